What follows belongs to an exercise in optimizing a design on an open flow for small area and a short achievable clock period; a production flow would make more cautious choices. Where RTL was checked, it was by simulation tests only, not by an equivalence proof against the original. The runs stand in the order in which they began. Some may have run side by side, so a run need not build on the results above it, and the first need not be the original design. The series may have gaps, and a smaller design here may also do less where the tests do not look. Function not checked in runs 2 to 4: the RTL went through the layout flow alone. Power is estimated from default activity; no workload was simulated.

===== design/flow/design.v =====
module proto_rx (
    input  wire         clk,
    input  wire         rst,             
    input  wire         rx_valid,
    input  wire [7:0]   rx_byte,
    input  wire         sync_wait,       
    output reg          frame_valid,
    output reg  [1:0]   frame_status,    
    output reg  [15:0]  frame_len,
    output reg  [15:0]  frame_rid,
    output reg  [15:0]  frame_sid,
    output reg  [15:0]  frame_cmd,
    output reg  [15:0]  frame_seq,
    output reg          ev_valid,
    output reg  [2:0]   ev_code,         
    output reg  [119:0] ev_data,
    output reg          diag_valid,
    output reg          diag_stale,
    output reg          diag_large,
    output reg  [15:0]  diag_diff,
    output reg  [15:0]  expected_next,
    output reg  [31:0]  missing_count
);
    localparam [7:0]  START_BYTE      = 8'hAA;
    localparam [15:0] AUTH_TOKEN      = 16'hABCD;
    localparam [15:0] JUMP_THRESHOLD  = 16'd3;
    localparam [15:0] WRAP_WINDOW     = 16'h8000;
    localparam [15:0] CMD_PING               = 16'h0001;
    localparam [15:0] CMD_STATUS_SYNC_ACK    = 16'h8002;
    localparam [15:0] CMD_SESSION_SYNC       = 16'h0003;
    localparam [15:0] CMD_SESSION_SYNC_ACK   = 16'h8003;
    localparam [15:0] CMD_MAIN_POWER_ACK     = 16'h8100;
    localparam [15:0] CMD_PLAY_CONTROL_ACK   = 16'h8101;
    localparam [15:0] CMD_FILE_RECEIVE       = 16'h0200;
    localparam [15:0] CMD_CONFIG             = 16'h0300;
    localparam [1:0] ST_OK = 2'd0, ST_SHORT = 2'd1, ST_STALE = 2'd2, ST_CRC = 2'd3;
    localparam [2:0] EV_POWER = 3'd1, EV_PLAY = 3'd2, EV_UNKNOWN = 3'd3,
                     EV_SNAPSHOT = 3'd4, EV_SYNC_OK = 3'd5;
    function [15:0] crc16_rom(input [7:0] idx);
        case (idx)
      8'h00: crc16_rom = 16'h0000;
      8'h01: crc16_rom = 16'h1021;
      8'h02: crc16_rom = 16'h2042;
      8'h03: crc16_rom = 16'h3063;
      8'h04: crc16_rom = 16'h4084;
      8'h05: crc16_rom = 16'h50A5;
      8'h06: crc16_rom = 16'h60C6;
      8'h07: crc16_rom = 16'h70E7;
      8'h08: crc16_rom = 16'h8108;
      8'h09: crc16_rom = 16'h9129;
      8'h0A: crc16_rom = 16'hA14A;
      8'h0B: crc16_rom = 16'hB16B;
      8'h0C: crc16_rom = 16'hC18C;
      8'h0D: crc16_rom = 16'hD1AD;
      8'h0E: crc16_rom = 16'hE1CE;
      8'h0F: crc16_rom = 16'hF1EF;
      8'h10: crc16_rom = 16'h1231;
      8'h11: crc16_rom = 16'h0210;
      8'h12: crc16_rom = 16'h3273;
      8'h13: crc16_rom = 16'h2252;
      8'h14: crc16_rom = 16'h52B5;
      8'h15: crc16_rom = 16'h4294;
      8'h16: crc16_rom = 16'h72F7;
      8'h17: crc16_rom = 16'h62D6;
      8'h18: crc16_rom = 16'h9339;
      8'h19: crc16_rom = 16'h8318;
      8'h1A: crc16_rom = 16'hB37B;
      8'h1B: crc16_rom = 16'hA35A;
      8'h1C: crc16_rom = 16'hD3BD;
      8'h1D: crc16_rom = 16'hC39C;
      8'h1E: crc16_rom = 16'hF3FF;
      8'h1F: crc16_rom = 16'hE3DE;
      8'h20: crc16_rom = 16'h2462;
      8'h21: crc16_rom = 16'h3443;
      8'h22: crc16_rom = 16'h0420;
      8'h23: crc16_rom = 16'h1401;
      8'h24: crc16_rom = 16'h64E6;
      8'h25: crc16_rom = 16'h74C7;
      8'h26: crc16_rom = 16'h44A4;
      8'h27: crc16_rom = 16'h5485;
      8'h28: crc16_rom = 16'hA56A;
      8'h29: crc16_rom = 16'hB54B;
      8'h2A: crc16_rom = 16'h8528;
      8'h2B: crc16_rom = 16'h9509;
      8'h2C: crc16_rom = 16'hE5EE;
      8'h2D: crc16_rom = 16'hF5CF;
      8'h2E: crc16_rom = 16'hC5AC;
      8'h2F: crc16_rom = 16'hD58D;
      8'h30: crc16_rom = 16'h3653;
      8'h31: crc16_rom = 16'h2672;
      8'h32: crc16_rom = 16'h1611;
      8'h33: crc16_rom = 16'h0630;
      8'h34: crc16_rom = 16'h76D7;
      8'h35: crc16_rom = 16'h66F6;
      8'h36: crc16_rom = 16'h5695;
      8'h37: crc16_rom = 16'h46B4;
      8'h38: crc16_rom = 16'hB75B;
      8'h39: crc16_rom = 16'hA77A;
      8'h3A: crc16_rom = 16'h9719;
      8'h3B: crc16_rom = 16'h8738;
      8'h3C: crc16_rom = 16'hF7DF;
      8'h3D: crc16_rom = 16'hE7FE;
      8'h3E: crc16_rom = 16'hD79D;
      8'h3F: crc16_rom = 16'hC7BC;
      8'h40: crc16_rom = 16'h48C4;
      8'h41: crc16_rom = 16'h58E5;
      8'h42: crc16_rom = 16'h6886;
      8'h43: crc16_rom = 16'h78A7;
      8'h44: crc16_rom = 16'h0840;
      8'h45: crc16_rom = 16'h1861;
      8'h46: crc16_rom = 16'h2802;
      8'h47: crc16_rom = 16'h3823;
      8'h48: crc16_rom = 16'hC9CC;
      8'h49: crc16_rom = 16'hD9ED;
      8'h4A: crc16_rom = 16'hE98E;
      8'h4B: crc16_rom = 16'hF9AF;
      8'h4C: crc16_rom = 16'h8948;
      8'h4D: crc16_rom = 16'h9969;
      8'h4E: crc16_rom = 16'hA90A;
      8'h4F: crc16_rom = 16'hB92B;
      8'h50: crc16_rom = 16'h5AF5;
      8'h51: crc16_rom = 16'h4AD4;
      8'h52: crc16_rom = 16'h7AB7;
      8'h53: crc16_rom = 16'h6A96;
      8'h54: crc16_rom = 16'h1A71;
      8'h55: crc16_rom = 16'h0A50;
      8'h56: crc16_rom = 16'h3A33;
      8'h57: crc16_rom = 16'h2A12;
      8'h58: crc16_rom = 16'hDBFD;
      8'h59: crc16_rom = 16'hCBDC;
      8'h5A: crc16_rom = 16'hFBBF;
      8'h5B: crc16_rom = 16'hEB9E;
      8'h5C: crc16_rom = 16'h9B79;
      8'h5D: crc16_rom = 16'h8B58;
      8'h5E: crc16_rom = 16'hBB3B;
      8'h5F: crc16_rom = 16'hAB1A;
      8'h60: crc16_rom = 16'h6CA6;
      8'h61: crc16_rom = 16'h7C87;
      8'h62: crc16_rom = 16'h4CE4;
      8'h63: crc16_rom = 16'h5CC5;
      8'h64: crc16_rom = 16'h2C22;
      8'h65: crc16_rom = 16'h3C03;
      8'h66: crc16_rom = 16'h0C60;
      8'h67: crc16_rom = 16'h1C41;
      8'h68: crc16_rom = 16'hEDAE;
      8'h69: crc16_rom = 16'hFD8F;
      8'h6A: crc16_rom = 16'hCDEC;
      8'h6B: crc16_rom = 16'hDDCD;
      8'h6C: crc16_rom = 16'hAD2A;
      8'h6D: crc16_rom = 16'hBD0B;
      8'h6E: crc16_rom = 16'h8D68;
      8'h6F: crc16_rom = 16'h9D49;
      8'h70: crc16_rom = 16'h7E97;
      8'h71: crc16_rom = 16'h6EB6;
      8'h72: crc16_rom = 16'h5ED5;
      8'h73: crc16_rom = 16'h4EF4;
      8'h74: crc16_rom = 16'h3E13;
      8'h75: crc16_rom = 16'h2E32;
      8'h76: crc16_rom = 16'h1E51;
      8'h77: crc16_rom = 16'h0E70;
      8'h78: crc16_rom = 16'hFF9F;
      8'h79: crc16_rom = 16'hEFBE;
      8'h7A: crc16_rom = 16'hDFDD;
      8'h7B: crc16_rom = 16'hCFFC;
      8'h7C: crc16_rom = 16'hBF1B;
      8'h7D: crc16_rom = 16'hAF3A;
      8'h7E: crc16_rom = 16'h9F59;
      8'h7F: crc16_rom = 16'h8F78;
      8'h80: crc16_rom = 16'h9188;
      8'h81: crc16_rom = 16'h81A9;
      8'h82: crc16_rom = 16'hB1CA;
      8'h83: crc16_rom = 16'hA1EB;
      8'h84: crc16_rom = 16'hD10C;
      8'h85: crc16_rom = 16'hC12D;
      8'h86: crc16_rom = 16'hF14E;
      8'h87: crc16_rom = 16'hE16F;
      8'h88: crc16_rom = 16'h1080;
      8'h89: crc16_rom = 16'h00A1;
      8'h8A: crc16_rom = 16'h30C2;
      8'h8B: crc16_rom = 16'h20E3;
      8'h8C: crc16_rom = 16'h5004;
      8'h8D: crc16_rom = 16'h4025;
      8'h8E: crc16_rom = 16'h7046;
      8'h8F: crc16_rom = 16'h6067;
      8'h90: crc16_rom = 16'h83B9;
      8'h91: crc16_rom = 16'h9398;
      8'h92: crc16_rom = 16'hA3FB;
      8'h93: crc16_rom = 16'hB3DA;
      8'h94: crc16_rom = 16'hC33D;
      8'h95: crc16_rom = 16'hD31C;
      8'h96: crc16_rom = 16'hE37F;
      8'h97: crc16_rom = 16'hF35E;
      8'h98: crc16_rom = 16'h02B1;
      8'h99: crc16_rom = 16'h1290;
      8'h9A: crc16_rom = 16'h22F3;
      8'h9B: crc16_rom = 16'h32D2;
      8'h9C: crc16_rom = 16'h4235;
      8'h9D: crc16_rom = 16'h5214;
      8'h9E: crc16_rom = 16'h6277;
      8'h9F: crc16_rom = 16'h7256;
      8'hA0: crc16_rom = 16'hB5EA;
      8'hA1: crc16_rom = 16'hA5CB;
      8'hA2: crc16_rom = 16'h95A8;
      8'hA3: crc16_rom = 16'h8589;
      8'hA4: crc16_rom = 16'hF56E;
      8'hA5: crc16_rom = 16'hE54F;
      8'hA6: crc16_rom = 16'hD52C;
      8'hA7: crc16_rom = 16'hC50D;
      8'hA8: crc16_rom = 16'h34E2;
      8'hA9: crc16_rom = 16'h24C3;
      8'hAA: crc16_rom = 16'h14A0;
      8'hAB: crc16_rom = 16'h0481;
      8'hAC: crc16_rom = 16'h7466;
      8'hAD: crc16_rom = 16'h6447;
      8'hAE: crc16_rom = 16'h5424;
      8'hAF: crc16_rom = 16'h4405;
      8'hB0: crc16_rom = 16'hA7DB;
      8'hB1: crc16_rom = 16'hB7FA;
      8'hB2: crc16_rom = 16'h8799;
      8'hB3: crc16_rom = 16'h97B8;
      8'hB4: crc16_rom = 16'hE75F;
      8'hB5: crc16_rom = 16'hF77E;
      8'hB6: crc16_rom = 16'hC71D;
      8'hB7: crc16_rom = 16'hD73C;
      8'hB8: crc16_rom = 16'h26D3;
      8'hB9: crc16_rom = 16'h36F2;
      8'hBA: crc16_rom = 16'h0691;
      8'hBB: crc16_rom = 16'h16B0;
      8'hBC: crc16_rom = 16'h6657;
      8'hBD: crc16_rom = 16'h7676;
      8'hBE: crc16_rom = 16'h4615;
      8'hBF: crc16_rom = 16'h5634;
      8'hC0: crc16_rom = 16'hD94C;
      8'hC1: crc16_rom = 16'hC96D;
      8'hC2: crc16_rom = 16'hF90E;
      8'hC3: crc16_rom = 16'hE92F;
      8'hC4: crc16_rom = 16'h99C8;
      8'hC5: crc16_rom = 16'h89E9;
      8'hC6: crc16_rom = 16'hB98A;
      8'hC7: crc16_rom = 16'hA9AB;
      8'hC8: crc16_rom = 16'h5844;
      8'hC9: crc16_rom = 16'h4865;
      8'hCA: crc16_rom = 16'h7806;
      8'hCB: crc16_rom = 16'h6827;
      8'hCC: crc16_rom = 16'h18C0;
      8'hCD: crc16_rom = 16'h08E1;
      8'hCE: crc16_rom = 16'h3882;
      8'hCF: crc16_rom = 16'h28A3;
      8'hD0: crc16_rom = 16'hCB7D;
      8'hD1: crc16_rom = 16'hDB5C;
      8'hD2: crc16_rom = 16'hEB3F;
      8'hD3: crc16_rom = 16'hFB1E;
      8'hD4: crc16_rom = 16'h8BF9;
      8'hD5: crc16_rom = 16'h9BD8;
      8'hD6: crc16_rom = 16'hABBB;
      8'hD7: crc16_rom = 16'hBB9A;
      8'hD8: crc16_rom = 16'h4A75;
      8'hD9: crc16_rom = 16'h5A54;
      8'hDA: crc16_rom = 16'h6A37;
      8'hDB: crc16_rom = 16'h7A16;
      8'hDC: crc16_rom = 16'h0AF1;
      8'hDD: crc16_rom = 16'h1AD0;
      8'hDE: crc16_rom = 16'h2AB3;
      8'hDF: crc16_rom = 16'h3A92;
      8'hE0: crc16_rom = 16'hFD2E;
      8'hE1: crc16_rom = 16'hED0F;
      8'hE2: crc16_rom = 16'hDD6C;
      8'hE3: crc16_rom = 16'hCD4D;
      8'hE4: crc16_rom = 16'hBDAA;
      8'hE5: crc16_rom = 16'hAD8B;
      8'hE6: crc16_rom = 16'h9DE8;
      8'hE7: crc16_rom = 16'h8DC9;
      8'hE8: crc16_rom = 16'h7C26;
      8'hE9: crc16_rom = 16'h6C07;
      8'hEA: crc16_rom = 16'h5C64;
      8'hEB: crc16_rom = 16'h4C45;
      8'hEC: crc16_rom = 16'h3CA2;
      8'hED: crc16_rom = 16'h2C83;
      8'hEE: crc16_rom = 16'h1CE0;
      8'hEF: crc16_rom = 16'h0CC1;
      8'hF0: crc16_rom = 16'hEF1F;
      8'hF1: crc16_rom = 16'hFF3E;
      8'hF2: crc16_rom = 16'hCF5D;
      8'hF3: crc16_rom = 16'hDF7C;
      8'hF4: crc16_rom = 16'hAF9B;
      8'hF5: crc16_rom = 16'hBFBA;
      8'hF6: crc16_rom = 16'h8FD9;
      8'hF7: crc16_rom = 16'h9FF8;
      8'hF8: crc16_rom = 16'h6E17;
      8'hF9: crc16_rom = 16'h7E36;
      8'hFA: crc16_rom = 16'h4E55;
      8'hFB: crc16_rom = 16'h5E74;
      8'hFC: crc16_rom = 16'h2E93;
      8'hFD: crc16_rom = 16'h3EB2;
      8'hFE: crc16_rom = 16'h0ED1;
      8'hFF: crc16_rom = 16'h1EF0;
        endcase
    endfunction
    reg         aligned;         
    reg  [1:0]  mark_cnt;        
    reg  [16:0] pos;             
    reg  [7:0]  len_hi;
    reg  [15:0] len;
    reg  [15:0] rid, sid, cmd, seq;
    reg  [15:0] crc;             
    reg  [7:0]  prev0, prev1, prev2;     
    reg  [7:0]  snap [0:14];     
    wire [15:0] cur_len   = (pos == 17'd5) ? {len_hi, rx_byte} : len;
    wire [16:0] last_pos  = {1'b0, cur_len} + 17'd5;
    wire        last_byte = aligned && (pos >= 17'd5) && (pos == last_pos);
    wire        crc_byte  = (pos >= 17'd6) && (pos <= {1'b0, len} + 17'd3);
    wire [16:0] pl_idx    = pos - 17'd14;
    wire [15:0] crc_next  = {crc[7:0], 8'h00} ^ crc16_rom(crc[15:8] ^ rx_byte);
    wire [15:0] n          = len - 16'd10;
    wire        is_short   = (cur_len < 16'd10);
    wire [15:0] crc_field  = {prev0, rx_byte};
    wire [15:0] tail_token = {prev2, prev1};
    wire        ss_shortcut = (cmd == CMD_SESSION_SYNC) && (n >= 16'd6) && (tail_token == AUTH_TOKEN);
    wire [15:0] diff       = seq - expected_next;
    wire        behind     = (seq < expected_next);
    wire        in_order   = (diff == 16'd0);
    wire        stale      = !ss_shortcut && !in_order && behind && (diff >= WRAP_WINDOW);
    wire        crc_ok     = (crc == crc_field);
    integer i;
    always @(posedge clk) begin
        if (rst) begin
            aligned       <= 1'b0;
            mark_cnt      <= 2'd0;
            pos           <= 17'd0;
            expected_next <= 16'd0;
            missing_count <= 32'd0;
            frame_valid   <= 1'b0;
            ev_valid      <= 1'b0;
            diag_valid    <= 1'b0;
        end else begin
            frame_valid <= 1'b0;
            ev_valid    <= 1'b0;
            diag_valid  <= 1'b0;
            if (rx_valid) begin
                prev0 <= rx_byte;
                prev1 <= prev0;
                prev2 <= prev1;
                if (!aligned) begin
                    if (rx_byte == START_BYTE) begin
                        if (mark_cnt == 2'd3) begin
                            aligned  <= 1'b1;
                            mark_cnt <= 2'd0;
                            pos      <= 17'd4;
                        end else begin
                            mark_cnt <= mark_cnt + 2'd1;
                        end
                    end else begin
                        mark_cnt <= 2'd0;
                    end
                end else begin
                    pos <= pos + 17'd1;
                    case (pos)
                        17'd4:  len_hi     <= rx_byte;
                        17'd5:  len        <= {len_hi, rx_byte};
                        17'd6:  rid[15:8]  <= rx_byte;
                        17'd7:  rid[7:0]   <= rx_byte;
                        17'd8:  sid[15:8]  <= rx_byte;
                        17'd9:  sid[7:0]   <= rx_byte;
                        17'd10: cmd[15:8]  <= rx_byte;
                        17'd11: cmd[7:0]   <= rx_byte;
                        17'd12: seq[15:8]  <= rx_byte;
                        17'd13: seq[7:0]   <= rx_byte;
                        default: ;
                    endcase
                    if (pos == 17'd6)
                        crc <= crc16_rom(rx_byte);
                    else if (crc_byte)
                        crc <= crc_next;
                    if (pos >= 17'd14 && pl_idx < 17'd15 && crc_byte)
                        snap[pl_idx[3:0]] <= rx_byte;
                    if (last_byte) begin
                        aligned <= 1'b0;
                        pos     <= 17'd0;
                        frame_valid <= 1'b1;
                        frame_len   <= cur_len;
                        frame_rid   <= rid;
                        frame_sid   <= sid;
                        frame_cmd   <= cmd;
                        frame_seq   <= seq;
                        if (is_short) begin
                            frame_status <= ST_SHORT;
                        end else begin
                            if (ss_shortcut) begin
                                expected_next <= 16'd0;
                            end else if (in_order) begin
                                expected_next <= expected_next + 16'd1;
                            end else if (stale) begin
                                diag_valid <= 1'b1;
                                diag_stale <= 1'b1;
                                diag_large <= 1'b0;
                                diag_diff  <= diff;
                            end else begin
                                missing_count <= missing_count + {16'd0, diff};
                                expected_next <= seq + 16'd1;
                                diag_valid <= 1'b1;
                                diag_stale <= 1'b0;
                                diag_large <= (diff > JUMP_THRESHOLD);
                                diag_diff  <= diff;
                            end
                            if (stale) begin
                                frame_status <= ST_STALE;
                            end else if (!crc_ok) begin
                                frame_status <= ST_CRC;
                            end else begin
                                frame_status <= ST_OK;
                                case (cmd)
                                    CMD_STATUS_SYNC_ACK: begin
                                        if (n >= 16'd15) begin
                                            ev_valid <= 1'b1;
                                            ev_code  <= EV_SNAPSHOT;
                                            for (i = 0; i < 15; i = i + 1)
                                                ev_data[119 - 8*i -: 8] <= snap[i];
                                        end
                                    end
                                    CMD_MAIN_POWER_ACK: begin
                                        if (n >= 16'd1) begin
                                            ev_valid <= 1'b1;
                                            ev_code  <= EV_POWER;
                                            ev_data  <= {119'd0, (snap[0] != 8'h00)};
                                        end
                                    end
                                    CMD_PLAY_CONTROL_ACK: begin
                                        if (n >= 16'd1) begin
                                            ev_valid <= 1'b1;
                                            ev_code  <= EV_PLAY;
                                            ev_data  <= {112'd0, snap[0]};
                                        end
                                    end
                                    CMD_SESSION_SYNC: begin
                                        if (n >= 16'd6 && {snap[4], snap[5]} == AUTH_TOKEN) begin
                                            expected_next <= 16'd0;
                                            missing_count <= 32'd0;
                                        end
                                    end
                                    CMD_SESSION_SYNC_ACK: begin
                                        if (sync_wait) begin
                                            expected_next <= 16'd0;
                                            missing_count <= 32'd0;
                                            ev_valid <= 1'b1;
                                            ev_code  <= EV_SYNC_OK;
                                            ev_data  <= 120'd0;
                                        end
                                    end
                                    CMD_PING, CMD_FILE_RECEIVE, CMD_CONFIG: ;
                                    default: begin
                                        ev_valid <= 1'b1;
                                        ev_code  <= EV_UNKNOWN;
                                        ev_data  <= {104'd0, cmd};
                                    end
                                endcase
                            end
                        end
                    end
                end
            end
        end
    end
endmodule

===== design/flow/run.sh =====
#!/bin/bash
# synth_recipe.tcl (not shown) runs the flow's synth.tcl, then flattens the netlist and writes it again
# the make line also repeats each setting of config.mk as NAME=value (left out here)
make -C /OpenROAD-flow-scripts/flow DESIGN_CONFIG=/design/flow/config.mk WORK_HOME=/design/flow/orfs CLKGATE_MAP_FILE= SYNTH_SCRIPT=/design/flow/synth_recipe.tcl finish

===== design/flow/config.mk =====
export PLATFORM = sky130hd
export DESIGN_NAME = proto_rx
export DESIGN_NICKNAME = proto_rx
export VERILOG_FILES = /design/flow/design.v
export SDC_FILE = /design/flow/constraint.sdc
export NUM_CORES = 4
export LEC_CHECK = 0
export CAP_MARGIN = 20
export CORE_MARGIN = 2
export CORE_UTILIZATION = 40
export SLEW_MARGIN = 20

===== design/flow/constraint.sdc =====
create_clock -name core_clock -period 8.0 [get_ports {clk}]
set_input_delay 1.6000 -clock core_clock [delete_from_list [all_inputs] [get_ports {clk}]]
set_output_delay 1.6000 -clock core_clock [all_outputs]
set_load 0.01 [all_outputs]

==> flow_summary.ini, run 1 <==
[yosys]
ys_ff_latch = 542
synth-edff-count = 471
synth_seq_area_share_pct = 64.1
syn-instance-count = 1905
post_synth.cell_area_avg_sq_um = 12.7
syn_nets = 1988
synth_top_flop_cell = edfxtp_1
synth.area.top_cells = edfxtp_1 (58%), dfxtp_1 (5.9%), and2_1 (3.6%)
yosys.area.top_type_share_pct = 58.2
yosys_warnings = 1
yosysUniqueCellTypes = 81
synthArstFlopShare_pct = 0
netlist_area_sq_mm = 0.0243
yosysTopAreaCell = edfxtp_1

[final_layout]
stdcell_count = 3023
area_delta_synth_final_pct = 22.7
layout-drive-gt1-share_pct = 6.43
nNetsFinal = 2280
final_area_sq_mm = 0.0298
diodes = 0

[timing]
worstMarginPinSlew_ps = 1090
relSlewSlack_pct = 26.4
fmax_mhz = 150
holdWs_ps = 413
final_max_slew_viol_count = 0
setup_viol = 0
fin_setup_tns_ps = 0
hold_viol_final = 0
fin_worst_skew_ps = 25.2
period_needed_ps = 6680
fin_crit_sh_pct = 83.5
worst_slack_ps = 1320
rsz0062_at_grt = no

[critical_path]
endpoint_kind = flop
crit_family = simple AND/OR/NAND/NOR gates
worstPathRequired_ps = 8250
path_class = flop to flop
path_buf_inv = 2
setup.worst_path.start = pos[1]
cp_slowest_stage_delay_ps = 870
worstReg2RegStart = pos[1]
cp_slowest_cell = nor2_2
cp_max_fo = 112
crit_path_start_kind = flop
worstPathCellList = inv_1 -> ha_1 -> nor3b_1 -> nand4_1 -> nor2_2 -> o21ai_0 -> ha_1 -> xnor2_1 -> or3_1 -> a222oi_1 -> nand4_1 -> nor4_1 -> and3_1 -> nand2_1 -> a2111oi_4 -> buf_12
cp_data_arrival_time_ps = 6930

[die]
dieWidth_um = 250
initial_core_util_pct = 40.3
die_y_um = 250
pin_count = 286
num_rows = 90
coreArea_sq_mm = 0.0602
design.die.area_sq_mm = 0.0627

[routing]
vias = 16294
wl_per_cell_um = 22.0
ant_nets = 0
via_per_inst = 5.39
drt-initial-drc-count = 1288
route.detailed.drc = 0
routed_wl_um = 66400
drtPass1Iterations = 5

[clock_network]
post_cts_resized = 0
htreeDepth = 2
hold_buffers = 0
clk_path_buf_depth = 3
root_buffer = clkbuf_16
worst_setup_hold_path_clk_slew_ps = 60
postCtsSetupBuffers = 0
cts_sinks = 542
cts_tree = built
cts_buffers = 56
clock_latency_ps = 630

[global_route]
grt_pass1_wl_um = 99900
grt_usage_pct = 20.9
grt_start_max_net_pins = 120
grt_pass1_vias = 15744
antenna_found_initial = 1
grt.overflow.total = 0

[pwr]
ir_worst_vdd_mv = 0.167
leakagePower_nw = 10.1
p_per_area_mw_per_mm2 = 190

[place]
dp_hpwl_um = 46600
place_area_sq_mm = 0.0280
pre_cts_ws_ps = 1450
gp_congestion = 0.906
place_inst = 2921
io_buffers = 285

[status]
status = complete, no violations

[hold_path]
holdCritStartpoint = sid[3]
hold_class = flop to flop

[flow_run]
drv_cap = 0
## final timing paths
check | endpoint | slack [ps] | cells after the start
max | ev_data[61] | 1320 | 16
min | frame_sid[3] | 410 | 0
max reg2reg | ev_data[61] | 1320 | 16
min reg2reg | frame_sid[3] | 410 | 0
## cell type report
type	count	area, sq um
fill	5185	30400
sequential	542	15600
multi-input combinational	1227	8250
timing repair buffer	306	3000
clock buffer	76	1540
tap	782	978
inverter	64	241
clock inverter	26	239
## logic make-up after synthesis
logic type / synth area share [%]
compound gates: 8.65
xor+xnor: 4.89
fa+ha+maj: 3.72
buf+inv: 2.16
flops: 64.1
mux: 1.09
simple gates: 15.4
## layer usage
layer	wire (um)	share of wire, %	global-route usage, %	vias to the layer above
met1	30000	45	29.7	7987
met2	31000	47	33.5	528
li1	-	-	-	7698
met4	1360	2.1	5.00	2
met3	4100	6.2	3.69	79
met5	11	0.017	0	-
## placed cells by master (no fill, tap or decap), types with 7 or more instances in the layout
cell type,instances
edfxtp_1,471
clkdlybuf4s50_1,278
and2_1,141
nand2_1,137
nor2_1,111
xnor2_1,80
dfxtp_1,71
ha_1,69
a21oi_1,63
o21ai_0,62
inv_1,61
nand3_1,57
clkbuf_16,56
xor2_1,53
nor3_1,37
and3_1,33
nand4_1,31
nor4_1,26
mux2i_1,23
a21o_1,22
nand2b_1,19
o211ai_1,19
buf_4,19
o21a_1,17
clkbuf_1,14
o31ai_1,12
nor3b_1,12
or4_1,12
clkinv_2,11
or3_1,10
nor2b_1,9
o22a_1,9
clkinv_1,8
a211oi_1,8
a31oi_1,8
or2_2,7
o22ai_1,7
o311ai_0,7
buf_2,7
## registers in the layout, indices dropped and copies added (netlist names), 17 cells and up
| register | cells |
|---|---|
| pos | 17 |
| snap | 120 |
| ev_data | 120 |
| missing_count | 32 |
## cell usage after synthesis (22+ instances only)
cell type  count
nor3_1        37
nand2_1      137
a21oi_1       63
edfxtp_1     471
clkbuf_1      63
ha_1          69
inv_1         62
and2_1       141
o21ai_0       62
dfxtp_1       71
xor2_1        53
nand4_1       31
nor4_1        26
a21o_1        22
nor2_1       114
nand3_1       57
and3_1        33
mux2i_1       23
xnor2_1       80
## worst reg2reg max path: stages (launching register included)
cell and delay [ps]:
dfxtp_1 400, inv_1 170, ha_1 390, nor3b_1 290, nand4_1 530, nor2_2 880, o21ai_0 300, ha_1 330
xnor2_1 160, or3_1 340, a222oi_1 370, nand4_1 210, nor4_1 220, and3_1 420, nand2_1 370, a2111oi_4 360
buf_12 490
## power by group
group | switching (mW) | internal (mW)
clock | 1.11 | 1.42
combinational | 0.0585 | 0.0201
sequential | 0.00276 | 3.05
## metrics by stage
step	power, mW	utilization, %
6_report	5.66	49.5
2_1_floorplan	3.15	-
4_1_cts	5.71	49.5
3_3_place_gp	3.20	46.5
5_1_grt	5.82	49.5
3_5_place_dp	3.20	46.5
==> run 2, diff against run 1 <==
==> design/flow/design.v (replaced) <==
module proto_rx (
    input  wire         clk,
    input  wire         rst,             
    input  wire         rx_valid,
    input  wire [7:0]   rx_byte,
    input  wire         sync_wait,       
    output reg          frame_valid,
    output reg  [1:0]   frame_status,    
    output wire [15:0]  frame_len,
    output wire [15:0]  frame_rid,
    output wire [15:0]  frame_sid,
    output wire [15:0]  frame_cmd,
    output wire [15:0]  frame_seq,
    output reg          ev_valid,
    output reg  [2:0]   ev_code,         
    output reg  [119:0] ev_data,
    output reg          diag_valid,
    output reg          diag_stale,
    output reg          diag_large,
    output wire [15:0]  diag_diff,
    output reg  [15:0]  expected_next,
    output reg  [31:0]  missing_count
);
    localparam [7:0]  START_BYTE = 8'hAA;
    localparam [7:0]  TOK_HI     = 8'hAB;
    localparam [7:0]  TOK_LO     = 8'hCD;
    localparam [2:0] S_LH = 3'd4,    
                     S_LL = 3'd5,    
                     S_BD = 3'd6;    
    function [15:0] crc_step(input [15:0] c, input [7:0] b);
        reg [15:0] x;
        integer j;
        begin
            x = c ^ {b, 8'h00};
            for (j = 0; j < 8; j = j + 1)
                x = x[15] ? ((x << 1) ^ 16'h1021) : (x << 1);
            crc_step = x;
        end
    endfunction
    reg  [2:0]   st;             
    reg  [15:0]  k;              
    reg          lst;            
    reg  [15:0]  len;
    reg  [15:0]  rid, sid, cmd, seq;
    reg  [15:0]  crc;            
    reg          t_ab, t_abcd, t_tail;   
    reg          tok45;          
    reg  [16:0]  dif;            
    integer i;
    wire        in_body   = (st == S_BD);
    wire        k_small   = (k[15:5] == 11'd0);
    wire [15:0] len_lo    = {len[15:8], rx_byte};
    wire        last_ll   = (st == S_LL) && (len_lo == 16'd0);
    wire        last_bd   = in_body && lst;
    wire        hdr       = rx_valid && in_body && k_small;
    wire        clr7      = (k[4:0] == 5'd7);
    wire [7:0]  wbus      = rx_byte & {8{~clr7}};    
    wire is_short   = (len < 16'd10);
    wire n_ge1      = (len >= 16'd11);
    wire n_ge6      = (len >= 16'd16);
    wire n_ge15     = (len >= 16'd25);
    wire c_ping     = (cmd == 16'h0001);
    wire c_snap     = (cmd == 16'h8002);
    wire c_ss       = (cmd == 16'h0003);
    wire c_ssack    = (cmd == 16'h8003);
    wire c_power    = (cmd == 16'h8100);
    wire c_play     = (cmd == 16'h8101);
    wire c_file     = (cmd == 16'h0200);
    wire c_config   = (cmd == 16'h0300);
    wire c_unknown  = !(c_ping | c_snap | c_ss | c_ssack | c_power | c_play | c_file | c_config);
    wire shortcut   = c_ss && n_ge6 && t_tail;
    wire stale      = dif[16] && dif[15] && !shortcut;
    wire crc_ok     = (crc[7:0] == 8'h00) && (crc[15:8] == rx_byte);
    wire dispatch   = !stale && crc_ok;
    wire trk_clear  = dispatch && ((c_ss && n_ge6 && tok45) || (c_ssack && sync_wait));
    wire ev_any     = (c_snap && n_ge15) || ((c_power || c_play) && n_ge1) ||
                      (c_ssack && sync_wait) || c_unknown;
    wire dif_nz     = (dif[15:0] != 16'd0);
    assign frame_len  = len;
    assign frame_rid  = rid;
    assign frame_sid  = sid;
    assign frame_cmd  = cmd;
    assign frame_seq  = seq;
    assign diag_diff  = dif[15:0];
    always @(posedge clk) begin
        dif        <= {1'b0, seq} - {1'b0, expected_next};
        diag_stale <= dif[16] & dif[15];
        diag_large <= !(dif[16] & dif[15]) && (dif[15:2] != 14'd0);
        ev_code    <= c_snap  ? 3'd4 :
                      c_power ? 3'd1 :
                      c_play  ? 3'd2 :
                      c_ssack ? 3'd5 : 3'd3;
        if (rx_valid) begin
            t_ab   <= (rx_byte == TOK_HI);
            t_abcd <= t_ab && (rx_byte == TOK_LO);
            t_tail <= t_abcd;
            case (st)
                S_LH: len[15:8] <= rx_byte;
                S_LL: len[7:0]  <= rx_byte;
                default: ;
            endcase
            if (st == S_LL) begin
                k   <= 16'd1;
                lst <= (len_lo == 16'd1);
                crc <= 16'd0;
            end else if (in_body) begin
                k   <= k + 16'd1;
                lst <= (k + 16'd1 == len);
                crc <= crc_step(crc, rx_byte);
            end
        end
        if (hdr) begin
            case (k[4:0])
                5'd1: rid[15:8] <= rx_byte;
                5'd2: rid[7:0]  <= rx_byte;
                5'd3: sid[15:8] <= rx_byte;
                5'd4: sid[7:0]  <= rx_byte;
                5'd5: cmd[15:8] <= rx_byte;
                5'd6: cmd[7:0]  <= rx_byte;
                5'd7: seq[15:8] <= rx_byte;
                5'd8: seq[7:0]  <= rx_byte;
                5'd14: tok45    <= t_ab && (rx_byte == TOK_LO);
                default: ;
            endcase
            for (i = 0; i < 13; i = i + 1)
                if (clr7 || (c_snap && k[4:0] == i + 9))
                    ev_data[119 - 8*i -: 8] <= wbus;
            if (clr7 || (c_snap && k[4:0] == 5'd22))
                ev_data[15:8] <= clr7 ? (c_unknown ? cmd[15:8] : 8'd0) : rx_byte;
            if (clr7 || (c_snap && k[4:0] == 5'd23) || (c_play && k[4:0] == 5'd9))
                ev_data[7:1] <= clr7 ? (c_unknown ? cmd[7:1] : 7'd0) : rx_byte[7:1];
            if (clr7 || (c_snap && k[4:0] == 5'd23) || ((c_play || c_power) && k[4:0] == 5'd9))
                ev_data[0] <= clr7 ? (c_unknown & cmd[0]) :
                              c_power ? (rx_byte != 8'd0) : rx_byte[0];
        end
        if (rst) begin
            st            <= 3'd0;
            expected_next <= 16'd0;
            missing_count <= 32'd0;
            frame_valid   <= 1'b0;
            ev_valid      <= 1'b0;
            diag_valid    <= 1'b0;
        end else begin
            frame_valid <= 1'b0;
            ev_valid    <= 1'b0;
            diag_valid  <= 1'b0;
            if (rx_valid) begin
                if (!st[2]) begin
                    if (rx_byte == START_BYTE)
                        st <= st + 3'd1;         
                    else
                        st <= 3'd0;
                end else if (st == S_LH) begin
                    st <= S_LL;
                end else if (last_ll || last_bd) begin
                    st <= 3'd0;
                end else begin
                    st <= S_BD;
                end
                if (last_ll) begin
                    frame_valid  <= 1'b1;
                    frame_status <= 2'd1;
                end else if (last_bd) begin
                    frame_valid <= 1'b1;
                    if (is_short) begin
                        frame_status <= 2'd1;
                    end else begin
                        frame_status <= stale ? 2'd2 : crc_ok ? 2'd0 : 2'd3;
                        diag_valid   <= !shortcut && dif_nz;
                        ev_valid     <= dispatch && ev_any;
                        if (trk_clear || shortcut)
                            expected_next <= 16'd0;
                        else if (!stale)
                            expected_next <= seq + 16'd1;
                        if (trk_clear)
                            missing_count <= 32'd0;
                        else if (!stale && !shortcut)
                            missing_count <= missing_count + {16'd0, dif[15:0]};
                    end
                end
            end
        end
    end
endmodule
==> run 2 against run 1 <==
Still clean on timing, DRC and antenna. Sequential cell count fell by 227. Critical path depth fell by 7. Die area fell by 43%. Via count fell by 41%. Hold slack improved by 14 ps. First-iteration DRC count fell by 55%. Final cell count fell by 39%. Total power fell by 39%. Sequential power fell by 42%. Setup slack improved by 1800 ps. Synthesized cell count fell by 44%. Critical path type is now input port to flop. Largest power group unchanged.
==> flow_summary.ini, run 2 <==
[clock_network]
hold_buffers = 0
htreeDepth = 2
cts_buffers = 36
clk_path_buf_depth = 3
clock_latency_ps = 520
cts_sinks = 315
root_buffer = clkbuf_16
post_cts_resized = 0
cts_tree = built
worst_setup_hold_path_clk_slew_ps = 50
postCtsSetupBuffers = 0

[final_layout]
diodes = 0
final_common_cell = clkdlybuf4s50_1
final_area_sq_mm = 0.0181
stdcell_count = 1836
nFillCells = 2862
layout-drive-gt1-share_pct = 6.56
final_cell_mix = clkdlybuf4s50_1 (285), edfxtp_1 (239), nand2_1 (84)
area_delta_synth_final_pct = 32.6
top_register = ev_data
largest_reg_flops = 120
nNetsFinal = 1419

[global_route]
grt_usage_pct = 21.1
grt.overflow.total = 0
grt_start_max_net_pins = 48
grt_pass1_wl_um = 57600
antenna_found_initial = 1
grt_pass1_vias = 9442

[timing]
period_needed_ps = 4890
fin_setup_tns_ps = 0
hold_viol_final = 0
fin_worst_skew_ps = 19.5
worstMarginPinSlew_ps = 1040
relSlewSlack_pct = 30.4
final_max_slew_viol_count = 0
setup_viol = 0
fmax_mhz = 204
fin_crit_sh_pct = 61.2
rsz0062_at_grt = no
worst_slack_ps = 3110

[critical_path]
worstPathRequired_ps = 8440
cp_data_arrival_time_ps = 5340
path_class = input port to flop
cp_max_fo = 17
endpoint_kind = flop
crit_path_start_kind = input port

[routing]
drt-initial-drc-count = 583
ant_nets = 0
wl_per_cell_um = 20.7
routed_wl_um = 38000
route.detailed.drc = 0
drtPass1Iterations = 5
via_per_inst = 5.25
vias = 9641

[yosys]
yosys.area.top_type_share_pct = 52.7
yosysTopAreaCell = edfxtp_1
synth-edff-count = 239
synth_top_flop_cell = edfxtp_1
yosys_warnings = 1
synth_seq_area_share_pct = 63.9
synth_common_cells = edfxtp_1 (239), nand2_1 (84), nor2_1 (82)
syn-instance-count = 1072
synth_most_common_cell = edfxtp_1
synthArstFlopShare_pct = 0
synth.area.top_cells = edfxtp_1 (53%), dfxtp_1 (11%), ha_1 (3.9%)
post_synth.cell_area_avg_sq_um = 12.7
yosysUniqueCellTypes = 68
syn_nets = 1128
ys_ff_latch = 315
netlist_area_sq_mm = 0.0136

[pwr]
p_comb_share_pct = 1.9
p_sw_mw = 0.690
power_frac_clock_pct = 47.2
leakagePower_nw = 6.19
p_per_area_mw_per_mm2 = 191
p_seq_share_pct = 50.9
internal_power_mw = 2.76
total_power_mw = 3.45
p_sw_share_pct = 20.0
ir_worst_vdd_mv = 0.128

[hold_path]
hold_class = flop to flop

[die]
num_rows = 67
die_y_um = 189
coreArea_sq_mm = 0.0335
dieWidth_um = 189
design.die.area_sq_mm = 0.0355
initial_core_util_pct = 40.6
pin_count = 286

[place]
dp_hpwl_um = 27400
gp_congestion = 0.894
place_area_sq_mm = 0.0169
io_buffers = 285
pre_cts_ws_ps = 2670
place_inst = 1773

[flow_run]
drv_cap = 0

[status]
status = complete, no violations
## run 2: changes by cell type in the layout (fill, tap and decap cells not counted), sizes merged, moves of 28 or more
cell and change:
xor2 -28, nor2 -32, clkbuf -28, edfxtp -232, o21ai -41, nand2 -54
and2 -130
## run 2: cell families after synthesis
group / share of synthesized area (%)
compound gates: 9.40
xor+xnor: 5.66
fa+ha+maj: 4.15
buf+inv: 3.23
flops: 63.9
mux: 0.368
simple gates: 13.3
## run 2: worst paths after layout
path	cells past startpoint	from	slack [ps]	to
hold reg to reg	0	t_abcd	430	t_tail
setup / recovery	9	rx_byte[2]	3110	missing_count[13]
setup reg to reg	9	dif[0]	4140	missing_count[24]
hold / removal	0	t_abcd	430	t_tail
## run 2: per-stage QoR
stage          util (%)  hold slack (ps)
6_report           53.9              427
5_1_grt            53.9              443
4_1_cts            53.9              431
3_5_place_dp       50.4              412
3_3_place_gp       50.3              414
2_1_floorplan         -              400
## run 2: routing by layer
layer  wire length, um  track usage (%)
met2             18400             34.6
met5                 0                0
met4              1030             7.00
met1             16400             28.5
met3              2200             3.78
## run 2: cell type report
type / count / area [sq um] / area share, %
tap: 448 / 561 / 3.10
sequential: 315 / 8700 / 48.2
clock inverter: 15 / 155 / 0.859
inverter: 44 / 165 / 0.914
clock buffer: 48 / 1020 / 5.64
multi-input combinational: 665 / 4490 / 24.9
timing repair buffer: 301 / 2970 / 16.5
## run 2: critical path: stages
cell and delay, ps:
clkdlybuf4s50_1 810, xnor2_1 490, nand4_1 130, nor3_1 620, nand3_1 270, a211oi_4 720, buf_4 320, nor4b_2 210
a311o_1 140
## run 2: power by group through the flow
stage          Combinational (mW)  Sequential (mW)  Clock, mW
4_1_cts                    0.0667             1.76       1.66
5_1_grt                    0.0725             1.76       1.73
3_3_place_gp               0.0649             1.79          0
2_1_floorplan              0.0304             1.79          0
6_report                   0.0660             1.76       1.63
3_5_place_dp               0.0660             1.79          0
==> run 3, diff against run 2 <==
--- a/design/flow/design.v
+++ b/design/flow/design.v
@@ -41,3 +41,2 @@
     reg  [15:0]  k;              
-    reg          lst;            
     reg  [15:0]  len;
@@ -53,3 +52,3 @@
     wire        last_ll   = (st == S_LL) && (len_lo == 16'd0);
-    wire        last_bd   = in_body && lst;
+    wire        last_bd   = in_body && (k == len);
     wire        hdr       = rx_valid && in_body && k_small;
@@ -88,2 +87,4 @@
         diag_large <= !(dif[16] & dif[15]) && (dif[15:2] != 14'd0);
+        frame_status <= (st == S_LL || is_short) ? 2'd1 :
+                        stale ? 2'd2 : crc_ok ? 2'd0 : 2'd3;
         ev_code    <= c_snap  ? 3'd4 :
@@ -103,3 +104,2 @@
                 k   <= 16'd1;
-                lst <= (len_lo == 16'd1);
                 crc <= 16'd0;
@@ -107,3 +107,2 @@
                 k   <= k + 16'd1;
-                lst <= (k + 16'd1 == len);
                 crc <= crc_step(crc, rx_byte);
@@ -161,9 +160,5 @@
                     frame_valid  <= 1'b1;
-                    frame_status <= 2'd1;
                 end else if (last_bd) begin
                     frame_valid <= 1'b1;
-                    if (is_short) begin
-                        frame_status <= 2'd1;
-                    end else begin
-                        frame_status <= stale ? 2'd2 : crc_ok ? 2'd0 : 2'd3;
+                    if (!is_short) begin
                         diag_valid   <= !shortcut && dif_nz;
==> design/flow/flow/run.sh (new file) <==
#!/bin/bash
# The standard layout, with the port buffers made from the smallest plain buffer.
set -euo pipefail
export BUFFER_PORTS_ARGS="-buffer_cell sky130_fd_sc_hd__buf_1"
bash standard.sh > standard.log 2>&1
==> design/flow/standard.sh (new file) <==
#!/bin/bash
# synth_recipe.tcl (not shown) runs the flow's synth.tcl, then flattens the netlist and writes it again
# the make line also repeats each setting of config.mk as NAME=value (left out here)
make -C /OpenROAD-flow-scripts/flow DESIGN_CONFIG=/design/flow/config.mk WORK_HOME=/design/flow/orfs CLKGATE_MAP_FILE= SYNTH_SCRIPT=/design/flow/synth_recipe.tcl "${@:-finish}"
--- a/design/flow/config.mk
+++ b/design/flow/config.mk
@@ -9,3 +9,4 @@
 export CORE_MARGIN = 2
-export CORE_UTILIZATION = 40
+export CORE_UTILIZATION = 60
+export CTS_BUF_LIST = sky130_fd_sc_hd__clkbuf_4 sky130_fd_sc_hd__clkbuf_8
 export SLEW_MARGIN = 20
removed: design/flow/run.sh
==> run 3 against run 2 <==
Sequential share of layout area rose by 6.3 points. Area after synthesis fell by 0.82%. Critical endpoint is now expected_next[2]. Clock skew rose by 19 ps. Register-to-register slack improved by 310 ps. Clock power fell by 12%. Via count rose by 1.1%. Count of clock-buffer cells in the layout rose by 19. Highest routed layer unchanged. Routed wire length fell by 9.1%.
==> flow_summary.ini, run 3 <==
[timing]
fin_crit_sh_pct = 54.2
fin_worst_skew_ps = 38.5
fin_setup_tns_ps = 0
period_needed_ps = 4330
holdWs_ps = 438
setup_viol = 0
rsz0062_at_grt = no
worstMarginPinSlew_ps = 1060
final_max_slew_viol_count = 0
hold_viol_final = 0
fmax_mhz = 231
relSlewSlack_pct = 28.5

[yosys]
synth_common_cells = edfxtp_1 (236), nand2_1 (125), nor2_1 (90)
syn_nets = 1162
yosysUniqueCellTypes = 65
synth_top_flop_cell = edfxtp_1
synthArstFlopShare_pct = 0
synth_xor_area_share_pct = 6.07
yosys_warnings = 1
synth_most_common_cell = edfxtp_1
synth.area.mux_share_pct = 0.148
syn-instance-count = 1106
synth_seq_area_share_pct = 64.0
yosysTopAreaCell = edfxtp_1
synth_comb_area_leader = simple AND/OR/NAND/NOR gates
synth_compound_area_share_pct = 7.82
post_synth.cell_area_avg_sq_um = 12.2
yosys.area.top_type_share_pct = 52.5
synthSimpleGateAreaFrac_pct = 14.8
synth.area.top_cells = edfxtp_1 (52%), dfxtp_1 (12%), ha_1 (3.9%)
synth-edff-count = 236
synth_fa_ha_area_share_pct = 4.19
netlist_area_sq_mm = 0.0135
ys_ff_latch = 314

[routing]
routed_wl_um = 34600
ant_nets = 0
drt-initial-drc-count = 689
vias = 9745
drtPass1Iterations = 5
route.detailed.drc = 0
via_per_inst = 5.61
wl_per_cell_um = 19.9

[pwr]
ir_worst_vdd_mv = 0.207
p_per_area_mw_per_mm2 = 204
leakagePower_nw = 5.39
total_power_mw = 3.23

[global_route]
grt_start_max_net_pins = 43
grt.overflow.total = 0
grt_pass1_vias = 9400
grt_pass1_wl_um = 52700
antenna_found_initial = 0
grt_usage_pct = 28.8

[clock_network]
cts_buffers = 50
cts_sinks = 314
post_cts_resized = 0
cts_tree = built
clk_path_buf_depth = 3
clock_latency_ps = 580
hold_buffers = 0
root_buffer = clkbuf_8
postCtsSetupBuffers = 0
htreeDepth = 2
worst_setup_hold_path_clk_slew_ps = 60

[final_layout]
top_register = ev_data
diodes = 0
final_common_cell = buf_1
layout-drive-gt1-share_pct = 8.85
nFillCells = 1616
nNetsFinal = 1471
final_cell_mix = buf_1 (284), edfxtp_1 (236), nand2_1 (125)
largest_reg_flops = 120
area_delta_synth_final_pct = 17.6

[status]
status = complete, no violations

[die]
num_rows = 54
die_y_um = 154
design.die.area_sq_mm = 0.0237
initial_core_util_pct = 61.5
pin_count = 286
coreArea_sq_mm = 0.0220
dieWidth_um = 154

[critical_path]
worstPathCellList = buf_1 -> xnor2_1 -> nand4_1 -> or3_1 -> o31ai_4 -> nand2_1 -> buf_4 -> nor2_2 -> nand2_1 -> a21oi_1
crit_path_start_kind = input port
setup.worst_path.start = rx_byte[4]
cp_data_arrival_time_ps = 4810
cp_max_fo = 42
cp_slowest_stage_delay_ps = 630
path_class = input port to flop
cp_slowest_cell = nor2_2
worstPathRequired_ps = 8470
worstReg2RegStart = k[13]
crit_top_cell = nand2_1
endpoint_kind = flop

[place]
gp_congestion = 0.885
dp_hpwl_um = 24700
io_buffers = 285

[hold_path]
hold_class = flop to flop
holdCritStartpoint = t_abcd

[flow_run]
drv_cap = 0
run 3: cell types whose count changed in the layout (fill, tap and decap cells not counted), sizes merged, moves of 16 or more:
| cell | delta |
|---|---|
| nand2 | +41 |
| a22oi | -23 |
| clkdlybuf4s50 | -285 |
| clkbuf | +20 |
| a21oi | +18 |
| or4 | -16 |
| buf | +282 |
run 3: routing by layer:
metal | wire, um | track usage [%] | up-vias | part of all wire [%]
met3 | 2670 | 6.34 | 92 | 7.7
met4 | 1540 | 13.5 | 0 | 4.5
met1 | 13800 | 37.2 | 4631 | 40
met2 | 16600 | 46.8 | 397 | 48
li1 | - | - | 4625 | -
met5 | 0 | 0 | - | 0
run 3: cell type report:
type                            count  area [sq um]  share of cell area [%]
Multi-Input combinational cell    703          4480                    28.2
Tap cell                          280           350                    2.21
Inverter                           47           176                    1.11
Timing Repair Buffer              299          1180                    7.40
Clock inverter                     27           210                    1.32
Sequential cell                   314          8650                    54.4
Clock buffer                       67           847                    5.33
run 3: through the flow:
step                      area (sq um)  cells  setup WS, ps  utilization, %
after floorplan                  13500   1106          4240               -
after global placement           14800   1643          2890            67.5
after detailed placement         14800   1643          3150            67.5
after CTS                        15900   1737          3740            72.3
after global routing             15900   1737          3500            72.3
final                            15900   1737          3670            72.3
run 3: cell families after synthesis:
kind of cell / Yosys count
flops: 314
xor+xnor: 91
buf+inv: 89
simple gates: 397
fa+ha+maj: 44
compound gates: 169
mux: 2
run 3: where the power goes:
part           switching [mW]  internal (mW)  total [mW]
sequential           0.000881           1.75        1.75
combinational          0.0439         0.0151      0.0590
clock                   0.634          0.791        1.43
run 3: final timing paths:
check                      to  slack (ps)  cells past startpoint
max          expected_next[2]        3670                     10
min                    t_tail         440                      0
max reg2reg  expected_next[2]        4450                      9
min reg2reg            t_tail         440                      0
run 3: worst max-delay path, delay by kind of cell:
family	cells	cell delay, ps
compound gates	2	550
xor+xnor	1	320
buf+inv	2	910
simple gates	5	1420
==> run 4, diff against run 3 <==
--- a/design/flow/config.mk
+++ b/design/flow/config.mk
@@ -11,2 +11,3 @@
 export CTS_BUF_LIST = sky130_fd_sc_hd__clkbuf_4 sky130_fd_sc_hd__clkbuf_8
+export SETUP_SLACK_MARGIN = 4.5
 export SLEW_MARGIN = 20
==> run 4 against run 3 <==
Area after synthesis did not move. Global-route usage up 0.29 points. Clock skew shrank 2.9 ps. Routed wire length increased by 2.1%. Setup slack better by 860 ps. Sequential share of layout area fell by 1.3 points. Utilization increased by 1.8 points. Design area rose by 2.5%. Non-clock buffer count rose by 21. Combinational power rose by 18%. Count of clock-buffer cells in the layout increased by 13. Fmax increased by 25%. Critical path type unchanged. Critical endpoint is now missing_count[31]. Largest cell class unchanged.
==> flow_summary.ini, run 4 <==
[timing]
fmax_mhz = 288
period_needed_ps = 3480
hold_viol_final = 0
worstMarginPinSlew_ps = 960
relSlewSlack_pct = 35.4
rsz0062_at_grt = yes
fin_setup_tns_ps = 0
fin_crit_sh_pct = 43.4
final_max_slew_viol_count = 0
setup_viol = 0
fin_worst_skew_ps = 35.6

[hold_path]
hold_class = flop to flop
hold_path_end = t_tail
holdCritStartpoint = t_abcd
hold_path_depth = 0

[routing]
vias = 10091
drtPass1Iterations = 8
ant_nets = 0
wl_per_cell_um = 20.1
via_per_inst = 5.75
route.detailed.drc = 0
drt-initial-drc-count = 823
routed_wl_um = 35300

[clock_network]
root_buffer = clkbuf_8
worst_setup_hold_path_clk_slew_ps = 70
cts_tree = built
cts_sinks = 314
htreeDepth = 2
clk_path_buf_depth = 3
clock_latency_ps = 590
hold_buffers = 0
cts_buffers = 50

[critical_path]
cp_slowest_stage_delay_ps = 450
cp_slowest_cell = or4_1
worstReg2RegStart = dif[0]
worstPathRequired_ps = 8490
crit_family = simple AND/OR/NAND/NOR gates
r2r_slack_ps = 4870
endpoint_kind = flop
path_buf_inv = 2
reg2reg_to = missing_count[24]
ff2ff_path_depth = 10
path_class = input port to flop
cp_data_arrival_time_ps = 3970
crit_path_start_kind = input port
cp_max_fo = 6
worstPathCellList = buf_1 -> buf_8 -> xnor2_4 -> nand4_1 -> or3_4 -> o31ai_4 -> nand4_4 -> or4_1 -> or3_1 -> a21oi_1

[yosys]
synth_seq_area_share_pct = 64.0
syn_nets = 1162
synthArstFlopShare_pct = 0
yosysTopAreaCell = edfxtp_1
netlist_area_sq_mm = 0.0135
synth_most_common_cell = edfxtp_1
synth_common_cells = edfxtp_1 (236), nand2_1 (125), nor2_1 (90)
syn-instance-count = 1106
synth-edff-count = 236
yosys_warnings = 1
yosys.area.top_type_share_pct = 52.5
post_synth.cell_area_avg_sq_um = 12.2
yosysUniqueCellTypes = 65
ys_ff_latch = 314
synth.area.top_cells = edfxtp_1 (52%), dfxtp_1 (12%), ha_1 (3.9%)
synth_top_flop_cell = edfxtp_1

[final_layout]
fin_util_pct = 74.1
diodes = 0
final_cell_mix = buf_1 (281), edfxtp_1 (236), nand2_1 (125)
regArea_sq_mm = 0.00865
final_common_cell = buf_1
multi_input_area_sq_mm = 0.00463
largest_reg_flops = 120
layout-drive-gt1-share_pct = 11.3
nFillCells = 1532
nNetsFinal = 1492
area_delta_synth_final_pct = 20.5
top_register = ev_data

[global_route]
grt.overflow.total = 0
antenna_found_initial = 0
grt_pass1_vias = 9411
grt_usage_pct = 29.1
grt_pass1_wl_um = 53400
grt_start_max_net_pins = 43

[place]
gp_congestion = 0.918
dp_hpwl_um = 25200
io_buffers = 285

[flow_run]
drv_cap = 0

[die]
dieWidth_um = 154
coreArea_sq_mm = 0.0220
die_y_um = 154
design.die.area_sq_mm = 0.0237
pin_count = 286
initial_core_util_pct = 61.5
num_rows = 54

[pwr]
p_per_area_mw_per_mm2 = 199
total_power_mw = 3.25
leakagePower_nw = 5.58
ir_worst_vdd_mv = 0.202

[status]
status = complete, no violations
## run 4: layer usage
metal	GRT usage, %	routed length [um]
met1	40.1	14500
met2	46.3	16500
met3	6.20	3330
met4	10.1	958
met5	0	0
## run 4: repair_timing
item	CTS	global route
setup endpoints to repair	176	71
hold endpoints to repair	0	0
gates resized for setup	21	10
pin swaps	4	3
setup buffers	10	14
## run 4: cell type report
type | instances | share of cell area, %
timing repair buffer | 320 | 8.53
multi-input combinational | 703 | 28.5
inverter | 47 | 1.08
tap | 280 | 2.15
sequential | 314 | 53.1
clock buffer | 80 | 6.19
clock inverter | 11 | 0.454
## run 4: how the worst max path moves through the flow
| stage | slack (ps) | cells after the start | to | startpoint |
|---|---|---|---|---|
| finish | 4520 | 10 | missing_count[31] | rx_byte[6] |
| global placement | 2970 | 10 | expected_next[0] | rx_byte[7] |
| global route | 4440 | 10 | missing_count[31] | rx_byte[6] |
| detailed placement | 3100 | 8 | missing_count[17] | rx_byte[7] |
| CTS | 4500 | 10 | missing_count[31] | rx_byte[1] |
| floorplan | 4380 | 8 | missing_count[31] | rx_byte[7] |
## run 4: power breakdown
group	switching, mW	leakage, nW	internal (mW)
sequential	0.000693	2.71	1.75
combinational	0.0473	2.29	0.0225
clock	0.622	0.578	0.804
total	0.669	5.58	2.58
## run 4: stage by stage
stage                     instance area [sq um]  hold WS [ps]  setup WS, ps  std cells
after floorplan                           13600           400          4380       1106
after global placement                    14900           409          2970       1640
after detailed placement                  14900           411          3100       1640
after CTS                                 16100           427          4500       1741
after global routing                      16300           442          4440       1755
final                                     16300           427          4520       1755
## run 4: kinds of logic after synthesis
family          Yosys count  synth area share [%]
simple gates            397                  14.8
buf+inv                  89                  2.94
fa+ha+maj                44                  4.19
flops                   314                  64.0
xor+xnor                 91                  6.07
mux                       2                 0.148
compound gates          169                  7.82
==> run 5, diff against run 4 <==
--- a/design/flow/design.v
+++ b/design/flow/design.v
@@ -29,14 +29,5 @@
                      S_BD = 3'd6;    
-    function [15:0] crc_step(input [15:0] c, input [7:0] b);
-        reg [15:0] x;
-        integer j;
-        begin
-            x = c ^ {b, 8'h00};
-            for (j = 0; j < 8; j = j + 1)
-                x = x[15] ? ((x << 1) ^ 16'h1021) : (x << 1);
-            crc_step = x;
-        end
-    endfunction
     reg  [2:0]   st;             
     reg  [15:0]  k;              
+    reg          lst;            
     reg  [15:0]  len;
@@ -52,3 +43,3 @@
     wire        last_ll   = (st == S_LL) && (len_lo == 16'd0);
-    wire        last_bd   = in_body && (k == len);
+    wire        last_bd   = in_body && lst;
     wire        hdr       = rx_valid && in_body && k_small;
@@ -71,5 +62,7 @@
     wire stale      = dif[16] && dif[15] && !shortcut;
-    wire crc_ok     = (crc[7:0] == 8'h00) && (crc[15:8] == rx_byte);
+    wire [7:0]  crc_x    = crc[15:8] ^ rx_byte;
+    wire [7:0]  crc_y    = crc_x ^ {4'd0, crc_x[7:4]};
+    wire [15:0] crc_next = {crc[7:0], 8'd0} ^ {crc_y[3:0], 12'd0} ^ {3'd0, crc_y, 5'd0} ^ {8'd0, crc_y};
+    wire crc_ok     = (crc[7:0] == 8'h00) && (crc_x == 8'h00);
     wire dispatch   = !stale && crc_ok;
-    wire trk_clear  = dispatch && ((c_ss && n_ge6 && tok45) || (c_ssack && sync_wait));
     wire ev_any     = (c_snap && n_ge15) || ((c_power || c_play) && n_ge1) ||
@@ -77,2 +70,11 @@
     wire dif_nz     = (dif[15:0] != 16'd0);
+    wire fin        = last_bd && !is_short;
+    wire clr_pre    = fin && !stale && ((c_ss && n_ge6 && tok45) || (c_ssack && sync_wait));
+    wire kill       = rst || (rx_valid && crc_ok && clr_pre);
+    wire upd_e      = rx_valid && fin && !stale;
+    wire upd_mc     = upd_e && !shortcut;
+    wire [15:0] e_new = shortcut ? 16'd0 : seq + 16'd1;
+    wire e_snap     = (ev_code == 3'd4);
+    wire e_power    = (ev_code == 3'd1);
+    wire e_play     = (ev_code == 3'd2);
     assign frame_len  = len;
@@ -87,2 +89,10 @@
         diag_large <= !(dif[16] & dif[15]) && (dif[15:2] != 14'd0);
+        if (kill)
+            expected_next <= 16'd0;
+        else if (upd_e)
+            expected_next <= e_new;
+        if (kill)
+            missing_count <= 32'd0;
+        else if (upd_mc)
+            missing_count <= missing_count + {16'd0, dif[15:0]};
         frame_status <= (st == S_LL || is_short) ? 2'd1 :
@@ -104,2 +114,3 @@
                 k   <= 16'd1;
+                lst <= (len_lo == 16'd1);
                 crc <= 16'd0;
@@ -107,3 +118,4 @@
                 k   <= k + 16'd1;
-                crc <= crc_step(crc, rx_byte);
+                lst <= (k + 16'd1 == len);
+                crc <= crc_next;
             end
@@ -124,11 +136,11 @@
             for (i = 0; i < 13; i = i + 1)
-                if (clr7 || (c_snap && k[4:0] == i + 9))
+                if (clr7 || (e_snap && k[4:0] == i + 9))
                     ev_data[119 - 8*i -: 8] <= wbus;
-            if (clr7 || (c_snap && k[4:0] == 5'd22))
+            if (clr7 || (e_snap && k[4:0] == 5'd22))
                 ev_data[15:8] <= clr7 ? (c_unknown ? cmd[15:8] : 8'd0) : rx_byte;
-            if (clr7 || (c_snap && k[4:0] == 5'd23) || (c_play && k[4:0] == 5'd9))
+            if (clr7 || (e_snap && k[4:0] == 5'd23) || (e_play && k[4:0] == 5'd9))
                 ev_data[7:1] <= clr7 ? (c_unknown ? cmd[7:1] : 7'd0) : rx_byte[7:1];
-            if (clr7 || (c_snap && k[4:0] == 5'd23) || ((c_play || c_power) && k[4:0] == 5'd9))
+            if (clr7 || (e_snap && k[4:0] == 5'd23) || ((e_play || e_power) && k[4:0] == 5'd9))
                 ev_data[0] <= clr7 ? (c_unknown & cmd[0]) :
-                              c_power ? (rx_byte != 8'd0) : rx_byte[0];
+                              e_power ? (rx_byte != 8'd0) : rx_byte[0];
         end
@@ -136,4 +148,2 @@
             st            <= 3'd0;
-            expected_next <= 16'd0;
-            missing_count <= 32'd0;
             frame_valid   <= 1'b0;
@@ -165,10 +175,2 @@
                         ev_valid     <= dispatch && ev_any;
-                        if (trk_clear || shortcut)
-                            expected_next <= 16'd0;
-                        else if (!stale)
-                            expected_next <= seq + 16'd1;
-                        if (trk_clear)
-                            missing_count <= 32'd0;
-                        else if (!stale && !shortcut)
-                            missing_count <= missing_count + {16'd0, dif[15:0]};
                     end
==> design/flow/flow/run.sh (replaced) <==
#!/bin/bash
# The standard layout, with the port buffers made from the smallest plain buffer
# and a clock tree without dummy balancing loads.
set -euo pipefail
export BUFFER_PORTS_ARGS="-buffer_cell sky130_fd_sc_hd__buf_1"
export CTS_ARGS="-sink_clustering_enable -repair_clock_nets -dont_use_dummy_load -buf_list {sky130_fd_sc_hd__clkbuf_4 sky130_fd_sc_hd__clkbuf_8}"
bash standard.sh > standard.log 2>&1
--- a/design/flow/config.mk
+++ b/design/flow/config.mk
@@ -10,4 +10,3 @@
 export CORE_UTILIZATION = 60
-export CTS_BUF_LIST = sky130_fd_sc_hd__clkbuf_4 sky130_fd_sc_hd__clkbuf_8
-export SETUP_SLACK_MARGIN = 4.5
+export SETUP_SLACK_MARGIN = 5
 export SLEW_MARGIN = 20
==> run 5 against run 4 <==
Via count shrank 0.82%. Design area grew 1.3%. First-iteration DRC count grew 2.8%. Critical path depth is the same. Fmax grew 12%. Synthesized cell count grew 0.99%. Count of clock-buffer cells in the layout shrank 29. Largest cell class unchanged. Highest routed layer unchanged.
==> flow_summary.ini, run 5 <==
[final_layout]
largest_reg_flops = 120
final_cell_mix = buf_1 (282), edfxtp_1 (237), nand2_1 (95)
diodes = 0
multi_input_area_sq_mm = 0.00501
layout-drive-gt1-share_pct = 12.6
final_common_cell = buf_1
area_delta_synth_final_pct = 20.2
nFillCells = 1614
regArea_sq_mm = 0.00868
top_register = ev_data
nNetsFinal = 1503

[clock_network]
htreeDepth = 2
clock_latency_ps = 570
cts_sinks = 315
root_buffer = clkbuf_8
worst_setup_hold_path_clk_slew_ps = 60
cts_tree = built
clk_path_buf_depth = 3
cts_buffers = 51

[critical_path]
crit_family = simple AND/OR/NAND/NOR gates
endpoint_kind = flop
crit_path_start_kind = input port
cp_slowest_cell = a2111oi_4
cp_max_fo = 7
critical_path_depth = 10
worstPathRequired_ps = 8420
ff2ff_path_depth = 6
cp_data_arrival_time_ps = 3530
cp_slowest_stage_delay_ps = 320
path_buf_inv = 4
crit_top_cell = buf_12
worstPathCellList = buf_12 -> buf_12 -> xor2_4 -> nor4_2 -> nand4_1 -> a2111oi_4 -> or2_4 -> buf_12 -> clkbuf_16 -> nor2_1
path_class = input port to flop
r2r_slack_ps = 5070

[routing]
drt-initial-drc-count = 846
vias = 10008
routed_wl_um = 36200
drtPass1Iterations = 6
route.detailed.drc = 0
wl_per_cell_um = 20.9
ant_nets = 0
via_per_inst = 5.78

[yosys]
synthArstFlopShare_pct = 0
syn_nets = 1173
yosysTopAreaCell = edfxtp_1
synth-edff-count = 237
syn-instance-count = 1117
ys_ff_latch = 315
post_synth.cell_area_avg_sq_um = 12.3
netlist_area_sq_mm = 0.0137
synth_top_flop_cell = edfxtp_1
yosys.area.top_type_share_pct = 51.9
synth_seq_area_share_pct = 63.3
synth_common_cells = edfxtp_1 (237), nor2_1 (101), nand2_1 (100)
yosys_warnings = 1
synth.area.top_cells = edfxtp_1 (52%), dfxtp_1 (11%), ha_1 (3.8%)
yosysUniqueCellTypes = 67
synth_most_common_cell = edfxtp_1

[pwr]
total_power_mw = 2.95
internal_power_mw = 2.35
p_comb_share_pct = 3.0
p_sw_mw = 0.603
p_seq_share_pct = 59.5
p_sw_share_pct = 20.4
leakagePower_nw = 5.60
ir_worst_vdd_mv = 0.172
power_frac_clock_pct = 37.5
p_per_area_mw_per_mm2 = 179

[place]
dp_hpwl_um = 24800
gp_congestion = 0.888
io_buffers = 285

[timing]
fin_crit_sh_pct = 38.9
fmax_mhz = 321
hold_viol_final = 0
fin_worst_skew_ps = 59.6
fin_setup_tns_ps = 0
setup_viol = 0
rsz0062_at_grt = yes
final_max_slew_viol_count = 0
relSlewSlack_pct = 42.8
holdWs_ps = 434
worstMarginPinSlew_ps = 857
period_needed_ps = 3110

[global_route]
grt.overflow.total = 0
grt_pass1_wl_um = 52300
grt_pass1_vias = 9112
antenna_found_initial = 0
grt_usage_pct = 28.4
grt_start_max_net_pins = 34

[die]
pin_count = 286
num_rows = 55
coreArea_sq_mm = 0.0226
design.die.area_sq_mm = 0.0241
dieWidth_um = 155
die_y_um = 155
initial_core_util_pct = 60.8

[hold_path]
hold_path_depth = 0
hold_class = flop to flop

[flow_run]
drv_cap = 0

[status]
status = complete, no violations
[run 5: kinds of logic (layout without fill, tap and decap cells)]
| kind of cell | after synthesis | after routing | share of synthesized area (%) |
|---|---|---|---|
| DFF | 315 | 315 | 63.3 |
| xor gates and xnor gates | 87 | 87 | 5.61 |
| muxes | 6 | 6 | 0.438 |
| buffers and inverters | 91 | 419 | 3.22 |
| adders and majority gates | 45 | 45 | 4.19 |
| AOI/OAI and AO/OA | 184 | 184 | 9.05 |
| and+or+nand+nor | 389 | 389 | 14.2 |
[run 5: routing by layer]
| layer | routed length (um) | part of all wire, % | global-route usage, % | up-vias |
|---|---|---|---|---|
| met4 | 1080 | 3.0 | 9.31 | 0 |
| met1 | 15100 | 42 | 40.1 | 4762 |
| li1 | - | - | - | 4727 |
| met2 | 17200 | 48 | 45.4 | 437 |
| met5 | 0 | 0 | 0 | - |
| met3 | 2780 | 7.7 | 5.15 | 82 |
[run 5: path summary, 6_finish.rpt]
check | startpoint | end
max | rx_byte[6] | expected_next[4]
min | t_abcd | t_tail
max reg2reg | len[7] | missing_count[13]
min reg2reg | t_abcd | t_tail
[run 5: layout make-up]
type,count,area share [%]
Sequential cell,315,52.6
Multi-Input combinational cell,711,30.4
Timing Repair Buffer,325,9.59
Clock buffer,51,4.26
Tap cell,285,2.16
Inverter,43,0.979
[run 5: repair_timing]
| action | 4_1_cts | 5_1_grt |
|---|---|---|
| setup buffers | 10 | 14 |
| hold buffers | 0 | 0 |
| setup endpoints to repair | 251 | 146 |
| gates resized for setup | 28 | 56 |
| pin swaps | 9 | 18 |
| cloned | 2 | 4 |
[run 5: power by group through the flow]
stage / logic, mW / registers (mW) / clock network [mW]
floorplan: 0.0348 / 1.79 / 0
global placement: 0.0594 / 1.79 / 0
detailed placement: 0.0600 / 1.79 / 0
CTS: 0.0726 / 1.76 / 1.12
global route: 0.0951 / 1.76 / 1.19
finish: 0.0896 / 1.76 / 1.11
[run 5: through the flow]
stage,worst slack [ps],std cells,util [%],cell area (sq um)
after floorplan,4750,1117,-,13900
after global placement,3810,1649,66.9,15100
after detailed placement,3790,1649,66.9,15100
after CTS,4910,1712,71.3,16100
after global routing,4830,1730,73.1,16500
final,4890,1730,73.1,16500
==> run 6, diff against run 5 <==
==> design/flow/flow/run.sh (replaced) <==
#!/bin/bash
# The standard layout, with the port buffers made from the smallest plain buffer
# and a clock tree of larger sink clusters without dummy balancing loads.
set -euo pipefail
export BUFFER_PORTS_ARGS="-buffer_cell sky130_fd_sc_hd__buf_1"
export CTS_ARGS="-sink_clustering_enable -repair_clock_nets -dont_use_dummy_load -sink_clustering_size 16 -sink_clustering_max_diameter 60 -buf_list {sky130_fd_sc_hd__clkbuf_8}"
bash standard.sh > standard.log 2>&1
==> run 6 against run 5 <==
Setup slack improved by 79 ps. Sequential share of layout area increased by 1.4 points. Clock skew down 20 ps. First-iteration DRC count shrank 15%. Highest routed layer unchanged. Fmax grew 2.6%. Still clean on timing, DRC and antenna. Design area is 2.6% lower. Via count shrank 1.7%. Largest power group unchanged. Clock power down about 30%. Die area did not move. Synthesized cell count is the same. Utilization decreased by 1.9 points.
==> flow_summary.ini, run 6 <==
[status]
status = complete, no violations

[clock_network]
cts_tree = built
cts_buffers = 27
clk_path_buf_depth = 3
worst_setup_hold_path_clk_slew_ps = 100
clock_latency_ps = 570
cts_sinks = 315
htreeDepth = 1
root_buffer = clkbuf_8

[critical_path]
path_class = input port to flop
crit_top_cell = buf_12
reg2reg_to = missing_count[13]
worstPathCellList = buf_12 -> buf_12 -> xor2_4 -> nor4_2 -> nand4_1 -> a2111oi_4 -> or2_4 -> buf_12 -> buf_16 -> a21oi_1
r2r_slack_ps = 5090
cp_max_fo = 21
ff2ff_path_depth = 6
cp_slowest_cell = a2111oi_4
cp_slowest_stage_delay_ps = 330
crit_path_start_kind = input port
cp_data_arrival_time_ps = 3470
path_buf_inv = 4
crit_family = simple AND/OR/NAND/NOR gates
endpoint_kind = flop
worstPathRequired_ps = 8440
worstReg2RegStart = len[9]

[yosys]
synthArstFlopShare_pct = 0
post_synth.cell_area_avg_sq_um = 12.3
yosysTopAreaCell = edfxtp_1
synth_most_common_cell = edfxtp_1
synth-edff-count = 237
synth.area.top_cells = edfxtp_1 (52%), dfxtp_1 (11%), ha_1 (3.8%)
syn_nets = 1173
netlist_area_sq_mm = 0.0137
synth_seq_area_share_pct = 63.3
yosys.area.top_type_share_pct = 51.9
yosysUniqueCellTypes = 67
yosys_warnings = 1
synth_top_flop_cell = edfxtp_1
ys_ff_latch = 315
synth_common_cells = edfxtp_1 (237), nor2_1 (101), nand2_1 (100)
syn-instance-count = 1117

[final_layout]
area_delta_synth_final_pct = 17.1
largest_reg_flops = 120
nFillCells = 1666
final_area_sq_mm = 0.0161
layout-drive-gt1-share_pct = 9.81
final_cell_mix = buf_1 (282), edfxtp_1 (237), nand2_1 (95)
top_register = ev_data
fin_util_pct = 71.2
nNetsFinal = 1475
diodes = 0
final_common_cell = buf_1

[global_route]
antenna_found_initial = 0
grt_pass1_wl_um = 51700
grt.overflow.total = 0
grt_usage_pct = 28.0
grt_pass1_vias = 8882
grt_start_max_net_pins = 34

[timing]
relSlewSlack_pct = 49.1
setup_viol = 0
period_needed_ps = 3030
worstMarginPinSlew_ps = 763
hold_viol_final = 0
rsz0062_at_grt = yes
fin_worst_skew_ps = 39.7
fin_crit_sh_pct = 37.9
holdWs_ps = 415
final_max_slew_viol_count = 0
fin_setup_tns_ps = 0
fmax_mhz = 330

[place]
io_buffers = 285
dp_hpwl_um = 24800
place_area_sq_mm = 0.0151
gp_congestion = 0.888

[routing]
drtPass1Iterations = 6
wl_per_cell_um = 20.8
via_per_inst = 5.78
route.detailed.drc = 0
vias = 9838
drt-initial-drc-count = 717
routed_wl_um = 35400
ant_nets = 0

[die]
die_y_um = 155
pin_count = 286
coreArea_sq_mm = 0.0226
design.die.area_sq_mm = 0.0241
initial_core_util_pct = 60.8
dieWidth_um = 155
num_rows = 55

[hold_path]
holdCritStartpoint = t_abcd
hold_class = flop to flop
hold_path_end = t_tail
hold_path_depth = 0

[pwr]
leakagePower_nw = 5.40
ir_worst_vdd_mv = 0.138
p_per_area_mw_per_mm2 = 163
total_power_mw = 2.62

[flow_run]
drv_cap = 0
run 6: cell counts after synthesis:
No cell type changed its count.
run 6: where the power goes:
group          total (mW)  internal (mW)  switching [mW]
sequential           1.75           1.75        0.000900
clock               0.779          0.301           0.478
combinational      0.0834         0.0327          0.0506
total                2.62           2.09           0.530
run 6: worst max-delay path by stage:
stage                          start           endpoint  slack [ps]  cells past startpoint
after floorplan           rx_byte[6]  missing_count[21]        4750                      9
after global placement    rx_byte[6]  missing_count[13]        3810                     10
after detailed placement  rx_byte[6]  missing_count[13]        3790                     10
after CTS                 rx_byte[4]  missing_count[23]        4920                      9
after global routing      rx_byte[6]  expected_next[15]        4900                     10
final                     rx_byte[6]  expected_next[13]        4970                     10
run 6: layout make-up:
type	instances	area, sq um	area share [%]
clock buffers	27	372	2.31
multi-input cells	711	4980	31.0
inverters	43	161	1.00
repair buffers	321	1520	9.46
well taps	285	357	2.22
flip-flops and latches	315	8680	54.0
run 6: what timing repair did:
item                                    CTS  global route
setup buffers                            11            11
gates cloned                              3             1
endpoints found under the setup margin  250           150
hold endpoints to repair                  0             0
gates resized for setup                  32            37
pin swaps                                10            13
hold buffers                              0             0
run 6: through the flow:
step / cells / worst slack [ps]
after floorplan: 1117 / 4750
after global placement: 1649 / 3810
after detailed placement: 1649 / 3790
after CTS: 1690 / 4920
after global routing: 1702 / 4900
final: 1702 / 4970
run 6: layer usage:
metal	global-route usage, %	vias to the layer above	wire length (um)
met2	46.1	421	17100
met3	4.09	55	2590
met1	39.8	4713	14900
li1	-	4649	-
met5	0	-	0
met4	7.16	0	811
run 6: cells by family after synthesis:
family                     after synthesis  synth area share (%)
AOI/OAI and AO/OA                      184                  9.05
and+or+nand+nor                        389                  14.2
muxes                                    6                 0.438
buffers and inverters                   91                  3.22
DFF                                    315                  63.3
xor gates and xnor gates                87                  5.61
adders and majority gates               45                  4.19
==> run 7, diff against run 6 <==
==> design/flow/flow/run.sh (replaced) <==
#!/bin/bash
# The standard layout, with the port buffers made from the smallest plain buffer,
# a clock tree of larger sink clusters without dummy balancing loads, and timing
# repair aimed 6 ns inside the clock period.
set -euo pipefail
export BUFFER_PORTS_ARGS="-buffer_cell sky130_fd_sc_hd__buf_1"
export CTS_ARGS="-sink_clustering_enable -repair_clock_nets -dont_use_dummy_load -sink_clustering_size 16 -sink_clustering_max_diameter 60 -buf_list {sky130_fd_sc_hd__clkbuf_8}"
export SETUP_SLACK_MARGIN=6
bash standard.sh > standard.log 2>&1
--- a/design/flow/config.mk
+++ b/design/flow/config.mk
@@ -10,3 +10,2 @@
 export CORE_UTILIZATION = 60
-export SETUP_SLACK_MARGIN = 5
 export SLEW_MARGIN = 20
==> run 7 against run 6 <==
Utilization up 18 points. Clock power up 4.0%. Combinational power is 77% higher. Highest routed layer unchanged. Count of clock-buffer cells in the layout is 1 lower. Clock skew increased by 31 ps. Routed wire length grew 44%. Sequential share of layout area down 10 points.
==> flow_summary.ini, run 7 <==
[critical_path]
cp_max_fo = 10
cp_slowest_stage_delay_ps = 400
worstPathRequired_ps = 8470
endpoint_kind = flop
cp_slowest_cell = a2111oi_4
reg2reg_to = missing_count[13]
ff2ff_path_depth = 6
setup.worst_path.start = rx_byte[7]
worstPathCellList = buf_8 -> buf_8 -> xor2_4 -> nor4_2 -> nand4_1 -> a2111oi_4 -> or2_4 -> buf_12 -> buf_12 -> buf_16 -> nor2_1
crit_family = simple AND/OR/NAND/NOR gates
crit_path_start_kind = input port
cp_data_arrival_time_ps = 3660
path_buf_inv = 5
r2r_slack_ps = 4870
worstReg2RegStart = len[12]
path_class = input port to flop

[timing]
worstMarginPinSlew_ps = 829
period_needed_ps = 3190
setup_viol = 0
hold_viol_final = 0
worst_slack_ps = 4810
fin_crit_sh_pct = 39.9
final_max_slew_viol_count = 0
fin_worst_skew_ps = 71.2
fmax_mhz = 314
fin_setup_tns_ps = 0
relSlewSlack_pct = 44.7
rsz0062_at_grt = yes

[routing]
drtPass1Iterations = 5
drt-initial-drc-count = 1475
wl_per_cell_um = 26.4
routed_wl_um = 50800
ant_nets = 0
vias = 12295
route.detailed.drc = 0
via_per_inst = 6.39

[die]
die_y_um = 155
pin_count = 286
dieWidth_um = 155
coreArea_sq_mm = 0.0226
initial_core_util_pct = 60.8
design.die.area_sq_mm = 0.0241
num_rows = 55

[yosys]
synth-edff-count = 237
yosys_warnings = 1
syn-instance-count = 1117
yosysUniqueCellTypes = 67
synth_most_common_cell = edfxtp_1
syn_nets = 1173
netlist_area_sq_mm = 0.0137
yosysTopAreaCell = edfxtp_1
synth_seq_area_share_pct = 63.3
yosys.area.top_type_share_pct = 51.9
synth_common_cells = edfxtp_1 (237), nor2_1 (101), nand2_1 (100)
synthArstFlopShare_pct = 0
ys_ff_latch = 315
synth_top_flop_cell = edfxtp_1
post_synth.cell_area_avg_sq_um = 12.3
synth.area.top_cells = edfxtp_1 (52%), dfxtp_1 (11%), ha_1 (3.8%)

[final_layout]
area_delta_synth_final_pct = 46.8
largest_reg_flops = 120
final_area_sq_mm = 0.0201
fin_util_pct = 89.2
nNetsFinal = 1697
nFillCells = 913
top_register = ev_data
final_cell_mix = edfxtp_1 (237), buf_4 (168), buf_6 (128)
layout-drive-gt1-share_pct = 47.4
final_common_cell = edfxtp_1
diodes = 0

[clock_network]
cts_sinks = 315
root_buffer = clkbuf_8
clock_latency_ps = 620
worst_setup_hold_path_clk_slew_ps = 100
cts_tree = built
clk_path_buf_depth = 3
cts_buffers = 26
hold_buffers = 0
htreeDepth = 1

[global_route]
grt_start_max_net_pins = 29
grt_pass1_wl_um = 64600
grt_pass1_vias = 11177
grt_usage_pct = 35.3
antenna_found_initial = 0
grt.overflow.total = 0

[pwr]
total_power_mw = 2.70
ir_worst_vdd_mv = 0.149
leakagePower_nw = 7.79
p_per_area_mw_per_mm2 = 134

[place]
gp_congestion = 0.895
place_area_sq_mm = 0.0153
dp_hpwl_um = 25200
pre_cts_ws_ps = 3600
io_buffers = 285

[status]
status = complete, no violations

[hold_path]
hold_class = flop to flop
holdCritStartpoint = t_abcd
hold_path_depth = 0
hold_path_end = t_tail

[flow_run]
drv_cap = 0
-- run 7: changes by cell type in the layout (fill, tap and decap cells not counted), sizes merged --
| cell | change |
|---|---|
| and2 | +1 |
| buf | +102 |
| clkbuf | +116 |
| inv | +1 |
| nor2 | +2 |
-- run 7: layout make-up --
type,count,area [sq um],area share (%)
multi-input combinational,714,5770,28.6
timing repair buffer,540,4640,23.0
sequential,315,8810,43.8
timing repair inverter,1,11.3,0.0559
inverter,43,196,0.975
tap,285,357,1.77
clock buffer,26,358,1.78
-- run 7: cell families after synthesis --
kind of cell	count (synthesis)	share of synthesized area, %
adder cells (fa/ha/maj)	45	4.19
multiplexers	6	0.438
AND/OR/NAND/NOR	389	14.2
XOR/XNOR	87	5.61
AO/OA/AOI/OAI	184	9.05
flip-flops	315	63.3
buffers and inverters	91	3.22
-- run 7: worst max path at each step --
stage / end / slack, ps / cells after the start
after global placement: missing_count[13] / 3650 / 10
after global routing: expected_next[3] / 4790 / 11
after detailed placement: missing_count[13] / 3600 / 10
final: expected_next[3] / 4810 / 11
after floorplan: missing_count[21] / 4750 / 9
after CTS: missing_count[13] / 4950 / 11
-- run 7: power by group --
part / leakage [nW] / internal (mW) / switching, mW
Sequential: 2.75 / 1.75 / 0.00126
Combinational: 4.85 / 0.0703 / 0.0779
Clock: 0.187 / 0.291 / 0.520
Total: 7.79 / 2.11 / 0.599
-- run 7: what timing repair did --
action,CTS,global route
endpoints found under the setup margin,711,650
pin swaps,59,43
setup buffers,189,50
cloned,9,1
resized for setup,481,218
-- run 7: per-stage QoR --
stage               instances  hold WS, ps
floorplan                1117          400
global placement         1649          414
detailed placement       1649          415
CTS                      1873          432
global route             1924          454
finish                   1924          448
-- run 7: worst register-to-register path: stages, from the launching register on --
cell and delay [ps]:
edfxtp_1 530, nor4_4 430, nand4b_4 320, and4_1 530, or3_4 610, or4_4 570, nand3_2 70
-- run 7: layer usage --
layer | GRT usage (%) | up-vias | wire (um)
li1 | - | 5117 | -
met1 | 45.3 | 5906 | 17800
met5 | 0 | - | 0
met4 | 13.8 | 0 | 3220
met2 | 60.4 | 1029 | 24600
met3 | 6.13 | 243 | 5150
==> run 8, diff against run 7 <==
==> design/flow/flow/run.sh (replaced) <==
#!/bin/bash
# The standard layout, with the port buffers made from the smallest plain buffer
# and a clock tree of larger sink clusters without dummy balancing loads.
set -euo pipefail
export BUFFER_PORTS_ARGS="-buffer_cell sky130_fd_sc_hd__buf_1"
export CTS_ARGS="-sink_clustering_enable -repair_clock_nets -dont_use_dummy_load -sink_clustering_size 16 -sink_clustering_max_diameter 60 -buf_list {sky130_fd_sc_hd__clkbuf_8}"
bash standard.sh > standard.log 2>&1
--- a/design/flow/config.mk
+++ b/design/flow/config.mk
@@ -9,3 +9,4 @@
 export CORE_MARGIN = 2
-export CORE_UTILIZATION = 60
+export CORE_UTILIZATION = 75
+export SETUP_SLACK_MARGIN = 5
 export SLEW_MARGIN = 20
==> run 8 against run 7 <==
Still clean on timing, DRC and antenna. Combinational power is 46% lower. First-iteration DRC count is 21% lower. Critical path depth is 2 lower. Routed wire length is 26% lower. Sequential share of layout area is 11 points higher. Critical endpoint is now missing_count[24]. Largest cell class unchanged.
==> flow_summary.ini, run 8 <==
[final_layout]
regArea_sq_mm = 0.00868
largest_reg_flops = 120
top_register = ev_data
final_common_cell = buf_1
layout-drive-gt1-share_pct = 8.65
nFillCells = 838
multi_input_area_sq_mm = 0.00489
diodes = 0
nNetsFinal = 1468
area_delta_synth_final_pct = 15.1
final_cell_mix = buf_1 (280), edfxtp_1 (237), nand2_1 (95)

[yosys]
yosysTopAreaCell = edfxtp_1
netlist_area_sq_mm = 0.0137
syn-instance-count = 1117
synth-edff-count = 237
synth_top_flop_cell = edfxtp_1
synth.area.top_cells = edfxtp_1 (52%), dfxtp_1 (11%), ha_1 (3.8%)
synth_most_common_cell = edfxtp_1
ys_ff_latch = 315
synth_seq_area_share_pct = 63.3
synthArstFlopShare_pct = 0
synth_common_cells = edfxtp_1 (237), nor2_1 (101), nand2_1 (100)
yosys_warnings = 1
syn_nets = 1173
yosysUniqueCellTypes = 67
yosys.area.top_type_share_pct = 51.9
post_synth.cell_area_avg_sq_um = 12.3

[routing]
route.detailed.drc = 0
vias = 10594
drtPass1Iterations = 8
drt-initial-drc-count = 1162
ant_nets = 0
routed_wl_um = 37800
wl_per_cell_um = 23.1
via_per_inst = 6.46

[place]
io_buffers = 285
pre_cts_ws_ps = 3510
dp_hpwl_um = 26500
gp_congestion = 0.978

[clock_network]
hold_buffers = 0
clock_latency_ps = 570
clk_path_buf_depth = 3
cts_buffers = 25
root_buffer = clkbuf_8
htreeDepth = 1
cts_tree = built
cts_sinks = 315
worst_setup_hold_path_clk_slew_ps = 110

[critical_path]
cp_slowest_cell = a2111oi_4
endpoint_kind = flop
worstPathCellList = buf_4 -> xnor2_2 -> and4_1 -> nand4_1 -> a2111oi_4 -> or2_4 -> buf_12 -> a2111o_1 -> o21ai_0
path_class = input port to flop
crit_path_start_kind = input port
r2r_slack_ps = 5020
reg2reg_to = missing_count[24]
cp_slowest_stage_delay_ps = 330
cp_data_arrival_time_ps = 3470
cp_max_fo = 14
worstReg2RegStart = cmd[2]
worstPathRequired_ps = 8440
ff2ff_path_depth = 8

[global_route]
grt_usage_pct = 38.3
antenna_found_initial = 0
grt_start_max_net_pins = 29
grt_pass1_wl_um = 57200
grt.overflow.total = 0
grt_pass1_vias = 10352

[hold_path]
hold_path_end = t_tail
holdCritStartpoint = t_abcd
hold_path_depth = 0
hold_class = flop to flop

[die]
num_rows = 49
die_y_um = 139
initial_core_util_pct = 76.4
design.die.area_sq_mm = 0.0194
coreArea_sq_mm = 0.0180
pin_count = 286
dieWidth_um = 139

[timing]
worstMarginPinSlew_ps = 1090
fin_setup_tns_ps = 0
relSlewSlack_pct = 27.6
fmax_mhz = 331
fin_crit_sh_pct = 37.8
period_needed_ps = 3030
rsz0062_at_grt = yes
final_max_slew_viol_count = 0
setup_viol = 0
hold_viol_final = 0
fin_worst_skew_ps = 50.9
worst_slack_ps = 4970

[pwr]
p_per_area_mw_per_mm2 = 164
leakagePower_nw = 5.35
p_seq_share_pct = 67.8
p_comb_share_pct = 3.1
p_sw_mw = 0.528
internal_power_mw = 2.06
ir_worst_vdd_mv = 0.217
p_sw_share_pct = 20.4
power_frac_clock_pct = 29.2

[flow_run]
drv_cap = 0

[status]
status = complete, no violations
[run 8: power groups by stage]
stage / combinational (mW) / clock [mW] / sequential (mW)
finish: 0.0798 / 0.755 / 1.75
global route: 0.0838 / 0.798 / 1.75
CTS: 0.0734 / 0.750 / 1.75
detailed placement: 0.0608 / 0 / 1.79
global placement: 0.0571 / 0 / 1.79
floorplan: 0.0348 / 0 / 1.79
[run 8: how the worst max path moves through the flow]
stage / endpoint / cells past startpoint / slack, ps / from
floorplan: missing_count[21] / 9 / 4750 / rx_byte[6]
global placement: missing_count[13] / 9 / 3640 / rx_byte[6]
detailed placement: missing_count[24] / 9 / 3510 / rx_byte[6]
CTS: missing_count[26] / 10 / 4980 / rx_byte[7]
global route: missing_count[24] / 9 / 4950 / rx_byte[1]
finish: missing_count[24] / 9 / 4970 / rx_byte[1]
[run 8: cell type report]
class | instances | area share (%)
sequential | 315 | 55.0
multi-input combinational | 711 | 31.0
timing repair buffer | 316 | 9.07
clock buffer | 25 | 2.18
tap | 229 | 1.81
inverter | 43 | 1.02
[run 8: what timing repair did]
item                                    4_1_cts  5_1_grt
pin swaps                                     6        8
setup buffers                                 8       14
gates cloned                                  2        0
endpoints found under the setup margin      251      130
gates resized for setup                      39       10
[run 8: layer usage]
layer | wire, um | global-route usage, %
met1 | 12900 | 47.2
met2 | 18900 | 65.6
met3 | 4320 | 8.47
met4 | 1760 | 16.6
met5 | 0 | 0
[run 8: worst max-delay path: cells and delay by family]
kind | cells | cell delay, ps
XOR/XNOR | 1 | 260
buffers and inverters | 2 | 340
AND/OR/NAND/NOR | 3 | 700
AO/OA/AOI/OAI | 3 | 560
[run 8: cells by family (layout without fill, tap and decap cells)]
logic type / Yosys count / count (layout) / share of synthesized area, %
and+or+nand+nor: 389 / 389 / 14.2
muxes: 6 / 6 / 0.438
adders and majority gates: 45 / 45 / 4.19
AOI/OAI and AO/OA: 184 / 184 / 9.05
DFF: 315 / 315 / 63.3
buffers and inverters: 91 / 384 / 3.22
xor gates and xnor gates: 87 / 87 / 5.61
[run 8: metrics by stage]
step / total power, mW / utilization, % / area (sq um) / cells / hold slack, ps
5_1_grt: 2.64 / 87.9 / 15800 / 1639 / 467
3_5_place_dp: 1.85 / 83.6 / 15000 / 1590 / 428
3_3_place_gp: 1.85 / 83.6 / 15000 / 1590 / 412
2_1_floorplan: 1.83 / - / 13900 / 1117 / 400
6_report: 2.59 / 87.9 / 15800 / 1639 / 463
4_1_cts: 2.58 / 87.0 / 15600 / 1625 / 460
==> run 9, diff against run 8 <==
--- a/design/flow/config.mk
+++ b/design/flow/config.mk
@@ -9,4 +9,4 @@
 export CORE_MARGIN = 2
-export CORE_UTILIZATION = 75
-export SETUP_SLACK_MARGIN = 5
+export CORE_UTILIZATION = 60
+export SETUP_SLACK_MARGIN = 4.7
 export SLEW_MARGIN = 20
==> run 9 against run 8 <==
Still clean on timing, DRC and antenna. Design area down 1.8%. Register-to-register slack worse by 110 ps. Combinational power is 23% lower. Sequential cell count unchanged. Synthesized cell count did not move. Final cell count is 2.6% higher. Global-route usage shrank 11 points. Critical path type unchanged. Critical endpoint is now missing_count[13]. Largest cell class unchanged.
==> flow_summary.ini, run 9 <==
[status]
status = complete, no violations

[critical_path]
endpoint_kind = flop
cp_slowest_stage_delay_ps = 510
cp_max_fo = 43
ff2ff_path_depth = 5
setup.worst_path.start = rx_byte[6]
critical_path_depth = 10
crit_family = simple AND/OR/NAND/NOR gates
worstPathRequired_ps = 8510
cp_data_arrival_time_ps = 3760
worstPathCellList = buf_1 -> buf_4 -> xor2_1 -> nor4_1 -> nand4_1 -> a2111oi_4 -> or2_1 -> buf_12 -> or4_1 -> nand3_1
path_class = input port to flop
crit_path_start_kind = input port
cp_slowest_cell = or4_1
r2r_slack_ps = 4910
worstReg2RegStart = k[0]
reg2reg_to = ev_data[52]
worstSetupEndpoint = missing_count[13]
path_buf_inv = 3

[die]
design.die.area_sq_mm = 0.0241
pin_count = 286
initial_core_util_pct = 60.8
dieWidth_um = 155
num_rows = 55
coreArea_sq_mm = 0.0226
die_y_um = 155

[final_layout]
top_register = ev_data
diodes = 0
regArea_sq_mm = 0.00868
area_delta_synth_final_pct = 13.0
nNetsFinal = 1454
stdcell_count = 1681
fin_util_pct = 68.7
final_common_cell = buf_1
layout-drive-gt1-share_pct = 6.16
final_cell_mix = buf_1 (282), edfxtp_1 (237), nand2_1 (96)
multi_input_area_sq_mm = 0.00472
nFillCells = 1718
largest_reg_flops = 120
final_area_sq_mm = 0.0155

[timing]
fin_setup_tns_ps = 0
fin_worst_skew_ps = 58.9
worstMarginPinSlew_ps = 868
worst_slack_ps = 4750
period_needed_ps = 3250
fin_crit_sh_pct = 40.6
fmax_mhz = 308
hold_viol_final = 0
rsz0062_at_grt = yes
relSlewSlack_pct = 42.1
holdWs_ps = 449
setup_viol = 0
final_max_slew_viol_count = 0

[pwr]
ir_worst_vdd_mv = 0.152
p_per_area_mw_per_mm2 = 168
total_power_mw = 2.61
leakagePower_nw = 5.21

[clock_network]
clk_path_buf_depth = 3
root_buffer = clkbuf_8
worst_setup_hold_path_clk_slew_ps = 80
cts_tree = built
cts_sinks = 315
cts_buffers = 28
htreeDepth = 1
clock_latency_ps = 600

[hold_path]
hold_class = flop to flop

[routing]
drtPass1Iterations = 5
ant_nets = 0
drt-met1-wl_um = 14500
wl_per_cell_um = 20.3
drt-initial-drc-count = 826
via_per_inst = 5.75
route.detailed.drc = 0
routed_wl_um = 34000
dr.max_layer_used = met4
route.met3.wl_um = 2370
wl_met2_um = 16000
vias = 9660

[place]
place_area_sq_mm = 0.0150
dp_hpwl_um = 24800
pre_cts_ws_ps = 3530
place_inst = 1648
io_buffers = 285
gp_congestion = 0.937

[yosys]
synth.area.top_cells = edfxtp_1 (52%), dfxtp_1 (11%), ha_1 (3.8%)
synth_most_common_cell = edfxtp_1
synth_seq_area_share_pct = 63.3
syn_nets = 1173
syn-instance-count = 1117
synth_top_flop_cell = edfxtp_1
post_synth.cell_area_avg_sq_um = 12.3
yosys.area.top_type_share_pct = 51.9
synth-edff-count = 237
yosysUniqueCellTypes = 67
yosys_warnings = 1
yosysTopAreaCell = edfxtp_1
synthArstFlopShare_pct = 0
ys_ff_latch = 315
synth_common_cells = edfxtp_1 (237), nor2_1 (101), nand2_1 (100)
netlist_area_sq_mm = 0.0137

[global_route]
grt_pass1_wl_um = 51000
grt.overflow.total = 0
grt_usage_pct = 27.6
grt_pass1_vias = 8969
antenna_found_initial = 0
grt_start_max_net_pins = 44

[flow_run]
drv_cap = 0
[run 9: changes by cell type in the layout (fill, tap and decap cells not counted), moves of 3 or more]
cell / before / now
xnor2_2: 4 / 1
a21oi_2: 2 / 5
a21oi_4: 3 / 0
xnor2_1: 43 / 46
buf_12: 4 / 1
buf_6: 4 / 0
nor2_2: 10 / 6
clkbuf_8: 25 / 28
xor2_1: 37 / 40
nor2_1: 88 / 92
buf_4: 25 / 13
[run 9: kinds of logic after synthesis]
logic type               share of synthesized area [%]
AND/OR/NAND/NOR                                   14.2
flip-flops                                        63.3
AO/OA/AOI/OAI                                     9.05
buffers and inverters                             3.22
XOR/XNOR                                          5.61
adder cells (fa/ha/maj)                           4.19
multiplexers                                     0.438
[run 9: worst min path at each step]
stage | from | endpoint | slack, ps | cells past startpoint
global route | t_abcd | t_tail | 460 | 0
detailed placement | t_abcd | t_tail | 410 | 0
finish | t_abcd | t_tail | 450 | 0
CTS | t_abcd | t_tail | 440 | 0
floorplan | t_abcd | t_tail | 400 | 0
global placement | t_abcd | t_tail | 410 | 0
[run 9: cell type report]
type,instances,area share [%]
Sequential cell,315,56.0
Multi-Input combinational cell,711,30.5
Timing Repair Buffer,299,7.70
Clock buffer,28,2.49
Tap cell,285,2.30
Inverter,43,1.04
[run 9: report_power, final]
group | switching [mW] | total (mW) | internal (mW)
Clock | 0.484 | 0.795 | 0.311
Sequential | 0.000882 | 1.75 | 1.75
Combinational | 0.0446 | 0.0618 | 0.0172
[run 9: per-layer routing]
layer  GRT usage, %  vias to the layer above
li1               -                     4608
met1           39.0                     4593
met2           44.4                      391
met3           3.90                       68
met4           9.48                        0
met5              0                        -
[run 9: what timing repair did]
action                                  4_1_cts  5_1_grt
endpoints found under the setup margin      187      146
pin swaps                                     1        3
setup buffers                                 2        3
hold endpoints to repair                      0        0
hold buffers                                  0        0
gates resized for setup                       7       11
==> run 10, diff against run 9 <==
--- a/design/flow/config.mk
+++ b/design/flow/config.mk
@@ -7,6 +7,7 @@
 export LEC_CHECK = 0
-export CAP_MARGIN = 20
+export CAP_MARGIN = 0
 export CORE_MARGIN = 2
-export CORE_UTILIZATION = 60
-export SETUP_SLACK_MARGIN = 4.7
-export SLEW_MARGIN = 20
+export CORE_UTILIZATION = 70
+export SETUP_SLACK_MARGIN = 5
+export SLEW_MARGIN = 0
+export TNS_END_PERCENT = 5
==> run 10 against run 9 <==
Largest power group unchanged. Utilization up 12 points. Area after synthesis unchanged. Via count up 3.2%. Sequential cell count unchanged. Fmax up 5.0%. Total power down 1.8%. Design area up 0.31%. Non-clock buffer count up 2. First-iteration DRC count up 4.8%. Sequential share of layout area down 0.18 points. Critical endpoint is now missing_count[21]. Global-route usage up 5.2 points. Count of clock-buffer cells in the layout down 4.
==> flow_summary.ini, run 10 <==
[timing]
fin_setup_tns_ps = 0
final_max_slew_viol_count = 0
fin_worst_skew_ps = 60.0
fin_crit_sh_pct = 38.7
relSlewSlack_pct = 28.0
rsz0062_at_grt = yes
period_needed_ps = 3090
fmax_mhz = 323
setup_viol = 0
worstMarginPinSlew_ps = 1080
worst_slack_ps = 4910
holdWs_ps = 433
hold_viol_final = 0

[clock_network]
cts_sinks = 315
clk_path_buf_depth = 3
cts_tree = built
worst_setup_hold_path_clk_slew_ps = 100
htreeDepth = 1
root_buffer = clkbuf_8
clock_latency_ps = 570
cts_buffers = 24

[global_route]
grt_start_max_net_pins = 29
grt_pass1_wl_um = 51300
grt.overflow.total = 0
antenna_found_initial = 0
grt_usage_pct = 32.8
grt_pass1_vias = 9177

[die]
dieWidth_um = 144
num_rows = 51
die_y_um = 144
pin_count = 286
coreArea_sq_mm = 0.0193
initial_core_util_pct = 71.0
design.die.area_sq_mm = 0.0207

[routing]
vias = 9967
drt-initial-drc-count = 866
wl_per_cell_um = 21.0
routed_wl_um = 34800
route.detailed.drc = 0
drtPass1Iterations = 7
via_per_inst = 6.01
ant_nets = 0

[final_layout]
top_register = ev_data
layout-drive-gt1-share_pct = 6.60
stdcell_count = 1659
largest_reg_flops = 120
fin_util_pct = 80.4
diodes = 0
final_common_cell = buf_1
final_cell_mix = buf_1 (282), edfxtp_1 (237), nand2_1 (97)
area_delta_synth_final_pct = 13.3
final_area_sq_mm = 0.0155
nNetsFinal = 1452

[place]
place_inst = 1629
io_buffers = 285
place_area_sq_mm = 0.0150
gp_congestion = 0.986
pre_cts_ws_ps = 3620
dp_hpwl_um = 25100

[yosys]
synth_common_cells = edfxtp_1 (237), nor2_1 (101), nand2_1 (100)
synthArstFlopShare_pct = 0
netlist_area_sq_mm = 0.0137
syn-instance-count = 1117
synth_most_common_cell = edfxtp_1
yosysUniqueCellTypes = 67
yosysTopAreaCell = edfxtp_1
syn_nets = 1173
synth_seq_area_share_pct = 63.3
yosys.area.top_type_share_pct = 51.9
yosys_warnings = 1
ys_ff_latch = 315
synth.area.top_cells = edfxtp_1 (52%), dfxtp_1 (11%), ha_1 (3.8%)
synth_top_flop_cell = edfxtp_1
post_synth.cell_area_avg_sq_um = 12.3
synth-edff-count = 237

[critical_path]
cp_max_fo = 21
cp_slowest_stage_delay_ps = 330
cp_data_arrival_time_ps = 3550
crit_path_start_kind = input port
cp_slowest_cell = a2111oi_4
path_class = input port to flop
worstPathCellList = buf_1 -> buf_6 -> xor2_1 -> nor4_2 -> nand4_1 -> a2111oi_4 -> or2_4 -> bufbuf_16 -> a21oi_1
worstPathRequired_ps = 8460
endpoint_kind = flop

[flow_run]
drv_cap = 0

[pwr]
leakagePower_nw = 5.23
p_per_area_mw_per_mm2 = 165
ir_worst_vdd_mv = 0.199
total_power_mw = 2.56

[status]
status = complete, no violations

[hold_path]
hold_class = flop to flop
-- run 10: cell counts after synthesis --
Identical to the previous run, type by type.
-- run 10: final cells by class --
class                      instances  area [sq um]
clock buffer                      24           330
fill                            1235          3790
multi-input combinational        711          4790
sequential                       315          8680
inverter                          43           161
tap                              265           332
timing repair buffer             301          1260
-- run 10: what timing repair did --
item | in CTS | in global routing
setup buffers | 3 | 1
hold buffers | 0 | 0
cloned | 2 | 0
setup endpoints to repair | 252 | 141
resized for setup | 23 | 5
pin swaps | 4 | 2
-- run 10: worst paths after layout --
path                                 start                 to  slack, ps  cells after the start
worst max-delay path            rx_byte[0]  missing_count[21]       4910                      9
worst min-delay path                t_abcd             t_tail        430                      0
worst max register to register        k[0]        ev_data[23]       4970                      5
worst min register to register      t_abcd             t_tail        430                      0
-- run 10: worst max-delay path: cells and delay by family --
kind,cells,cell delay (ps)
compound gates,2,380
xor+xnor,1,210
buf+inv,3,550
simple gates,3,780
-- run 10: logic make-up (layout without fill, tap and decap cells) --
kind of cell	after synthesis	in the layout	synth area share, %
AOI/OAI and AO/OA	184	184	9.05
xor gates and xnor gates	87	87	5.61
adders and majority gates	45	45	4.19
buffers and inverters	91	368	3.22
DFF	315	315	63.3
muxes	6	6	0.438
and+or+nand+nor	389	389	14.2
-- run 10: layer usage --
layer	up-vias	routed length [um]	GRT usage, %
met2	550	16900	54.0
li1	4617	-	-
met4	0	1210	12.5
met5	-	0	0
met1	4724	13400	43.9
met3	76	3370	5.96
-- run 10: power breakdown --
group          total, mW  internal [mW]  switching (mW)
combinational     0.0701         0.0224          0.0477
clock              0.739          0.269           0.470
sequential          1.75           1.75        0.000938
total               2.56           2.04           0.519
==> run 11, diff against run 10 <==
==> design/flow/flow/run.sh (replaced) <==
#!/bin/bash
# The standard layout, with the port buffers made from the smallest plain buffer
# and a clock tree of larger sink clusters without dummy balancing loads.
set -euo pipefail
export BUFFER_PORTS_ARGS="-buffer_cell sky130_fd_sc_hd__buf_1"
export CTS_ARGS="-sink_clustering_enable -repair_clock_nets -dont_use_dummy_load -sink_clustering_size 30 -sink_clustering_max_diameter 80 -buf_list {sky130_fd_sc_hd__clkbuf_16}"
bash standard.sh > standard.log 2>&1
--- a/design/flow/config.mk
+++ b/design/flow/config.mk
@@ -12,2 +12 @@
 export SLEW_MARGIN = 0
-export TNS_END_PERCENT = 5
==> run 11 against run 10 <==
Critical path depth rose by 1. Largest power group unchanged. Area after synthesis did not move. Largest cell class unchanged. First-iteration DRC count rose by 3.6%. Via count rose by 3.1%. Combinational power rose by about 30%. Synthesized cell count did not move. Critical path type unchanged.
==> flow_summary.ini, run 11 <==
[critical_path]
worstPathCellList = buf_1 -> buf_6 -> xor2_4 -> nor4_2 -> nand4_1 -> a2111oi_4 -> or2_4 -> buf_12 -> clkbuf_16 -> a211oi_2
setup.worst_path.start = rx_byte[0]
r2r_slack_ps = 5100
worstReg2RegStart = dif[2]
cp_max_fo = 5
cp_slowest_stage_delay_ps = 310
ff2ff_path_depth = 8
cp_slowest_cell = a2111oi_4
reg2reg_to = missing_count[25]
crit_path_start_kind = input port
worstPathRequired_ps = 8350
cp_data_arrival_time_ps = 3400
endpoint_kind = flop
path_class = input port to flop

[final_layout]
final_cell_mix = buf_1 (282), edfxtp_1 (237), nand2_1 (95)
fin_util_pct = 83.6
final_area_sq_mm = 0.0162
nNetsFinal = 1466
layout-drive-gt1-share_pct = 10.7
largest_reg_flops = 120
nFillCells = 1075
area_delta_synth_final_pct = 17.8
stdcell_count = 1673
final_common_cell = buf_1
top_register = ev_data
diodes = 0

[routing]
ant_nets = 0
drtPass1Iterations = 6
drt-initial-drc-count = 897
via_per_inst = 6.14
route.detailed.drc = 0
routed_wl_um = 37100
vias = 10276
wl_per_cell_um = 22.2

[clock_network]
cts_tree = built
worst_setup_hold_path_clk_slew_ps = 120
clock_latency_ps = 510
root_buffer = clkbuf_16
cts_sinks = 315
cts_buffers = 15
clk_path_buf_depth = 3
htreeDepth = 1

[yosys]
post_synth.cell_area_avg_sq_um = 12.3
yosys_warnings = 1
synth-edff-count = 237
synth_most_common_cell = edfxtp_1
syn_nets = 1173
ys_ff_latch = 315
syn-instance-count = 1117
netlist_area_sq_mm = 0.0137
synthArstFlopShare_pct = 0
yosys.area.top_type_share_pct = 51.9
synth_top_flop_cell = edfxtp_1
synth.area.top_cells = edfxtp_1 (52%), dfxtp_1 (11%), ha_1 (3.8%)
synth_common_cells = edfxtp_1 (237), nor2_1 (101), nand2_1 (100)
yosysUniqueCellTypes = 67
synth_seq_area_share_pct = 63.3
yosysTopAreaCell = edfxtp_1

[timing]
worst_slack_ps = 4960
final_max_slew_viol_count = 0
holdWs_ps = 446
worstMarginPinSlew_ps = 1130
relSlewSlack_pct = 24.4
fin_worst_skew_ps = 54.7
rsz0062_at_grt = yes
fin_setup_tns_ps = 0
fin_crit_sh_pct = 38.1
hold_viol_final = 0
fmax_mhz = 328
setup_viol = 0
period_needed_ps = 3040

[global_route]
grt_pass1_vias = 9411
antenna_found_initial = 0
met1_usage_pct = 46.3
grtUsageMet2_pct = 57.7
busiest_layer = met2
grt_usage_pct = 34.2
grt.overflow.total = 0
grt_pass1_wl_um = 53300
use_met3_pct = 5.13
grt_start_max_net_pins = 31

[place]
place_area_sq_mm = 0.0151
gp_congestion = 1.00
pre_cts_ws_ps = 3770
place_inst = 1629
io_buffers = 285
dp_hpwl_um = 25500

[hold_path]
hold_path_depth = 0
holdCritStartpoint = t_abcd
hold_path_end = t_tail
hold_class = flop to flop

[pwr]
p_per_area_mw_per_mm2 = 163
power_frac_clock_pct = 30.1
p_sw_share_pct = 19.4
p_seq_share_pct = 66.5
total_power_mw = 2.64
internal_power_mw = 2.13
leakagePower_nw = 5.42
p_sw_mw = 0.513
p_comb_share_pct = 3.4
ir_worst_vdd_mv = 0.273

[die]
die_y_um = 144
coreArea_sq_mm = 0.0193
initial_core_util_pct = 71.0
pin_count = 286
dieWidth_um = 144
num_rows = 51
design.die.area_sq_mm = 0.0207

[status]
status = complete, no violations

[flow_run]
drv_cap = 0
==> run 11: worst max-delay path by stage <==
stage,to,slack (ps),depth (start not counted)
3_5_place_dp,missing_count[13],3770,9
2_1_floorplan,missing_count[21],4750,9
6_report,missing_count[2],4960,10
3_3_place_gp,missing_count[13],3870,9
4_1_cts,missing_count[19],4900,9
5_1_grt,missing_count[23],4900,10
==> run 11: worst max-delay path: cells and delay by family <==
kind	cells	cell delay (ps)
XOR/XNOR	1	180
AND/OR/NAND/NOR	3	760
buffers and inverters	4	500
AO/OA/AOI/OAI	2	340
==> run 11: layer usage <==
| metal | routed length, um | up-vias | share of wire (%) |
|---|---|---|---|
| met5 | 0 | - | 0 |
| met4 | 1250 | 0 | 3.4 |
| met3 | 3400 | 88 | 9.2 |
| met2 | 18500 | 599 | 50 |
| met1 | 13900 | 4948 | 38 |
| li1 | - | 4641 | - |
==> run 11: timing repair <==
| action | CTS | global route |
|---|---|---|
| setup buffers | 13 | 8 |
| gates cloned | 3 | 5 |
| pin swaps | 12 | 21 |
| hold buffers | 0 | 0 |
| endpoints found under the setup margin | 270 | 193 |
| resized for setup | 32 | 64 |
==> run 11: layout make-up <==
type	count	area, sq um	area share (%)
timing repair buffer	323	1560	9.66
inverter	43	161	0.998
multi-input combinational	712	5060	31.3
sequential	315	8680	53.7
tap	265	332	2.05
clock buffer	15	375	2.32
==> run 11: logic make-up after synthesis <==
kind of cell | after synthesis | synth area share [%]
compound gates | 184 | 9.05
buf+inv | 91 | 3.22
simple gates | 389 | 14.2
xor+xnor | 87 | 5.61
mux | 6 | 0.438
fa+ha+maj | 45 | 4.19
flops | 315 | 63.3
==> run 11: power by group through the flow <==
stage | clock [mW] | sequential (mW) | combinational [mW]
after global routing | 0.849 | 1.75 | 0.0952
after global placement | 0 | 1.79 | 0.0590
after CTS | 0.799 | 1.75 | 0.0770
final | 0.794 | 1.75 | 0.0909
after detailed placement | 0 | 1.79 | 0.0620
after floorplan | 0 | 1.79 | 0.0348
==> run 12, diff against run 11 <==
==> design/flow/flow/run.sh (replaced) <==
#!/bin/bash
# The standard layout, with the port buffers made from the smallest plain buffer
# and a clock tree of larger sink clusters without dummy balancing loads.
set -euo pipefail
export BUFFER_PORTS_ARGS="-buffer_cell sky130_fd_sc_hd__buf_1"
export CTS_ARGS="-sink_clustering_enable -repair_clock_nets -dont_use_dummy_load -sink_clustering_size 16 -sink_clustering_max_diameter 60 -buf_list {sky130_fd_sc_hd__clkbuf_8}"
bash standard.sh > standard.log 2>&1
--- a/design/flow/config.mk
+++ b/design/flow/config.mk
@@ -7,2 +7,3 @@
 export LEC_CHECK = 0
+export ABC_CLOCK_PERIOD_IN_PS = 3000
 export CAP_MARGIN = 0
==> run 12 against run 11 <==
Design area fell by 1.5%. Global-route usage fell by 0.53 points. Count of clock-buffer cells in the layout rose by 11. Highest routed layer unchanged. Sequential share of layout area rose by 0.80 points. Area after synthesis did not move. Combinational power fell by about 10%. Largest cell class unchanged. Critical path depth fell by 9. Sequential cell count did not move. Critical endpoint is now frame_cmd[0]. Utilization fell by 1.2 points.
==> flow_summary.ini, run 12 <==
[status]
status = complete, no violations

[yosys]
ys_ff_latch = 315
synth.area.top_cells = edfxtp_1 (52%), dfxtp_1 (11%), ha_1 (3.8%)
synth_common_cells = edfxtp_1 (237), nor2_1 (101), nand2_1 (100)
yosysTopAreaCell = edfxtp_1
yosys.area.top_type_share_pct = 51.9
synth_most_common_cell = edfxtp_1
post_synth.cell_area_avg_sq_um = 12.3
synth-edff-count = 237
syn-instance-count = 1117
syn_nets = 1173
netlist_area_sq_mm = 0.0137
yosysUniqueCellTypes = 67
synthArstFlopShare_pct = 0
synth_top_flop_cell = edfxtp_1
synth_seq_area_share_pct = 63.3
yosys_warnings = 1

[hold_path]
hold_class = flop to flop

[timing]
fin_crit_sh_pct = 37.0
fin_setup_tns_ps = 0
relSlewSlack_pct = 24.5
worstMarginPinSlew_ps = 1130
setup_viol = 0
fin_worst_skew_ps = 50.5
rsz0062_at_grt = yes
final_max_slew_viol_count = 0
holdWs_ps = 448
hold_viol_final = 0
period_needed_ps = 2960
fmax_mhz = 338

[critical_path]
crit_path_start_kind = flop
cp_data_arrival_time_ps = 1360
worstPathRequired_ps = 6400
path_class = flop to primary output
endpoint_kind = primary output
path_buf_inv = 1
crit_family = flip-flops
cp_slowest_cell = edfxtp_1
worstPathCellList = buf_1
r2r_slack_ps = 5170
cp_max_fo = 7
cp_slowest_stage_delay_ps = 530

[flow_run]
drv_cap = 0

[clock_network]
clk_path_buf_depth = 3
cts_buffers = 26
clock_latency_ps = 580
worst_setup_hold_path_clk_slew_ps = 100
cts_sinks = 315
htreeDepth = 1
root_buffer = clkbuf_8
cts_tree = built

[place]
gp_congestion = 1.00
dp_hpwl_um = 25500
io_buffers = 285

[final_layout]
final_cell_mix = buf_1 (282), edfxtp_1 (237), nand2_1 (95)
nNetsFinal = 1471
final_common_cell = buf_1
diodes = 0
top_register = ev_data
nFillCells = 1136
layout-drive-gt1-share_pct = 8.92
fin_util_pct = 82.4
area_delta_synth_final_pct = 16.1
largest_reg_flops = 120

[global_route]
grt.overflow.total = 0
grt_start_max_net_pins = 29
grt_pass1_wl_um = 52700
grt_usage_pct = 33.7
grt_pass1_vias = 9413
antenna_found_initial = 0

[die]
coreArea_sq_mm = 0.0193
pin_count = 286
design.die.area_sq_mm = 0.0207
num_rows = 51
initial_core_util_pct = 71.0
dieWidth_um = 144
die_y_um = 144

[pwr]
p_comb_share_pct = 3.1
p_sw_mw = 0.530
power_frac_clock_pct = 29.5
leakagePower_nw = 5.36
p_seq_share_pct = 67.4
p_per_area_mw_per_mm2 = 163
p_sw_share_pct = 20.4
internal_power_mw = 2.07
ir_worst_vdd_mv = 0.158

[routing]
drt-initial-drc-count = 868
vias = 10201
drtPass1Iterations = 5
route.detailed.drc = 0
ant_nets = 0
via_per_inst = 6.08
routed_wl_um = 36100
wl_per_cell_um = 21.5
-- run 12: logic make-up after synthesis --
kind of cell	Yosys count	share of synthesized area (%)
buf+inv	91	3.22
compound gates	184	9.05
fa+ha+maj	45	4.19
mux	6	0.438
simple gates	389	14.2
flops	315	63.3
xor+xnor	87	5.61
-- run 12: power by group through the flow --
stage          logic [mW]  clock network [mW]  registers, mW
3_5_place_dp       0.0620                   0           1.79
3_3_place_gp       0.0590                   0           1.79
4_1_cts            0.0710               0.771           1.75
6_report           0.0815               0.767           1.75
5_1_grt            0.0859               0.816           1.75
2_1_floorplan      0.0348                   0           1.79
-- run 12: timing repair --
action                                  4_1_cts  5_1_grt
resized for setup                            24       32
endpoints found under the setup margin      253      183
hold buffers                                  0        0
gates cloned                                  2        3
setup buffers                                 6       12
pin swaps                                     6        8
-- run 12: area by class of cell --
cell class,count,area [sq um],area share (%)
Timing Repair Buffer,318,1470,9.23
Multi-Input combinational cell,711,4930,30.9
Clock buffer,26,358,2.25
Inverter,43,161,1.01
Sequential cell,315,8680,54.5
Tap cell,265,332,2.08
-- run 12: per-stage QoR --
stage | power, mW | std cells | setup WS [ps] | area [sq um]
finish | 2.60 | 1678 | 5040 | 15900
global placement | 1.85 | 1629 | 3870 | 15100
floorplan | 1.83 | 1117 | 4750 | 13900
detailed placement | 1.85 | 1629 | 3770 | 15100
global route | 2.66 | 1678 | 4970 | 15900
CTS | 2.60 | 1663 | 4970 | 15600
-- run 12: worst paths after layout --
check,startpoint,to,depth (start not counted)
worst max-delay path,cmd[0],frame_cmd[0],1
worst min-delay path,t_abcd,t_tail,0
worst max register to register,len[7],missing_count[13],6
worst min register to register,t_abcd,t_tail,0
-- run 12: metal layers --
metal  up-vias  wire length [um]  GRT usage (%)
met5         -                 0              0
met1      4851             13900           46.0
li1       4642                 -              -
met3       110              3280           4.50
met4         0              1430           11.6
met2       598             17500           56.4
==> run 13, diff against run 12 <==
--- a/design/flow/config.mk
+++ b/design/flow/config.mk
@@ -7,3 +7,2 @@
 export LEC_CHECK = 0
-export ABC_CLOCK_PERIOD_IN_PS = 3000
 export CAP_MARGIN = 0
==> run 13 against run 12 <==
Design area did not move. Routed wire length is the same. Count of clock-buffer cells in the layout unchanged. Clock skew is the same. Global-route usage did not move. Total power stayed put. Critical path depth unchanged. Hold slack did not move. Sequential share of layout area unchanged. Fmax unchanged. Clock power about the same. Setup slack is the same. Largest power group unchanged. Highest routed layer unchanged.
==> flow_summary.ini, run 13 <==
[final_layout]
stdcell_count = 1678
area_delta_synth_final_pct = 16.1
final_cell_mix = buf_1 (282), edfxtp_1 (237), nand2_1 (95)
final_common_cell = buf_1
layout-drive-gt1-share_pct = 8.92
largest_reg_flops = 120
final_area_sq_mm = 0.0159
nNetsFinal = 1471
diodes = 0
fin_util_pct = 82.4
top_register = ev_data

[pwr]
ir_worst_vdd_mv = 0.158
p_per_area_mw_per_mm2 = 163
total_power_mw = 2.60
leakagePower_nw = 5.36

[timing]
relSlewSlack_pct = 24.5
setup_viol = 0
fin_worst_skew_ps = 50.5
final_max_slew_viol_count = 0
holdWs_ps = 448
worst_slack_ps = 5040
fin_setup_tns_ps = 0
rsz0062_at_grt = yes
period_needed_ps = 2960
fin_crit_sh_pct = 37.0
fmax_mhz = 338
hold_viol_final = 0
worstMarginPinSlew_ps = 1130

[die]
design.die.area_sq_mm = 0.0207
pin_count = 286
initial_core_util_pct = 71.0
dieWidth_um = 144
die_y_um = 144
coreArea_sq_mm = 0.0193
num_rows = 51

[yosys]
yosysUniqueCellTypes = 67
syn_nets = 1173
synthArstFlopShare_pct = 0
synth_top_flop_cell = edfxtp_1
syn-instance-count = 1117
synth.area.top_cells = edfxtp_1 (52%), dfxtp_1 (11%), ha_1 (3.8%)
post_synth.cell_area_avg_sq_um = 12.3
ys_ff_latch = 315
netlist_area_sq_mm = 0.0137
yosys.area.top_type_share_pct = 51.9
synth_seq_area_share_pct = 63.3
yosysTopAreaCell = edfxtp_1
synth_common_cells = edfxtp_1 (237), nor2_1 (101), nand2_1 (100)
synth-edff-count = 237
yosys_warnings = 1
synth_most_common_cell = edfxtp_1

[global_route]
grt.overflow.total = 0
grt_pass1_vias = 9413
grt_pass1_wl_um = 52700
grt_start_max_net_pins = 29
grt_usage_pct = 33.7
antenna_found_initial = 0

[hold_path]
hold_class = flop to flop

[place]
dp_hpwl_um = 25500
place_inst = 1629
io_buffers = 285
place_area_sq_mm = 0.0151
pre_cts_ws_ps = 3770
gp_congestion = 1.00

[clock_network]
hold_buffers = 0
cts_sinks = 315
root_buffer = clkbuf_8
htreeDepth = 1
worst_setup_hold_path_clk_slew_ps = 100
clk_path_buf_depth = 3
clock_latency_ps = 580
cts_tree = built
cts_buffers = 26

[routing]
drt-initial-drc-count = 868
wl_per_cell_um = 21.5
ant_nets = 0
via_per_inst = 6.08
route.detailed.drc = 0
vias = 10201
drtPass1Iterations = 5
routed_wl_um = 36100

[flow_run]
drv_cap = 0

[critical_path]
ff2ff_path_depth = 6
endpoint_kind = primary output
setup.worst_path.start = cmd[0]
path_class = flop to primary output
worstReg2RegStart = len[7]
worstSetupEndpoint = frame_cmd[0]
reg2reg_to = missing_count[13]
crit_path_start_kind = flop
worstPathCellList = buf_1
cp_data_arrival_time_ps = 1360
cp_slowest_stage_delay_ps = 530
crit_family = flip-flops
cp_max_fo = 7
worstPathRequired_ps = 6400
r2r_slack_ps = 5170
cp_slowest_cell = edfxtp_1
critical_path_depth = 1
path_buf_inv = 1

[status]
status = complete, no violations
## run 13: how the worst min path moves through the flow
stage          startpoint     end  slack (ps)  depth (start not counted)
2_1_floorplan      t_abcd  t_tail         400                          0
3_3_place_gp       t_abcd  t_tail         410                          0
3_5_place_dp       t_abcd  t_tail         410                          0
4_1_cts            t_abcd  t_tail         440                          0
5_1_grt            t_abcd  t_tail         440                          0
6_report           t_abcd  t_tail         450                          0
## run 13: layout make-up
type,instances,area [sq um]
flip-flops and latches,315,8680
multi-input cells,711,4930
fillers,1136,3410
repair buffers,318,1470
clock buffers,26,358
well taps,265,332
inverters,43,161
## run 13: logic make-up after synthesis
| family | share of synthesized area (%) |
|---|---|
| mux | 0.438 |
| fa+ha+maj | 4.19 |
| simple gates | 14.2 |
| buf+inv | 3.22 |
| compound gates | 9.05 |
| flops | 63.3 |
| xor+xnor | 5.61 |
## run 13: layer usage
layer,up-vias,global-route usage (%),wire length (um)
met5,-,0,0
met3,110,4.50,3280
met2,598,56.4,17500
met4,0,11.6,1430
li1,4642,-,-
met1,4851,46.0,13900
## run 13: repair_timing
action,in CTS,in global routing
setup buffers,6,12
pin swaps,6,8
cloned,2,3
endpoints found under the hold margin,0,0
resized for setup,24,32
setup endpoints to repair,253,183
## run 13: report_power, final
group / switching [mW] / total (mW) / internal (mW)
Sequential: 0.000965 / 1.75 / 1.75
Clock: 0.477 / 0.767 / 0.290
Combinational: 0.0521 / 0.0815 / 0.0294
Total: 0.530 / 2.60 / 2.07
==> run 14, diff against run 13 <==
==> design/flow/flow/run.sh (replaced) <==
#!/bin/bash
# The standard layout, with the port buffers made from the smallest plain buffer
# and a clock tree of larger sink clusters without dummy balancing loads.
set -euo pipefail
export BUFFER_PORTS_ARGS="-buffer_cell sky130_fd_sc_hd__buf_1"
export CTS_ARGS="-sink_clustering_enable -repair_clock_nets -dont_use_dummy_load -sink_clustering_size 18 -sink_clustering_max_diameter 60 -buf_list {sky130_fd_sc_hd__clkbuf_8}"
bash standard.sh > standard.log 2>&1
==> run 14 against run 13 <==
Register-to-register slack lost 30 ps. Non-clock buffer count shrank 1. Critical endpoint is now missing_count[26]. Sequential power is essentially flat. Via count down 0.15%. Highest routed layer unchanged. Count of clock-buffer cells in the layout is 2 lower. Largest cell class unchanged. Hold slack improved by 14 ps. Total power fell by 0.92%. Area after synthesis stayed put. Still clean. Clock skew increased by 5.3 ps.
==> flow_summary.ini, run 14 <==
[global_route]
grt_start_max_net_pins = 29
antenna_found_initial = 0
grt_usage_pct = 34.0
grt_pass1_wl_um = 53100
grt_pass1_vias = 9482
grt.overflow.total = 0

[pwr]
p_sw_mw = 0.529
internal_power_mw = 2.05
p_per_area_mw_per_mm2 = 163
p_seq_share_pct = 68.0
leakagePower_nw = 5.33
p_comb_share_pct = 3.1
ir_worst_vdd_mv = 0.147
power_frac_clock_pct = 28.9
p_sw_share_pct = 20.5

[critical_path]
reg2reg_to = missing_count[21]
crit_family = simple AND/OR/NAND/NOR gates
cp_slowest_cell = a2111oi_4
r2r_slack_ps = 5140
ff2ff_path_depth = 8
cp_data_arrival_time_ps = 3420
worstPathRequired_ps = 8440
endpoint_kind = flop
cp_max_fo = 6
path_class = input port to flop
worstReg2RegStart = dif[2]
worstPathCellList = buf_1 -> buf_6 -> xor2_2 -> nor4_2 -> nand4_1 -> a2111oi_4 -> or2_4 -> buf_12 -> a2111o_1 -> o21ai_0
crit_path_start_kind = input port
path_buf_inv = 3
cp_slowest_stage_delay_ps = 330

[yosys]
post_synth.cell_area_avg_sq_um = 12.3
synthArstFlopShare_pct = 0
syn_nets = 1173
synth_seq_area_share_pct = 63.3
yosysTopAreaCell = edfxtp_1
ys_ff_latch = 315
yosys.area.top_type_share_pct = 51.9
yosysUniqueCellTypes = 67
netlist_area_sq_mm = 0.0137
synth.area.top_cells = edfxtp_1 (52%), dfxtp_1 (11%), ha_1 (3.8%)
yosys_warnings = 1
synth_most_common_cell = edfxtp_1
synth_common_cells = edfxtp_1 (237), nor2_1 (101), nand2_1 (100)
syn-instance-count = 1117
synth-edff-count = 237
synth_top_flop_cell = edfxtp_1

[timing]
rsz0062_at_grt = no
fin_worst_skew_ps = 55.9
hold_viol_final = 0
setup_viol = 0
worst_slack_ps = 5020
relSlewSlack_pct = 23.9
fmax_mhz = 336
fin_setup_tns_ps = 0
final_max_slew_viol_count = 0
fin_crit_sh_pct = 37.2
worstMarginPinSlew_ps = 1140
period_needed_ps = 2980

[clock_network]
hold_buffers = 0
htreeDepth = 1
cts_buffers = 24
clock_latency_ps = 580
clk_path_buf_depth = 3
worst_setup_hold_path_clk_slew_ps = 110
root_buffer = clkbuf_8
cts_sinks = 315
cts_tree = built

[hold_path]
hold_path_end = t_tail
holdCritStartpoint = t_abcd
hold_class = flop to flop
hold_path_depth = 0

[die]
dieWidth_um = 144
pin_count = 286
die_y_um = 144
design.die.area_sq_mm = 0.0207
coreArea_sq_mm = 0.0193
num_rows = 51
initial_core_util_pct = 71.0

[routing]
drtPass1Iterations = 5
ant_nets = 0
wl_per_cell_um = 21.6
drt-initial-drc-count = 915
via_per_inst = 6.08
vias = 10186
route.detailed.drc = 0
routed_wl_um = 36100

[final_layout]
nFillCells = 1148
regArea_sq_mm = 0.00868
top_register = ev_data
final_cell_mix = buf_1 (282), edfxtp_1 (237), nand2_1 (95)
nNetsFinal = 1468
diodes = 0
multi_input_area_sq_mm = 0.00491
final_common_cell = buf_1
area_delta_synth_final_pct = 15.4
layout-drive-gt1-share_pct = 8.65
fin_util_pct = 81.9
largest_reg_flops = 120

[place]
pre_cts_ws_ps = 3770
io_buffers = 285
gp_congestion = 1.00
dp_hpwl_um = 25500

[flow_run]
drv_cap = 0

[status]
status = complete, no violations
-- run 14: cell types whose count changed in the layout (fill, tap and decap cells not counted), moves of 2 or more --
| cell | previous run | this run |
|---|---|---|
| buf_4 | 20 | 23 |
| clkbuf_16 | 3 | 0 |
| nor2_4 | 6 | 4 |
| clkbuf_8 | 26 | 24 |
| buf_6 | 7 | 3 |
| nor2_2 | 8 | 10 |
-- run 14: final cells by class --
| class | count | share of cell area [%] |
|---|---|---|
| sequential | 315 | 54.8 |
| inverter | 43 | 1.02 |
| clock buffer | 24 | 2.09 |
| multi-input combinational | 711 | 31.0 |
| timing repair buffer | 317 | 9.00 |
| tap | 265 | 2.09 |
-- run 14: metal layers --
metal	part of all wire (%)	global-route usage, %	vias up
met2	50	57.4	616
met3	9.8	5.26	93
li1	-	-	4629
met4	3.3	11.8	0
met1	37	45.4	4848
met5	0	0	-
-- run 14: cells by family after synthesis --
kind of cell             count (synthesis)  share of synthesized area [%]
AND/OR/NAND/NOR                        389                           14.2
buffers and inverters                   91                           3.22
XOR/XNOR                                87                           5.61
flip-flops                             315                           63.3
AO/OA/AOI/OAI                          184                           9.05
multiplexers                             6                          0.438
adder cells (fa/ha/maj)                 45                           4.19
-- run 14: power by group through the flow --
stage	Clock, mW	Combinational, mW	Sequential (mW)
final	0.746	0.0787	1.75
after global routing	0.791	0.0830	1.75
after CTS	0.745	0.0746	1.75
after detailed placement	0	0.0620	1.79
after global placement	0	0.0590	1.79
after floorplan	0	0.0348	1.79
-- run 14: timing repair --
action	in CTS	in global routing
pin swaps	6	6
endpoints found under the setup margin	249	174
gates resized for setup	26	21
gates cloned	3	0
setup buffers	8	11
-- run 14: metrics by stage --
stage	power (mW)	cells	area, sq um	hold slack (ps)
after global placement	1.85	1629	15100	414
after global routing	2.63	1675	15800	459
after detailed placement	1.85	1629	15100	413
after floorplan	1.83	1117	13900	400
after CTS	2.57	1664	15700	439
final	2.58	1675	15800	463
-- run 14: worst max-delay path by stage --
| stage | start | endpoint | slack [ps] | depth (start not counted) |
|---|---|---|---|---|
| final | rx_byte[0] | missing_count[26] | 5020 | 10 |
| after global routing | rx_valid | missing_count[26] | 4970 | 8 |
| after CTS | rx_byte[4] | missing_count[23] | 4980 | 8 |
| after detailed placement | rx_byte[1] | missing_count[13] | 3770 | 9 |
| after global placement | rx_byte[1] | missing_count[13] | 3870 | 9 |
| after floorplan | rx_byte[6] | missing_count[21] | 4750 | 9 |
==> run 15, diff against run 14 <==
==> design/flow/flow/run.sh (replaced) <==
#!/bin/bash
# The standard layout, with the port buffers made from the smallest plain buffer
# and a clock tree of larger sink clusters without dummy balancing loads.
set -euo pipefail
export BUFFER_PORTS_ARGS="-buffer_cell sky130_fd_sc_hd__buf_1"
export CTS_ARGS="-sink_clustering_enable -repair_clock_nets -dont_use_dummy_load -sink_clustering_size 16 -sink_clustering_max_diameter 60 -buf_list {sky130_fd_sc_hd__clkbuf_8}"
bash standard.sh > standard.log 2>&1
--- a/design/flow/config.mk
+++ b/design/flow/config.mk
@@ -9,3 +9,3 @@
 export CORE_MARGIN = 2
-export CORE_UTILIZATION = 70
+export CORE_UTILIZATION = 75
 export SETUP_SLACK_MARGIN = 5
==> run 15 against run 14 <==
Sequential cell count did not move. Fmax is essentially flat. Design area fell by 0.45%. Setup slack better by 1.9 ps. Largest cell class unchanged.
==> flow_summary.ini, run 15 <==
[yosys]
netlist_area_sq_mm = 0.0137
synth_most_common_cell = edfxtp_1
ys_ff_latch = 315
yosysUniqueCellTypes = 67
synth.area.top_cells = edfxtp_1 (52%), dfxtp_1 (11%), ha_1 (3.8%)
syn_nets = 1173
synth_common_cells = edfxtp_1 (237), nor2_1 (101), nand2_1 (100)
yosysTopAreaCell = edfxtp_1
synth_seq_area_share_pct = 63.3
synthArstFlopShare_pct = 0
syn-instance-count = 1117
yosys_warnings = 1
yosys.area.top_type_share_pct = 51.9
synth-edff-count = 237
synth_top_flop_cell = edfxtp_1
post_synth.cell_area_avg_sq_um = 12.3

[final_layout]
layout-drive-gt1-share_pct = 8.26
area_delta_synth_final_pct = 14.9
final_common_cell = buf_1
top_register = ev_data
final_cell_mix = buf_1 (280), edfxtp_1 (237), nand2_1 (95)
largest_reg_flops = 120
nFillCells = 884
nNetsFinal = 1463

[routing]
via_per_inst = 6.44
vias = 10531
route.detailed.drc = 0
ant_nets = 0
wl_per_cell_um = 23.1
routed_wl_um = 37800
drtPass1Iterations = 7
drt-initial-drc-count = 1256

[place]
dp_hpwl_um = 26300
pre_cts_ws_ps = 3530
gp_congestion = 0.978
io_buffers = 285

[timing]
fmax_mhz = 336
setup_viol = 0
fin_setup_tns_ps = 0
final_max_slew_viol_count = 0
relSlewSlack_pct = 26.6
fin_worst_skew_ps = 60.6
fin_crit_sh_pct = 37.2
hold_viol_final = 0
worst_slack_ps = 5020
worstMarginPinSlew_ps = 1100
rsz0062_at_grt = yes
period_needed_ps = 2980

[critical_path]
reg2reg_to = missing_count[24]
endpoint_kind = flop
worstPathRequired_ps = 8500
cp_max_fo = 15
cp_data_arrival_time_ps = 3470
worstReg2RegStart = dif[0]
crit_path_start_kind = input port
ff2ff_path_depth = 9
r2r_slack_ps = 5150
path_class = input port to flop

[clock_network]
clock_latency_ps = 560
cts_buffers = 24
cts_tree = built
cts_sinks = 315
root_buffer = clkbuf_8
clk_path_buf_depth = 3
worst_setup_hold_path_clk_slew_ps = 100
htreeDepth = 1
hold_buffers = 0

[global_route]
grt_start_max_net_pins = 29
grt_pass1_wl_um = 56600
met1_usage_pct = 48.5
grtUsageMet2_pct = 64.0
grt_usage_pct = 37.8
grt.overflow.total = 0
use_met3_pct = 7.40
busiest_layer = met2
grt_pass1_vias = 10149
antenna_found_initial = 0

[flow_run]
drv_cap = 0

[hold_path]
hold_class = flop to flop
holdCritStartpoint = t_abcd
hold_path_end = t_tail
hold_path_depth = 0

[die]
num_rows = 49
pin_count = 286
initial_core_util_pct = 76.4
coreArea_sq_mm = 0.0180
dieWidth_um = 139
die_y_um = 139
design.die.area_sq_mm = 0.0194

[status]
status = complete, no violations

[pwr]
p_per_area_mw_per_mm2 = 163
ir_worst_vdd_mv = 0.169
leakagePower_nw = 5.33
## run 15: cell count changes in the layout (fill, tap and decap cells not counted), moves of 2 or more
cell and change:
and3_2 -2, a21oi_4 -2, nor2_1 +2, buf_16 -3
bufbuf_16 +2, buf_4 -3, and3_1 +2, nor2_2 -2
buf_1 -2, a21oi_2 +2
## run 15: how the worst max path moves through the flow
stage               start                end  depth (start not counted)
2_1_floorplan  rx_byte[6]  missing_count[21]                          9
3_3_place_gp   rx_byte[6]  missing_count[13]                          9
3_5_place_dp   rx_byte[6]  missing_count[26]                          9
4_1_cts        rx_byte[6]  expected_next[14]                          8
5_1_grt        rx_byte[0]  missing_count[21]                          9
6_report       rx_byte[7]  missing_count[13]                         10
## run 15: cells by family (layout without fill, tap and decap cells)
group	Yosys count	in the layout	share of synthesized area, %
multiplexers	6	6	0.438
flip-flops	315	315	63.3
AND/OR/NAND/NOR	389	390	14.2
AO/OA/AOI/OAI	184	184	9.05
other	0	1	0
buffers and inverters	91	378	3.22
XOR/XNOR	87	87	5.61
adder cells (fa/ha/maj)	45	45	4.19
## run 15: area by class of cell
class | instances | area, sq um | area share (%)
clock buffer | 24 | 330 | 2.10
multi-input combinational | 712 | 4900 | 31.1
sequential | 315 | 8680 | 55.1
antenna | 1 | 2.50 | 0.0159
inverter | 43 | 161 | 1.02
timing repair buffer | 311 | 1400 | 8.87
tap | 229 | 287 | 1.82
## run 15: repair_timing
item / in CTS / in global routing
setup endpoints to repair: 253 / 137
cloned: 2 / 1
pin swaps: 5 / 8
resized for setup: 30 / 20
setup buffers: 10 / 7
## run 15: worst max-delay path: stages
cell and delay [ps]:
buf_1 80, buf_6 210, xor2_4 260, nor4_2 60, nand4_1 180, a2111oi_4 60, or2_4 290, buf_12 150
or4_4 480, nand3_2 90
## run 15: through the flow
| step | util [%] | hold WS [ps] | cell area [sq um] | power, mW | std cells |
|---|---|---|---|---|---|
| after global placement | 83.6 | 412 | 15000 | 1.85 | 1590 |
| after global routing | 87.7 | 473 | 15800 | 2.62 | 1634 |
| after CTS | 86.8 | 461 | 15600 | 2.56 | 1626 |
| after detailed placement | 83.6 | 428 | 15000 | 1.85 | 1590 |
| after floorplan | - | 400 | 13900 | 1.83 | 1117 |
| final | 87.7 | 475 | 15800 | 2.57 | 1635 |
## run 15: report_power, final
part	switching [mW]	total [mW]	internal [mW]
clock	0.469	0.738	0.269
combinational	0.0521	0.0789	0.0268
sequential	0.000986	1.75	1.75
## run 15: metal layers
metal | routed length [um] | part of all wire (%)
met3 | 4260 | 11
met1 | 13100 | 35
met4 | 1960 | 5.2
met5 | 0 | 0
met2 | 18400 | 49
==> run 16, diff against run 15 <==
--- a/design/flow/design.v
+++ b/design/flow/design.v
@@ -45,3 +45,3 @@
     wire        hdr       = rx_valid && in_body && k_small;
-    wire        clr7      = (k[4:0] == 5'd7);
+    wire        clr7      = (k[4:0] == 5'd8);
     wire [7:0]  wbus      = rx_byte & {8{~clr7}};    
@@ -60,3 +60,8 @@
     wire c_unknown  = !(c_ping | c_snap | c_ss | c_ssack | c_power | c_play | c_file | c_config);
-    wire shortcut   = c_ss && n_ge6 && t_tail;
+    reg f_ss, f_unk;
+    wire e_snap     = (ev_code == 3'd4);
+    wire e_power    = (ev_code == 3'd1);
+    wire e_play     = (ev_code == 3'd2);
+    wire e_ssack    = (ev_code == 3'd5);
+    wire shortcut   = f_ss && n_ge6 && t_tail;
     wire stale      = dif[16] && dif[15] && !shortcut;
@@ -67,7 +72,7 @@
     wire dispatch   = !stale && crc_ok;
-    wire ev_any     = (c_snap && n_ge15) || ((c_power || c_play) && n_ge1) ||
-                      (c_ssack && sync_wait) || c_unknown;
+    wire ev_any     = (e_snap && n_ge15) || ((e_power || e_play) && n_ge1) ||
+                      (e_ssack && sync_wait) || f_unk;
     wire dif_nz     = (dif[15:0] != 16'd0);
     wire fin        = last_bd && !is_short;
-    wire clr_pre    = fin && !stale && ((c_ss && n_ge6 && tok45) || (c_ssack && sync_wait));
+    wire clr_pre    = fin && !stale && ((f_ss && n_ge6 && tok45) || (e_ssack && sync_wait));
     wire kill       = rst || (rx_valid && crc_ok && clr_pre);
@@ -76,5 +81,2 @@
     wire [15:0] e_new = shortcut ? 16'd0 : seq + 16'd1;
-    wire e_snap     = (ev_code == 3'd4);
-    wire e_power    = (ev_code == 3'd1);
-    wire e_play     = (ev_code == 3'd2);
     assign frame_len  = len;
@@ -99,2 +101,4 @@
                         stale ? 2'd2 : crc_ok ? 2'd0 : 2'd3;
+        f_ss       <= c_ss;
+        f_unk      <= c_unknown;
         ev_code    <= c_snap  ? 3'd4 :
@@ -139,7 +143,7 @@
             if (clr7 || (e_snap && k[4:0] == 5'd22))
-                ev_data[15:8] <= clr7 ? (c_unknown ? cmd[15:8] : 8'd0) : rx_byte;
+                ev_data[15:8] <= clr7 ? (f_unk ? cmd[15:8] : 8'd0) : rx_byte;
             if (clr7 || (e_snap && k[4:0] == 5'd23) || (e_play && k[4:0] == 5'd9))
-                ev_data[7:1] <= clr7 ? (c_unknown ? cmd[7:1] : 7'd0) : rx_byte[7:1];
+                ev_data[7:1] <= clr7 ? (f_unk ? cmd[7:1] : 7'd0) : rx_byte[7:1];
             if (clr7 || (e_snap && k[4:0] == 5'd23) || ((e_play || e_power) && k[4:0] == 5'd9))
-                ev_data[0] <= clr7 ? (c_unknown & cmd[0]) :
+                ev_data[0] <= clr7 ? (f_unk & cmd[0]) :
                               e_power ? (rx_byte != 8'd0) : rx_byte[0];
--- a/design/flow/config.mk
+++ b/design/flow/config.mk
@@ -9,3 +9,3 @@
 export CORE_MARGIN = 2
-export CORE_UTILIZATION = 75
+export CORE_UTILIZATION = 70
 export SETUP_SLACK_MARGIN = 5
==> run 16 against run 15 <==
Highest routed layer unchanged. Sequential power about the same. Register-to-register slack about the same. Via count decreased by 6.4%. Design area decreased by 1.8%. Critical endpoint is now expected_next[0]. Area after synthesis decreased by 0.68%. Sequential share of layout area increased by 1.3 points.
==> flow_summary.ini, run 16 <==
[final_layout]
stdcell_count = 1636
area_delta_synth_final_pct = 13.6
nFillCells = 1228
fin_util_pct = 80.3
largest_reg_flops = 120
top_register = ev_data
final_cell_mix = buf_1 (284), edfxtp_1 (237), nor2_1 (105)
layout-drive-gt1-share_pct = 6.56
final_common_cell = buf_1
nNetsFinal = 1429
diodes = 0

[critical_path]
cp_slowest_cell = a31o_2
endpoint_kind = flop
cp_data_arrival_time_ps = 3410
worstPathCellList = buf_1 -> buf_4 -> xnor2_1 -> nand4_1 -> nor4_4 -> a31o_2 -> nor2_1
crit_path_start_kind = input port
cp_max_fo = 14
worstPathRequired_ps = 8430
path_class = input port to flop
ff2ff_path_depth = 10
cp_slowest_stage_delay_ps = 470

[die]
initial_core_util_pct = 70.7
coreArea_sq_mm = 0.0193
die_y_um = 144
design.die.area_sq_mm = 0.0206
num_rows = 51
dieWidth_um = 144
pin_count = 286

[yosys]
ys_ff_latch = 317
yosys.area.top_type_share_pct = 52.2
synth_seq_area_share_pct = 64.0
synth_common_cells = edfxtp_1 (237), nor2_1 (111), dfxtp_1 (80)
post_synth.cell_area_avg_sq_um = 12.4
synthSimpleGateAreaFrac_pct = 13.6
synth.area.mux_share_pct = 0.147
synth_comb_area_leader = simple AND/OR/NAND/NOR gates
netlist_area_sq_mm = 0.0136
synth_xor_area_share_pct = 7.07
synth-edff-count = 237
yosysTopAreaCell = edfxtp_1
syn_nets = 1152
synth_fa_ha_area_share_pct = 4.15
synth_most_common_cell = edfxtp_1
synthArstFlopShare_pct = 0
syn-instance-count = 1096
synth_compound_area_share_pct = 8.08
yosysUniqueCellTypes = 59
yosys_warnings = 1
synth_top_flop_cell = edfxtp_1
synth.area.top_cells = edfxtp_1 (52%), dfxtp_1 (12%), ha_1 (3.9%)

[global_route]
grt.overflow.total = 0
grt_pass1_wl_um = 50900
antenna_found_initial = 0
grt_pass1_vias = 8872
grt_start_max_net_pins = 37
grt_usage_pct = 32.8

[timing]
fmax_mhz = 335
setup_viol = 0
worstMarginPinSlew_ps = 1040
final_max_slew_viol_count = 0
rsz0062_at_grt = yes
holdWs_ps = 438
fin_worst_skew_ps = 34.8
hold_viol_final = 0
relSlewSlack_pct = 30.9
fin_setup_tns_ps = 0
fin_crit_sh_pct = 37.4
period_needed_ps = 2990

[clock_network]
root_buffer = clkbuf_8
clk_path_buf_depth = 3
worst_setup_hold_path_clk_slew_ps = 100
htreeDepth = 1
cts_tree = built
clock_latency_ps = 550
cts_sinks = 317
hold_buffers = 0
cts_buffers = 24

[place]
gp_congestion = 0.917
dp_hpwl_um = 24300
place_inst = 1607
io_buffers = 285

[status]
status = complete, no violations

[routing]
route.detailed.drc = 0
ant_nets = 0
via_per_inst = 6.02
routed_wl_um = 34600
drtPass1Iterations = 5
wl_per_cell_um = 21.1
vias = 9855
drt-initial-drc-count = 941

[hold_path]
hold_path_depth = 0
hold_class = flop to flop

[pwr]
p_per_area_mw_per_mm2 = 166
total_power_mw = 2.57
ir_worst_vdd_mv = 0.148
leakagePower_nw = 5.11

[flow_run]
drv_cap = 0
run 16: changes by cell type in the layout (fill, tap and decap cells not counted), moves of 7 or more:
cell | previous run | this run
xnor2_1 | 44 | 53
xor2_1 | 37 | 53
nor2_2 | 8 | 1
nor2_1 | 89 | 105
buf_4 | 20 | 11
nand4_1 | 22 | 13
and3_1 | 20 | 12
nand2_1 | 95 | 74
nand3_1 | 25 | 32
a22oi_1 | 3 | 17
or3_1 | 10 | 3
a21oi_1 | 63 | 45
run 16: critical path, delay by kind of cell:
family | cells | cell delay, ps
buffers and inverters | 2 | 280
and+or+nand+nor | 3 | 740
xor gates and xnor gates | 1 | 320
AOI/OAI and AO/OA | 1 | 470
run 16: repair_timing:
item                                    in CTS  in global routing
pin swaps                                    1                  1
gates resized for setup                     16                 13
cloned                                       1                  1
endpoints found under the setup margin     287                 71
setup buffers                                3                  0
run 16: layout make-up:
class	count	area [sq um]	area share (%)
repair buffers	297	1180	7.60
multi-input cells	696	4790	30.9
well taps	265	332	2.14
flip-flops and latches	317	8720	56.3
clock buffers	24	330	2.13
inverters	37	139	0.897
run 16: report_power, final:
part	switching [mW]	internal (mW)	leakage, nW
logic	0.0482	0.0185	2.20
registers	0.000756	1.76	2.74
clock network	0.472	0.270	0.173
run 16: final timing paths:
kind / startpoint / endpoint / slack, ps
max: rx_byte[2] / expected_next[0] / 5010
min: t_abcd / t_tail / 440
max reg2reg: k[0] / lst / 5160
min reg2reg: t_abcd / t_tail / 440
run 16: per-layer routing:
layer | part of all wire, % | vias to the layer above | track usage (%)
li1 | - | 4497 | -
met1 | 40 | 4752 | 46.5
met2 | 48 | 543 | 53.8
met3 | 9.4 | 63 | 4.20
met4 | 2.6 | 0 | 10.1
met5 | 0 | - | 0
run 16: kinds of logic (layout without fill, tap and decap cells):
| group | count (synthesis) | after routing |
|---|---|---|
| and+or+nand+nor | 368 | 368 |
| DFF | 317 | 317 |
| AOI/OAI and AO/OA | 170 | 172 |
| xor gates and xnor gates | 110 | 110 |
| buffers and inverters | 85 | 358 |
| adders and majority gates | 44 | 44 |
| muxes | 2 | 2 |
run 16: per-stage QoR:
stage               instance area (sq um)  setup slack [ps]
finish                              15500              5010
global route                        15500              4960
CTS                                 15400              5010
detailed placement                  15000              3650
global placement                    15000              3690
floorplan                           13800              4920
==> run 17, diff against run 16 <==
--- a/design/flow/config.mk
+++ b/design/flow/config.mk
@@ -12 +12,2 @@
 export SLEW_MARGIN = 0
+export TNS_END_PERCENT = 30
==> run 17 against run 16 <==
Still clean. Register-to-register slack lost 140 ps. Hold slack is essentially flat. Area after synthesis is the same. Clock skew grew 13 ps. Critical endpoint is now lst.
==> flow_summary.ini, run 17 <==
[critical_path]
r2r_slack_ps = 5020
crit_path_start_kind = flop
endpoint_kind = flop
cp_max_fo = 12
worstPathRequired_ps = 8450
cp_data_arrival_time_ps = 3420
crit_top_cell = ha_1
cp_slowest_stage_delay_ps = 510
crit_family = simple AND/OR/NAND/NOR gates
path_buf_inv = 0
worstPathCellList = ha_1 -> and3_1 -> ha_1 -> xor2_1 -> nand4_1 -> a311oi_1 -> nand2_1 -> nor3_1 -> and4b_1 -> a32o_1
setup.worst_path.start = k[0]
path_class = flop to flop
worstReg2RegStart = k[0]
cp_slowest_cell = edfxtp_1

[timing]
setup_viol = 0
fin_worst_skew_ps = 48.3
worst_slack_ps = 5020
worstMarginPinSlew_ps = 1300
rsz0062_at_grt = yes
fmax_mhz = 336
fin_setup_tns_ps = 0
holdWs_ps = 438
fin_crit_sh_pct = 37.2
period_needed_ps = 2980
hold_viol_final = 0
relSlewSlack_pct = 12.7
final_max_slew_viol_count = 0

[clock_network]
root_buffer = clkbuf_8
cts_tree = built
clock_latency_ps = 570
clk_path_buf_depth = 3
cts_sinks = 317
worst_setup_hold_path_clk_slew_ps = 100
cts_buffers = 25
htreeDepth = 1
hold_buffers = 0

[die]
design.die.area_sq_mm = 0.0206
num_rows = 51
initial_core_util_pct = 70.7
coreArea_sq_mm = 0.0193
die_y_um = 144
dieWidth_um = 144
pin_count = 286

[yosys]
yosysUniqueCellTypes = 59
syn-instance-count = 1096
synth_most_common_cell = edfxtp_1
netlist_area_sq_mm = 0.0136
post_synth.cell_area_avg_sq_um = 12.4
synth-edff-count = 237
synthArstFlopShare_pct = 0
syn_nets = 1152
synth_common_cells = edfxtp_1 (237), nor2_1 (111), dfxtp_1 (80)
yosys_warnings = 1
yosysTopAreaCell = edfxtp_1
synth_top_flop_cell = edfxtp_1
ys_ff_latch = 317
yosys.area.top_type_share_pct = 52.2
synth_seq_area_share_pct = 64.0
synth.area.top_cells = edfxtp_1 (52%), dfxtp_1 (12%), ha_1 (3.9%)

[pwr]
leakagePower_nw = 5.13
p_per_area_mw_per_mm2 = 167
total_power_mw = 2.59
ir_worst_vdd_mv = 0.136

[final_layout]
final_common_cell = buf_1
top_register = ev_data
layout-drive-gt1-share_pct = 6.24
area_delta_synth_final_pct = 13.9
stdcell_count = 1643
nNetsFinal = 1436
diodes = 0
final_cell_mix = buf_1 (284), edfxtp_1 (237), nor2_1 (104)
largest_reg_flops = 120

[routing]
ant_nets = 0
drtPass1Iterations = 5
drt-initial-drc-count = 826
via_per_inst = 6.03
wl_per_cell_um = 21.4
route.detailed.drc = 0
vias = 9914
routed_wl_um = 35100

[flow_run]
drv_cap = 0

[global_route]
grt_pass1_vias = 9156
grt_pass1_wl_um = 52200
grt_start_max_net_pins = 37
grt_usage_pct = 33.8
grt.overflow.total = 0
antenna_found_initial = 0

[hold_path]
holdCritStartpoint = t_abcd
hold_class = flop to flop

[place]
gp_congestion = 0.859
pre_cts_ws_ps = 3530
io_buffers = 285
place_inst = 1608
dp_hpwl_um = 24400

[status]
status = complete, no violations
## run 17: repair_timing
item,in CTS,in global routing
pin swaps,3,0
setup endpoints to repair,233,67
cloned,3,0
setup buffers,7,0
resized for setup,23,9
## run 17: path summary, 6_finish.rpt
| path | endpoint | cells past startpoint |
|---|---|---|
| max | lst | 10 |
| min | t_tail | 0 |
| max reg2reg | lst | 10 |
| min reg2reg | t_tail | 0 |
## run 17: cell type report
cell class	count	area [sq um]
well taps	265	332
fillers	1245	3740
inverters	37	139
clock buffers	25	344
repair buffers	302	1210
flip-flops and latches	317	8720
multi-input cells	697	4780
## run 17: cell families after synthesis
| family | count (synthesis) | share of synthesized area (%) |
|---|---|---|
| xor gates and xnor gates | 110 | 7.07 |
| AOI/OAI and AO/OA | 170 | 8.08 |
| adders and majority gates | 44 | 4.15 |
| DFF | 317 | 64.0 |
| and+or+nand+nor | 368 | 13.6 |
| buffers and inverters | 85 | 2.97 |
| muxes | 2 | 0.147 |
## run 17: where the power goes
| group | total (mW) | internal, mW | switching (mW) |
|---|---|---|---|
| Sequential | 1.76 | 1.76 | 0.000785 |
| Combinational | 0.0666 | 0.0186 | 0.0481 |
| Clock | 0.759 | 0.280 | 0.479 |
| Total | 2.59 | 2.06 | 0.528 |
## run 17: routing by layer
layer	global-route usage [%]	up-vias	wire [um]	part of all wire [%]
li1	-	4510	-	-
met1	47.4	4747	13800	39
met2	55.3	560	16900	48
met3	4.80	97	3260	9.3
met4	11.0	0	1140	3.2
met5	0	-	0	0
## run 17: per-stage QoR
stage	cell area (sq um)	utilization, %
5_1_grt	15500	80.6
3_3_place_gp	15000	77.6
6_report	15500	80.6
2_1_floorplan	13800	-
3_5_place_dp	15000	77.6
4_1_cts	15500	80.4
==> run 18, diff against run 17 <==
--- a/design/flow/config.mk
+++ b/design/flow/config.mk
@@ -12,2 +12,2 @@
 export SLEW_MARGIN = 0
-export TNS_END_PERCENT = 30
+export TNS_END_PERCENT = 50
==> run 18 against run 17 <==
Count of clock-buffer cells in the layout did not move. Area after synthesis did not move. Largest cell class unchanged. Synthesized cell count did not move. Die area did not move. Hold slack barely moved.
==> flow_summary.ini, run 18 <==
[yosys]
synth_top_flop_cell = edfxtp_1
syn-instance-count = 1096
yosysTopAreaCell = edfxtp_1
netlist_area_sq_mm = 0.0136
yosysUniqueCellTypes = 59
synth_most_common_cell = edfxtp_1
synth_common_cells = edfxtp_1 (237), nor2_1 (111), dfxtp_1 (80)
post_synth.cell_area_avg_sq_um = 12.4
synth.area.top_cells = edfxtp_1 (52%), dfxtp_1 (12%), ha_1 (3.9%)
synthArstFlopShare_pct = 0
yosys_warnings = 1
synth-edff-count = 237
synth_seq_area_share_pct = 64.0
yosys.area.top_type_share_pct = 52.2
syn_nets = 1152
ys_ff_latch = 317

[pwr]
ir_worst_vdd_mv = 0.135
total_power_mw = 2.59
leakagePower_nw = 5.14
p_per_area_mw_per_mm2 = 166

[routing]
via_per_inst = 6.04
drtPass1Iterations = 6
vias = 9926
routed_wl_um = 35100
drt-initial-drc-count = 765
route.detailed.drc = 0
ant_nets = 0
wl_per_cell_um = 21.4

[die]
design.die.area_sq_mm = 0.0206
num_rows = 51
coreArea_sq_mm = 0.0193
pin_count = 286
die_y_um = 144
dieWidth_um = 144
initial_core_util_pct = 70.7

[global_route]
grt_pass1_vias = 9158
grt.overflow.total = 0
grt_pass1_wl_um = 52200
antenna_found_initial = 0
grt_usage_pct = 33.8
grt_start_max_net_pins = 37

[timing]
setup_viol = 0
period_needed_ps = 2890
fin_setup_tns_ps = 0
rsz0062_at_grt = no
holdWs_ps = 438
worst_slack_ps = 5110
fmax_mhz = 346
fin_worst_skew_ps = 49.4
relSlewSlack_pct = 13.2
fin_crit_sh_pct = 36.2
final_max_slew_viol_count = 0
worstMarginPinSlew_ps = 1290
hold_viol_final = 0

[clock_network]
cts_tree = built
worst_setup_hold_path_clk_slew_ps = 100
cts_sinks = 317
clock_latency_ps = 570
clk_path_buf_depth = 3
root_buffer = clkbuf_8
htreeDepth = 1
hold_buffers = 0
cts_buffers = 25

[critical_path]
worstPathCellList = buf_1 -> buf_4 -> nor3_1 -> nand3_1 -> nor4_1 -> a2111oi_0 -> a31oi_1 -> a211oi_1
cp_max_fo = 14
cp_slowest_cell = nor4_1
path_buf_inv = 2
cp_data_arrival_time_ps = 3320
crit_family = simple AND/OR/NAND/NOR gates
cp_slowest_stage_delay_ps = 510
crit_path_start_kind = input port
worstPathRequired_ps = 8430
path_class = input port to flop
endpoint_kind = flop

[final_layout]
nNetsFinal = 1436
nFillCells = 1240
final_cell_mix = buf_1 (284), edfxtp_1 (237), nor2_1 (104)
area_delta_synth_final_pct = 14.1
top_register = ev_data
final_common_cell = buf_1
diodes = 0
layout-drive-gt1-share_pct = 6.46
largest_reg_flops = 120

[place]
io_buffers = 285
pre_cts_ws_ps = 3530
dp_hpwl_um = 24400
gp_congestion = 0.859

[flow_run]
drv_cap = 0

[status]
status = complete, no violations

[hold_path]
hold_class = flop to flop
[run 18: cell counts after synthesis]
Identical to the previous run, type by type.
[run 18: logic make-up after synthesis]
logic type | count (synthesis) | synth area share [%]
compound gates | 170 | 8.08
buf+inv | 85 | 2.97
xor+xnor | 110 | 7.07
simple gates | 368 | 13.6
flops | 317 | 64.0
mux | 2 | 0.147
fa+ha+maj | 44 | 4.15
[run 18: power by group]
group | switching, mW | leakage [nW] | internal (mW)
logic | 0.0480 | 2.22 | 0.0189
clock network | 0.477 | 0.180 | 0.280
registers | 0.000789 | 2.74 | 1.76
[run 18: cell type report]
type / instances / area (sq um) / area share [%]
clock buffer: 25 / 344 / 2.21
inverter: 37 / 139 / 0.894
multi-input combinational: 697 / 4800 / 30.9
sequential: 317 / 8720 / 56.1
tap: 265 / 332 / 2.13
timing repair buffer: 302 / 1210 / 7.79
[run 18: repair_timing]
item | CTS | global route
cloned | 3 | 0
setup buffers | 7 | 0
gates resized for setup | 24 | 11
setup endpoints to repair | 233 | 66
pin swaps | 3 | 0
[run 18: metrics by stage]
stage               utilization (%)  instance area (sq um)  instances
floorplan                         -                  13800       1096
global placement               77.6                  15000       1608
detailed placement             77.6                  15000       1608
CTS                            80.4                  15500       1643
global route                   80.7                  15500       1643
finish                         80.7                  15500       1643
[run 18: metal layers]
metal  up-vias  wire [um]  global-route usage, %
met5         -          0                      0
met4         0       1050                   11.0
met3        81       3380                   4.80
met2       575      16900                   55.3
met1      4752      13800                   47.4
li1       4518          -                      -
[run 18: final timing paths]
check	start	to	slack, ps	depth (start not counted)
worst max-delay path	rx_byte[3]	st[1]	5110	8
worst min-delay path	t_abcd	t_tail	440	0
worst max register to register	k[2]	ev_data[3]	5110	5
worst min register to register	t_abcd	t_tail	440	0
==> run 19, diff against run 18 <==
--- a/design/flow/config.mk
+++ b/design/flow/config.mk
@@ -12,2 +12,2 @@
 export SLEW_MARGIN = 0
-export TNS_END_PERCENT = 50
+export TNS_END_PERCENT = 70
==> run 19 against run 18 <==
Critical endpoint is now expected_next[0]. Global-route usage shrank 0.60 points. Still clean on timing, DRC and antenna. Setup slack lost 49 ps. Routed wire length shrank 1.8%. Area after synthesis is the same. Count of clock-buffer cells in the layout shrank 1. Die area is the same.
==> flow_summary.ini, run 19 <==
[clock_network]
worst_setup_hold_path_clk_slew_ps = 90
root_buffer = clkbuf_8
clock_latency_ps = 580
cts_tree = built
cts_sinks = 317
htreeDepth = 1
cts_buffers = 24
clk_path_buf_depth = 3
hold_buffers = 0

[critical_path]
cp_data_arrival_time_ps = 3360
reg2reg_to = lst
cp_max_fo = 24
r2r_slack_ps = 5200
worstSetupEndpoint = expected_next[0]
worstPathCellList = buf_1 -> buf_4 -> xnor2_1 -> nand4_1 -> nor4_4 -> a31o_4 -> nor2_1
crit_family = simple AND/OR/NAND/NOR gates
critical_path_depth = 7
cp_slowest_cell = a31o_4
setup.worst_path.start = rx_byte[1]
worstReg2RegStart = k[0]
endpoint_kind = flop
path_class = input port to flop
worstPathRequired_ps = 8410
cp_slowest_stage_delay_ps = 460
path_buf_inv = 2
crit_path_start_kind = input port
ff2ff_path_depth = 10

[yosys]
synth_top_flop_cell = edfxtp_1
yosys.area.top_type_share_pct = 52.2
netlist_area_sq_mm = 0.0136
synth_compound_area_share_pct = 8.08
ys_ff_latch = 317
yosysTopAreaCell = edfxtp_1
synth_most_common_cell = edfxtp_1
synth_xor_area_share_pct = 7.07
post_synth.cell_area_avg_sq_um = 12.4
syn_nets = 1152
yosys_warnings = 1
synth-edff-count = 237
yosysUniqueCellTypes = 59
synthArstFlopShare_pct = 0
syn-instance-count = 1096
synth_comb_area_leader = simple AND/OR/NAND/NOR gates
synth.area.mux_share_pct = 0.147
synth_seq_area_share_pct = 64.0
synth.area.top_cells = edfxtp_1 (52%), dfxtp_1 (12%), ha_1 (3.9%)
synth_fa_ha_area_share_pct = 4.15
synthSimpleGateAreaFrac_pct = 13.6
synth_common_cells = edfxtp_1 (237), nor2_1 (111), dfxtp_1 (80)

[pwr]
p_per_area_mw_per_mm2 = 166
ir_worst_vdd_mv = 0.154
total_power_mw = 2.56
leakagePower_nw = 5.11

[routing]
routed_wl_um = 34500
ant_nets = 0
route.detailed.drc = 0
wl_per_cell_um = 21.1
via_per_inst = 6.02
drt-initial-drc-count = 1016
vias = 9838
drtPass1Iterations = 6

[global_route]
grt_pass1_vias = 9002
grt.overflow.total = 0
grt_usage_pct = 33.2
antenna_found_initial = 0
grt_pass1_wl_um = 51500
grt_start_max_net_pins = 37

[timing]
worstMarginPinSlew_ps = 1030
relSlewSlack_pct = 31.5
fin_crit_sh_pct = 36.8
rsz0062_at_grt = yes
setup_viol = 0
hold_viol_final = 0
fin_setup_tns_ps = 0
final_max_slew_viol_count = 0
fmax_mhz = 340
period_needed_ps = 2940
fin_worst_skew_ps = 75.0

[final_layout]
final_common_cell = buf_1
nNetsFinal = 1428
final_cell_mix = buf_1 (284), edfxtp_1 (237), nor2_1 (105)
layout-drive-gt1-share_pct = 6.20
stdcell_count = 1635
largest_reg_flops = 120
top_register = ev_data
area_delta_synth_final_pct = 13.5
diodes = 0

[die]
num_rows = 51
dieWidth_um = 144
coreArea_sq_mm = 0.0193
pin_count = 286
initial_core_util_pct = 70.7
design.die.area_sq_mm = 0.0206
die_y_um = 144

[place]
place_inst = 1607
dp_hpwl_um = 24300
gp_congestion = 0.903
io_buffers = 285

[status]
status = complete, no violations

[hold_path]
hold_class = flop to flop

[flow_run]
drv_cap = 0
run 19: timing repair:
item,in CTS,in global routing
pin swaps,1,0
setup buffers,3,0
gates resized for setup,15,17
gates cloned,1,0
endpoints found under the setup margin,249,95
run 19: area by class of cell:
type                    count  area, sq um
repair buffers            297         1180
multi-input cells         695         4770
flip-flops and latches    317         8720
well taps                 265          332
clock buffers              24          330
fillers                  1203         3810
inverters                  37          139
run 19: per-stage QoR:
stage          hold slack (ps)  setup WS [ps]  utilization, %  instance area, sq um
2_1_floorplan              400           4870               -                 13800
3_3_place_gp               408           3590            77.6                 15000
3_5_place_dp               417           3520            77.6                 15000
4_1_cts                    447           4870            79.9                 15400
5_1_grt                    458           4930            80.2                 15500
6_report                   454           5060            80.2                 15500
run 19: worst min path at each step:
stage | depth (start not counted) | from | endpoint | slack (ps)
final | 0 | t_abcd | t_tail | 450
after global routing | 0 | t_abcd | t_tail | 460
after floorplan | 0 | t_abcd | t_tail | 400
after detailed placement | 0 | t_abcd | t_tail | 420
after CTS | 0 | t_abcd | t_tail | 450
after global placement | 0 | t_abcd | t_tail | 410
run 19: worst register-to-register path: cells and delay by family (launching register included):
kind            cells  cell delay [ps]
compound gates      2              430
simple gates        5              870
flops               1              530
fa+ha+maj           2              670
xor+xnor            1              180
run 19: cell families (layout without fill, tap and decap cells):
kind of cell | after synthesis | in the layout
flip-flops | 317 | 317
AO/OA/AOI/OAI | 170 | 171
XOR/XNOR | 110 | 110
adder cells (fa/ha/maj) | 44 | 44
AND/OR/NAND/NOR | 368 | 368
multiplexers | 2 | 2
buffers and inverters | 85 | 358
run 19: routing by layer:
| layer | vias to the layer above | GRT usage [%] | part of all wire (%) |
|---|---|---|---|
| li1 | 4494 | - | - |
| met1 | 4710 | 47.5 | 39 |
| met2 | 566 | 54.5 | 48 |
| met3 | 68 | 4.60 | 10 |
| met4 | 0 | 8.51 | 2.9 |
| met5 | - | 0 | 0 |
run 19: power breakdown:
group / leakage (nW) / total [mW] / internal, mW / switching (mW)
combinational: 2.20 / 0.0660 / 0.0181 / 0.0479
clock: 0.173 / 0.735 / 0.269 / 0.466
sequential: 2.74 / 1.76 / 1.76 / 0.000826
==> run 20, diff against run 19 <==
--- a/design/flow/config.mk
+++ b/design/flow/config.mk
@@ -9,5 +9,5 @@
 export CORE_MARGIN = 2
-export CORE_UTILIZATION = 70
+export CORE_UTILIZATION = 75
 export SETUP_SLACK_MARGIN = 5
 export SLEW_MARGIN = 0
-export TNS_END_PERCENT = 70
+export TNS_END_PERCENT = 50
==> run 20 against run 19 <==
Sequential power hardly changed. Clock skew is 23 ps lower. Hold slack worse by 19 ps. Clock power is 1% higher. Routed wire length is 8.9% higher. Sequential share of layout area is 0.15 points higher. Synthesized cell count stayed put. Utilization is 5.9 points higher. Total power is 0.33% higher. Non-clock buffer count is 1 higher. Critical path depth is 2 higher. Critical path type unchanged. Highest routed layer unchanged.
==> flow_summary.ini, run 20 <==
[status]
status = complete, no violations

[place]
io_buffers = 285
gp_congestion = 0.905
dp_hpwl_um = 25800
pre_cts_ws_ps = 3520

[final_layout]
top_register = ev_data
final_common_cell = buf_1
fin_util_pct = 86.2
diodes = 0
nFillCells = 893
layout-drive-gt1-share_pct = 5.98
nNetsFinal = 1429
regArea_sq_mm = 0.00872
largest_reg_flops = 120
final_cell_mix = buf_1 (284), edfxtp_1 (237), nor2_1 (104)
area_delta_synth_final_pct = 13.2
multi_input_area_sq_mm = 0.00478

[yosys]
syn-instance-count = 1096
yosysTopAreaCell = edfxtp_1
netlist_area_sq_mm = 0.0136
synth.area.mux_share_pct = 0.147
syn_nets = 1152
synth_top_flop_cell = edfxtp_1
synth_fa_ha_area_share_pct = 4.15
yosys.area.top_type_share_pct = 52.2
synth_comb_area_leader = simple AND/OR/NAND/NOR gates
synth-edff-count = 237
synth_compound_area_share_pct = 8.08
ys_ff_latch = 317
yosys_warnings = 1
post_synth.cell_area_avg_sq_um = 12.4
synth_common_cells = edfxtp_1 (237), nor2_1 (111), dfxtp_1 (80)
synth_xor_area_share_pct = 7.07
synth_seq_area_share_pct = 64.0
yosysUniqueCellTypes = 59
synthArstFlopShare_pct = 0
synth_most_common_cell = edfxtp_1
synthSimpleGateAreaFrac_pct = 13.6
synth.area.top_cells = edfxtp_1 (52%), dfxtp_1 (12%), ha_1 (3.9%)

[die]
design.die.area_sq_mm = 0.0193
pin_count = 286
die_y_um = 139
num_rows = 49
coreArea_sq_mm = 0.0179
initial_core_util_pct = 76.1
dieWidth_um = 139

[critical_path]
cp_slowest_cell = or3_1
cp_max_fo = 36
endpoint_kind = flop
path_class = input port to flop
cp_slowest_stage_delay_ps = 410
worstPathRequired_ps = 8420
worstPathCellList = buf_2 -> nand2_1 -> nor2_2 -> and4_1 -> buf_12 -> nand3_2 -> or3_1 -> xor2_1 -> nor2_1
cp_data_arrival_time_ps = 3470
crit_path_start_kind = input port

[pwr]
p_per_area_mw_per_mm2 = 167
ir_worst_vdd_mv = 0.196
leakagePower_nw = 5.10

[timing]
setup_viol = 0
fin_crit_sh_pct = 38.0
period_needed_ps = 3040
worstMarginPinSlew_ps = 1020
relSlewSlack_pct = 32.2
fmax_mhz = 329
final_max_slew_viol_count = 0
hold_viol_final = 0
fin_worst_skew_ps = 51.8
worst_slack_ps = 4960
fin_setup_tns_ps = 0
rsz0062_at_grt = yes

[clock_network]
clock_latency_ps = 590
clk_path_buf_depth = 3
cts_tree = built
root_buffer = clkbuf_8
hold_buffers = 0
htreeDepth = 1
worst_setup_hold_path_clk_slew_ps = 100
cts_sinks = 317
cts_buffers = 23

[flow_run]
drv_cap = 0

[routing]
drt-initial-drc-count = 1270
route.detailed.drc = 0
vias = 10395
drtPass1Iterations = 5
wl_per_cell_um = 23.5
ant_nets = 0
routed_wl_um = 37600
via_per_inst = 6.50

[global_route]
grt_usage_pct = 37.9
antenna_found_initial = 0
grt_start_max_net_pins = 37
grt_pass1_vias = 9987
grt_pass1_wl_um = 56400
grt.overflow.total = 0

[hold_path]
hold_class = flop to flop
==> run 20: cell counts after synthesis <==
No cell type changed its count.
==> run 20: logic make-up (layout without fill, tap and decap cells) <==
group / Yosys count / after routing
simple gates: 368 / 368
flops: 317 / 317
compound gates: 170 / 172
xor+xnor: 110 / 110
buf+inv: 85 / 358
fa+ha+maj: 44 / 44
mux: 2 / 2
==> run 20: power by group <==
| part | switching (mW) | internal (mW) | total (mW) |
|---|---|---|---|
| combinational | 0.0487 | 0.0184 | 0.0671 |
| sequential | 0.000820 | 1.76 | 1.76 |
| clock | 0.484 | 0.259 | 0.743 |
==> run 20: layer usage <==
metal / track usage (%) / wire length, um / vias up
met3: 5.66 / 4200 / 134
li1: - / - / 4505
met2: 64.2 / 18700 / 811
met1: 49.8 / 13000 / 4945
met4: 16.0 / 1630 / 0
met5: 0 / 0 / -
==> run 20: critical path: cells and delay by family <==
kind | cells | cell delay [ps]
simple gates | 6 | 1230
buf+inv | 2 | 430
xor+xnor | 1 | 190
==> run 20: worst paths after layout <==
check                start                end  cells after the start  slack, ps
setup / recovery  rx_valid  missing_count[27]                      9       4960
hold / removal      t_abcd             t_tail                      0        440
setup reg to reg      k[0]                lst                     10       5100
hold reg to reg     t_abcd             t_tail                      0        440
==> run 20: per-stage QoR <==
step	instance area (sq um)	hold slack, ps	total power [mW]	cells
global placement	14900	407	1.86	1571
detailed placement	14900	418	1.86	1571
floorplan	13800	400	1.83	1096
global route	15400	450	2.62	1600
finish	15400	435	2.57	1600
CTS	15300	436	2.57	1597
==> run 20: cell type report <==
class	instances	share of cell area [%]
sequential	317	56.5
multi-input combinational	696	31.0
timing repair buffer	298	7.66
tap	229	1.86
inverter	37	0.900
clock buffer	23	2.05
==> run 20: timing repair <==
action / 4_1_cts / 5_1_grt
cloned: 1 / 1
hold endpoints to repair: 0 / 0
resized for setup: 23 / 11
pin swaps: 1 / 1
setup endpoints to repair: 274 / 116
setup buffers: 2 / 2
==> run 21, diff against run 20 <==
--- a/design/flow/config.mk
+++ b/design/flow/config.mk
@@ -9,3 +9,3 @@
 export CORE_MARGIN = 2
-export CORE_UTILIZATION = 75
+export CORE_UTILIZATION = 65
 export SETUP_SLACK_MARGIN = 5
==> run 21 against run 20 <==
Still clean on timing, DRC and antenna. Hold slack improved by 15 ps. Fmax increased by 2.5%. Sequential cell count unchanged. Largest cell class unchanged.
==> flow_summary.ini, run 21 <==
[status]
status = complete, no violations

[place]
pre_cts_ws_ps = 3400
dp_hpwl_um = 24500
gp_congestion = 0.915
place_inst = 1612
io_buffers = 285
place_area_sq_mm = 0.0149

[yosys]
yosysUniqueCellTypes = 59
synth.area.top_cells = edfxtp_1 (52%), dfxtp_1 (12%), ha_1 (3.9%)
ys_ff_latch = 317
syn_nets = 1152
synth-edff-count = 237
post_synth.cell_area_avg_sq_um = 12.4
synth_seq_area_share_pct = 64.0
yosys.area.top_type_share_pct = 52.2
synth_comb_area_leader = simple AND/OR/NAND/NOR gates
synth_xor_area_share_pct = 7.07
synthSimpleGateAreaFrac_pct = 13.6
yosysTopAreaCell = edfxtp_1
synth_compound_area_share_pct = 8.08
syn-instance-count = 1096
synth_most_common_cell = edfxtp_1
synth.area.mux_share_pct = 0.147
synth_fa_ha_area_share_pct = 4.15
netlist_area_sq_mm = 0.0136
yosys_warnings = 1
synth_common_cells = edfxtp_1 (237), nor2_1 (111), dfxtp_1 (80)
synthArstFlopShare_pct = 0
synth_top_flop_cell = edfxtp_1

[timing]
relSlewSlack_pct = 23.7
fin_setup_tns_ps = 0
fin_worst_skew_ps = 66.1
rsz0062_at_grt = yes
worst_slack_ps = 5030
fmax_mhz = 337
final_max_slew_viol_count = 0
holdWs_ps = 450
hold_viol_final = 0
setup_viol = 0
worstMarginPinSlew_ps = 1130
fin_crit_sh_pct = 37.1
period_needed_ps = 2970

[routing]
wl_per_cell_um = 21.6
drt-initial-drc-count = 806
vias = 9857
route.detailed.drc = 0
routed_wl_um = 35500
ant_nets = 0
via_per_inst = 6.00
drtPass1Iterations = 5

[clock_network]
cts_tree = built
hold_buffers = 0
worst_setup_hold_path_clk_slew_ps = 100
cts_sinks = 317
cts_buffers = 24
clock_latency_ps = 580
clk_path_buf_depth = 3
root_buffer = clkbuf_8
htreeDepth = 1

[critical_path]
worstPathRequired_ps = 8460
endpoint_kind = flop
crit_path_start_kind = input port
cp_data_arrival_time_ps = 3430
path_class = input port to flop
cp_max_fo = 15

[final_layout]
area_delta_synth_final_pct = 13.6
final_common_cell = buf_1
multi_input_area_sq_mm = 0.00477
final_area_sq_mm = 0.0155
regArea_sq_mm = 0.00872
nFillCells = 1420
top_register = ev_data
final_cell_mix = buf_1 (284), edfxtp_1 (237), nor2_1 (105)
diodes = 0
largest_reg_flops = 120
stdcell_count = 1643
nNetsFinal = 1431
layout-drive-gt1-share_pct = 5.97

[die]
coreArea_sq_mm = 0.0204
design.die.area_sq_mm = 0.0221
die_y_um = 149
initial_core_util_pct = 66.7
num_rows = 52
pin_count = 286
dieWidth_um = 149

[flow_run]
drv_cap = 0

[pwr]
ir_worst_vdd_mv = 0.150
p_sw_share_pct = 20.4
power_frac_clock_pct = 28.9
p_sw_mw = 0.524
p_seq_share_pct = 68.5
p_per_area_mw_per_mm2 = 166
leakagePower_nw = 5.12
internal_power_mw = 2.05
p_comb_share_pct = 2.6

[global_route]
grt_usage_pct = 31.4
grt_pass1_vias = 9157
grt_pass1_wl_um = 52400
grt_start_max_net_pins = 37
antenna_found_initial = 0
grt.overflow.total = 0

[hold_path]
hold_class = flop to flop
-- run 21: cell types whose count changed in the layout (fill, tap and decap cells not counted), moves of 2 or more --
cell / before / now
and3_1: 14 / 16
nor2_4: 6 / 4
and2_2: 1 / 3
a21oi_2: 3 / 1
xnor2_2: 1 / 3
and3_2: 2 / 0
and2_1: 26 / 24
a21oi_1: 45 / 47
-- run 21: routing by layer --
metal	vias to the layer above	track usage (%)	share of wire [%]
met5	-	0	0
met4	0	10.8	3.3
met3	71	4.98	9.3
met2	486	50.5	48
met1	4805	44.2	40
li1	4495	-	-
-- run 21: through the flow --
step	power, mW	util, %
2_1_floorplan	1.83	-
3_3_place_gp	1.86	73.2
3_5_place_dp	1.86	73.2
4_1_cts	2.58	75.4
5_1_grt	2.64	75.8
6_report	2.57	75.8
-- run 21: timing repair --
action                     4_1_cts  5_1_grt
setup endpoints to repair      246      145
resized for setup               16       15
setup buffers                    3        1
cloned                           2        1
pin swaps                        1        1
-- run 21: path summary, 6_finish.rpt --
| path | from | to | slack (ps) | cells past startpoint |
|---|---|---|---|---|
| setup reg to reg | k[0] | lst | 5160 | 10 |
| hold / removal | t_abcd | t_tail | 450 | 0 |
| hold reg to reg | t_abcd | t_tail | 450 | 0 |
| setup / recovery | rx_byte[4] | expected_next[10] | 5030 | 8 |
-- run 21: final cells by class --
cell class | instances | area share [%]
Timing Repair Buffer | 298 | 7.65
Sequential cell | 317 | 56.3
Multi-Input combinational cell | 697 | 30.8
Tap cell | 270 | 2.18
Inverter | 37 | 0.897
Clock buffer | 24 | 2.13
-- run 21: power groups by stage --
| stage | registers (mW) | clock network, mW | logic (mW) |
|---|---|---|---|
| final | 1.76 | 0.743 | 0.0682 |
| after global routing | 1.76 | 0.803 | 0.0722 |
| after CTS | 1.76 | 0.752 | 0.0655 |
| after detailed placement | 1.80 | 0 | 0.0620 |
| after global placement | 1.80 | 0 | 0.0606 |
| after floorplan | 1.80 | 0 | 0.0315 |
-- run 21: cells by family after synthesis --
logic type,count (synthesis)
muxes,2
DFF,317
adders and majority gates,44
and+or+nand+nor,368
AOI/OAI and AO/OA,170
xor gates and xnor gates,110
buffers and inverters,85
-- run 21: critical path: stages --
cell     delay [ps]
buf_1            70
buf_4           210
xnor2_2         300
nand4_1         230
nor4_4          290
buf_4           210
a31o_2          430
nor2_1           90

## separate check: timing with driven ports
No port has a modelled driver above. Below, the same layouts with a new extraction and two added sets of constraints.
Step 1 (the two cells are an assumption about what drives the block):
set clk [get_ports {clk}]
set_driving_cell -lib_cell sky130_fd_sc_hd__clkbuf_16 $clk
set_driving_cell -lib_cell sky130_fd_sc_hd__buf_2 [delete_from_list [all_inputs] $clk]
Step 2, shift: input delay + t, output delay - t, t = (earliest + latest rising clock arrival at the registers) / 2. This alone moves slack from input paths to output paths.
Slacks: ideal / step 1 / step 2; pairs: ideal / step 1.
run | t (ns) | slack for setup (ns) | worst setup path after step 2
run 1 | 0.678 | 1.319 / 1.319 / 1.319 | register to register
run 2 | 0.560 | 3.107 / 3.134 / 2.574 | input to register
run 3 | 0.607 | 3.666 / 3.682 / 3.075 | input to register
run 4 | 0.618 | 4.525 / 4.551 / 3.933 | input to register
run 5 | 0.588 | 4.887 / 4.878 / 4.290 | input to register
run 6 | 0.595 | 4.966 / 4.966 / 4.371 | input to register
run 7 | 0.631 | 4.811 / 4.812 / 4.181 | input to register
run 8 | 0.584 | 4.975 / 4.988 / 4.404 | input to register
run 9 | 0.613 | 4.752 / 4.776 / 4.163 | input to register
run 10 | 0.583 | 4.908 / 4.930 / 4.347 | input to register
run 11 | 0.526 | 4.956 / 4.984 / 4.459 | input to register
run 12 | 0.599 | 5.040 / 4.996 / 4.478 | input to register
run 13 | 0.599 | 5.040 / 4.996 / 4.478 | input to register
run 14 | 0.595 | 5.023 / 5.011 / 4.453 | input to register
run 15 | 0.576 | 5.025 / 5.030 / 4.465 | input to register
run 16 | 0.579 | 5.011 / 5.036 / 4.458 | input to register
run 17 | 0.592 | 5.023 / 5.023 / 4.484 | input to register
run 18 | 0.591 | 5.107 / 5.077 / 4.530 | input to register
run 19 | 0.587 | 5.057 / 5.060 / 4.495 | input to register
run 20 | 0.602 | 4.956 / 4.962 / 4.360 | input to register
run 21 | 0.589 | 5.031 / 5.039 / 4.467 | input to register
After both steps every run listed still meets setup and hold. For run 7, which loses most, drivers alone change the setup slack by +0.001 ns; drivers and shift together by -0.630 ns.
